This design comes from an exercise in tuning for small area, a short achievable clock period and few clock cycles on the open sky130 flow, not from production work.
Function was checked by simulation only, so behaviour that the tests miss may differ from the original.
The runs stand in the order in which they began. Some may have run side by side, so a run need not build on the results above it, and the first need not be the original design.
The series may have gaps, and a smaller design here may also do less where the tests do not look.

### flow/design.v
module hcpu_alu (
    input  wire [4:0]  op,
    input  wire [31:0] a,       
    input  wire [31:0] b,       
    input  wire        cin,     
    output reg  [31:0] y,
    output reg         cout,
    output reg         valid
);
    wire [32:0] add_s = {1'b0, a} + {1'b0, b} + {32'd0, cin};
    wire [32:0] sub_s = {1'b0, a} + {1'b0, ~b} + {32'd0, ~cin};
    wire [4:0]  n     = b[4:0];                  
    wire [63:0] rot   = {a, a} >> n;
    always @* begin
        y     = 32'd0;
        cout  = cin;
        valid = 1'b1;
        case (op)
            5'h10: {cout, y} = add_s;                                    
            5'h11: {cout, y} = sub_s;                                    
            5'h12: y = (a > b) ? 32'd1 : ((a == b) ? 32'd0 : 32'hFFFFFFFF);  
            5'h13: y = a & b;                                            
            5'h14: y = a | b;                                            
            5'h15: y = ~a;                                               
            5'h16: y = a >> n;                                           
            5'h17: y = a << n;                                           
            5'h18: y = $unsigned($signed(a) >>> n);                      
            5'h19: y = rot[31:0];                                        
            default: begin                                               
                y     = 32'd0;
                valid = 1'b0;
            end
        endcase
    end
endmodule
module hcpu_core (
    input  wire        clk,
    input  wire        rst,          
    output reg         mem_req,
    output reg         mem_we,
    output reg  [15:0] mem_addr,
    output reg  [1:0]  mem_size,     
    output reg  [31:0] mem_wdata,
    input  wire        mem_gnt,
    input  wire        mem_rvalid,
    input  wire [31:0] mem_rdata,
    output wire        halted,
    output wire        memfault
);
    localparam [31:0] STACK_BASE = 32'h0000_F000;
    localparam [31:0] IRQ_VECTOR = 32'h0000_0040;
    localparam [3:0] ST_START = 4'd0,
                     ST_FETCH = 4'd1,
                     ST_FWAIT = 4'd2,
                     ST_EXEC  = 4'd3,
                     ST_MEM   = 4'd4,
                     ST_MWAIT = 4'd5,
                     ST_DISP  = 4'd6,
                     ST_HALT  = 4'd7,
                     ST_FAULT = 4'd8;
    reg [3:0] state;
    reg [31:0] r [1:5];          
    reg [31:0] sp;
    reg [31:0] pc;
    reg        f_pc_halt, f_pc_double, f_store_reg, f_wfi, f_halt;
    reg        carry;
    reg [15:0] imask, ipend;
    reg [31:0] ir;
    wire [15:0] hi   = ir[15:0];
    wire [15:0] lo   = ir[31:16];
    wire [4:0]  op   = hi[15:11];
    wire [2:0]  rd   = hi[10:8];
    wire [2:0]  ra   = hi[7:5];
    wire [2:0]  rb   = hi[4:2];
    wire [1:0]  mode = hi[1:0];
    function [31:0] rf_read(input [2:0] idx);
        case (idx)
            3'd0:    rf_read = 32'd0;
            3'd6:    rf_read = sp;
            3'd7:    rf_read = pc;
            default: rf_read = r[idx];
        endcase
    endfunction
    wire [31:0] op1 = rf_read(ra);
    reg  [31:0] op2;
    always @* begin
        case (mode)
            2'b00:   op2 = rf_read(rb);
            2'b01:   op2 = {{29{rb[2]}}, rb};
            2'b10:   op2 = {{16{lo[15]}}, lo};
            default: op2 = 32'd0;               
        endcase
    end
    wire is_mem  = (op < 5'h08);
    wire is_flow = (op >= 5'h08) && (op < 5'h0F);
    wire is_alu  = (op >= 5'h0F);
    wire [31:0] alu_y;
    wire        alu_c, alu_valid;
    hcpu_alu u_alu (
        .op(op), .a(op1), .b(op2), .cin(carry),
        .y(alu_y), .cout(alu_c), .valid(alu_valid)
    );
    wire ifault = (mode == 2'b11) || (is_alu && !alu_valid);
    wire        idx_ok  = (op1 < 32'd16);
    wire [3:0]  idx     = op1[3:0];
    wire        mask_bit = idx_ok ? imask[idx] : 1'b0;
    reg  [31:0] acc_addr;
    reg  [1:0]  acc_size;
    reg         acc_we;
    always @* begin
        acc_addr = op1;
        acc_size = 2'd2;
        acc_we   = 1'b0;
        case (op[2:0])
            3'd0: begin acc_size = 2'd0; end                   
            3'd1: begin acc_size = 2'd1; end                   
            3'd2: begin acc_size = 2'd2; end                   
            3'd3: begin acc_size = 2'd0; acc_we = 1'b1; end    
            3'd4: begin acc_size = 2'd1; acc_we = 1'b1; end    
            3'd5: begin acc_size = 2'd2; acc_we = 1'b1; end    
            3'd6: begin acc_addr = sp; acc_we = 1'b1; end      
            default: begin acc_addr = sp; end                  
        endcase
    end
    function in_bounds(input [31:0] a, input [1:0] size);
        case (size)
            2'd0:    in_bounds = (a <= 32'h0000_FFFF);
            2'd1:    in_bounds = (a <= 32'h0000_FFFE);
            default: in_bounds = (a <= 32'h0000_FFFC);
        endcase
    endfunction
    wire acc_ok  = in_bounds(acc_addr, acc_size);
    wire disp_ok = in_bounds(sp, 2'd2);
    reg [31:0] load_val;
    always @* begin
        case (acc_size)
            2'd0:    load_val = {24'd0, mem_rdata[7:0]};
            2'd1:    load_val = {16'd0, mem_rdata[15:0]};
            default: load_val = mem_rdata;
        endcase
    end
    wire [31:0] pc_adv = f_pc_halt ? pc : (pc + (f_pc_double ? 32'd4 : 32'd2));
    always @* begin
        mem_req   = 1'b0;
        mem_we    = 1'b0;
        mem_addr  = pc[15:0];
        mem_size  = 2'd2;
        mem_wdata = 32'd0;
        case (state)
            ST_FETCH: begin
                mem_req  = 1'b1;
                mem_addr = pc[15:0];
                mem_size = 2'd2;
            end
            ST_MEM: begin
                mem_req   = 1'b1;
                mem_we    = acc_we;
                mem_addr  = acc_addr[15:0];
                mem_size  = acc_size;
                mem_wdata = op2;
            end
            ST_DISP: begin
                mem_req   = 1'b1;
                mem_we    = 1'b1;
                mem_addr  = sp[15:0];
                mem_size  = 2'd2;
                mem_wdata = pc;
            end
            default: ;
        endcase
    end
    assign halted   = (state == ST_HALT);
    assign memfault = (state == ST_FAULT);
    task automatic reg_write(input [2:0] i, input [31:0] v);
        begin
            case (i)
                3'd0: ;
                3'd6: sp <= v;
                3'd7: begin pc <= v; f_pc_halt <= 1'b1; end
                default: r[i] <= v;
            endcase
        end
    endtask
    integer k;
    always @(posedge clk) begin
        if (rst) begin
            state       <= ST_START;
            for (k = 1; k <= 5; k = k + 1) r[k] <= 32'd0;
            sp          <= STACK_BASE;
            pc          <= 32'd0;
            f_pc_halt   <= 1'b1;
            f_pc_double <= 1'b0;
            f_store_reg <= 1'b0;
            f_wfi       <= 1'b0;
            f_halt      <= 1'b0;
            carry       <= 1'b0;
            imask       <= 16'h0001;
            ipend       <= 16'h0000;
        end else begin
            case (state)
                ST_START: begin
                    if (f_halt) begin
                        state <= ST_HALT;
                    end else begin
                        pc          <= pc_adv;
                        f_pc_halt   <= 1'b0;
                        f_pc_double <= 1'b0;
                        if (pc_adv > 32'h0000_FFFC) begin
                            f_halt <= 1'b1;
                            state  <= ST_HALT;
                        end else begin
                            state <= ST_FETCH;
                        end
                    end
                end
                ST_FETCH: begin
                    if (mem_gnt) state <= ST_FWAIT;
                end
                ST_FWAIT: begin
                    if (mem_rvalid) begin
                        ir    <= mem_rdata;
                        state <= ST_EXEC;
                    end
                end
                ST_EXEC: begin
                    if ((imask & ipend) != 16'd0) begin
                        state <= disp_ok ? ST_DISP : ST_FAULT;
                    end else if (f_wfi) begin
                        state <= ST_START;
                    end else begin
                        if (mode == 2'b10) f_pc_double <= 1'b1;
                        if (is_mem) begin
                            if (ifault) ipend[0] <= 1'b1;
                            state <= acc_ok ? ST_MEM : ST_FAULT;
                        end else if (is_flow) begin
                            if (ifault) ipend[0] <= 1'b1;
                            case (op)
                                5'h08: if (op1 != 32'd0) begin           
                                    pc        <= op2;
                                    f_pc_halt <= 1'b1;
                                end
                                5'h09: f_wfi <= 1'b1;                    
                                5'h0A: if (idx_ok) imask[idx] <= (op2 != 32'd0);  
                                5'h0C: if (idx_ok) ipend[idx] <= (op2 != 32'd0);  
                                5'h0E: f_halt <= 1'b1;                   
                                default: ;                               
                            endcase
                            if (op == 5'h0B || op == 5'h0D) begin
                                f_store_reg <= 1'b1;
                                reg_write(rd, {31'd0, mask_bit});
                            end else if (f_store_reg) begin
                                reg_write(rd, 32'd0);
                            end
                            state <= (op == 5'h0E) ? ST_HALT : ST_START;
                        end else begin
                            if (ifault) ipend[0] <= 1'b1;
                            if (alu_valid) begin
                                carry       <= alu_c;
                                f_store_reg <= 1'b1;
                                reg_write(rd, alu_y);
                            end else if (f_store_reg) begin
                                reg_write(rd, 32'd0);
                            end
                            state <= ST_START;
                        end
                    end
                end
                ST_MEM: begin
                    if (mem_gnt) begin
                        if (acc_we) begin
                            if (op[2:0] == 3'd6) sp <= sp + 32'd4;
                            if (f_store_reg) reg_write(rd, 32'd0);
                            state <= ST_START;
                        end else begin
                            state <= ST_MWAIT;
                        end
                    end
                end
                ST_MWAIT: begin
                    if (mem_rvalid) begin
                        if (op[2:0] == 3'd7) sp <= sp - 32'd4;
                        f_store_reg <= 1'b1;
                        reg_write(rd, load_val);
                        state <= ST_START;
                    end
                end
                ST_DISP: begin
                    if (mem_gnt) begin
                        sp        <= sp - 32'd4;
                        pc        <= IRQ_VECTOR;
                        f_pc_halt <= 1'b1;
                        f_wfi     <= 1'b0;
                        state     <= ST_START;
                    end
                end
                ST_HALT:  state <= ST_HALT;
                ST_FAULT: state <= ST_FAULT;
                default:  state <= ST_FAULT;
            endcase
        end
    end
endmodule
### flow/run.sh
#!/bin/bash
# synth_recipe.tcl (not shown) runs the flow's synth.tcl, then flattens the netlist and writes it again
# the make line also repeats each setting of config.mk as NAME=value (left out here)
make -C /OpenROAD-flow-scripts/flow DESIGN_CONFIG=/design/flow/config.mk WORK_HOME=/design/flow/orfs CLKGATE_MAP_FILE= SYNTH_SCRIPT=/design/flow/synth_recipe.tcl finish
### flow/constraint.sdc
create_clock -name core_clock -period 10.0 [get_ports {clk}]
set_input_delay 2.0000 -clock core_clock [delete_from_list [all_inputs] [get_ports {clk}]]
set_output_delay 2.0000 -clock core_clock [all_outputs]
set_load 0.01 [all_outputs]
### flow/config.mk
export PLATFORM = sky130hd
export DESIGN_NAME = hcpu_core
export DESIGN_NICKNAME = hcpu_core
export VERILOG_FILES = /design/flow/design.v
export SDC_FILE = /design/flow/constraint.sdc
export NUM_CORES = 4
export LEC_CHECK = 0
export CAP_MARGIN = 20
export CORE_MARGIN = 2
export CORE_UTILIZATION = 30
export SLEW_MARGIN = 20
==> results of run 1 <==
[per-layer routing]
| metal | vias up | global-route usage (%) | part of all wire (%) |
|---|---|---|---|
| li1 | 17430 | - | - |
| met1 | 20174 | 39.9 | 37 |
| met2 | 3464 | 44.2 | 40 |
| met4 | 10 | 21.6 | 8.6 |
| met5 | - | 0 | 0.045 |
| met3 | 806 | 10.9 | 14 |
[layout make-up]
type                            count  area (um^2)
Antenna cell                       10         25.0
Clock buffer                       59         1230
Clock inverter                     27          334
Fill cell                       12756        80100
Inverter                          133          500
Multi-Input combinational cell   3733        24400
Sequential cell                   400        10900
Tap cell                         1625         2030
Timing Repair Buffer              278         2340
[worst reg2reg max path: cells and delay by family, from the launching register on]
| family | cells | cell delay (ns) |
|---|---|---|
| compound gates | 7 | 3.50 |
| fa+ha+maj | 1 | 0.42 |
| mux | 2 | 0.86 |
| flops | 1 | 0.92 |
| buf+inv | 4 | 1.21 |
| simple gates | 2 | 0.69 |
[cells by family (layout without fill, tap and decap cells)]
logic type,Yosys count,count (layout),synth area share [%]
adders and majority gates,111,111,3.89
DFF,400,400,29.5
muxes,302,302,10.4
other,1,106,0.0102
xor gates and xnor gates,60,60,1.43
buffers and inverters,540,497,6.01
and+or+nand+nor,1520,1520,19.3
AOI/OAI and AO/OA,1644,1644,29.5
[stage by stage]
stage / worst slack [ns] / util, %
floorplan: 4.30 / -
global placement: 0.742 / 32.9
detailed placement: 2.53 / 32.9
CTS: 2.49 / 34.2
global route: 1.98 / 34.2
finish: 2.08 / 34.3
[cells in the final DEF, fill, tap and decap left out, types with 112 or more instances in the layout]
cell type	count
sky130_fd_sc_hd__nor2_1	441
sky130_fd_sc_hd__nand2_1	430
sky130_fd_sc_hd__a21oi_1	398
sky130_fd_sc_hd__o21ai_0	315
sky130_fd_sc_hd__edfxtp_1	288
sky130_fd_sc_hd__mux2i_1	224
sky130_fd_sc_hd__buf_4	186
sky130_fd_sc_hd__nor3_1	158
sky130_fd_sc_hd__o22ai_1	151
sky130_fd_sc_hd__inv_1	125
sky130_fd_sc_hd__nand3_1	112
[final timing paths]
check             startpoint        to  slack, ns
setup / recovery    register   r[0][1]       2.08
hold / removal      ipend[9]  ipend[9]       0.49
setup reg to reg    register   r[0][1]       2.08
hold reg to reg     ipend[9]  ipend[9]       0.49
==> run_summary.xml, run 1 <==
<?xml version="1.0" encoding="UTF-8"?>
<metrics>
  <group name="routing">
    <metric name="routed_wire_length_per_instance" unit="um">33.0</metric>
    <metric name="dr_total_vias" unit="">41884</metric>
    <metric name="drc" unit="">0</metric>
    <metric name="detailedRoute.firstIterationViolations" unit="">7732</metric>
    <metric name="detailed_routing_iterations_pass_1" unit="">7</metric>
    <metric name="ant_nets" unit="">0</metric>
    <metric name="routed_wirelength" unit="mm">207</metric>
    <metric name="avgViaCountPerCell" unit="">6.69</metric>
  </group>
  <group name="grt">
    <metric name="track_usage" unit="%">31.3</metric>
    <metric name="grt_pass1_vias" unit="">37847</metric>
    <metric name="grt_antenna_before_repair" unit="">10</metric>
    <metric name="grt_start_max_net_pins" unit="">68</metric>
    <metric name="globalRoute.totalOverflow" unit="">0</metric>
    <metric name="first_pass_grt_wire_length" unit="mm">288</metric>
  </group>
  <group name="sta">
    <metric name="hold_violations" unit="">0</metric>
    <metric name="period_needed" unit="ns">7.92</metric>
    <metric name="final_layout_setup_total_negative_slack" unit="ns">0</metric>
    <metric name="final.period_utilization" unit="%">79.2</metric>
    <metric name="max_freq" unit="MHz">126</metric>
    <metric name="rsz0062_at_grt" unit="">no</metric>
    <metric name="timing.max_slew.rel_slack" unit="%">14.0</metric>
    <metric name="tightestPinTransition" unit="ns">1.29</metric>
    <metric name="finClkSkew" unit="ns">0.0610</metric>
    <metric name="maxSlewViolCount" unit="">0</metric>
    <metric name="hold_ws" unit="ns">0.491</metric>
    <metric name="number_of_endpoints_failing_setup_at_the_final_stage" unit="">0</metric>
  </group>
  <group name="finish">
    <metric name="largest_register_ffs" unit="">256</metric>
    <metric name="area_delta_synth_final" unit="%">13.3</metric>
    <metric name="layoutNonFillerInstCount" unit="">6265</metric>
    <metric name="postLayoutCellArea" unit="mm^2">0.0418</metric>
    <metric name="final_nets" unit="">4739</metric>
    <metric name="drive_above_1_share" unit="%">10.1</metric>
    <metric name="largest_register" unit="">r</metric>
  </group>
  <group name="setup_path">
    <metric name="critical_path_required" unit="ns">10.32</metric>
    <metric name="timing.critical_path.slowest_stage_cell" unit="">sky130_fd_sc_hd__dfxtp_2</metric>
    <metric name="cpLargestDelayFamily" unit="">compound AO/OA/AOI/OAI gates</metric>
    <metric name="worstPathCellList" unit="">buf_4 &gt; mux4_2 &gt; mux2i_1 &gt; a221oi_1 &gt; nor2_1 &gt; ha_1 &gt; inv_1 &gt; o31ai_1 &gt; a31oi_1 &gt; o211ai_1 &gt; nor3_2 &gt; buf_4 &gt; a2111oi_2 &gt; o2111ai_2 &gt; a22oi_1 &gt; inv_1</metric>
    <metric name="crit_cells" unit="">16</metric>
    <metric name="worst_setup_path_start_kind" unit="">register</metric>
    <metric name="critical-path-max-stage-delay" unit="ns">0.92</metric>
    <metric name="wp_data_arrival" unit="ns">8.24</metric>
    <metric name="critical_path_buf_inv_count" unit="">4</metric>
    <metric name="rr_worst_depth" unit="">16</metric>
    <metric name="critical_path.endpoint_type" unit="">register</metric>
    <metric name="worst-path-max-fanout" unit="">36</metric>
    <metric name="critical_path_class" unit="">reg -&gt; reg</metric>
  </group>
  <group name="yosys">
    <metric name="synthesized_area_per_cell" unit="um^2">8.05</metric>
    <metric name="synth.largest_area_cell" unit="">sky130_fd_sc_hd__edfxtp_1</metric>
    <metric name="synthFlopType" unit="">sky130_fd_sc_hd__edfxtp_1</metric>
    <metric name="ys_types" unit="">104</metric>
    <metric name="ys_warn_count" unit="">2</metric>
    <metric name="synth_enable_flop_cells" unit="">288</metric>
    <metric name="synth_area" unit="mm^2">0.0369</metric>
    <metric name="synth_top_cells_by_count" unit="">sky130_fd_sc_hd__nor2_1 (445), sky130_fd_sc_hd__nand2_1 (436), sky130_fd_sc_hd__a21oi_1 (402)</metric>
    <metric name="netlist_top_cells_area" unit="">sky130_fd_sc_hd__edfxtp_1 (23%), sky130_fd_sc_hd__dfxtp_1 (6.1%), sky130_fd_sc_hd__mux2i_1 (6.1%), sky130_fd_sc_hd__a21oi_1 (5.5%), sky130_fd_sc_hd__nor2_1 (4.5%)</metric>
    <metric name="register_area_share_after_synthesis" unit="%">29.5</metric>
    <metric name="synth_most_common_cell" unit="">sky130_fd_sc_hd__nor2_1</metric>
    <metric name="post_synth_inst_count" unit="">4578</metric>
    <metric name="netlist.area_leader.share" unit="%">23.5</metric>
    <metric name="asyncSetResetFlopFracSynth" unit="%">0</metric>
    <metric name="ys_seq_elements" unit="">400</metric>
  </group>
  <group name="clocking">
    <metric name="count_of_clock_tree_sinks" unit="">400</metric>
    <metric name="cts.clk_slew.worst_paths" unit="ns">0.06</metric>
    <metric name="post_cts.repair.setup_buffers" unit="">0</metric>
    <metric name="cts-hold-fix-buffers" unit="">0</metric>
    <metric name="insertion_delay" unit="ns">0.66</metric>
    <metric name="ctsRootBufferMaster" unit="">sky130_fd_sc_hd__clkbuf_16</metric>
    <metric name="clock_path_buffers" unit="">3</metric>
    <metric name="numCtsBuffers" unit="">46</metric>
    <metric name="htreeDepth" unit="">2</metric>
    <metric name="cts_resized" unit="">0</metric>
    <metric name="tritoncts" unit="">done</metric>
  </group>
  <group name="die">
    <metric name="die_w" unit="um">355</metric>
    <metric name="fp.coreArea" unit="mm^2">0.122</metric>
    <metric name="io_count" unit="">90</metric>
    <metric name="fp-row-count" unit="">128</metric>
    <metric name="fp.dieArea" unit="mm^2">0.126</metric>
    <metric name="dieHeight" unit="um">355</metric>
    <metric name="floorplan.initialDensity" unit="%">30.3</metric>
  </group>
  <group name="place">
    <metric name="portBuffers" unit="">89</metric>
    <metric name="dpl.cell_count" unit="">6168</metric>
    <metric name="dpl_cell_area" unit="mm^2">0.0401</metric>
    <metric name="gp_congestion" unit="">1.13</metric>
    <metric name="dp_hpwl" unit="mm">154</metric>
  </group>
  <group name="run_status">
    <metric name="outcome" unit="">no timing/DRC/antenna violations</metric>
  </group>
  <group name="hold_path">
    <metric name="min_path_cells" unit="">2</metric>
    <metric name="min_path_type" unit="">reg -&gt; reg</metric>
  </group>
  <group name="job">
    <metric name="cap_violations" unit="">0</metric>
  </group>
</metrics>
Testbench counts, summed over its fixed seeds: cycles 328,964.
Power of run 1 is not shown: the default activity estimate is doubtful for this run.
==> run 2, diff against run 1 <==
==> flow/design.v (replaced) <==
module hcpu_alu (
    input  wire [4:0]  op,
    input  wire [31:0] a,       
    input  wire [31:0] b,       
    input  wire        cin,     
    output reg  [31:0] y,
    output reg         cout,
    output reg         valid
);
    wire [32:0] add_s = {1'b0, a} + {1'b0, b} + {32'd0, cin};
    wire [32:0] sub_s = {1'b0, a} + {1'b0, ~b} + {32'd0, ~cin};
    wire [4:0]  n     = b[4:0];                  
    wire [63:0] rot   = {a, a} >> n;
    always @* begin
        y     = 32'd0;
        cout  = cin;
        valid = 1'b1;
        case (op)
            5'h10: {cout, y} = add_s;                                    
            5'h11: {cout, y} = sub_s;                                    
            5'h12: y = (a > b) ? 32'd1 : ((a == b) ? 32'd0 : 32'hFFFFFFFF);  
            5'h13: y = a & b;                                            
            5'h14: y = a | b;                                            
            5'h15: y = ~a;                                               
            5'h16: y = a >> n;                                           
            5'h17: y = a << n;                                           
            5'h18: y = $unsigned($signed(a) >>> n);                      
            5'h19: y = rot[31:0];                                        
            default: begin                                               
                y     = 32'd0;
                valid = 1'b0;
            end
        endcase
    end
endmodule
module hcpu_core (
    input  wire        clk,
    input  wire        rst,          
    output reg         mem_req,
    output reg         mem_we,
    output reg  [15:0] mem_addr,
    output reg  [1:0]  mem_size,     
    output reg  [31:0] mem_wdata,
    input  wire        mem_gnt,
    input  wire        mem_rvalid,
    input  wire [31:0] mem_rdata,
    output wire        halted,
    output wire        memfault
);
    localparam [31:0] STACK_BASE = 32'h0000_F000;
    localparam [15:0] IRQ_VECTOR = 16'h0040;
    localparam [2:0] ST_FETCH = 3'd0,
                     ST_EXEC  = 3'd1,
                     ST_MWAIT = 3'd2,
                     ST_DISP  = 3'd3,
                     ST_HALT  = 3'd4,
                     ST_FAULT = 3'd5;
    reg [2:0] state;
    reg [31:0] r [1:5];          
    reg [31:0] sp;
    reg [15:0] pc;
    reg        f_store_reg, f_wfi;
    reg        carry;
    reg [15:0] imask, ipend;
    reg        skip;             
    reg [2:0]  ld_rd;
    reg [1:0]  ld_size;
    reg        ld_pop;
    reg        ld_over;          
    wire [15:0] hi   = mem_rdata[15:0];
    wire [15:0] lo   = mem_rdata[31:16];
    wire [4:0]  op   = hi[15:11];
    wire [2:0]  rd   = hi[10:8];
    wire [2:0]  ra   = hi[7:5];
    wire [2:0]  rb   = hi[4:2];
    wire [1:0]  mode = hi[1:0];
    function [31:0] rf_read(input [2:0] idx);
        case (idx)
            3'd0:    rf_read = 32'd0;
            3'd6:    rf_read = sp;
            3'd7:    rf_read = {16'd0, pc};
            default: rf_read = r[idx];
        endcase
    endfunction
    wire [31:0] op1 = rf_read(ra);
    reg  [31:0] op2;
    always @* begin
        case (mode)
            2'b00:   op2 = rf_read(rb);
            2'b01:   op2 = {{29{rb[2]}}, rb};
            2'b10:   op2 = {{16{lo[15]}}, lo};
            default: op2 = 32'd0;               
        endcase
    end
    wire is_mem  = (op[4:3] == 2'b00);
    wire is_alu  = (op >= 5'h0F);
    wire [31:0] alu_y;
    wire        alu_c, alu_valid;
    hcpu_alu u_alu (
        .op(op), .a(op1), .b(op2), .cin(carry),
        .y(alu_y), .cout(alu_c), .valid(alu_valid)
    );
    wire ifault = (mode == 2'b11) || (is_alu && !alu_valid);
    wire        idx_ok   = (op1[31:4] == 28'd0);
    wire [3:0]  idx      = op1[3:0];
    wire        mask_bit = idx_ok & imask[idx];
    wire        acc_sp   = (op[2:1] == 2'b11);                  
    wire [31:0] acc_addr = acc_sp ? sp : op1;
    wire        acc_we   = (op[2:0] >= 3'd3) && (op[2:0] <= 3'd6);
    reg  [1:0]  acc_size;
    always @* begin
        case (op[2:0])
            3'd0, 3'd3: acc_size = 2'd0;
            3'd1, 3'd4: acc_size = 2'd1;
            default:    acc_size = 2'd2;
        endcase
    end
    wire acc_ok = (acc_addr[31:16] == 16'd0) &&
                  ((acc_size == 2'd0) ||
                   (acc_size == 2'd1 && acc_addr[15:0] != 16'hFFFF) ||
                   (acc_addr[15:2] != 14'h3FFF) || (acc_addr[1:0] == 2'd0));
    wire disp_ok = (sp[31:16] == 16'd0) && ((sp[15:2] != 14'h3FFF) || (sp[1:0] == 2'd0));
    reg [31:0] load_val;
    always @* begin
        case (ld_size)
            2'd0:    load_val = {24'd0, mem_rdata[7:0]};
            2'd1:    load_val = {16'd0, mem_rdata[15:0]};
            default: load_val = mem_rdata;
        endcase
    end
    wire [16:0] pc_p2  = {1'b0, pc} + 17'd2;
    wire [16:0] pc_p4  = {1'b0, pc} + 17'd4;
    wire [16:0] pc_seq = (mode == 2'b10) ? pc_p4 : pc_p2;
    wire        seq_over = (pc_seq > 17'h0FFFC);
    wire        p2_over  = (pc_p2 > 17'h0FFFC);
    wire irq    = (imask & ipend) != 16'd0;
    wire fresh  = mem_rvalid && !skip;        
    wire run    = !irq && !f_wfi;             
    wire is_mskr = (op == 5'h0B) || (op == 5'h0D);
    wire sets_sr = is_mskr || (is_alu && alu_valid);
    reg  [31:0] res;
    always @* begin
        if (is_mskr)                  res = {31'd0, mask_bit};
        else if (is_alu && alu_valid) res = alu_y;
        else                          res = 32'd0;
    end
    wire wb_en   = sets_sr || f_store_reg;
    wire bnz_tk  = (op == 5'h08) && (op1 != 32'd0);
    always @* begin
        mem_req   = 1'b0;
        mem_we    = 1'b0;
        mem_addr  = pc;
        mem_size  = 2'd2;
        mem_wdata = op2;
        case (state)
            ST_FETCH: mem_req = 1'b1;
            ST_EXEC: begin
                mem_req = fresh && !irq;
                if (f_wfi) begin
                    mem_addr = pc_p2[15:0];
                end else if (is_mem) begin
                    mem_we   = acc_we && acc_ok;
                    mem_addr = acc_addr[15:0];
                    mem_size = acc_size;
                end else begin
                    mem_addr = pc_seq[15:0];
                end
            end
            ST_MWAIT: mem_req = mem_rvalid && (ld_rd != 3'd7) && !ld_over;
            ST_DISP: begin
                mem_req   = 1'b1;
                mem_we    = 1'b1;
                mem_addr  = sp[15:0];
                mem_wdata = {16'd0, pc};
            end
            default: ;
        endcase
    end
    assign halted   = (state == ST_HALT);
    assign memfault = (state == ST_FAULT);
    task automatic reg_write(input [2:0] i, input [31:0] v);
        begin
            case (i)
                3'd0, 3'd7: ;                
                3'd6: sp <= v;
                default: r[i] <= v;
            endcase
        end
    endtask
    task automatic jump(input [31:0] t, input stale);
        begin
            pc <= t[15:0];
            if (t > 32'h0000_FFFC) begin
                state <= ST_HALT;
            end else begin
                state <= ST_FETCH;
                skip  <= stale;
            end
        end
    endtask
    integer k;
    always @(posedge clk) begin
        if (rst) begin
            state       <= ST_FETCH;
            for (k = 1; k <= 5; k = k + 1) r[k] <= 32'd0;
            sp          <= STACK_BASE;
            pc          <= 16'd0;
            f_store_reg <= 1'b0;
            f_wfi       <= 1'b0;
            carry       <= 1'b0;
            imask       <= 16'h0001;
            ipend       <= 16'h0000;
            skip        <= 1'b0;
            ld_rd       <= 3'd0;
            ld_size     <= 2'd0;
            ld_pop      <= 1'b0;
            ld_over     <= 1'b0;
        end else begin
            case (state)
                ST_FETCH: begin
                    if (mem_rvalid) skip <= 1'b0;
                    if (mem_gnt) state <= ST_EXEC;
                end
                ST_EXEC: begin
                    if (mem_rvalid && skip) begin
                        skip <= 1'b0;
                    end else if (mem_rvalid) begin
                        if (irq) begin
                            state <= disp_ok ? ST_DISP : ST_FAULT;
                        end else if (f_wfi) begin
                            pc <= pc_p2[15:0];
                            if (p2_over)      state <= ST_HALT;
                            else if (!mem_gnt) state <= ST_FETCH;
                        end else if (is_mem) begin
                            if (!acc_ok) begin
                                state <= ST_FAULT;
                            end else if (!mem_gnt) begin
                                state <= ST_FETCH;
                            end else begin
                                if (mode == 2'b11) ipend[0] <= 1'b1;
                                pc <= pc_seq[15:0];
                                if (acc_we) begin
                                    if (op[2:0] == 3'd6) sp <= sp + 32'd4;
                                    if (f_store_reg) reg_write(rd, 32'd0);
                                    if (f_store_reg && rd == 3'd7) jump(32'd0, 1'b0);
                                    else state <= seq_over ? ST_HALT : ST_FETCH;
                                end else begin
                                    ld_rd   <= rd;
                                    ld_size <= acc_size;
                                    ld_pop  <= (op[2:0] == 3'd7);
                                    ld_over <= seq_over;
                                    state   <= ST_MWAIT;
                                end
                            end
                        end else begin
                            if (ifault) ipend[0] <= 1'b1;
                            case (op)
                                5'h09: f_wfi <= 1'b1;
                                5'h0A: if (idx_ok) imask[idx] <= (op2 != 32'd0);
                                5'h0C: if (idx_ok) ipend[idx] <= (op2 != 32'd0);
                                default: ;
                            endcase
                            if (is_alu && alu_valid) carry <= alu_c;
                            if (sets_sr) f_store_reg <= 1'b1;
                            if (wb_en) reg_write(rd, res);
                            if (op == 5'h0E) begin
                                state <= ST_HALT;
                            end else if (wb_en && rd == 3'd7) begin
                                jump(res, mem_gnt);
                            end else if (bnz_tk) begin
                                jump(op2, mem_gnt);
                            end else begin
                                pc <= pc_seq[15:0];
                                if (seq_over)      state <= ST_HALT;
                                else if (!mem_gnt) state <= ST_FETCH;
                            end
                        end
                    end
                end
                ST_MWAIT: begin
                    if (mem_rvalid) begin
                        if (ld_pop) sp <= sp - 32'd4;
                        f_store_reg <= 1'b1;
                        reg_write(ld_rd, load_val);
                        if (ld_rd == 3'd7)  jump(load_val, 1'b0);
                        else if (ld_over)   state <= ST_HALT;
                        else                state <= mem_gnt ? ST_EXEC : ST_FETCH;
                    end
                end
                ST_DISP: begin
                    if (mem_gnt) begin
                        sp    <= sp - 32'd4;
                        pc    <= IRQ_VECTOR;
                        f_wfi <= 1'b0;
                        state <= ST_FETCH;
                    end
                end
                ST_HALT:  state <= ST_HALT;
                ST_FAULT: state <= ST_FAULT;
                default:  state <= ST_FAULT;
            endcase
        end
    end
endmodule
==> run 2 against run 1 <==
  * Cell count is 16% lower
  * Critical path type is now in -> reg
  * Synthesized area is 19% lower
  * Die area is 19% lower
  * First-iteration DRC count is 26% lower
  * Register-to-register slack better by 0.72 ns
  * Clock skew is 0.019 ns lower
  * Sequential share of layout area is 6.1 points lower
  * Largest cell class unchanged
==> run_summary.xml, run 2 <==
<?xml version="1.0" encoding="UTF-8"?>
<metrics>
  <group name="run_status">
    <metric name="outcome" unit="">no timing/DRC/antenna violations</metric>
  </group>
  <group name="yosys">
    <metric name="synth_area" unit="mm^2">0.0299</metric>
    <metric name="synth_enable_flop_cells" unit="">162</metric>
    <metric name="synthesized_area_per_cell" unit="um^2">7.52</metric>
    <metric name="netlist.area_leader.share" unit="%">16.3</metric>
    <metric name="asyncSetResetFlopFracSynth" unit="%">0</metric>
    <metric name="synthFlopType" unit="">sky130_fd_sc_hd__edfxtp_1</metric>
    <metric name="ys_seq_elements" unit="">256</metric>
    <metric name="synth.largest_area_cell" unit="">sky130_fd_sc_hd__edfxtp_1</metric>
    <metric name="netlist_top_cells_area" unit="">sky130_fd_sc_hd__edfxtp_1 (16%), sky130_fd_sc_hd__nor2_1 (6.6%), sky130_fd_sc_hd__dfxtp_1 (6.3%), sky130_fd_sc_hd__a21oi_1 (5.1%), sky130_fd_sc_hd__mux2i_1 (5.1%)</metric>
    <metric name="ys_types" unit="">102</metric>
    <metric name="post_synth_inst_count" unit="">3977</metric>
    <metric name="ys_warn_count" unit="">2</metric>
    <metric name="synth_most_common_cell" unit="">sky130_fd_sc_hd__nor2_1</metric>
    <metric name="synth_top_cells_by_count" unit="">sky130_fd_sc_hd__nor2_1 (522), sky130_fd_sc_hd__nand2_1 (367), sky130_fd_sc_hd__a21oi_1 (306)</metric>
    <metric name="register_area_share_after_synthesis" unit="%">22.6</metric>
  </group>
  <group name="clocking">
    <metric name="insertion_delay" unit="ns">0.62</metric>
    <metric name="cts_resized" unit="">0</metric>
    <metric name="htreeDepth" unit="">1</metric>
    <metric name="count_of_clock_tree_sinks" unit="">256</metric>
    <metric name="clock_path_buffers" unit="">3</metric>
    <metric name="numCtsBuffers" unit="">31</metric>
    <metric name="ctsRootBufferMaster" unit="">sky130_fd_sc_hd__clkbuf_16</metric>
    <metric name="cts-hold-fix-buffers" unit="">0</metric>
    <metric name="post_cts.repair.setup_buffers" unit="">0</metric>
    <metric name="tritoncts" unit="">done</metric>
    <metric name="cts.clk_slew.worst_paths" unit="ns">0.07</metric>
  </group>
  <group name="place">
    <metric name="gp_congestion" unit="">1.11</metric>
    <metric name="portBuffers" unit="">89</metric>
    <metric name="dpl.cell_count" unit="">5209</metric>
    <metric name="dp_hpwl" unit="mm">138</metric>
  </group>
  <group name="routing">
    <metric name="ant_nets" unit="">0</metric>
    <metric name="dr_total_vias" unit="">35643</metric>
    <metric name="detailedRoute.firstIterationViolations" unit="">5744</metric>
    <metric name="detailed_routing_iterations_pass_1" unit="">6</metric>
    <metric name="routed_wire_length_per_instance" unit="um">34.3</metric>
    <metric name="drc" unit="">0</metric>
    <metric name="routed_wirelength" unit="mm">181</metric>
    <metric name="avgViaCountPerCell" unit="">6.77</metric>
  </group>
  <group name="finish">
    <metric name="final_nets" unit="">4101</metric>
    <metric name="footprint_of_the_multi_input_gates" unit="mm^2">0.0213</metric>
    <metric name="reg.largest.list" unit="">r: 162 flops, sp: 32 flops</metric>
    <metric name="layout.cells.most_common_list" unit="">sky130_fd_sc_hd__nor2_1 (519), sky130_fd_sc_hd__nand2_1 (367), sky130_fd_sc_hd__a21oi_1 (306), sky130_fd_sc_hd__buf_4 (215), sky130_fd_sc_hd__o21ai_0 (181)</metric>
    <metric name="drive_above_1_share" unit="%">11.0</metric>
    <metric name="layout_commonest_cell" unit="">sky130_fd_sc_hd__nor2_1</metric>
    <metric name="fillers" unit="">10478</metric>
    <metric name="layoutNonFillerInstCount" unit="">5267</metric>
    <metric name="largest_register_ffs" unit="">162</metric>
    <metric name="final_core_utilization" unit="%">34.1</metric>
    <metric name="area_delta_synth_final" unit="%">12.5</metric>
    <metric name="register_area" unit="mm^2">0.00675</metric>
    <metric name="largest_register" unit="">r</metric>
  </group>
  <group name="sta">
    <metric name="final.period_utilization" unit="%">87.8</metric>
    <metric name="period_needed" unit="ns">8.78</metric>
    <metric name="rsz0062_at_grt" unit="">no</metric>
    <metric name="finClkSkew" unit="ns">0.0419</metric>
    <metric name="timing.max_slew.rel_slack" unit="%">12.5</metric>
    <metric name="maxSlewViolCount" unit="">0</metric>
    <metric name="max_freq" unit="MHz">114</metric>
    <metric name="tightestPinTransition" unit="ns">1.30</metric>
    <metric name="final_layout_setup_total_negative_slack" unit="ns">0</metric>
    <metric name="hold_ws" unit="ns">0.502</metric>
    <metric name="number_of_endpoints_failing_setup_at_the_final_stage" unit="">0</metric>
    <metric name="hold_violations" unit="">0</metric>
  </group>
  <group name="grt">
    <metric name="globalRoute.totalOverflow" unit="">0</metric>
    <metric name="grt_antenna_before_repair" unit="">12</metric>
    <metric name="track_usage" unit="%">34.0</metric>
    <metric name="first_pass_grt_wire_length" unit="mm">253</metric>
    <metric name="grt_start_max_net_pins" unit="">67</metric>
    <metric name="grt_pass1_vias" unit="">32721</metric>
  </group>
  <group name="die">
    <metric name="fp.dieArea" unit="mm^2">0.102</metric>
    <metric name="fp.coreArea" unit="mm^2">0.0986</metric>
    <metric name="floorplan.initialDensity" unit="%">30.3</metric>
    <metric name="die_w" unit="um">320</metric>
    <metric name="fp-row-count" unit="">115</metric>
    <metric name="dieHeight" unit="um">320</metric>
    <metric name="io_count" unit="">90</metric>
  </group>
  <group name="setup_path">
    <metric name="worst-path-max-fanout" unit="">22</metric>
    <metric name="critical_path.endpoint_type" unit="">register</metric>
    <metric name="critical_path_required" unit="ns">10.49</metric>
    <metric name="wp_data_arrival" unit="ns">9.27</metric>
    <metric name="critical_path_class" unit="">in -&gt; reg</metric>
    <metric name="worst_setup_path_start_kind" unit="">input pin</metric>
  </group>
  <group name="hold_path">
    <metric name="min_path_type" unit="">reg -&gt; reg</metric>
  </group>
  <group name="job">
    <metric name="cap_violations" unit="">0</metric>
  </group>
</metrics>
==> run 2: cell types whose count changed after synthesis, sizes merged, moves of 67 or more <==
cell and change:
a21oi -99, edfxtp -126, mux2i -71, nand2 -67, nor2 +76, nor3 -71, o21ai -145, o22ai -100
==> run 2: worst max-delay path, stage by stage <==
cell and delay (ns):
sky130_fd_sc_hd__clkdlybuf4s50_1 0.56, sky130_fd_sc_hd__buf_4 0.30, sky130_fd_sc_hd__nor2b_2 0.15, sky130_fd_sc_hd__buf_4 0.29, sky130_fd_sc_hd__a22o_1 0.41, sky130_fd_sc_hd__a211o_1 0.71, sky130_fd_sc_hd__a31o_2 0.32, sky130_fd_sc_hd__inv_1 0.12
sky130_fd_sc_hd__fa_1 0.40, sky130_fd_sc_hd__nand2b_1 0.19, sky130_fd_sc_hd__a21oi_1 0.30, sky130_fd_sc_hd__o21ai_0 0.24, sky130_fd_sc_hd__nand4_1 0.18, sky130_fd_sc_hd__nand2_1 0.12, sky130_fd_sc_hd__o21ai_0 0.55, sky130_fd_sc_hd__a211oi_1 0.20
sky130_fd_sc_hd__nor2_1 0.14, sky130_fd_sc_hd__nor2_1 0.05, sky130_fd_sc_hd__o311ai_0 0.40, sky130_fd_sc_hd__o211ai_1 0.44, sky130_fd_sc_hd__nor4_1 0.58, sky130_fd_sc_hd__and4b_1 0.48, sky130_fd_sc_hd__o41ai_1 0.10
==> run 2: through the flow <==
stage / worst slack, ns / area [um^2]
after floorplan: 1.99 / 29900
after global placement: 0.792 / 32600
after detailed placement: 0.904 / 32600
after CTS: 1.53 / 33600
after global routing: 0.949 / 33600
final: 1.22 / 33600
==> run 2: routing by layer <==
| metal | track usage, % | routed length, um | vias to the layer above |
|---|---|---|---|
| li1 | - | - | 14979 |
| met5 | 0 | 124 | - |
| met1 | 44.3 | 70100 | 17327 |
| met2 | 50.7 | 75400 | 2675 |
| met3 | 8.48 | 21700 | 644 |
| met4 | 20.0 | 13500 | 18 |
==> run 2: path summary, 6_finish.rpt <==
kind	start	to	slack [ns]	cells past startpoint
worst min-delay path	ld_size[0]	ld_size[0]	0.50	2
worst max register to register	sp[2]	state[2]	2.80	19
worst min register to register	ld_size[0]	ld_size[0]	0.50	2
worst max-delay path	mem_rdata[0]	state[2]	1.22	23
==> run 2: cell families after synthesis <==
logic type      count (synthesis)  synth area share (%)
other cells                     1                0.0125
xor+xnor                      109                  3.19
buf+inv                       482                  6.50
simple gates                 1469                  22.7
fa+ha+maj                     109                  4.66
mux                           257                  10.6
flops                         256                  22.6
compound gates               1294                  29.8
==> run 2: cell type report <==
class	instances	area share [%]
diodes	3	0.0223
well taps	1287	4.79
flip-flops and latches	256	20.1
clock inverters	18	0.662
clock buffers	36	2.36
repair buffers	303	7.40
multi-input cells	3240	63.3
inverters	124	1.38
Testbench counts for the RTL of run 2, summed over its fixed seeds: cycles 98,723.
Power of run 2 is not shown: the default activity estimate is doubtful for this run.
==> run 3, diff against run 2 <==
--- a/flow/design.v
+++ b/flow/design.v
@@ -7,26 +7,35 @@
     output reg         cout,
     output reg         valid
 );
-    wire [32:0] add_s = {1'b0, a} + {1'b0, b} + {32'd0, cin};
-    wire [32:0] sub_s = {1'b0, a} + {1'b0, ~b} + {32'd0, ~cin};
-    wire [4:0]  n     = b[4:0];                  
-    wire [63:0] rot   = {a, a} >> n;
+    wire        inv  = (op[1:0] != 2'b00);                   
+    wire        ci   = (op[1:0] == 2'b00) ? cin : ((op[1:0] == 2'b01) ? ~cin : 1'b1);
+    wire [32:0] sum  = {1'b0, a} + {1'b0, b ^ {32{inv}}} + {32'd0, ci};
+    wire        eq   = (a == b);
+    wire [4:0]  n    = b[4:0];
+    wire        lsl  = (op[3:0] == 4'h7);
+    wire [4:0]  s    = lsl ? (5'd0 - n) : n;
+    wire [31:0] r0   = s[0] ? {a[0],     a[31:1]}  : a;
+    wire [31:0] r1   = s[1] ? {r0[1:0],  r0[31:2]} : r0;
+    wire [31:0] r2   = s[2] ? {r1[3:0],  r1[31:4]} : r1;
+    wire [31:0] r3   = s[3] ? {r2[7:0],  r2[31:8]} : r2;
+    wire [31:0] rot  = s[4] ? {r3[15:0], r3[31:16]} : r3;
+    wire [31:0] mr   = 32'hFFFF_FFFF >> n;                   
+    wire [31:0] ml   = 32'hFFFF_FFFF << n;                   
+    wire [31:0] m    = lsl ? ml : ((op[3:0] == 4'h9) ? 32'hFFFF_FFFF : mr);
+    wire        fill = (op[3:0] == 4'h8) & a[31];            
+    wire [31:0] sh   = (rot & m) | ({32{fill}} & ~m);
     always @* begin
         y     = 32'd0;
         cout  = cin;
         valid = 1'b1;
         case (op)
-            5'h10: {cout, y} = add_s;                                    
-            5'h11: {cout, y} = sub_s;                                    
-            5'h12: y = (a > b) ? 32'd1 : ((a == b) ? 32'd0 : 32'hFFFFFFFF);  
-            5'h13: y = a & b;                                            
-            5'h14: y = a | b;                                            
-            5'h15: y = ~a;                                               
-            5'h16: y = a >> n;                                           
-            5'h17: y = a << n;                                           
-            5'h18: y = $unsigned($signed(a) >>> n);                      
-            5'h19: y = rot[31:0];                                        
-            default: begin                                               
+            5'h10, 5'h11: {cout, y} = sum;                                
+            5'h12: y = eq ? 32'd0 : (sum[32] ? 32'd1 : 32'hFFFF_FFFF);    
+            5'h13: y = a & b;                                             
+            5'h14: y = a | b;                                             
+            5'h15: y = ~a;                                                
+            5'h16, 5'h17, 5'h18, 5'h19: y = sh;                           
+            default: begin                                                
                 y     = 32'd0;
                 valid = 1'b0;
             end
@@ -56,13 +65,14 @@
                      ST_HALT  = 3'd4,
                      ST_FAULT = 3'd5;
     reg [2:0] state;
-    reg [31:0] r [1:5];          
+    reg [31:0] r1, r2, r3, r4, r5;    
     reg [31:0] sp;
     reg [15:0] pc;
     reg        f_store_reg, f_wfi;
     reg        carry;
     reg [15:0] imask, ipend;
     reg        skip;             
+    reg        pc_bad;           
     reg [2:0]  ld_rd;
     reg [1:0]  ld_size;
     reg        ld_pop;
@@ -77,9 +87,13 @@
     function [31:0] rf_read(input [2:0] idx);
         case (idx)
             3'd0:    rf_read = 32'd0;
+            3'd1:    rf_read = r1;
+            3'd2:    rf_read = r2;
+            3'd3:    rf_read = r3;
+            3'd4:    rf_read = r4;
+            3'd5:    rf_read = r5;
             3'd6:    rf_read = sp;
-            3'd7:    rf_read = {16'd0, pc};
-            default: rf_read = r[idx];
+            default: rf_read = {16'd0, pc};
         endcase
     endfunction
     wire [31:0] op1 = rf_read(ra);
@@ -134,8 +148,11 @@
     wire        seq_over = (pc_seq > 17'h0FFFC);
     wire        p2_over  = (pc_p2 > 17'h0FFFC);
     wire irq    = (imask & ipend) != 16'd0;
-    wire fresh  = mem_rvalid && !skip;        
-    wire run    = !irq && !f_wfi;             
+    wire fresh  = (state == ST_EXEC) && mem_rvalid && !skip;    
+    wire ex     = fresh && !irq && !f_wfi;                      
+    wire ex_mem = ex && is_mem;
+    wire ex_go  = ex_mem && acc_ok && mem_gnt;                  
+    wire ex_op  = ex && !is_mem;                                
     wire is_mskr = (op == 5'h0B) || (op == 5'h0D);
     wire sets_sr = is_mskr || (is_alu && alu_valid);
     reg  [31:0] res;
@@ -144,8 +161,13 @@
         else if (is_alu && alu_valid) res = alu_y;
         else                          res = 32'd0;
     end
-    wire wb_en   = sets_sr || f_store_reg;
     wire bnz_tk  = (op == 5'h08) && (op1 != 32'd0);
+    wire        wb_ld  = (state == ST_MWAIT) && mem_rvalid;
+    wire        wb_en  = wb_ld || (ex_op && (sets_sr || f_store_reg)) ||
+                         (ex_go && acc_we && f_store_reg);
+    wire [2:0]  wb_idx = wb_ld ? ld_rd : rd;
+    wire [31:0] wb_val = wb_ld ? load_val : res;
+    wire        wb_pc  = wb_en && (wb_idx == 3'd7);
     always @* begin
         mem_req   = 1'b0;
         mem_we    = 1'b0;
@@ -153,9 +175,9 @@
         mem_size  = 2'd2;
         mem_wdata = op2;
         case (state)
-            ST_FETCH: mem_req = 1'b1;
+            ST_FETCH: mem_req = !pc_bad;
             ST_EXEC: begin
-                mem_req = fresh && !irq;
+                mem_req = mem_rvalid && !skip && !irq;
                 if (f_wfi) begin
                     mem_addr = pc_p2[15:0];
                 end else if (is_mem) begin
@@ -178,32 +200,30 @@
     end
     assign halted   = (state == ST_HALT);
     assign memfault = (state == ST_FAULT);
-    task automatic reg_write(input [2:0] i, input [31:0] v);
-        begin
-            case (i)
-                3'd0, 3'd7: ;                
-                3'd6: sp <= v;
-                default: r[i] <= v;
+    always @(posedge clk) begin
+        if (rst) begin
+            r1 <= 32'd0; r2 <= 32'd0; r3 <= 32'd0; r4 <= 32'd0; r5 <= 32'd0;
+        end else if (wb_en) begin
+            case (wb_idx)
+                3'd1: r1 <= wb_val;
+                3'd2: r2 <= wb_val;
+                3'd3: r3 <= wb_val;
+                3'd4: r4 <= wb_val;
+                3'd5: r5 <= wb_val;
+                default: ;
             endcase
         end
-    endtask
-    task automatic jump(input [31:0] t, input stale);
-        begin
-            pc <= t[15:0];
-            if (t > 32'h0000_FFFC) begin
-                state <= ST_HALT;
-            end else begin
-                state <= ST_FETCH;
-                skip  <= stale;
-            end
-        end
-    endtask
-    integer k;
+    end
+    wire sp_inc = ex_go && (op[2:0] == 3'd6);
+    wire sp_dec = (wb_ld && ld_pop) || (state == ST_DISP && mem_gnt);
+    always @(posedge clk) begin
+        if (rst)                              sp <= STACK_BASE;
+        else if (wb_en && wb_idx == 3'd6)     sp <= wb_val;
+        else if (sp_inc || sp_dec)            sp <= sp + (sp_dec ? 32'hFFFF_FFFC : 32'd4);
+    end
     always @(posedge clk) begin
         if (rst) begin
             state       <= ST_FETCH;
-            for (k = 1; k <= 5; k = k + 1) r[k] <= 32'd0;
-            sp          <= STACK_BASE;
             pc          <= 16'd0;
             f_store_reg <= 1'b0;
             f_wfi       <= 1'b0;
@@ -211,15 +231,18 @@
             imask       <= 16'h0001;
             ipend       <= 16'h0000;
             skip        <= 1'b0;
+            pc_bad      <= 1'b0;
             ld_rd       <= 3'd0;
             ld_size     <= 2'd0;
             ld_pop      <= 1'b0;
             ld_over     <= 1'b0;
         end else begin
+            if (wb_en && (wb_ld || sets_sr)) f_store_reg <= 1'b1;
             case (state)
                 ST_FETCH: begin
                     if (mem_rvalid) skip <= 1'b0;
-                    if (mem_gnt) state <= ST_EXEC;
+                    if (pc_bad)       state <= ST_HALT;
+                    else if (mem_gnt) state <= ST_EXEC;
                 end
                 ST_EXEC: begin
                     if (mem_rvalid && skip) begin
@@ -229,7 +252,7 @@
                             state <= disp_ok ? ST_DISP : ST_FAULT;
                         end else if (f_wfi) begin
                             pc <= pc_p2[15:0];
-                            if (p2_over)      state <= ST_HALT;
+                            if (p2_over)       state <= ST_HALT;
                             else if (!mem_gnt) state <= ST_FETCH;
                         end else if (is_mem) begin
                             if (!acc_ok) begin
@@ -238,18 +261,16 @@
                                 state <= ST_FETCH;
                             end else begin
                                 if (mode == 2'b11) ipend[0] <= 1'b1;
-                                pc <= pc_seq[15:0];
-                                if (acc_we) begin
-                                    if (op[2:0] == 3'd6) sp <= sp + 32'd4;
-                                    if (f_store_reg) reg_write(rd, 32'd0);
-                                    if (f_store_reg && rd == 3'd7) jump(32'd0, 1'b0);
-                                    else state <= seq_over ? ST_HALT : ST_FETCH;
+                                ld_rd   <= rd;
+                                ld_size <= acc_size;
+                                ld_pop  <= (op[2:0] == 3'd7);
+                                ld_over <= seq_over;
+                                if (wb_pc) begin
+                                    pc    <= 16'd0;
+                                    state <= ST_FETCH;
                                 end else begin
-                                    ld_rd   <= rd;
-                                    ld_size <= acc_size;
-                                    ld_pop  <= (op[2:0] == 3'd7);
-                                    ld_over <= seq_over;
-                                    state   <= ST_MWAIT;
+                                    pc    <= pc_seq[15:0];
+                                    state <= !acc_we ? ST_MWAIT : (seq_over ? ST_HALT : ST_FETCH);
                                 end
                             end
                         end else begin
@@ -261,14 +282,13 @@
                                 default: ;
                             endcase
                             if (is_alu && alu_valid) carry <= alu_c;
-                            if (sets_sr) f_store_reg <= 1'b1;
-                            if (wb_en) reg_write(rd, res);
                             if (op == 5'h0E) begin
                                 state <= ST_HALT;
-                            end else if (wb_en && rd == 3'd7) begin
-                                jump(res, mem_gnt);
-                            end else if (bnz_tk) begin
-                                jump(op2, mem_gnt);
+                            end else if (wb_pc || bnz_tk) begin
+                                pc     <= wb_pc ? wb_val[15:0] : op2[15:0];
+                                pc_bad <= (wb_pc ? wb_val : op2) > 32'h0000_FFFC;
+                                skip   <= mem_gnt;
+                                state  <= ST_FETCH;
                             end else begin
                                 pc <= pc_seq[15:0];
                                 if (seq_over)      state <= ST_HALT;
@@ -279,17 +299,19 @@
                 end
                 ST_MWAIT: begin
                     if (mem_rvalid) begin
-                        if (ld_pop) sp <= sp - 32'd4;
-                        f_store_reg <= 1'b1;
-                        reg_write(ld_rd, load_val);
-                        if (ld_rd == 3'd7)  jump(load_val, 1'b0);
-                        else if (ld_over)   state <= ST_HALT;
-                        else                state <= mem_gnt ? ST_EXEC : ST_FETCH;
+                        if (wb_pc) begin
+                            pc     <= load_val[15:0];
+                            pc_bad <= load_val > 32'h0000_FFFC;
+                            state  <= ST_FETCH;
+                        end else if (ld_over) begin
+                            state <= ST_HALT;
+                        end else begin
+                            state <= mem_gnt ? ST_EXEC : ST_FETCH;
+                        end
                     end
                 end
                 ST_DISP: begin
                     if (mem_gnt) begin
-                        sp    <= sp - 32'd4;
                         pc    <= IRQ_VECTOR;
                         f_wfi <= 1'b0;
                         state <= ST_FETCH;
==> run 3 against run 2 <==
  * Routed wire length fell by 22%
  * Critical path depth did not move
  * Global-route usage fell by 3.9 points
  * Sequential share of layout area fell by 2.6 points
  * Clock skew barely moved
  * Die area fell by 13%
  * Clock-buffer cell count rose by 8
  * Core utilization rose by 0.11 points
  * Cell count fell by 7.8%
  * Worst setup slack got worse by 0.58 ns
  * Maximum frequency fell by 6.2%
  * Final area fell by 13%
  * Critical endpoint is now pc_bad
==> run_summary.xml, run 3 <==
<?xml version="1.0" encoding="UTF-8"?>
<metrics>
  <group name="sta">
    <metric name="timing.max_slew.rel_slack" unit="%">13.2</metric>
    <metric name="hold_ws" unit="ns">0.462</metric>
    <metric name="worst_slack" unit="ns">0.644</metric>
    <metric name="max_freq" unit="MHz">107</metric>
    <metric name="rsz0062_at_grt" unit="">no</metric>
    <metric name="final.period_utilization" unit="%">93.6</metric>
    <metric name="hold_violations" unit="">0</metric>
    <metric name="finClkSkew" unit="ns">0.0423</metric>
    <metric name="maxSlewViolCount" unit="">0</metric>
    <metric name="tightestPinTransition" unit="ns">1.29</metric>
    <metric name="number_of_endpoints_failing_setup_at_the_final_stage" unit="">0</metric>
    <metric name="final_layout_setup_total_negative_slack" unit="ns">0</metric>
    <metric name="period_needed" unit="ns">9.36</metric>
  </group>
  <group name="setup_path">
    <metric name="critical_path_required" unit="ns">10.49</metric>
    <metric name="rr_worst_depth" unit="">18</metric>
    <metric name="worst-path-max-fanout" unit="">17</metric>
    <metric name="critical_path.endpoint_type" unit="">register</metric>
    <metric name="worst_setup_path_start_kind" unit="">input pin</metric>
    <metric name="wp_data_arrival" unit="ns">9.85</metric>
    <metric name="rrSetupSlack" unit="ns">2.91</metric>
    <metric name="critical_path_class" unit="">in -&gt; reg</metric>
  </group>
  <group name="clocking">
    <metric name="cts_resized" unit="">0</metric>
    <metric name="post_cts.repair.setup_buffers" unit="">0</metric>
    <metric name="count_of_clock_tree_sinks" unit="">255</metric>
    <metric name="ctsRootBufferMaster" unit="">sky130_fd_sc_hd__clkbuf_16</metric>
    <metric name="cts.clk_slew.worst_paths" unit="ns">0.06</metric>
    <metric name="numCtsBuffers" unit="">31</metric>
    <metric name="tritoncts" unit="">done</metric>
    <metric name="insertion_delay" unit="ns">0.62</metric>
    <metric name="htreeDepth" unit="">1</metric>
    <metric name="clock_path_buffers" unit="">3</metric>
    <metric name="cts-hold-fix-buffers" unit="">0</metric>
  </group>
  <group name="grt">
    <metric name="first_pass_grt_wire_length" unit="mm">201</metric>
    <metric name="grt_pass1_vias" unit="">28358</metric>
    <metric name="grt_antenna_before_repair" unit="">9</metric>
    <metric name="track_usage" unit="%">30.0</metric>
    <metric name="grt_start_max_net_pins" unit="">101</metric>
    <metric name="globalRoute.totalOverflow" unit="">0</metric>
  </group>
  <group name="finish">
    <metric name="footprint_of_the_multi_input_gates" unit="mm^2">0.0193</metric>
    <metric name="postLayoutCellArea" unit="mm^2">0.0293</metric>
    <metric name="register_area" unit="mm^2">0.00510</metric>
    <metric name="layout_commonest_cell" unit="">sky130_fd_sc_hd__nand2_1</metric>
    <metric name="final_nets" unit="">3860</metric>
    <metric name="layout.cells.most_common_list" unit="">sky130_fd_sc_hd__nand2_1 (505), sky130_fd_sc_hd__a21oi_1 (384), sky130_fd_sc_hd__nor2_1 (374), sky130_fd_sc_hd__dfxtp_1 (255), sky130_fd_sc_hd__o21ai_0 (223)</metric>
    <metric name="drive_above_1_share" unit="%">9.01</metric>
    <metric name="area_delta_synth_final" unit="%">12.8</metric>
    <metric name="fillers" unit="">9297</metric>
  </group>
  <group name="yosys">
    <metric name="synthFlopType" unit="">sky130_fd_sc_hd__dfxtp_1</metric>
    <metric name="synth_most_common_cell" unit="">sky130_fd_sc_hd__nand2_1</metric>
    <metric name="synth.largest_area_cell" unit="">sky130_fd_sc_hd__dfxtp_1</metric>
    <metric name="ys_seq_elements" unit="">255</metric>
    <metric name="synth_area" unit="mm^2">0.0259</metric>
    <metric name="ys_warn_count" unit="">2</metric>
    <metric name="synth_enable_flop_cells" unit="">0</metric>
    <metric name="ys_types" unit="">107</metric>
    <metric name="netlist.area_leader.share" unit="%">19.7</metric>
    <metric name="register_area_share_after_synthesis" unit="%">19.7</metric>
    <metric name="netlist_top_cells_area" unit="">sky130_fd_sc_hd__dfxtp_1 (20%), sky130_fd_sc_hd__a21oi_1 (7.4%), sky130_fd_sc_hd__nand2_1 (7.3%), sky130_fd_sc_hd__ha_1 (6.5%), sky130_fd_sc_hd__nor2_1 (5.4%)</metric>
    <metric name="asyncSetResetFlopFracSynth" unit="%">0</metric>
    <metric name="synthesized_area_per_cell" unit="um^2">6.96</metric>
    <metric name="post_synth_inst_count" unit="">3725</metric>
    <metric name="synth_top_cells_by_count" unit="">sky130_fd_sc_hd__nand2_1 (506), sky130_fd_sc_hd__a21oi_1 (386), sky130_fd_sc_hd__nor2_1 (376)</metric>
  </group>
  <group name="run_status">
    <metric name="outcome" unit="">no timing/DRC/antenna violations</metric>
  </group>
  <group name="place">
    <metric name="portBuffers" unit="">89</metric>
    <metric name="dp_hpwl" unit="mm">104</metric>
    <metric name="dpl_cell_area" unit="mm^2">0.0282</metric>
    <metric name="gp_congestion" unit="">1.02</metric>
    <metric name="detailedPlace.worstSlack" unit="ns">0.600</metric>
  </group>
  <group name="die">
    <metric name="fp-row-count" unit="">107</metric>
    <metric name="fp.dieArea" unit="mm^2">0.0888</metric>
    <metric name="floorplan.initialDensity" unit="%">30.4</metric>
    <metric name="die_w" unit="um">298</metric>
    <metric name="dieHeight" unit="um">298</metric>
    <metric name="fp.coreArea" unit="mm^2">0.0854</metric>
    <metric name="io_count" unit="">90</metric>
  </group>
  <group name="hold_path">
    <metric name="min_path_cells" unit="">2</metric>
    <metric name="min_path_type" unit="">reg -&gt; reg</metric>
  </group>
  <group name="routing">
    <metric name="routed_wire_length_per_instance" unit="um">29.0</metric>
    <metric name="dr_total_vias" unit="">31112</metric>
    <metric name="routed_wirelength" unit="mm">141</metric>
    <metric name="detailed_routing_iterations_pass_1" unit="">8</metric>
    <metric name="ant_nets" unit="">0</metric>
    <metric name="drc" unit="">0</metric>
    <metric name="avgViaCountPerCell" unit="">6.41</metric>
    <metric name="detailedRoute.firstIterationViolations" unit="">4708</metric>
  </group>
  <group name="job">
    <metric name="cap_violations" unit="">0</metric>
  </group>
</metrics>
-- run 3: cell types whose count changed after synthesis, sizes merged, moves of 29 or more --
cell    before  now
edfxtp     162    0
dfxtp       94  255
nor2       525  378
nand2      369  506
a21oi      307  386
mux2i      153   85
o211ai     101   39
a221oi      96   40
a22oi       74  114
o21ai      197  235
ha         105  134
o22ai       53   24
-- run 3: layout make-up --
cell class | instances | share of cell area, %
antenna | 2 | 0.0171
timing repair buffer | 233 | 6.68
sequential | 255 | 17.4
multi-input combinational | 3056 | 66.0
inverter | 110 | 1.41
clock buffer | 44 | 3.09
clock inverter | 10 | 0.492
tap | 1144 | 4.89
-- run 3: through the flow --
step	instances	utilization (%)
final	4854	34.3
after CTS	4852	34.2
after global routing	4852	34.2
after global placement	4795	33.0
after detailed placement	4798	33.0
after floorplan	3725	-
-- run 3: logic make-up after synthesis --
logic type / Yosys count / share of synthesized area (%)
xor gates and xnor gates: 117 / 3.98
muxes: 136 / 6.03
adders and majority gates: 137 / 6.70
buffers and inverters: 414 / 6.48
AOI/OAI and AO/OA: 1282 / 32.7
and+or+nand+nor: 1384 / 24.4
DFF: 255 / 19.7
-- run 3: path summary, 6_finish.rpt --
kind | start | endpoint
max | mem_rdata[4] | pc_bad
min | ipend[12] | ipend[12]
max reg2reg | sp[2] | pc_bad
min reg2reg | ipend[12] | ipend[12]
-- run 3: worst max-delay path: stages --
cell	delay [ns]
sky130_fd_sc_hd__clkdlybuf4s50_1	0.81
sky130_fd_sc_hd__buf_4	0.41
sky130_fd_sc_hd__buf_4	0.17
sky130_fd_sc_hd__or4bb_1	0.49
sky130_fd_sc_hd__o211ai_1	0.24
sky130_fd_sc_hd__o21ai_1	0.18
sky130_fd_sc_hd__and2_1	0.19
sky130_fd_sc_hd__buf_4	0.21
sky130_fd_sc_hd__xnor2_1	0.15
sky130_fd_sc_hd__ha_1	0.30
sky130_fd_sc_hd__o31ai_1	0.53
sky130_fd_sc_hd__a211oi_1	0.22
sky130_fd_sc_hd__o2111ai_1	0.37
sky130_fd_sc_hd__nand3_1	0.22
sky130_fd_sc_hd__a2111oi_0	0.83
sky130_fd_sc_hd__nor2_1	0.17
sky130_fd_sc_hd__nor4b_1	0.20
sky130_fd_sc_hd__nor3_1	0.25
sky130_fd_sc_hd__o311a_1	0.43
sky130_fd_sc_hd__nor2b_1	0.17
sky130_fd_sc_hd__nor4bb_1	0.96
sky130_fd_sc_hd__buf_4	0.25
sky130_fd_sc_hd__o32ai_2	0.06
-- run 3: routing by layer --
| layer | global-route usage (%) | vias up | part of all wire (%) |
|---|---|---|---|
| met1 | 39.9 | 14838 | 40 |
| li1 | - | 13659 | - |
| met5 | 0 | - | 0.10 |
| met4 | 17.2 | 16 | 7.0 |
| met2 | 44.1 | 2101 | 41 |
| met3 | 7.26 | 498 | 12 |
Testbench counts for the RTL of run 3, summed over its fixed seeds: cycles 98,723.
Power of run 3 is not shown: the default activity estimate is doubtful for this run.
==> run 4, diff against run 3 <==
--- a/flow/design.v
+++ b/flow/design.v
@@ -58,27 +58,29 @@
 );
     localparam [31:0] STACK_BASE = 32'h0000_F000;
     localparam [15:0] IRQ_VECTOR = 16'h0040;
-    localparam [2:0] ST_FETCH = 3'd0,
-                     ST_EXEC  = 3'd1,
-                     ST_MWAIT = 3'd2,
-                     ST_DISP  = 3'd3,
-                     ST_HALT  = 3'd4,
-                     ST_FAULT = 3'd5;
+    localparam [2:0] ST_RUN   = 3'd0,
+                     ST_MWAIT = 3'd1,
+                     ST_DISP  = 3'd2,
+                     ST_HALT  = 3'd3,
+                     ST_FAULT = 3'd4;
     reg [2:0] state;
     reg [31:0] r1, r2, r3, r4, r5;    
     reg [31:0] sp;
-    reg [15:0] pc;
     reg        f_store_reg, f_wfi;
     reg        carry;
     reg [15:0] imask, ipend;
-    reg        skip;             
+    reg [31:0] ir;               
+    reg        ir_v;             
+    reg [15:0] pc_x;             
+    reg [16:0] pc_f;             
+    reg        fo;               
     reg        pc_bad;           
     reg [2:0]  ld_rd;
     reg [1:0]  ld_size;
     reg        ld_pop;
     reg        ld_over;          
-    wire [15:0] hi   = mem_rdata[15:0];
-    wire [15:0] lo   = mem_rdata[31:16];
+    wire [15:0] hi   = ir[15:0];
+    wire [15:0] lo   = ir[31:16];
     wire [4:0]  op   = hi[15:11];
     wire [2:0]  rd   = hi[10:8];
     wire [2:0]  ra   = hi[7:5];
@@ -93,7 +95,7 @@
             3'd4:    rf_read = r4;
             3'd5:    rf_read = r5;
             3'd6:    rf_read = sp;
-            default: rf_read = {16'd0, pc};
+            default: rf_read = {16'd0, pc_x};
         endcase
     endfunction
     wire [31:0] op1 = rf_read(ra);
@@ -134,6 +136,8 @@
                    (acc_size == 2'd1 && acc_addr[15:0] != 16'hFFFF) ||
                    (acc_addr[15:2] != 14'h3FFF) || (acc_addr[1:0] == 2'd0));
     wire disp_ok = (sp[31:16] == 16'd0) && ((sp[15:2] != 14'h3FFF) || (sp[1:0] == 2'd0));
+    wire [15:0] st_d   = acc_addr[15:0] - pc_f[15:0];
+    wire        st_hit = (st_d[15:2] == 14'h0000) || (st_d[15:2] == 14'h3FFF);
     reg [31:0] load_val;
     always @* begin
         case (ld_size)
@@ -142,17 +146,19 @@
             default: load_val = mem_rdata;
         endcase
     end
-    wire [16:0] pc_p2  = {1'b0, pc} + 17'd2;
-    wire [16:0] pc_p4  = {1'b0, pc} + 17'd4;
-    wire [16:0] pc_seq = (mode == 2'b10) ? pc_p4 : pc_p2;
-    wire        seq_over = (pc_seq > 17'h0FFFC);
-    wire        p2_over  = (pc_p2 > 17'h0FFFC);
-    wire irq    = (imask & ipend) != 16'd0;
-    wire fresh  = (state == ST_EXEC) && mem_rvalid && !skip;    
-    wire ex     = fresh && !irq && !f_wfi;                      
-    wire ex_mem = ex && is_mem;
-    wire ex_go  = ex_mem && acc_ok && mem_gnt;                  
-    wire ex_op  = ex && !is_mem;                                
+    wire        arrive  = (state == ST_RUN) && fo && mem_rvalid;
+    wire        s_long  = (mem_rdata[1:0] == 2'b10);
+    wire [16:0] pf_p2   = {1'b0, pc_f[15:0]} + 17'd2;
+    wire [16:0] pf_p4   = {1'b0, pc_f[15:0]} + 17'd4;
+    wire [16:0] pf_next = s_long ? pf_p4 : pf_p2;
+    wire        f_over  = (pc_f > 17'h0FFFC);
+    wire        p2_over = (pf_p2 > 17'h0FFFC);
+    wire irq     = (imask & ipend) != 16'd0;
+    wire can_ex  = (state == ST_RUN) && !pc_bad && !f_wfi && ir_v && (!fo || mem_rvalid);
+    wire ex      = can_ex && !irq;
+    wire ex_mem  = ex && is_mem;
+    wire ex_go   = ex_mem && acc_ok && mem_gnt;                 
+    wire ex_op   = ex && !is_mem;                               
     wire is_mskr = (op == 5'h0B) || (op == 5'h0D);
     wire sets_sr = is_mskr || (is_alu && alu_valid);
     reg  [31:0] res;
@@ -162,6 +168,9 @@
         else                          res = 32'd0;
     end
     wire bnz_tk  = (op == 5'h08) && (op1 != 32'd0);
+    wire is_halt = (op == 5'h0E);
+    wire is_wfi  = (op == 5'h09);
+    wire ir_wpc  = (rd == 3'd7) && (sets_sr || f_store_reg) && !(is_mem && !acc_we);
     wire        wb_ld  = (state == ST_MWAIT) && mem_rvalid;
     wire        wb_en  = wb_ld || (ex_op && (sets_sr || f_store_reg)) ||
                          (ex_go && acc_we && f_store_reg);
@@ -171,21 +180,31 @@
     always @* begin
         mem_req   = 1'b0;
         mem_we    = 1'b0;
-        mem_addr  = pc;
+        mem_addr  = pc_f[15:0];
         mem_size  = 2'd2;
         mem_wdata = op2;
         case (state)
-            ST_FETCH: mem_req = !pc_bad;
-            ST_EXEC: begin
-                mem_req = mem_rvalid && !skip && !irq;
-                if (f_wfi) begin
-                    mem_addr = pc_p2[15:0];
-                end else if (is_mem) begin
-                    mem_we   = acc_we && acc_ok;
-                    mem_addr = acc_addr[15:0];
-                    mem_size = acc_size;
-                end else begin
-                    mem_addr = pc_seq[15:0];
+            ST_RUN: begin
+                if (pc_bad || f_wfi) begin
+                    mem_req = 1'b0;
+                end else if (!ir_v) begin
+                    mem_req  = arrive || !fo;
+                    mem_addr = arrive ? pf_next[15:0] : pc_f[15:0];
+                end else if (can_ex && !irq) begin
+                    if (is_mem) begin
+                        mem_req  = acc_ok;
+                        mem_we   = acc_we;
+                        mem_addr = acc_addr[15:0];
+                        mem_size = acc_size;
+                    end else if (is_halt || is_wfi || ir_wpc) begin
+                        mem_req = 1'b0;
+                    end else if (bnz_tk) begin
+                        mem_req  = 1'b1;
+                        mem_addr = op2[15:0];
+                    end else begin
+                        mem_req  = 1'b1;
+                        mem_addr = arrive ? pf_next[15:0] : pc_f[15:0];
+                    end
                 end
             end
             ST_MWAIT: mem_req = mem_rvalid && (ld_rd != 3'd7) && !ld_over;
@@ -193,7 +212,7 @@
                 mem_req   = 1'b1;
                 mem_we    = 1'b1;
                 mem_addr  = sp[15:0];
-                mem_wdata = {16'd0, pc};
+                mem_wdata = {16'd0, (f_wfi ? pc_f[15:0] : pc_x)};
             end
             default: ;
         endcase
@@ -221,16 +240,34 @@
         else if (wb_en && wb_idx == 3'd6)     sp <= wb_val;
         else if (sp_inc || sp_dec)            sp <= sp + (sp_dec ? 32'hFFFF_FFFC : 32'd4);
     end
+    task automatic take_successor;
+        begin
+            ir   <= mem_rdata;
+            ir_v <= 1'b1;
+            pc_x <= pc_f[15:0];
+            pc_f <= pf_next;
+        end
+    endtask
+    task automatic jump(input [31:0] t);
+        begin
+            ir_v   <= 1'b0;
+            pc_f   <= {1'b0, t[15:0]};
+            pc_bad <= (t > 32'h0000_FFFC);
+        end
+    endtask
     always @(posedge clk) begin
         if (rst) begin
-            state       <= ST_FETCH;
-            pc          <= 16'd0;
+            state       <= ST_RUN;
             f_store_reg <= 1'b0;
             f_wfi       <= 1'b0;
             carry       <= 1'b0;
             imask       <= 16'h0001;
             ipend       <= 16'h0000;
-            skip        <= 1'b0;
+            ir          <= 32'd0;
+            ir_v        <= 1'b0;
+            pc_x        <= 16'd0;
+            pc_f        <= 17'd0;
+            fo          <= 1'b0;
             pc_bad      <= 1'b0;
             ld_rd       <= 3'd0;
             ld_size     <= 2'd0;
@@ -239,38 +276,47 @@
         end else begin
             if (wb_en && (wb_ld || sets_sr)) f_store_reg <= 1'b1;
             case (state)
-                ST_FETCH: begin
-                    if (mem_rvalid) skip <= 1'b0;
-                    if (pc_bad)       state <= ST_HALT;
-                    else if (mem_gnt) state <= ST_EXEC;
-                end
-                ST_EXEC: begin
-                    if (mem_rvalid && skip) begin
-                        skip <= 1'b0;
-                    end else if (mem_rvalid) begin
+                ST_RUN: begin
+                    if (pc_bad) begin
+                        state <= ST_HALT;
+                    end else if (f_wfi) begin
+                        if (irq) begin
+                            state <= disp_ok ? ST_DISP : ST_FAULT;
+                        end else begin
+                            pc_f <= pf_p2;
+                            if (p2_over) state <= ST_HALT;
+                        end
+                    end else if (!ir_v) begin
+                        if (arrive) begin
+                            take_successor;
+                            fo <= mem_gnt;
+                        end else if (!fo) begin
+                            fo <= mem_gnt;
+                        end
+                    end else if (can_ex) begin
                         if (irq) begin
+                            ir_v  <= 1'b0;
+                            fo    <= 1'b0;
                             state <= disp_ok ? ST_DISP : ST_FAULT;
-                        end else if (f_wfi) begin
-                            pc <= pc_p2[15:0];
-                            if (p2_over)       state <= ST_HALT;
-                            else if (!mem_gnt) state <= ST_FETCH;
                         end else if (is_mem) begin
                             if (!acc_ok) begin
                                 state <= ST_FAULT;
                             end else if (!mem_gnt) begin
-                                state <= ST_FETCH;
+                                fo <= 1'b0;
                             end else begin
                                 if (mode == 2'b11) ipend[0] <= 1'b1;
+                                fo      <= 1'b0;
                                 ld_rd   <= rd;
                                 ld_size <= acc_size;
                                 ld_pop  <= (op[2:0] == 3'd7);
-                                ld_over <= seq_over;
-                                if (wb_pc) begin
-                                    pc    <= 16'd0;
-                                    state <= ST_FETCH;
+                                ld_over <= f_over;
+                                if (ir_wpc) begin
+                                    jump(32'd0);
                                 end else begin
-                                    pc    <= pc_seq[15:0];
-                                    state <= !acc_we ? ST_MWAIT : (seq_over ? ST_HALT : ST_FETCH);
+                                    if (fo && !(acc_we && st_hit)) take_successor;
+                                    else                          ir_v <= 1'b0;
+                                    if (!acc_we)     state <= ST_MWAIT;
+                                    else if (f_over) state <= ST_HALT;
                                 end
                             end
                         end else begin
@@ -282,17 +328,23 @@
                                 default: ;
                             endcase
                             if (is_alu && alu_valid) carry <= alu_c;
-                            if (op == 5'h0E) begin
+                            if (is_halt) begin
                                 state <= ST_HALT;
-                            end else if (wb_pc || bnz_tk) begin
-                                pc     <= wb_pc ? wb_val[15:0] : op2[15:0];
-                                pc_bad <= (wb_pc ? wb_val : op2) > 32'h0000_FFFC;
-                                skip   <= mem_gnt;
-                                state  <= ST_FETCH;
+                            end else if (ir_wpc) begin
+                                jump(wb_val);
+                                fo <= 1'b0;
+                            end else if (bnz_tk) begin
+                                jump(op2);
+                                fo <= mem_gnt;
+                            end else if (is_wfi) begin
+                                ir_v <= 1'b0;
+                                fo   <= 1'b0;
+                                if (f_over) state <= ST_HALT;
                             end else begin
-                                pc <= pc_seq[15:0];
-                                if (seq_over)      state <= ST_HALT;
-                                else if (!mem_gnt) state <= ST_FETCH;
+                                if (f_over) state <= ST_HALT;
+                                if (fo) take_successor;
+                                else    ir_v <= 1'b0;
+                                fo <= mem_gnt;
                             end
                         end
                     end
@@ -300,21 +352,22 @@
                 ST_MWAIT: begin
                     if (mem_rvalid) begin
                         if (wb_pc) begin
-                            pc     <= load_val[15:0];
-                            pc_bad <= load_val > 32'h0000_FFFC;
-                            state  <= ST_FETCH;
+                            jump(load_val);
                         end else if (ld_over) begin
                             state <= ST_HALT;
                         end else begin
-                            state <= mem_gnt ? ST_EXEC : ST_FETCH;
+                            fo <= mem_gnt;
                         end
+                        if (!ld_over || wb_pc) state <= ST_RUN;
                     end
                 end
                 ST_DISP: begin
                     if (mem_gnt) begin
-                        pc    <= IRQ_VECTOR;
+                        pc_f  <= {1'b0, IRQ_VECTOR};
+                        ir_v  <= 1'b0;
+                        fo    <= 1'b0;
                         f_wfi <= 1'b0;
-                        state <= ST_FETCH;
+                        state <= ST_RUN;
                     end
                 end
                 ST_HALT:  state <= ST_HALT;
==> run 4 against run 3 <==
  * First-iteration DRC count up 13%
  * Synthesized cell count up 8.3%
  * Non-clock buffer count down 35
  * Via count up 7.0%
  * Critical path type is now reg -> out
  * Still clean
  * Worst setup slack better by 0.68 ns
==> run_summary.xml, run 4 <==
<?xml version="1.0" encoding="UTF-8"?>
<metrics>
  <group name="sta">
    <metric name="period_needed" unit="ns">8.67</metric>
    <metric name="hold_ws" unit="ns">0.463</metric>
    <metric name="max_freq" unit="MHz">115</metric>
    <metric name="maxSlewViolCount" unit="">0</metric>
    <metric name="tightestPinTransition" unit="ns">1.34</metric>
    <metric name="final.period_utilization" unit="%">86.7</metric>
    <metric name="timing.max_slew.rel_slack" unit="%">10.0</metric>
    <metric name="rsz0062_at_grt" unit="">no</metric>
    <metric name="worst_slack" unit="ns">1.33</metric>
    <metric name="final_layout_setup_total_negative_slack" unit="ns">0</metric>
    <metric name="number_of_endpoints_failing_setup_at_the_final_stage" unit="">0</metric>
    <metric name="finClkSkew" unit="ns">0.0389</metric>
    <metric name="hold_violations" unit="">0</metric>
  </group>
  <group name="setup_path">
    <metric name="critPathLaunch" unit="">ir[7]</metric>
    <metric name="critical_path_required" unit="ns">8.00</metric>
    <metric name="critical_path_class" unit="">reg -&gt; out</metric>
    <metric name="worst_setup_path_start_kind" unit="">register</metric>
    <metric name="wp_data_arrival" unit="ns">6.67</metric>
    <metric name="critical_path.endpoint_type" unit="">primary output</metric>
    <metric name="worst-path-max-fanout" unit="">44</metric>
    <metric name="regToRegStartpoint" unit="">ir[4]</metric>
    <metric name="rr_worst_depth" unit="">22</metric>
    <metric name="rrSetupSlack" unit="ns">2.03</metric>
    <metric name="rr_endpoint" unit="">pc_bad</metric>
  </group>
  <group name="die">
    <metric name="fp.coreArea" unit="mm^2">0.0966</metric>
    <metric name="io_count" unit="">90</metric>
    <metric name="fp.dieArea" unit="mm^2">0.0998</metric>
    <metric name="fp-row-count" unit="">114</metric>
    <metric name="dieHeight" unit="um">316</metric>
    <metric name="floorplan.initialDensity" unit="%">30.2</metric>
    <metric name="die_w" unit="um">316</metric>
  </group>
  <group name="yosys">
    <metric name="asyncSetResetFlopFracSynth" unit="%">0</metric>
    <metric name="synthFlopType" unit="">sky130_fd_sc_hd__dfxtp_1</metric>
    <metric name="ys_seq_elements" unit="">305</metric>
    <metric name="synth_most_common_cell" unit="">sky130_fd_sc_hd__nand2_1</metric>
    <metric name="synth_area" unit="mm^2">0.0292</metric>
    <metric name="synthesized_area_per_cell" unit="um^2">7.23</metric>
    <metric name="post_synth_fa_ha_maj_area_fraction" unit="%">6.55</metric>
    <metric name="yosys-mux-area-fraction" unit="%">10.5</metric>
    <metric name="synth_top_cells_by_count" unit="">sky130_fd_sc_hd__nand2_1 (516), sky130_fd_sc_hd__nor2_1 (451), sky130_fd_sc_hd__a21oi_1 (394)</metric>
    <metric name="register_area_share_after_synthesis" unit="%">20.9</metric>
    <metric name="synth_enable_flop_cells" unit="">0</metric>
    <metric name="post_synth_inst_count" unit="">4036</metric>
    <metric name="synth_comb_area_leader" unit="">compound AO/OA/AOI/OAI gates</metric>
    <metric name="netlist_top_cells_area" unit="">sky130_fd_sc_hd__dfxtp_1 (21%), sky130_fd_sc_hd__a21oi_1 (6.8%), sky130_fd_sc_hd__nand2_1 (6.6%), sky130_fd_sc_hd__mux2i_1 (6.4%), sky130_fd_sc_hd__ha_1 (6.3%)</metric>
    <metric name="netlist.area_leader.share" unit="%">20.9</metric>
    <metric name="ys_types" unit="">106</metric>
    <metric name="synth-compound-area-share" unit="%">29.8</metric>
    <metric name="ys_warn_count" unit="">2</metric>
    <metric name="synth.largest_area_cell" unit="">sky130_fd_sc_hd__dfxtp_1</metric>
    <metric name="synthXorXnorAreaFrac" unit="%">3.89</metric>
    <metric name="synthSimpleGateAreaFrac" unit="%">22.1</metric>
  </group>
  <group name="routing">
    <metric name="drc" unit="">0</metric>
    <metric name="routed_wire_length_per_instance" unit="um">27.5</metric>
    <metric name="detailed_routing_iterations_pass_1" unit="">10</metric>
    <metric name="routed_wirelength" unit="mm">145</metric>
    <metric name="avgViaCountPerCell" unit="">6.33</metric>
    <metric name="dr_total_vias" unit="">33287</metric>
    <metric name="detailedRoute.firstIterationViolations" unit="">5322</metric>
    <metric name="ant_nets" unit="">0</metric>
  </group>
  <group name="grt">
    <metric name="grtUsageMet3" unit="%">7.85</metric>
    <metric name="grt_start_max_net_pins" unit="">94</metric>
    <metric name="first_pass_grt_wire_length" unit="mm">209</metric>
    <metric name="globalRouteMet2Util" unit="%">40.6</metric>
    <metric name="grt_antenna_before_repair" unit="">2</metric>
    <metric name="globalRoute.busiestLayer" unit="">met2</metric>
    <metric name="grt_pass1_vias" unit="">30241</metric>
    <metric name="track_usage" unit="%">27.9</metric>
    <metric name="globalRoute.totalOverflow" unit="">0</metric>
    <metric name="global_route.usage.met1" unit="%">35.7</metric>
  </group>
  <group name="run_status">
    <metric name="outcome" unit="">no timing/DRC/antenna violations</metric>
  </group>
  <group name="finish">
    <metric name="final_nets" unit="">4141</metric>
    <metric name="footprint_of_the_multi_input_gates" unit="mm^2">0.0214</metric>
    <metric name="layout.cells.most_common_list" unit="">sky130_fd_sc_hd__nand2_1 (515), sky130_fd_sc_hd__nor2_1 (444), sky130_fd_sc_hd__a21oi_1 (393), sky130_fd_sc_hd__dfxtp_1 (298), sky130_fd_sc_hd__o21ai_0 (204)</metric>
    <metric name="layout_commonest_cell" unit="">sky130_fd_sc_hd__nand2_1</metric>
    <metric name="drive_above_1_share" unit="%">8.59</metric>
    <metric name="area_delta_synth_final" unit="%">11.2</metric>
    <metric name="fillers" unit="">10293</metric>
    <metric name="register_area" unit="mm^2">0.00612</metric>
  </group>
  <group name="clocking">
    <metric name="ctsRootBufferMaster" unit="">sky130_fd_sc_hd__clkbuf_16</metric>
    <metric name="tritoncts" unit="">done</metric>
    <metric name="htreeDepth" unit="">2</metric>
    <metric name="cts-hold-fix-buffers" unit="">0</metric>
    <metric name="numCtsBuffers" unit="">36</metric>
    <metric name="cts.clk_slew.worst_paths" unit="ns">0.06</metric>
    <metric name="count_of_clock_tree_sinks" unit="">305</metric>
    <metric name="insertion_delay" unit="ns">0.59</metric>
    <metric name="post_cts.repair.setup_buffers" unit="">0</metric>
    <metric name="clock_path_buffers" unit="">3</metric>
    <metric name="cts_resized" unit="">0</metric>
  </group>
  <group name="job">
    <metric name="cap_violations" unit="">0</metric>
  </group>
  <group name="hold_path">
    <metric name="worst_hold_path.endpoint" unit="">ipend[4]</metric>
    <metric name="hold_start" unit="">ipend[4]</metric>
    <metric name="min_path_type" unit="">reg -&gt; reg</metric>
    <metric name="min_path_cells" unit="">2</metric>
  </group>
  <group name="place">
    <metric name="portBuffers" unit="">89</metric>
    <metric name="gp_congestion" unit="">1.09</metric>
    <metric name="detailedPlace.worstSlack" unit="ns">2.00</metric>
    <metric name="dp_hpwl" unit="mm">107</metric>
  </group>
</metrics>
## run 4: changes by cell type in the layout (fill, tap and decap cells not counted), sizes merged, moves of 13 or more
cell,before,now
buf,148,110
mux2,39,65
mux2i,85,189
a22oi,114,52
nand3,109,80
nor2,378,452
a221o,17,30
ha,134,148
a21o,22,38
a221oi,40,90
dfxtp,255,305
o22ai,24,55
## run 4: cell families after synthesis
| kind of cell | Yosys count |
|---|---|
| XOR/XNOR | 128 |
| buffers and inverters | 433 |
| adder cells (fa/ha/maj) | 151 |
| multiplexers | 273 |
| flip-flops | 305 |
| AND/OR/NAND/NOR | 1435 |
| AO/OA/AOI/OAI | 1311 |
## run 4: layout make-up
cell class	count	area share (%)
diodes	4	0.0308
repair buffers	198	5.34
clock inverters	17	0.597
clock buffers	47	3.06
inverters	115	1.33
flip-flops and latches	305	18.8
well taps	1276	4.92
multi-input cells	3298	65.9
## run 4: per-layer routing
| metal | wire length [um] | vias to the layer above |
|---|---|---|
| li1 | - | 14699 |
| met1 | 55300 | 15629 |
| met2 | 58600 | 2342 |
| met3 | 18300 | 613 |
| met4 | 12300 | 4 |
| met5 | 31 | - |
## run 4: how the worst max path moves through the flow
stage,depth (start not counted),end,slack (ns)
detailed placement,15,mem_addr[12],2.00
global placement,14,mem_addr[9],2.11
global route,15,mem_addr[14],1.01
finish,15,mem_addr[12],1.33
CTS,15,mem_addr[12],1.43
floorplan,18,sp[30],3.88
## run 4: metrics by stage
step | utilization, % | cells | instance area (um^2)
floorplan | - | 4036 | 29200
global placement | 32.3 | 5191 | 31200
global route | 33.6 | 5256 | 32500
finish | 33.6 | 5260 | 32500
detailed placement | 32.3 | 5191 | 31200
CTS | 33.6 | 5255 | 32400
## run 4: critical path, cell delays in order (launching register included)
cell	delay, ns
sky130_fd_sc_hd__dfxtp_4	0.67
sky130_fd_sc_hd__buf_4	0.53
sky130_fd_sc_hd__nand2b_1	0.32
sky130_fd_sc_hd__o22ai_1	0.10
sky130_fd_sc_hd__a21oi_1	0.64
sky130_fd_sc_hd__nand3_1	0.15
sky130_fd_sc_hd__or4b_4	0.59
sky130_fd_sc_hd__nor4_4	0.54
sky130_fd_sc_hd__a211o_1	0.65
sky130_fd_sc_hd__nand2_1	0.33
sky130_fd_sc_hd__o22ai_1	0.21
sky130_fd_sc_hd__a221oi_1	0.10
sky130_fd_sc_hd__o21ai_0	0.18
sky130_fd_sc_hd__o21ai_0	0.11
sky130_fd_sc_hd__a221oi_1	0.33
sky130_fd_sc_hd__clkdlybuf4s50_1	0.60
Testbench counts for the RTL of run 4, summed over its fixed seeds: cycles 99,745.
Power of run 4 is not shown: the default activity estimate is doubtful for this run.
==> run 5, diff against run 4 <==
--- a/flow/design.v
+++ b/flow/design.v
@@ -9,8 +9,9 @@
 );
     wire        inv  = (op[1:0] != 2'b00);                   
     wire        ci   = (op[1:0] == 2'b00) ? cin : ((op[1:0] == 2'b01) ? ~cin : 1'b1);
-    wire [32:0] sum  = {1'b0, a} + {1'b0, b ^ {32{inv}}} + {32'd0, ci};
-    wire        eq   = (a == b);
+    wire [31:0] bx   = b ^ {32{inv}};
+    wire [32:0] sum  = {1'b0, a} + {1'b0, bx} + {32'd0, ci};
+    wire        eq   = &(a ^ bx);                            
     wire [4:0]  n    = b[4:0];
     wire        lsl  = (op[3:0] == 4'h7);
     wire [4:0]  s    = lsl ? (5'd0 - n) : n;
@@ -98,6 +99,34 @@
             default: rf_read = {16'd0, pc_x};
         endcase
     endfunction
+    function [16:0] inc_at(input [15:0] a, input integer k);
+        integer i;
+        reg c;
+        begin
+            c = 1'b1;
+            for (i = 0; i < 16; i = i + 1) begin
+                if (i < k) begin
+                    inc_at[i] = a[i];
+                end else begin
+                    inc_at[i] = a[i] ^ c;
+                    c = c & a[i];
+                end
+            end
+            inc_at[16] = c;
+        end
+    endfunction
+    function [31:0] sp_step(input [31:0] a, input dec);
+        integer i;
+        reg c;
+        begin
+            sp_step[1:0] = a[1:0];
+            c = 1'b1;
+            for (i = 2; i < 32; i = i + 1) begin
+                sp_step[i] = a[i] ^ c;
+                c = c & (a[i] ^ dec);
+            end
+        end
+    endfunction
     wire [31:0] op1 = rf_read(ra);
     reg  [31:0] op2;
     always @* begin
@@ -136,8 +165,8 @@
                    (acc_size == 2'd1 && acc_addr[15:0] != 16'hFFFF) ||
                    (acc_addr[15:2] != 14'h3FFF) || (acc_addr[1:0] == 2'd0));
     wire disp_ok = (sp[31:16] == 16'd0) && ((sp[15:2] != 14'h3FFF) || (sp[1:0] == 2'd0));
-    wire [15:0] st_d   = acc_addr[15:0] - pc_f[15:0];
-    wire        st_hit = (st_d[15:2] == 14'h0000) || (st_d[15:2] == 14'h3FFF);
+    wire [7:0]  st_d   = acc_addr[7:0] - pc_f[7:0];
+    wire        st_hit = (st_d[7:2] == 6'h00) || (st_d[7:2] == 6'h3F);
     reg [31:0] load_val;
     always @* begin
         case (ld_size)
@@ -148,8 +177,8 @@
     end
     wire        arrive  = (state == ST_RUN) && fo && mem_rvalid;
     wire        s_long  = (mem_rdata[1:0] == 2'b10);
-    wire [16:0] pf_p2   = {1'b0, pc_f[15:0]} + 17'd2;
-    wire [16:0] pf_p4   = {1'b0, pc_f[15:0]} + 17'd4;
+    wire [16:0] pf_p2   = inc_at(pc_f[15:0], 1);
+    wire [16:0] pf_p4   = inc_at(pc_f[15:0], 2);
     wire [16:0] pf_next = s_long ? pf_p4 : pf_p2;
     wire        f_over  = (pc_f > 17'h0FFFC);
     wire        p2_over = (pf_p2 > 17'h0FFFC);
@@ -238,7 +267,7 @@
     always @(posedge clk) begin
         if (rst)                              sp <= STACK_BASE;
         else if (wb_en && wb_idx == 3'd6)     sp <= wb_val;
-        else if (sp_inc || sp_dec)            sp <= sp + (sp_dec ? 32'hFFFF_FFFC : 32'd4);
+        else if (sp_inc || sp_dec)            sp <= sp_step(sp, state != ST_RUN);
     end
     task automatic take_successor;
         begin
==> run 5 against run 4 <==
  * Sequential share of layout area grew 0.50 points
  * Global-route usage grew 3.9 points
  * Routed wire length is 12% higher
  * Clock-buffer cell count grew 3
  * Critical endpoint unchanged
  * Critical path type unchanged
==> run_summary.xml, run 5 <==
<?xml version="1.0" encoding="UTF-8"?>
<metrics>
  <group name="run_status">
    <metric name="outcome" unit="">no timing/DRC/antenna violations</metric>
  </group>
  <group name="clocking">
    <metric name="numCtsBuffers" unit="">37</metric>
    <metric name="htreeDepth" unit="">2</metric>
    <metric name="cts-hold-fix-buffers" unit="">0</metric>
    <metric name="count_of_clock_tree_sinks" unit="">305</metric>
    <metric name="ctsRootBufferMaster" unit="">sky130_fd_sc_hd__clkbuf_16</metric>
    <metric name="cts.clk_slew.worst_paths" unit="ns">0.06</metric>
    <metric name="cts_resized" unit="">0</metric>
    <metric name="clock_path_buffers" unit="">3</metric>
    <metric name="tritoncts" unit="">done</metric>
    <metric name="insertion_delay" unit="ns">0.59</metric>
    <metric name="post_cts.repair.setup_buffers" unit="">0</metric>
  </group>
  <group name="die">
    <metric name="dieHeight" unit="um">311</metric>
    <metric name="fp.coreArea" unit="mm^2">0.0935</metric>
    <metric name="die_w" unit="um">311</metric>
    <metric name="floorplan.initialDensity" unit="%">30.3</metric>
    <metric name="fp-row-count" unit="">112</metric>
    <metric name="fp.dieArea" unit="mm^2">0.0969</metric>
    <metric name="io_count" unit="">90</metric>
  </group>
  <group name="yosys">
    <metric name="netlist.area_leader.share" unit="%">21.5</metric>
    <metric name="ys_seq_elements" unit="">305</metric>
    <metric name="synthesized_area_per_cell" unit="um^2">7.20</metric>
    <metric name="synthFlopType" unit="">sky130_fd_sc_hd__dfxtp_1</metric>
    <metric name="synth_top_cells_by_count" unit="">sky130_fd_sc_hd__nor2_1 (548), sky130_fd_sc_hd__nand2_1 (363), sky130_fd_sc_hd__a21oi_1 (355)</metric>
    <metric name="ys_warn_count" unit="">2</metric>
    <metric name="register_area_share_after_synthesis" unit="%">21.5</metric>
    <metric name="synth.largest_area_cell" unit="">sky130_fd_sc_hd__dfxtp_1</metric>
    <metric name="post_synth_inst_count" unit="">3936</metric>
    <metric name="ys_types" unit="">113</metric>
    <metric name="synth_enable_flop_cells" unit="">0</metric>
    <metric name="synth_most_common_cell" unit="">sky130_fd_sc_hd__nor2_1</metric>
    <metric name="asyncSetResetFlopFracSynth" unit="%">0</metric>
    <metric name="netlist_top_cells_area" unit="">sky130_fd_sc_hd__dfxtp_1 (22%), sky130_fd_sc_hd__nor2_1 (7.3%), sky130_fd_sc_hd__a21oi_1 (6.3%), sky130_fd_sc_hd__nand2_1 (4.8%), sky130_fd_sc_hd__mux2i_1 (4.6%)</metric>
    <metric name="synth_area" unit="mm^2">0.0283</metric>
  </group>
  <group name="sta">
    <metric name="final.period_utilization" unit="%">88.3</metric>
    <metric name="period_needed" unit="ns">8.83</metric>
    <metric name="final_layout_setup_total_negative_slack" unit="ns">0</metric>
    <metric name="finClkSkew" unit="ns">0.0449</metric>
    <metric name="hold_violations" unit="">0</metric>
    <metric name="max_freq" unit="MHz">113</metric>
    <metric name="number_of_endpoints_failing_setup_at_the_final_stage" unit="">0</metric>
    <metric name="rsz0062_at_grt" unit="">no</metric>
    <metric name="timing.max_slew.rel_slack" unit="%">19.8</metric>
    <metric name="tightestPinTransition" unit="ns">1.20</metric>
    <metric name="maxSlewViolCount" unit="">0</metric>
  </group>
  <group name="grt">
    <metric name="globalRoute.totalOverflow" unit="">0</metric>
    <metric name="grt_antenna_before_repair" unit="">6</metric>
    <metric name="track_usage" unit="%">31.8</metric>
    <metric name="grt_pass1_vias" unit="">30842</metric>
    <metric name="grt_start_max_net_pins" unit="">129</metric>
    <metric name="first_pass_grt_wire_length" unit="mm">230</metric>
  </group>
  <group name="setup_path">
    <metric name="timing.critical_path.slowest_stage_cell" unit="">sky130_fd_sc_hd__dfxtp_2</metric>
    <metric name="wp_data_arrival" unit="ns">6.83</metric>
    <metric name="rr_worst_depth" unit="">21</metric>
    <metric name="regToRegStartpoint" unit="">ir[4]</metric>
    <metric name="rr_endpoint" unit="">pc_f[7]</metric>
    <metric name="worstPathCellList" unit="">nand2b_1 &gt; o32ai_1 &gt; nor3_4 &gt; inv_1 &gt; ha_1 &gt; and3_1 &gt; a311o_1 &gt; nand2_1 &gt; o22ai_1 &gt; a221oi_1 &gt; a311oi_1 &gt; a2111oi_0 &gt; nor2_1 &gt; clkdlybuf4s50_1</metric>
    <metric name="worst_setup_path_start_kind" unit="">register</metric>
    <metric name="critical_path_class" unit="">reg -&gt; out</metric>
    <metric name="critical_path.endpoint_type" unit="">primary output</metric>
    <metric name="critical-path-max-stage-delay" unit="ns">0.98</metric>
    <metric name="critPathLaunch" unit="">ir[5]</metric>
    <metric name="worst-path-max-fanout" unit="">44</metric>
    <metric name="critical_path_required" unit="ns">8.00</metric>
    <metric name="rrSetupSlack" unit="ns">2.05</metric>
  </group>
  <group name="routing">
    <metric name="drc" unit="">0</metric>
    <metric name="avgViaCountPerCell" unit="">6.69</metric>
    <metric name="detailedRoute.firstIterationViolations" unit="">5659</metric>
    <metric name="detailed_routing_iterations_pass_1" unit="">9</metric>
    <metric name="ant_nets" unit="">0</metric>
    <metric name="routed_wirelength" unit="mm">162</metric>
    <metric name="routed_wire_length_per_instance" unit="um">31.7</metric>
    <metric name="dr_total_vias" unit="">34224</metric>
  </group>
  <group name="hold_path">
    <metric name="min_path_type" unit="">reg -&gt; reg</metric>
    <metric name="hold_start" unit="">r5[23]</metric>
    <metric name="worst_hold_path.endpoint" unit="">r5[23]</metric>
    <metric name="min_path_cells" unit="">2</metric>
  </group>
  <group name="finish">
    <metric name="layout.cells.most_common_list" unit="">sky130_fd_sc_hd__nor2_1 (540), sky130_fd_sc_hd__nand2_1 (363), sky130_fd_sc_hd__a21oi_1 (354), sky130_fd_sc_hd__dfxtp_1 (298), sky130_fd_sc_hd__o21ai_0 (200)</metric>
    <metric name="postLayoutCellArea" unit="mm^2">0.0316</metric>
    <metric name="drive_above_1_share" unit="%">9.70</metric>
    <metric name="area_delta_synth_final" unit="%">11.6</metric>
    <metric name="final_nets" unit="">3940</metric>
    <metric name="layout_commonest_cell" unit="">sky130_fd_sc_hd__nor2_1</metric>
    <metric name="layoutNonFillerInstCount" unit="">5114</metric>
  </group>
  <group name="place">
    <metric name="portBuffers" unit="">89</metric>
    <metric name="gp_congestion" unit="">1.05</metric>
    <metric name="dpl_cell_area" unit="mm^2">0.0303</metric>
    <metric name="dp_hpwl" unit="mm">119</metric>
    <metric name="dpl.cell_count" unit="">5044</metric>
  </group>
  <group name="job">
    <metric name="cap_violations" unit="">0</metric>
  </group>
</metrics>
==> run 5: kinds of logic (layout without fill, tap and decap cells) <==
| kind of cell | after synthesis | count (layout) | synth area share (%) |
|---|---|---|---|
| other | 0 | 5 | 0 |
| muxes | 207 | 207 | 8.01 |
| DFF | 305 | 305 | 21.5 |
| AOI/OAI and AO/OA | 1359 | 1359 | 33.2 |
| xor gates and xnor gates | 92 | 92 | 2.90 |
| buffers and inverters | 428 | 347 | 6.62 |
| and+or+nand+nor | 1470 | 1470 | 24.3 |
| adders and majority gates | 75 | 75 | 3.36 |
==> run 5: final cells by class <==
class | instances | area, um^2
clock inverter | 15 | 259
tap | 1254 | 1570
sequential | 305 | 6120
clock buffer | 50 | 995
timing repair buffer | 218 | 1930
inverter | 64 | 240
fill | 10080 | 61800
multi-input combinational | 3203 | 20500
antenna | 5 | 12.5
==> run 5: worst max path at each step <==
stage,end,slack [ns],cells past startpoint
finish,mem_addr[12],1.17,14
floorplan,mem_addr[12],3.95,21
detailed placement,mem_addr[15],2.06,15
global route,mem_addr[5],1.06,14
global placement,mem_addr[12],2.07,14
CTS,mem_addr[12],1.44,14
==> run 5: metal layers <==
layer	track usage [%]	up-vias	part of all wire, %
met5	0.346	-	0.040
met4	18.7	6	7.1
met3	9.20	595	14
met2	45.5	2637	40
met1	42.1	16421	39
li1	-	14565	-
==> run 5: critical path: cells and delay by family (launching register included) <==
family	cells	cell delay [ns]
simple gates	5	1.59
compound gates	6	2.04
flops	1	0.98
fa+ha+maj	1	0.37
buf+inv	2	1.20
==> run 5: metrics by stage <==
step / hold WS [ns] / worst slack [ns] / util (%)
2_1_floorplan: 0.436 / 3.95 / -
3_3_place_gp: 0.445 / 2.07 / 32.4
3_5_place_dp: 0.458 / 2.06 / 32.5
4_1_cts: 0.466 / 1.44 / 33.8
5_1_grt: 0.496 / 1.06 / 33.8
6_report: 0.468 / 1.17 / 33.8
Testbench counts for the RTL of run 5, summed over its fixed seeds: cycles 99,984.
Power of run 5 is not shown: the default activity estimate is doubtful for this run.
==> run 6, diff against run 5 <==
--- a/flow/config.mk
+++ b/flow/config.mk
@@ -7,5 +7,6 @@
 export LEC_CHECK = 0
 export CAP_MARGIN = 20
 export CORE_MARGIN = 2
-export CORE_UTILIZATION = 30
+export CORE_UTILIZATION = 45
+export SETUP_SLACK_MARGIN = 2.0
 export SLEW_MARGIN = 20
==> run 6 against run 5 <==
  * Still clean
  * Critical path depth rose by 1
  * Clock-buffer cell count did not move
  * Cell count is 7.9% lower
  * Synthesized cell count stayed put
  * Die area down 33%
  * Critical endpoint unchanged
  * Largest cell class unchanged
==> run_summary.xml, run 6 <==
<?xml version="1.0" encoding="UTF-8"?>
<metrics>
  <group name="die">
    <metric name="fp.dieArea" unit="mm^2">0.0650</metric>
    <metric name="dieHeight" unit="um">255</metric>
    <metric name="fp.coreArea" unit="mm^2">0.0619</metric>
    <metric name="floorplan.initialDensity" unit="%">45.8</metric>
    <metric name="die_w" unit="um">255</metric>
    <metric name="fp-row-count" unit="">91</metric>
    <metric name="io_count" unit="">90</metric>
  </group>
  <group name="finish">
    <metric name="area_delta_synth_final" unit="%">10.3</metric>
    <metric name="postLayoutCellArea" unit="mm^2">0.0313</metric>
    <metric name="layout_commonest_cell" unit="">sky130_fd_sc_hd__nor2_1</metric>
    <metric name="drive_above_1_share" unit="%">10.3</metric>
    <metric name="final_nets" unit="">3950</metric>
    <metric name="footprint_of_the_multi_input_gates" unit="mm^2">0.0205</metric>
    <metric name="layout.cells.most_common_list" unit="">sky130_fd_sc_hd__nor2_1 (541), sky130_fd_sc_hd__nand2_1 (362), sky130_fd_sc_hd__a21oi_1 (354), sky130_fd_sc_hd__dfxtp_1 (298), sky130_fd_sc_hd__o21ai_0 (200)</metric>
    <metric name="register_area" unit="mm^2">0.00612</metric>
    <metric name="fillers" unit="">6268</metric>
  </group>
  <group name="setup_path">
    <metric name="critical_path_required" unit="ns">8.00</metric>
    <metric name="worst_setup_path_start_kind" unit="">register</metric>
    <metric name="wp_data_arrival" unit="ns">6.02</metric>
    <metric name="critical-path-max-stage-delay" unit="ns">0.65</metric>
    <metric name="critical_path.endpoint_type" unit="">primary output</metric>
    <metric name="timing.critical_path.slowest_stage_cell" unit="">sky130_fd_sc_hd__a41oi_1</metric>
    <metric name="worstPathCellList" unit="">nor2b_2 &gt; buf_4 &gt; a22oi_1 &gt; a41oi_1 &gt; a22oi_1 &gt; and4_1 &gt; a311o_1 &gt; buf_4 &gt; nand2_1 &gt; nand2_1 &gt; a221oi_1 &gt; a311oi_1 &gt; a2111oi_0 &gt; nor2_1 &gt; clkdlybuf4s50_1</metric>
    <metric name="critical_path_class" unit="">reg -&gt; out</metric>
    <metric name="worst-path-max-fanout" unit="">28</metric>
  </group>
  <group name="routing">
    <metric name="detailed_routing_iterations_pass_1" unit="">7</metric>
    <metric name="ant_nets" unit="">0</metric>
    <metric name="detailedRoute.firstIterationViolations" unit="">5775</metric>
    <metric name="routed_wire_length_per_instance" unit="um">32.9</metric>
    <metric name="routed_wirelength" unit="mm">155</metric>
    <metric name="avgViaCountPerCell" unit="">7.17</metric>
    <metric name="dr_total_vias" unit="">33784</metric>
    <metric name="drc" unit="">0</metric>
  </group>
  <group name="yosys">
    <metric name="synth_area" unit="mm^2">0.0283</metric>
    <metric name="post_synth_inst_count" unit="">3936</metric>
    <metric name="ys_seq_elements" unit="">305</metric>
    <metric name="synth_enable_flop_cells" unit="">0</metric>
    <metric name="netlist.area_leader.share" unit="%">21.5</metric>
    <metric name="synth_top_cells_by_count" unit="">sky130_fd_sc_hd__nor2_1 (548), sky130_fd_sc_hd__nand2_1 (363), sky130_fd_sc_hd__a21oi_1 (355)</metric>
    <metric name="ys_types" unit="">113</metric>
    <metric name="synthesized_area_per_cell" unit="um^2">7.20</metric>
    <metric name="synth.largest_area_cell" unit="">sky130_fd_sc_hd__dfxtp_1</metric>
    <metric name="asyncSetResetFlopFracSynth" unit="%">0</metric>
    <metric name="synthFlopType" unit="">sky130_fd_sc_hd__dfxtp_1</metric>
    <metric name="ys_warn_count" unit="">2</metric>
    <metric name="netlist_top_cells_area" unit="">sky130_fd_sc_hd__dfxtp_1 (22%), sky130_fd_sc_hd__nor2_1 (7.3%), sky130_fd_sc_hd__a21oi_1 (6.3%), sky130_fd_sc_hd__nand2_1 (4.8%), sky130_fd_sc_hd__mux2i_1 (4.6%)</metric>
    <metric name="synth_most_common_cell" unit="">sky130_fd_sc_hd__nor2_1</metric>
    <metric name="register_area_share_after_synthesis" unit="%">21.5</metric>
  </group>
  <group name="place">
    <metric name="gp_congestion" unit="">1.09</metric>
    <metric name="detailedPlace.worstSlack" unit="ns">2.05</metric>
    <metric name="portBuffers" unit="">89</metric>
    <metric name="dp_hpwl" unit="mm">113</metric>
    <metric name="dpl_cell_area" unit="mm^2">0.0298</metric>
  </group>
  <group name="clocking">
    <metric name="insertion_delay" unit="ns">0.61</metric>
    <metric name="ctsRootBufferMaster" unit="">sky130_fd_sc_hd__clkbuf_16</metric>
    <metric name="cts.clk_slew.worst_paths" unit="ns">0.06</metric>
    <metric name="cts-hold-fix-buffers" unit="">0</metric>
    <metric name="numCtsBuffers" unit="">39</metric>
    <metric name="clock_path_buffers" unit="">3</metric>
    <metric name="count_of_clock_tree_sinks" unit="">305</metric>
    <metric name="tritoncts" unit="">done</metric>
    <metric name="htreeDepth" unit="">2</metric>
  </group>
  <group name="sta">
    <metric name="worst_slack" unit="ns">1.98</metric>
    <metric name="period_needed" unit="ns">8.02</metric>
    <metric name="timing.max_slew.rel_slack" unit="%">16.5</metric>
    <metric name="maxSlewViolCount" unit="">0</metric>
    <metric name="number_of_endpoints_failing_setup_at_the_final_stage" unit="">0</metric>
    <metric name="finClkSkew" unit="ns">0.0464</metric>
    <metric name="hold_violations" unit="">0</metric>
    <metric name="rsz0062_at_grt" unit="">yes</metric>
    <metric name="final.period_utilization" unit="%">80.2</metric>
    <metric name="tightestPinTransition" unit="ns">1.25</metric>
    <metric name="max_freq" unit="MHz">125</metric>
    <metric name="final_layout_setup_total_negative_slack" unit="ns">0</metric>
  </group>
  <group name="grt">
    <metric name="globalRoute.totalOverflow" unit="">0</metric>
    <metric name="grt_pass1_vias" unit="">30100</metric>
    <metric name="first_pass_grt_wire_length" unit="mm">220</metric>
    <metric name="grt_start_max_net_pins" unit="">163</metric>
    <metric name="track_usage" unit="%">46.1</metric>
    <metric name="grt_antenna_before_repair" unit="">6</metric>
  </group>
  <group name="job">
    <metric name="cap_violations" unit="">0</metric>
  </group>
  <group name="run_status">
    <metric name="outcome" unit="">no timing/DRC/antenna violations</metric>
  </group>
  <group name="hold_path">
    <metric name="min_path_type" unit="">reg -&gt; reg</metric>
  </group>
</metrics>
-- run 6: cell counts after synthesis --
No cell type changed its count.
-- run 6: area by class of cell --
type | count | share of cell area [%]
Multi-Input combinational cell | 3203 | 65.6
Sequential cell | 305 | 19.6
Timing Repair Buffer | 226 | 6.34
Clock buffer | 50 | 3.55
Tap cell | 837 | 3.35
Inverter | 64 | 0.780
Clock inverter | 20 | 0.772
Antenna cell | 4 | 0.0320
-- run 6: path summary, 6_finish.rpt --
| check | from | cells past startpoint | slack [ns] | endpoint |
|---|---|---|---|---|
| worst min register to register | r5[23] | 2 | 0.47 | r5[23] |
| worst min-delay path | r5[23] | 2 | 0.47 | r5[23] |
| worst max-delay path | ir[7] | 15 | 1.98 | mem_addr[12] |
| worst max register to register | ir[4] | 21 | 2.17 | pc_bad |
-- run 6: logic make-up after synthesis --
kind of cell               share of synthesized area (%)
buffers and inverters                               6.62
xor gates and xnor gates                            2.90
and+or+nand+nor                                     24.3
adders and majority gates                           3.36
DFF                                                 21.5
muxes                                               8.01
AOI/OAI and AO/OA                                   33.2
-- run 6: timing repair --
| action | in CTS | in global routing |
|---|---|---|
| setup buffers | 1 | 0 |
| gates resized for setup | 4 | 9 |
| setup endpoints to repair | 16 | 15 |
-- run 6: critical path: cells and delay by family (launching register included) --
kind                   cells  cell delay [ns]
DFF                        1             0.64
AOI/OAI and AO/OA          7             2.42
and+or+nand+nor            5             1.28
buffers and inverters      3             1.03
-- run 6: through the flow --
stage                     cells  utilization, %  hold slack, ns
after global routing       4705            50.5           0.497
after global placement     4631            48.1           0.449
after floorplan            3936               -           0.436
final                      4709            50.5           0.469
after detailed placement   4632            48.1           0.457
after CTS                  4703            50.3           0.465
-- run 6: layer usage --
layer / share of wire (%) / GRT usage, % / routed length [um]
met5: 0.041 / 0 / 63
met4: 7.4 / 28.0 / 11400
met3: 14 / 14.2 / 21600
met2: 40 / 64.2 / 61200
met1: 39 / 61.8 / 60700
Power of run 6 is not shown: the default activity estimate is doubtful for this run.
==> run 7, diff against run 6 <==
--- a/flow/design.v
+++ b/flow/design.v
@@ -71,11 +71,13 @@
     reg        carry;
     reg [15:0] imask, ipend;
     reg [31:0] ir;               
+    reg [7:0]  sel_a;            
+    reg [7:0]  sel_b;            
     reg        ir_v;             
     reg [15:0] pc_x;             
-    reg [16:0] pc_f;             
+    reg [31:0] pc_f;             
     reg        fo;               
-    reg        pc_bad;           
+    reg        skip;             
     reg [2:0]  ld_rd;
     reg [1:0]  ld_size;
     reg        ld_pop;
@@ -84,21 +86,8 @@
     wire [15:0] lo   = ir[31:16];
     wire [4:0]  op   = hi[15:11];
     wire [2:0]  rd   = hi[10:8];
-    wire [2:0]  ra   = hi[7:5];
     wire [2:0]  rb   = hi[4:2];
     wire [1:0]  mode = hi[1:0];
-    function [31:0] rf_read(input [2:0] idx);
-        case (idx)
-            3'd0:    rf_read = 32'd0;
-            3'd1:    rf_read = r1;
-            3'd2:    rf_read = r2;
-            3'd3:    rf_read = r3;
-            3'd4:    rf_read = r4;
-            3'd5:    rf_read = r5;
-            3'd6:    rf_read = sp;
-            default: rf_read = {16'd0, pc_x};
-        endcase
-    endfunction
     function [16:0] inc_at(input [15:0] a, input integer k);
         integer i;
         reg c;
@@ -127,16 +116,24 @@
             end
         end
     endfunction
-    wire [31:0] op1 = rf_read(ra);
-    reg  [31:0] op2;
+    function [7:0] onehot(input [2:0] i);
+        onehot = 8'd1 << i;
+    endfunction
+    function [31:0] rf_read(input [7:0] s);
+        rf_read = ({32{s[1]}} & r1) | ({32{s[2]}} & r2) | ({32{s[3]}} & r3) |
+                  ({32{s[4]}} & r4) | ({32{s[5]}} & r5) | ({32{s[6]}} & sp) |
+                  ({32{s[7]}} & {16'd0, pc_x});
+    endfunction
+    wire [31:0] op1 = rf_read(sel_a);
+    reg  [31:0] imm;
     always @* begin
         case (mode)
-            2'b00:   op2 = rf_read(rb);
-            2'b01:   op2 = {{29{rb[2]}}, rb};
-            2'b10:   op2 = {{16{lo[15]}}, lo};
-            default: op2 = 32'd0;               
+            2'b01:   imm = {{29{rb[2]}}, rb};
+            2'b10:   imm = {{16{lo[15]}}, lo};
+            default: imm = 32'd0;               
         endcase
     end
+    wire [31:0] op2 = rf_read(sel_b) | imm;
     wire is_mem  = (op[4:3] == 2'b00);
     wire is_alu  = (op >= 5'h0F);
     wire [31:0] alu_y;
@@ -175,15 +172,14 @@
             default: load_val = mem_rdata;
         endcase
     end
-    wire        arrive  = (state == ST_RUN) && fo && mem_rvalid;
+    wire        arrive  = (state == ST_RUN) && fo && mem_rvalid && !skip;
     wire        s_long  = (mem_rdata[1:0] == 2'b10);
     wire [16:0] pf_p2   = inc_at(pc_f[15:0], 1);
     wire [16:0] pf_p4   = inc_at(pc_f[15:0], 2);
     wire [16:0] pf_next = s_long ? pf_p4 : pf_p2;
-    wire        f_over  = (pc_f > 17'h0FFFC);
-    wire        p2_over = (pf_p2 > 17'h0FFFC);
+    wire        f_over  = (pc_f[31:16] != 16'd0) || (pc_f[15:2] == 14'h3FFF && pc_f[1:0] != 2'd0);
     wire irq     = (imask & ipend) != 16'd0;
-    wire can_ex  = (state == ST_RUN) && !pc_bad && !f_wfi && ir_v && (!fo || mem_rvalid);
+    wire can_ex  = (state == ST_RUN) && !f_wfi && ir_v && (!fo || arrive);
     wire ex      = can_ex && !irq;
     wire ex_mem  = ex && is_mem;
     wire ex_go   = ex_mem && acc_ok && mem_gnt;                 
@@ -196,47 +192,41 @@
         else if (is_alu && alu_valid) res = alu_y;
         else                          res = 32'd0;
     end
-    wire bnz_tk  = (op == 5'h08) && (op1 != 32'd0);
+    wire is_bnz  = (op == 5'h08);
+    wire bnz_tk  = is_bnz && (op1 != 32'd0);
     wire is_halt = (op == 5'h0E);
     wire is_wfi  = (op == 5'h09);
     wire ir_wpc  = (rd == 3'd7) && (sets_sr || f_store_reg) && !(is_mem && !acc_we);
-    wire        wb_ld  = (state == ST_MWAIT) && mem_rvalid;
+    wire        wb_ld  = (state == ST_MWAIT) && mem_rvalid && !skip;
     wire        wb_en  = wb_ld || (ex_op && (sets_sr || f_store_reg)) ||
                          (ex_go && acc_we && f_store_reg);
     wire [2:0]  wb_idx = wb_ld ? ld_rd : rd;
     wire [31:0] wb_val = wb_ld ? load_val : res;
     wire        wb_pc  = wb_en && (wb_idx == 3'd7);
+    wire run_ok = (state == ST_RUN) && !f_wfi && (ir_v || !f_over);
+    wire ready  = !fo || (mem_rvalid && !skip);     
+    wire ir_mem = ir_v && is_mem;
+    wire ir_bnz = ir_v && is_bnz;
+    wire ir_req = !ir_v || (!irq && (is_mem ? acc_ok : !(is_halt || is_wfi || ir_wpc || (is_bnz && skip))));
     always @* begin
         mem_req   = 1'b0;
         mem_we    = 1'b0;
-        mem_addr  = pc_f[15:0];
         mem_size  = 2'd2;
         mem_wdata = op2;
+        if (ir_mem)      mem_addr = acc_addr[15:0];
+        else if (ir_bnz) mem_addr = op2[15:0];    
+        else if (fo)     mem_addr = pf_next[15:0];
+        else             mem_addr = pc_f[15:0];
         case (state)
             ST_RUN: begin
-                if (pc_bad || f_wfi) begin
-                    mem_req = 1'b0;
-                end else if (!ir_v) begin
-                    mem_req  = arrive || !fo;
-                    mem_addr = arrive ? pf_next[15:0] : pc_f[15:0];
-                end else if (can_ex && !irq) begin
-                    if (is_mem) begin
-                        mem_req  = acc_ok;
-                        mem_we   = acc_we;
-                        mem_addr = acc_addr[15:0];
-                        mem_size = acc_size;
-                    end else if (is_halt || is_wfi || ir_wpc) begin
-                        mem_req = 1'b0;
-                    end else if (bnz_tk) begin
-                        mem_req  = 1'b1;
-                        mem_addr = op2[15:0];
-                    end else begin
-                        mem_req  = 1'b1;
-                        mem_addr = arrive ? pf_next[15:0] : pc_f[15:0];
-                    end
-                end
+                mem_req = run_ok && ready && ir_req;
+                mem_we  = ir_mem && acc_we;
+                if (ir_mem) mem_size = acc_size;
+            end
+            ST_MWAIT: begin
+                mem_req  = mem_rvalid && !skip && (ld_rd != 3'd7) && !ld_over;
+                mem_addr = pc_f[15:0];
             end
-            ST_MWAIT: mem_req = mem_rvalid && (ld_rd != 3'd7) && !ld_over;
             ST_DISP: begin
                 mem_req   = 1'b1;
                 mem_we    = 1'b1;
@@ -271,17 +261,18 @@
     end
     task automatic take_successor;
         begin
-            ir   <= mem_rdata;
-            ir_v <= 1'b1;
-            pc_x <= pc_f[15:0];
-            pc_f <= pf_next;
+            ir    <= mem_rdata;
+            sel_a <= onehot(mem_rdata[7:5]);
+            sel_b <= (mem_rdata[1:0] == 2'b00) ? onehot(mem_rdata[4:2]) : 8'd0;
+            ir_v  <= 1'b1;
+            pc_x  <= pc_f[15:0];
+            pc_f  <= {15'd0, pf_next};
         end
     endtask
     task automatic jump(input [31:0] t);
         begin
-            ir_v   <= 1'b0;
-            pc_f   <= {1'b0, t[15:0]};
-            pc_bad <= (t > 32'h0000_FFFC);
+            ir_v <= 1'b0;
+            pc_f <= t;
         end
     endtask
     always @(posedge clk) begin
@@ -293,30 +284,30 @@
             imask       <= 16'h0001;
             ipend       <= 16'h0000;
             ir          <= 32'd0;
+            sel_a       <= 8'd0;
+            sel_b       <= 8'd0;
             ir_v        <= 1'b0;
             pc_x        <= 16'd0;
-            pc_f        <= 17'd0;
+            pc_f        <= 32'd0;
             fo          <= 1'b0;
-            pc_bad      <= 1'b0;
+            skip        <= 1'b0;
             ld_rd       <= 3'd0;
             ld_size     <= 2'd0;
             ld_pop      <= 1'b0;
             ld_over     <= 1'b0;
         end else begin
             if (wb_en && (wb_ld || sets_sr)) f_store_reg <= 1'b1;
+            if (mem_rvalid && skip) skip <= 1'b0;
             case (state)
                 ST_RUN: begin
-                    if (pc_bad) begin
-                        state <= ST_HALT;
-                    end else if (f_wfi) begin
-                        if (irq) begin
-                            state <= disp_ok ? ST_DISP : ST_FAULT;
-                        end else begin
-                            pc_f <= pf_p2;
-                            if (p2_over) state <= ST_HALT;
-                        end
+                    if (f_wfi) begin
+                        if (f_over)   state <= ST_HALT;
+                        else if (irq) state <= disp_ok ? ST_DISP : ST_FAULT;
+                        else          pc_f <= {15'd0, pf_p2};
                     end else if (!ir_v) begin
-                        if (arrive) begin
+                        if (f_over) begin
+                            state <= ST_HALT;
+                        end else if (arrive) begin
                             take_successor;
                             fo <= mem_gnt;
                         end else if (!fo) begin
@@ -364,7 +355,7 @@
                                 fo <= 1'b0;
                             end else if (bnz_tk) begin
                                 jump(op2);
-                                fo <= mem_gnt;
+                                fo <= mem_gnt && !skip;
                             end else if (is_wfi) begin
                                 ir_v <= 1'b0;
                                 fo   <= 1'b0;
@@ -373,13 +364,18 @@
                                 if (f_over) state <= ST_HALT;
                                 if (fo) take_successor;
                                 else    ir_v <= 1'b0;
-                                fo <= mem_gnt;
+                                if (is_bnz) begin
+                                    fo <= 1'b0;
+                                    if (mem_gnt && !skip) skip <= 1'b1;
+                                end else begin
+                                    fo <= mem_gnt;
+                                end
                             end
                         end
                     end
                 end
                 ST_MWAIT: begin
-                    if (mem_rvalid) begin
+                    if (mem_rvalid && !skip) begin
                         if (wb_pc) begin
                             jump(load_val);
                         end else if (ld_over) begin
@@ -392,7 +388,7 @@
                 end
                 ST_DISP: begin
                     if (mem_gnt) begin
-                        pc_f  <= {1'b0, IRQ_VECTOR};
+                        pc_f  <= {16'd0, IRQ_VECTOR};
                         ir_v  <= 1'b0;
                         fo    <= 1'b0;
                         f_wfi <= 1'b0;
--- a/flow/config.mk
+++ b/flow/config.mk
@@ -7,6 +7,5 @@
 export LEC_CHECK = 0
 export CAP_MARGIN = 20
 export CORE_MARGIN = 2
-export CORE_UTILIZATION = 45
-export SETUP_SLACK_MARGIN = 2.0
+export CORE_UTILIZATION = 30
 export SLEW_MARGIN = 20
==> run 7 against run 6 <==
  * Still clean
  * Synthesized cell count is 6.9% lower
  * Worst setup slack better by 0.66 ns
  * Non-clock buffer count is 36 lower
  * Clock-buffer cell count is 3 higher
  * Die area is 40% higher
  * Core utilization is 17 points lower
  * Final area is 4.2% lower
  * Cell count is 1.2% higher
  * Synthesized area is 5.9% lower
  * Hold slack worse by 0.015 ns
  * Via count is 6.3% lower
==> run_summary.xml, run 7 <==
<?xml version="1.0" encoding="UTF-8"?>
<metrics>
  <group name="die">
    <metric name="die_w" unit="um">302</metric>
    <metric name="fp.coreArea" unit="mm^2">0.0882</metric>
    <metric name="fp.dieArea" unit="mm^2">0.0913</metric>
    <metric name="io_count" unit="">90</metric>
    <metric name="fp-row-count" unit="">109</metric>
    <metric name="dieHeight" unit="um">302</metric>
    <metric name="floorplan.initialDensity" unit="%">30.2</metric>
  </group>
  <group name="yosys">
    <metric name="synthFlopType" unit="">sky130_fd_sc_hd__dfxtp_1</metric>
    <metric name="synth-compound-area-share" unit="%">35.3</metric>
    <metric name="ys_warn_count" unit="">2</metric>
    <metric name="post_synth_fa_ha_maj_area_fraction" unit="%">3.71</metric>
    <metric name="netlist_top_cells_area" unit="">sky130_fd_sc_hd__dfxtp_1 (25%), sky130_fd_sc_hd__a21oi_1 (6.1%), sky130_fd_sc_hd__nand2_1 (6.0%), sky130_fd_sc_hd__a22oi_1 (5.7%), sky130_fd_sc_hd__nor2_1 (5.4%)</metric>
    <metric name="synthXorXnorAreaFrac" unit="%">3.17</metric>
    <metric name="register_area_share_after_synthesis" unit="%">24.8</metric>
    <metric name="synth_most_common_cell" unit="">sky130_fd_sc_hd__nand2_1</metric>
    <metric name="synth_top_cells_by_count" unit="">sky130_fd_sc_hd__nand2_1 (426), sky130_fd_sc_hd__nor2_1 (385), sky130_fd_sc_hd__dfxtp_1 (331)</metric>
    <metric name="synthSimpleGateAreaFrac" unit="%">21.4</metric>
    <metric name="netlist.area_leader.share" unit="%">24.8</metric>
    <metric name="synth.largest_area_cell" unit="">sky130_fd_sc_hd__dfxtp_1</metric>
    <metric name="yosys-mux-area-fraction" unit="%">5.53</metric>
    <metric name="ys_types" unit="">100</metric>
    <metric name="synth_enable_flop_cells" unit="">0</metric>
    <metric name="ys_seq_elements" unit="">331</metric>
    <metric name="synthesized_area_per_cell" unit="um^2">7.28</metric>
    <metric name="asyncSetResetFlopFracSynth" unit="%">0</metric>
    <metric name="synth_area" unit="mm^2">0.0267</metric>
    <metric name="post_synth_inst_count" unit="">3666</metric>
    <metric name="synth_comb_area_leader" unit="">compound AO/OA/AOI/OAI gates</metric>
  </group>
  <group name="run_status">
    <metric name="outcome" unit="">no timing/DRC/antenna violations</metric>
  </group>
  <group name="sta">
    <metric name="timing.max_slew.rel_slack" unit="%">13.3</metric>
    <metric name="max_freq" unit="MHz">136</metric>
    <metric name="rsz0062_at_grt" unit="">no</metric>
    <metric name="period_needed" unit="ns">7.37</metric>
    <metric name="worst_slack" unit="ns">2.63</metric>
    <metric name="finClkSkew" unit="ns">0.0336</metric>
    <metric name="number_of_endpoints_failing_setup_at_the_final_stage" unit="">0</metric>
    <metric name="maxSlewViolCount" unit="">0</metric>
    <metric name="final_layout_setup_total_negative_slack" unit="ns">0</metric>
    <metric name="hold_violations" unit="">0</metric>
    <metric name="final.period_utilization" unit="%">73.7</metric>
    <metric name="tightestPinTransition" unit="ns">1.29</metric>
  </group>
  <group name="setup_path">
    <metric name="cpLargestDelayFamily" unit="">buffers and inverters</metric>
    <metric name="regToRegStartpoint" unit="">ir[0]</metric>
    <metric name="critical_path_class" unit="">reg -&gt; out</metric>
    <metric name="rrSetupSlack" unit="ns">3.21</metric>
    <metric name="worst-path-max-fanout" unit="">18</metric>
    <metric name="critical-path-max-stage-delay" unit="ns">1.01</metric>
    <metric name="worstPathCellList" unit="">buf_4 &gt; a22oi_1 &gt; and3_1 &gt; inv_1 &gt; a31oi_1 &gt; a2111oi_0 &gt; nand4_1 &gt; and2_1 &gt; o21ai_0 &gt; o311ai_0 &gt; clkdlybuf4s50_1</metric>
    <metric name="crit_cells" unit="">11</metric>
    <metric name="critical_path_required" unit="ns">8.00</metric>
    <metric name="worst_setup_path_start_kind" unit="">register</metric>
    <metric name="timing.critical_path.to" unit="">mem_req</metric>
    <metric name="rr_worst_depth" unit="">20</metric>
    <metric name="rr_endpoint" unit="">pc_f[14]</metric>
    <metric name="wp_data_arrival" unit="ns">5.37</metric>
    <metric name="critical_path.endpoint_type" unit="">primary output</metric>
    <metric name="critPathLaunch" unit="">sel_a[1]</metric>
    <metric name="critical_path_buf_inv_count" unit="">3</metric>
    <metric name="timing.critical_path.slowest_stage_cell" unit="">sky130_fd_sc_hd__dfxtp_1</metric>
  </group>
  <group name="clocking">
    <metric name="insertion_delay" unit="ns">0.62</metric>
    <metric name="tritoncts" unit="">done</metric>
    <metric name="cts-hold-fix-buffers" unit="">0</metric>
    <metric name="ctsRootBufferMaster" unit="">sky130_fd_sc_hd__clkbuf_16</metric>
    <metric name="count_of_clock_tree_sinks" unit="">331</metric>
    <metric name="post_cts.repair.setup_buffers" unit="">0</metric>
    <metric name="numCtsBuffers" unit="">40</metric>
    <metric name="cts.clk_slew.worst_paths" unit="ns">0.06</metric>
    <metric name="htreeDepth" unit="">2</metric>
    <metric name="clock_path_buffers" unit="">3</metric>
    <metric name="cts_resized" unit="">0</metric>
  </group>
  <group name="grt">
    <metric name="grt_pass1_vias" unit="">28554</metric>
    <metric name="first_pass_grt_wire_length" unit="mm">201</metric>
    <metric name="track_usage" unit="%">29.4</metric>
    <metric name="grt_start_max_net_pins" unit="">180</metric>
    <metric name="globalRoute.totalOverflow" unit="">0</metric>
    <metric name="grt_antenna_before_repair" unit="">2</metric>
  </group>
  <group name="finish">
    <metric name="layout_commonest_cell" unit="">sky130_fd_sc_hd__nand2_1</metric>
    <metric name="final_nets" unit="">3678</metric>
    <metric name="drive_above_1_share" unit="%">7.20</metric>
    <metric name="area_delta_synth_final" unit="%">12.2</metric>
    <metric name="layout.cells.most_common_list" unit="">sky130_fd_sc_hd__nand2_1 (425), sky130_fd_sc_hd__nor2_1 (380), sky130_fd_sc_hd__dfxtp_1 (330), sky130_fd_sc_hd__a21oi_1 (322), sky130_fd_sc_hd__a22oi_1 (204)</metric>
  </group>
  <group name="routing">
    <metric name="avgViaCountPerCell" unit="">6.64</metric>
    <metric name="ant_nets" unit="">0</metric>
    <metric name="detailedRoute.firstIterationViolations" unit="">5496</metric>
    <metric name="routed_wirelength" unit="mm">140</metric>
    <metric name="dr_total_vias" unit="">31661</metric>
    <metric name="routed_wire_length_per_instance" unit="um">29.4</metric>
    <metric name="drc" unit="">0</metric>
    <metric name="detailed_routing_iterations_pass_1" unit="">9</metric>
  </group>
  <group name="job">
    <metric name="cap_violations" unit="">0</metric>
  </group>
  <group name="place">
    <metric name="gp_congestion" unit="">1.06</metric>
    <metric name="portBuffers" unit="">89</metric>
    <metric name="dp_hpwl" unit="mm">97.9</metric>
    <metric name="detailedPlace.worstSlack" unit="ns">3.30</metric>
  </group>
  <group name="hold_path">
    <metric name="min_path_type" unit="">reg -&gt; reg</metric>
  </group>
</metrics>
==> run 7: cell types whose count changed in the layout (fill, tap and decap cells not counted), moves of 35 or more <==
cell,before,now
sky130_fd_sc_hd__o22ai_1,59,14
sky130_fd_sc_hd__mux2_2,60,10
sky130_fd_sc_hd__nor2_1,541,380
sky130_fd_sc_hd__a22oi_1,71,204
sky130_fd_sc_hd__nand2_1,362,425
sky130_fd_sc_hd__o211ai_1,47,112
sky130_fd_sc_hd__nand3_1,89,124
sky130_fd_sc_hd__nor3_1,124,64
==> run 7: final cells by class <==
class | instances | area (um^2)
fill | 9359 | 58300
multi-input combinational | 2948 | 18600
inverter | 53 | 199
clock buffer | 53 | 1140
sequential | 331 | 6630
tap | 1165 | 1460
timing repair buffer | 190 | 1670
antenna | 4 | 10.0
clock inverter | 21 | 259
==> run 7: worst reg2reg max path, cell delays in order (launching register included) <==
cell                        delay (ns)
sky130_fd_sc_hd__dfxtp_1          0.38
sky130_fd_sc_hd__inv_1            0.06
sky130_fd_sc_hd__ha_1             0.89
sky130_fd_sc_hd__nor2_1           0.10
sky130_fd_sc_hd__or2_2            0.60
sky130_fd_sc_hd__xnor2_1          0.28
sky130_fd_sc_hd__inv_1            0.11
sky130_fd_sc_hd__fa_1             0.20
sky130_fd_sc_hd__inv_1            0.07
sky130_fd_sc_hd__fa_1             0.47
sky130_fd_sc_hd__a211oi_1         0.31
sky130_fd_sc_hd__o21bai_1         0.15
sky130_fd_sc_hd__a2111oi_0        0.76
sky130_fd_sc_hd__o31ai_1          0.29
sky130_fd_sc_hd__a211oi_1         0.41
sky130_fd_sc_hd__xor2_1           0.18
sky130_fd_sc_hd__nor2_1           0.05
sky130_fd_sc_hd__o21ai_0          0.16
sky130_fd_sc_hd__o2111ai_1        0.51
sky130_fd_sc_hd__o311ai_0         0.54
sky130_fd_sc_hd__a21oi_1          0.12
==> run 7: per-layer routing <==
layer | vias to the layer above | share of wire, % | track usage (%)
met5 | - | 0.065 | 0.207
met4 | 6 | 7.6 | 18.2
met3 | 603 | 13 | 9.29
met2 | 2376 | 40 | 42.3
met1 | 15027 | 39 | 37.9
li1 | 13649 | - | -
==> run 7: kinds of logic after synthesis <==
| logic type | count (synthesis) |
|---|---|
| AO/OA/AOI/OAI | 1381 |
| AND/OR/NAND/NOR | 1253 |
| buffers and inverters | 387 |
| flip-flops | 331 |
| multiplexers | 141 |
| XOR/XNOR | 95 |
| adder cells (fa/ha/maj) | 78 |
==> run 7: per-stage QoR <==
stage	hold WS [ns]	util, %	instance area [um^2]	cells
after floorplan	0.432	-	26700	3666
after global placement	0.440	32.3	28500	4687
after detailed placement	0.445	32.3	28500	4687
after CTS	0.453	33.9	29900	4761
after global routing	0.481	33.9	29900	4761
final	0.454	33.9	29900	4765
==> run 7: worst min path at each step <==
stage | from | to | slack [ns] | cells past startpoint
6_report | ir[17] | ir[17] | 0.45 | 2
2_1_floorplan | ir[16] | ir[16] | 0.43 | 2
4_1_cts | ir[17] | ir[17] | 0.45 | 2
5_1_grt | ir[2] | ir[2] | 0.48 | 2
3_5_place_dp | ir[17] | ir[17] | 0.45 | 2
3_3_place_gp | sel_a[6] | sel_a[6] | 0.44 | 2
Testbench counts for the RTL of run 7, summed over its fixed seeds: cycles 102,324.
Power of run 7 is not shown: the default activity estimate is doubtful for this run.
==> run 8, diff against run 7 <==
--- a/flow/design.v
+++ b/flow/design.v
@@ -89,19 +89,16 @@
     wire [2:0]  rb   = hi[4:2];
     wire [1:0]  mode = hi[1:0];
     function [16:0] inc_at(input [15:0] a, input integer k);
-        integer i;
+        integer i, j;
         reg c;
         begin
-            c = 1'b1;
-            for (i = 0; i < 16; i = i + 1) begin
-                if (i < k) begin
-                    inc_at[i] = a[i];
-                end else begin
-                    inc_at[i] = a[i] ^ c;
-                    c = c & a[i];
-                end
+            for (i = 0; i < 17; i = i + 1) begin
+                c = 1'b1;
+                for (j = k; j < i; j = j + 1) c = c & a[j];
+                if (i < k)       inc_at[i] = a[i];
+                else if (i < 16) inc_at[i] = a[i] ^ c;
+                else             inc_at[i] = c;
             end
-            inc_at[16] = c;
         end
     endfunction
     function [31:0] sp_step(input [31:0] a, input dec);
@@ -173,13 +170,16 @@
         endcase
     end
     wire        arrive  = (state == ST_RUN) && fo && mem_rvalid && !skip;
-    wire        s_long  = (mem_rdata[1:0] == 2'b10);
-    wire [16:0] pf_p2   = inc_at(pc_f[15:0], 1);
-    wire [16:0] pf_p4   = inc_at(pc_f[15:0], 2);
+    wire        ir_long = (mode == 2'b10);
+    wire [31:0] s_word  = (ir_v && !ir_long) ? {mem_rdata[15:0], ir[31:16]} : mem_rdata;
+    wire        s_long  = (s_word[1:0] == 2'b10);
+    wire [16:0] pf_p2   = {1'b0, pc_f[15:0]} + 17'd2;
+    wire [16:0] pf_p4   = {1'b0, pc_f[15:0]} + 17'd4;
     wire [16:0] pf_next = s_long ? pf_p4 : pf_p2;
+    wire [15:0] fetch_a = fo ? pf_p4[15:0] : (!ir_v ? pc_f[15:0] : (ir_long ? pc_f[15:0] : pf_p2[15:0]));
     wire        f_over  = (pc_f[31:16] != 16'd0) || (pc_f[15:2] == 14'h3FFF && pc_f[1:0] != 2'd0);
     wire irq     = (imask & ipend) != 16'd0;
-    wire can_ex  = (state == ST_RUN) && !f_wfi && ir_v && (!fo || arrive);
+    wire can_ex  = (state == ST_RUN) && !f_wfi && ir_v && (fo ? arrive : (is_mem || irq));
     wire ex      = can_ex && !irq;
     wire ex_mem  = ex && is_mem;
     wire ex_go   = ex_mem && acc_ok && mem_gnt;                 
@@ -206,8 +206,9 @@
     wire run_ok = (state == ST_RUN) && !f_wfi && (ir_v || !f_over);
     wire ready  = !fo || (mem_rvalid && !skip);     
     wire ir_mem = ir_v && is_mem;
-    wire ir_bnz = ir_v && is_bnz;
-    wire ir_req = !ir_v || (!irq && (is_mem ? acc_ok : !(is_halt || is_wfi || ir_wpc || (is_bnz && skip))));
+    wire ir_bnz = ir_v && is_bnz && fo;
+    wire ir_req = !ir_v || !fo ||
+                  (!irq && (is_mem ? acc_ok : !(is_halt || is_wfi || ir_wpc || (is_bnz && skip))));
     always @* begin
         mem_req   = 1'b0;
         mem_we    = 1'b0;
@@ -215,17 +216,16 @@
         mem_wdata = op2;
         if (ir_mem)      mem_addr = acc_addr[15:0];
         else if (ir_bnz) mem_addr = op2[15:0];    
-        else if (fo)     mem_addr = pf_next[15:0];
-        else             mem_addr = pc_f[15:0];
+        else             mem_addr = fetch_a;
         case (state)
             ST_RUN: begin
-                mem_req = run_ok && ready && ir_req;
+                mem_req = run_ok && ready && ir_req && !(ir_v && !fo && (irq || (is_mem && !acc_ok)));
                 mem_we  = ir_mem && acc_we;
                 if (ir_mem) mem_size = acc_size;
             end
             ST_MWAIT: begin
                 mem_req  = mem_rvalid && !skip && (ld_rd != 3'd7) && !ld_over;
-                mem_addr = pc_f[15:0];
+                mem_addr = fetch_a;
             end
             ST_DISP: begin
                 mem_req   = 1'b1;
@@ -261,9 +261,9 @@
     end
     task automatic take_successor;
         begin
-            ir    <= mem_rdata;
-            sel_a <= onehot(mem_rdata[7:5]);
-            sel_b <= (mem_rdata[1:0] == 2'b00) ? onehot(mem_rdata[4:2]) : 8'd0;
+            ir    <= s_word;
+            sel_a <= onehot(s_word[7:5]);
+            sel_b <= (s_word[1:0] == 2'b00) ? onehot(s_word[4:2]) : 8'd0;
             ir_v  <= 1'b1;
             pc_x  <= pc_f[15:0];
             pc_f  <= {15'd0, pf_next};
@@ -313,6 +313,8 @@
                         end else if (!fo) begin
                             fo <= mem_gnt;
                         end
+                    end else if (!fo && !can_ex) begin
+                        fo <= mem_gnt;
                     end else if (can_ex) begin
                         if (irq) begin
                             ir_v  <= 1'b0;
==> run 8 against run 7 <==
  * Sequential share of layout area decreased by 0.65 points
  * Critical path depth increased by 1
  * Synthesized area increased by 3.1%
  * Maximum frequency decreased by 2.3%
  * Final area increased by 3.0%
  * Die area increased by 3.1%
  * Cell count increased by 2.8%
  * Hold slack improved by 0.017 ns
  * Flip-flop and latch count unchanged
  * Clock-buffer cell count unchanged
  * Critical path type unchanged
==> run_summary.xml, run 8 <==
<?xml version="1.0" encoding="UTF-8"?>
<metrics>
  <group name="run_status">
    <metric name="outcome" unit="">no timing/DRC/antenna violations</metric>
  </group>
  <group name="setup_path">
    <metric name="rr_worst_depth" unit="">18</metric>
    <metric name="worstPathCellList" unit="">buf_4 &gt; a222oi_1 &gt; a41oi_1 &gt; o2111ai_1 &gt; a2111oi_0 &gt; and4_1 &gt; nor2_1 &gt; nor2_1 &gt; o21ai_0 &gt; o2111ai_1 &gt; nand2_1 &gt; clkdlybuf4s50_1</metric>
    <metric name="worst-path-max-fanout" unit="">19</metric>
    <metric name="critical-path-max-stage-delay" unit="ns">1.00</metric>
    <metric name="worst_setup_path_start_kind" unit="">register</metric>
    <metric name="critical_path_required" unit="ns">8.00</metric>
    <metric name="critical_path_class" unit="">reg -&gt; out</metric>
    <metric name="timing.critical_path.slowest_stage_cell" unit="">sky130_fd_sc_hd__dfxtp_1</metric>
    <metric name="cpLargestDelayFamily" unit="">compound AO/OA/AOI/OAI gates</metric>
    <metric name="critical_path_buf_inv_count" unit="">2</metric>
    <metric name="crit_cells" unit="">12</metric>
    <metric name="critical_path.endpoint_type" unit="">primary output</metric>
    <metric name="wp_data_arrival" unit="ns">5.54</metric>
  </group>
  <group name="sta">
    <metric name="timing.max_slew.rel_slack" unit="%">22.7</metric>
    <metric name="hold_ws" unit="ns">0.471</metric>
    <metric name="max_freq" unit="MHz">133</metric>
    <metric name="tightestPinTransition" unit="ns">1.16</metric>
    <metric name="maxSlewViolCount" unit="">0</metric>
    <metric name="rsz0062_at_grt" unit="">no</metric>
    <metric name="number_of_endpoints_failing_setup_at_the_final_stage" unit="">0</metric>
    <metric name="final.period_utilization" unit="%">75.4</metric>
    <metric name="period_needed" unit="ns">7.54</metric>
    <metric name="finClkSkew" unit="ns">0.0257</metric>
    <metric name="final_layout_setup_total_negative_slack" unit="ns">0</metric>
    <metric name="hold_violations" unit="">0</metric>
  </group>
  <group name="routing">
    <metric name="avgViaCountPerCell" unit="">6.51</metric>
    <metric name="detailed_routing_iterations_pass_1" unit="">7</metric>
    <metric name="routed_wirelength" unit="mm">141</metric>
    <metric name="drc" unit="">0</metric>
    <metric name="dr_total_vias" unit="">31893</metric>
    <metric name="routed_wire_length_per_instance" unit="um">28.8</metric>
    <metric name="ant_nets" unit="">0</metric>
    <metric name="detailedRoute.firstIterationViolations" unit="">5373</metric>
  </group>
  <group name="clocking">
    <metric name="numCtsBuffers" unit="">40</metric>
    <metric name="count_of_clock_tree_sinks" unit="">331</metric>
    <metric name="ctsRootBufferMaster" unit="">sky130_fd_sc_hd__clkbuf_16</metric>
    <metric name="insertion_delay" unit="ns">0.59</metric>
    <metric name="cts_resized" unit="">0</metric>
    <metric name="cts-hold-fix-buffers" unit="">0</metric>
    <metric name="clock_path_buffers" unit="">3</metric>
    <metric name="htreeDepth" unit="">2</metric>
    <metric name="post_cts.repair.setup_buffers" unit="">0</metric>
    <metric name="cts.clk_slew.worst_paths" unit="ns">0.06</metric>
    <metric name="tritoncts" unit="">done</metric>
  </group>
  <group name="yosys">
    <metric name="synth.largest_area_cell" unit="">sky130_fd_sc_hd__dfxtp_1</metric>
    <metric name="netlist_top_cells_area" unit="">sky130_fd_sc_hd__dfxtp_1 (24%), sky130_fd_sc_hd__nor2_1 (7.1%), sky130_fd_sc_hd__nand2_1 (5.8%), sky130_fd_sc_hd__a22oi_1 (5.4%), sky130_fd_sc_hd__a21oi_1 (5.3%)</metric>
    <metric name="register_area_share_after_synthesis" unit="%">24.1</metric>
    <metric name="ys_warn_count" unit="">2</metric>
    <metric name="synthFlopType" unit="">sky130_fd_sc_hd__dfxtp_1</metric>
    <metric name="asyncSetResetFlopFracSynth" unit="%">0</metric>
    <metric name="ys_types" unit="">100</metric>
    <metric name="synthesized_area_per_cell" unit="um^2">7.27</metric>
    <metric name="netlist.area_leader.share" unit="%">24.1</metric>
    <metric name="synth_top_cells_by_count" unit="">sky130_fd_sc_hd__nor2_1 (519), sky130_fd_sc_hd__nand2_1 (424), sky130_fd_sc_hd__dfxtp_1 (331)</metric>
    <metric name="post_synth_inst_count" unit="">3784</metric>
    <metric name="ys_seq_elements" unit="">331</metric>
    <metric name="synth_most_common_cell" unit="">sky130_fd_sc_hd__nor2_1</metric>
    <metric name="synth_area" unit="mm^2">0.0275</metric>
    <metric name="synth_enable_flop_cells" unit="">0</metric>
  </group>
  <group name="die">
    <metric name="fp.coreArea" unit="mm^2">0.0912</metric>
    <metric name="fp.dieArea" unit="mm^2">0.0941</metric>
    <metric name="fp-row-count" unit="">111</metric>
    <metric name="io_count" unit="">90</metric>
    <metric name="floorplan.initialDensity" unit="%">30.1</metric>
    <metric name="die_w" unit="um">307</metric>
    <metric name="dieHeight" unit="um">307</metric>
  </group>
  <group name="finish">
    <metric name="final_nets" unit="">3771</metric>
    <metric name="layout_commonest_cell" unit="">sky130_fd_sc_hd__nor2_1</metric>
    <metric name="drive_above_1_share" unit="%">8.67</metric>
    <metric name="fillers" unit="">9668</metric>
    <metric name="area_delta_synth_final" unit="%">12.1</metric>
    <metric name="layout.cells.most_common_list" unit="">sky130_fd_sc_hd__nor2_1 (516), sky130_fd_sc_hd__nand2_1 (423), sky130_fd_sc_hd__dfxtp_1 (330), sky130_fd_sc_hd__a21oi_1 (289), sky130_fd_sc_hd__a22oi_1 (198)</metric>
    <metric name="antenna-diode-count" unit="">0</metric>
  </group>
  <group name="place">
    <metric name="portBuffers" unit="">89</metric>
    <metric name="dp_hpwl" unit="mm">101</metric>
    <metric name="gp_congestion" unit="">1.03</metric>
  </group>
  <group name="job">
    <metric name="cap_violations" unit="">0</metric>
  </group>
  <group name="grt">
    <metric name="track_usage" unit="%">28.7</metric>
    <metric name="grt_start_max_net_pins" unit="">132</metric>
    <metric name="grt_antenna_before_repair" unit="">6</metric>
    <metric name="grt_pass1_vias" unit="">28486</metric>
    <metric name="first_pass_grt_wire_length" unit="mm">203</metric>
    <metric name="globalRoute.totalOverflow" unit="">0</metric>
  </group>
  <group name="hold_path">
    <metric name="min_path_cells" unit="">2</metric>
    <metric name="min_path_type" unit="">reg -&gt; reg</metric>
  </group>
</metrics>
## run 8: tightest hold or removal path, stage by stage (launching register included)
cell	delay [ns]
sky130_fd_sc_hd__dfxtp_1	0.32
sky130_fd_sc_hd__nand2_1	0.06
sky130_fd_sc_hd__a21oi_1	0.05
## run 8: cell type report
cell class / count / area (um^2) / share of cell area, %
multi-input combinational: 3050 / 19400 / 62.9
sequential: 331 / 6630 / 21.5
timing repair buffer: 199 / 1740 / 5.65
tap: 1186 / 1480 / 4.81
clock buffer: 53 / 1130 / 3.66
clock inverter: 20 / 230 / 0.746
inverter: 60 / 230 / 0.746
## run 8: routing by layer
metal	up-vias	track usage, %	share of wire, %
met5	-	0	0.038
met4	8	16.3	6.7
met3	438	8.68	14
met2	2320	40.2	40
met1	15199	38.8	40
li1	13928	-	-
## run 8: path summary, 6_finish.rpt
check                               from       to  slack (ns)
worst max-delay path            sel_a[5]  mem_req        2.46
worst min-delay path               r4[0]    r4[0]        0.47
worst max register to register  sel_a[5]   ir[14]        2.96
worst min register to register     r4[0]    r4[0]        0.47
## run 8: kinds of logic after synthesis
logic type      Yosys count  share of synthesized area (%)
mux                     193                           8.37
flops                   331                           24.1
fa+ha+maj                53                           2.47
buf+inv                 403                           5.93
xor+xnor                135                           4.33
simple gates           1426                           23.3
compound gates         1243                           31.5
## run 8: stage by stage
step | util [%] | setup WS (ns) | cells | instance area, um^2
finish | 33.8 | 2.46 | 4899 | 30900
floorplan | - | 3.86 | 3784 | 27500
global placement | 32.2 | 3.18 | 4824 | 29400
global route | 33.8 | 2.41 | 4899 | 30900
detailed placement | 32.3 | 3.20 | 4824 | 29400
CTS | 33.7 | 2.90 | 4897 | 30800
Testbench counts for the RTL of run 8, summed over its fixed seeds: cycles 102,690.
Power of run 8 is not shown: the default activity estimate is doubtful for this run.
==> run 9, diff against run 8 <==
--- a/flow/config.mk
+++ b/flow/config.mk
@@ -7,5 +7,6 @@
 export LEC_CHECK = 0
 export CAP_MARGIN = 20
 export CORE_MARGIN = 2
-export CORE_UTILIZATION = 30
+export CORE_UTILIZATION = 50
+export SETUP_SLACK_MARGIN = 3.0
 export SLEW_MARGIN = 20
==> run 9 against run 8 <==
  * Still clean on timing, DRC and antenna
  * Via count is 2.7% higher
  * Synthesized cell count stayed put
  * Global-route usage up 19 points
  * Register-to-register slack worse by 0.03 ns
  * Worst setup slack gained 0.30 ns
  * Critical endpoint unchanged
==> run_summary.xml, run 9 <==
<?xml version="1.0" encoding="UTF-8"?>
<metrics>
  <group name="yosys">
    <metric name="netlist.area_leader.share" unit="%">24.1</metric>
    <metric name="netlist_top_cells_area" unit="">sky130_fd_sc_hd__dfxtp_1 (24%), sky130_fd_sc_hd__nor2_1 (7.1%), sky130_fd_sc_hd__nand2_1 (5.8%), sky130_fd_sc_hd__a22oi_1 (5.4%), sky130_fd_sc_hd__a21oi_1 (5.3%)</metric>
    <metric name="ys_warn_count" unit="">2</metric>
    <metric name="synth_area" unit="mm^2">0.0275</metric>
    <metric name="synth_top_cells_by_count" unit="">sky130_fd_sc_hd__nor2_1 (519), sky130_fd_sc_hd__nand2_1 (424), sky130_fd_sc_hd__dfxtp_1 (331)</metric>
    <metric name="ys_types" unit="">100</metric>
    <metric name="synthFlopType" unit="">sky130_fd_sc_hd__dfxtp_1</metric>
    <metric name="synth_enable_flop_cells" unit="">0</metric>
    <metric name="synth.largest_area_cell" unit="">sky130_fd_sc_hd__dfxtp_1</metric>
    <metric name="asyncSetResetFlopFracSynth" unit="%">0</metric>
    <metric name="synthesized_area_per_cell" unit="um^2">7.27</metric>
    <metric name="post_synth_inst_count" unit="">3784</metric>
    <metric name="register_area_share_after_synthesis" unit="%">24.1</metric>
    <metric name="ys_seq_elements" unit="">331</metric>
    <metric name="synth_most_common_cell" unit="">sky130_fd_sc_hd__nor2_1</metric>
  </group>
  <group name="clocking">
    <metric name="cts.clk_slew.worst_paths" unit="ns">0.07</metric>
    <metric name="htreeDepth" unit="">2</metric>
    <metric name="clock_path_buffers" unit="">3</metric>
    <metric name="cts-hold-fix-buffers" unit="">0</metric>
    <metric name="ctsRootBufferMaster" unit="">sky130_fd_sc_hd__clkbuf_16</metric>
    <metric name="count_of_clock_tree_sinks" unit="">331</metric>
    <metric name="insertion_delay" unit="ns">0.62</metric>
    <metric name="numCtsBuffers" unit="">39</metric>
    <metric name="tritoncts" unit="">done</metric>
  </group>
  <group name="place">
    <metric name="gp_congestion" unit="">1.05</metric>
    <metric name="dpl_cell_area" unit="mm^2">0.0288</metric>
    <metric name="dp_hpwl" unit="mm">102</metric>
    <metric name="portBuffers" unit="">89</metric>
  </group>
  <group name="sta">
    <metric name="maxSlewViolCount" unit="">0</metric>
    <metric name="final_layout_setup_total_negative_slack" unit="ns">0</metric>
    <metric name="finClkSkew" unit="ns">0.0278</metric>
    <metric name="rsz0062_at_grt" unit="">yes</metric>
    <metric name="period_needed" unit="ns">7.24</metric>
    <metric name="tightestPinTransition" unit="ns">1.27</metric>
    <metric name="final.period_utilization" unit="%">72.4</metric>
    <metric name="hold_violations" unit="">0</metric>
    <metric name="number_of_endpoints_failing_setup_at_the_final_stage" unit="">0</metric>
    <metric name="timing.max_slew.rel_slack" unit="%">14.0</metric>
    <metric name="max_freq" unit="MHz">138</metric>
  </group>
  <group name="hold_path">
    <metric name="hold_start" unit="">r5[28]</metric>
    <metric name="min_path_cells" unit="">2</metric>
    <metric name="worst_hold_path.endpoint" unit="">r5[28]</metric>
    <metric name="min_path_type" unit="">reg -&gt; reg</metric>
  </group>
  <group name="finish">
    <metric name="final_nets" unit="">3758</metric>
    <metric name="layout_commonest_cell" unit="">sky130_fd_sc_hd__nor2_1</metric>
    <metric name="layout.cells.most_common_list" unit="">sky130_fd_sc_hd__nor2_1 (515), sky130_fd_sc_hd__nand2_1 (423), sky130_fd_sc_hd__dfxtp_1 (326), sky130_fd_sc_hd__a21oi_1 (289), sky130_fd_sc_hd__a22oi_1 (198)</metric>
    <metric name="final_core_utilization" unit="%">55.9</metric>
    <metric name="footprint_of_the_multi_input_gates" unit="mm^2">0.0194</metric>
    <metric name="postLayoutCellArea" unit="mm^2">0.0303</metric>
    <metric name="area_delta_synth_final" unit="%">9.99</metric>
    <metric name="fillers" unit="">5086</metric>
    <metric name="drive_above_1_share" unit="%">8.60</metric>
    <metric name="register_area" unit="mm^2">0.00663</metric>
  </group>
  <group name="setup_path">
    <metric name="rrSetupSlack" unit="ns">2.93</metric>
    <metric name="path_common_cell" unit="">sky130_fd_sc_hd__nor2_1</metric>
    <metric name="worstPathCellList" unit="">buf_4 &gt; a22oi_1 &gt; and3_1 &gt; inv_1 &gt; nand4_1 &gt; o22ai_2 &gt; and4_1 &gt; nor2_1 &gt; nor2_1 &gt; o21ai_0 &gt; o2111ai_1 &gt; nand2_1 &gt; clkdlybuf4s50_1</metric>
    <metric name="worst-path-max-fanout" unit="">18</metric>
    <metric name="timing.critical_path.slowest_stage_cell" unit="">sky130_fd_sc_hd__dfxtp_1</metric>
    <metric name="critical_path.endpoint_type" unit="">primary output</metric>
    <metric name="regToRegStartpoint" unit="">sel_a[5]</metric>
    <metric name="wp_data_arrival" unit="ns">5.24</metric>
    <metric name="critical_path_class" unit="">reg -&gt; out</metric>
    <metric name="cpLargestDelayFamily" unit="">simple AND/OR/NAND/NOR gates</metric>
    <metric name="critical-path-max-stage-delay" unit="ns">0.91</metric>
    <metric name="rr_endpoint" unit="">pc_f[11]</metric>
    <metric name="critical_path_buf_inv_count" unit="">3</metric>
    <metric name="rr_worst_depth" unit="">15</metric>
    <metric name="worst_setup_path_start_kind" unit="">register</metric>
    <metric name="critical_path_required" unit="ns">8.00</metric>
  </group>
  <group name="die">
    <metric name="io_count" unit="">90</metric>
    <metric name="fp-row-count" unit="">85</metric>
    <metric name="die_w" unit="um">239</metric>
    <metric name="fp.dieArea" unit="mm^2">0.0569</metric>
    <metric name="floorplan.initialDensity" unit="%">50.8</metric>
    <metric name="fp.coreArea" unit="mm^2">0.0541</metric>
    <metric name="dieHeight" unit="um">239</metric>
  </group>
  <group name="run_status">
    <metric name="outcome" unit="">no timing/DRC/antenna violations</metric>
  </group>
  <group name="routing">
    <metric name="drc" unit="">0</metric>
    <metric name="detailed_routing_iterations_pass_1" unit="">13</metric>
    <metric name="ant_nets" unit="">0</metric>
    <metric name="dr_total_vias" unit="">32764</metric>
    <metric name="routed_wirelength" unit="mm">141</metric>
    <metric name="avgViaCountPerCell" unit="">7.45</metric>
    <metric name="detailedRoute.firstIterationViolations" unit="">5857</metric>
    <metric name="routed_wire_length_per_instance" unit="um">32.1</metric>
  </group>
  <group name="grt">
    <metric name="globalRoute.totalOverflow" unit="">0</metric>
    <metric name="grt_antenna_before_repair" unit="">10</metric>
    <metric name="grt_start_max_net_pins" unit="">98</metric>
    <metric name="first_pass_grt_wire_length" unit="mm">203</metric>
    <metric name="track_usage" unit="%">48.1</metric>
    <metric name="grt_pass1_vias" unit="">29694</metric>
  </group>
  <group name="job">
    <metric name="cap_violations" unit="">0</metric>
  </group>
</metrics>
## run 9: what timing repair did
action | CTS | global route
setup buffers | 0 | 0
cloned | 0 | 0
endpoints found under the setup margin | 1 | 21
gates resized for setup | 1 | 8
pin swaps | 0 | 0
## run 9: kinds of logic (layout without fill, tap and decap cells)
kind of cell	count (synthesis)	after routing	synth area share, %
multiplexers	193	193	8.37
XOR/XNOR	135	135	4.33
buffers and inverters	403	315	5.93
flip-flops	331	331	24.1
AND/OR/NAND/NOR	1426	1426	23.3
AO/OA/AOI/OAI	1243	1243	31.5
adder cells (fa/ha/maj)	53	53	2.47
other	0	8	0
## run 9: worst register-to-register path: cells and delay by family, from the launching register on
| family | cells | cell delay, ns |
|---|---|---|
| AOI/OAI and AO/OA | 7 | 3.40 |
| buffers and inverters | 3 | 0.94 |
| DFF | 1 | 0.60 |
| and+or+nand+nor | 5 | 2.01 |
## run 9: worst max-delay path by stage
stage               start  endpoint  slack, ns  cells after the start
6_report         sel_a[5]   mem_req       2.76                     13
5_1_grt          sel_a[5]   mem_req       2.90                     13
4_1_cts          sel_a[4]   mem_req       3.07                     13
3_5_place_dp   mem_rvalid    r5[28]       3.04                     11
3_3_place_gp   mem_rvalid    sp[20]       2.95                     12
2_1_floorplan       ir[0]  pc_f[22]       3.86                     22
## run 9: layer usage
layer / up-vias / global-route usage (%) / share of wire (%)
li1: 13888 / - / -
met1: 15339 / 60.0 / 36
met2: 2809 / 68.3 / 40
met3: 714 / 17.9 / 15
met4: 14 / 33.8 / 9.0
met5: - / 0 / 0.070
## run 9: cell type report
cell class / instances / area share, %
tap: 696 / 2.88
sequential: 331 / 21.9
antenna: 8 / 0.0662
inverter: 60 / 0.773
timing repair buffer: 187 / 5.47
clock inverter: 19 / 1.01
clock buffer: 49 / 3.65
multi-input combinational: 3050 / 64.2
## run 9: per-stage QoR
stage                     hold slack [ns]  setup slack (ns)  instances
after floorplan                     0.444              3.86       3784
after global placement              0.455              2.95       4323
after detailed placement            0.462              3.04       4324
after CTS                           0.472              3.07       4392
after global routing                0.496              2.90       4392
final                               0.478              2.76       4400
Power of run 9 is not shown: the default activity estimate is doubtful for this run.
==> run 10, diff against run 9 <==
--- a/flow/design.v
+++ b/flow/design.v
@@ -73,11 +73,13 @@
     reg [31:0] ir;               
     reg [7:0]  sel_a;            
     reg [7:0]  sel_b;            
+    reg        m_i3, m_i16;      
     reg        ir_v;             
     reg [15:0] pc_x;             
     reg [31:0] pc_f;             
     reg        fo;               
     reg        skip;             
+    reg        refetch;          
     reg [2:0]  ld_rd;
     reg [1:0]  ld_size;
     reg        ld_pop;
@@ -122,14 +124,7 @@
                   ({32{s[7]}} & {16'd0, pc_x});
     endfunction
     wire [31:0] op1 = rf_read(sel_a);
-    reg  [31:0] imm;
-    always @* begin
-        case (mode)
-            2'b01:   imm = {{29{rb[2]}}, rb};
-            2'b10:   imm = {{16{lo[15]}}, lo};
-            default: imm = 32'd0;               
-        endcase
-    end
+    wire [31:0] imm = ({32{m_i3}} & {{29{rb[2]}}, rb}) | ({32{m_i16}} & {{16{lo[15]}}, lo});
     wire [31:0] op2 = rf_read(sel_b) | imm;
     wire is_mem  = (op[4:3] == 2'b00);
     wire is_alu  = (op >= 5'h0F);
@@ -160,7 +155,9 @@
                    (acc_addr[15:2] != 14'h3FFF) || (acc_addr[1:0] == 2'd0));
     wire disp_ok = (sp[31:16] == 16'd0) && ((sp[15:2] != 14'h3FFF) || (sp[1:0] == 2'd0));
     wire [7:0]  st_d   = acc_addr[7:0] - pc_f[7:0];
-    wire        st_hit = (st_d[7:2] == 6'h00) || (st_d[7:2] == 6'h3F);
+    wire        st_hit = ((st_d[7:2] == 6'h00) || (st_d[7:2] == 6'h3F)) &&
+                         ((acc_addr[15:8] == pc_f[15:8]) ||
+                          (acc_addr[7:2] == 6'h00) || (acc_addr[7:2] == 6'h3F));
     reg [31:0] load_val;
     always @* begin
         case (ld_size)
@@ -179,7 +176,7 @@
     wire [15:0] fetch_a = fo ? pf_p4[15:0] : (!ir_v ? pc_f[15:0] : (ir_long ? pc_f[15:0] : pf_p2[15:0]));
     wire        f_over  = (pc_f[31:16] != 16'd0) || (pc_f[15:2] == 14'h3FFF && pc_f[1:0] != 2'd0);
     wire irq     = (imask & ipend) != 16'd0;
-    wire can_ex  = (state == ST_RUN) && !f_wfi && ir_v && (fo ? arrive : (is_mem || irq));
+    wire can_ex  = (state == ST_RUN) && !refetch && !f_wfi && ir_v && (fo ? arrive : (is_mem || irq));
     wire ex      = can_ex && !irq;
     wire ex_mem  = ex && is_mem;
     wire ex_go   = ex_mem && acc_ok && mem_gnt;                 
@@ -203,7 +200,7 @@
     wire [2:0]  wb_idx = wb_ld ? ld_rd : rd;
     wire [31:0] wb_val = wb_ld ? load_val : res;
     wire        wb_pc  = wb_en && (wb_idx == 3'd7);
-    wire run_ok = (state == ST_RUN) && !f_wfi && (ir_v || !f_over);
+    wire run_ok = (state == ST_RUN) && !refetch && !f_wfi && (ir_v || !f_over);
     wire ready  = !fo || (mem_rvalid && !skip);     
     wire ir_mem = ir_v && is_mem;
     wire ir_bnz = ir_v && is_bnz && fo;
@@ -238,32 +235,29 @@
     end
     assign halted   = (state == ST_HALT);
     assign memfault = (state == ST_FAULT);
+    wire [31:0] wr_val = wb_val & {32{~rst}};
+    wire [7:0]  wr_sel = {8{wb_en}} & onehot(wb_idx);
     always @(posedge clk) begin
-        if (rst) begin
-            r1 <= 32'd0; r2 <= 32'd0; r3 <= 32'd0; r4 <= 32'd0; r5 <= 32'd0;
-        end else if (wb_en) begin
-            case (wb_idx)
-                3'd1: r1 <= wb_val;
-                3'd2: r2 <= wb_val;
-                3'd3: r3 <= wb_val;
-                3'd4: r4 <= wb_val;
-                3'd5: r5 <= wb_val;
-                default: ;
-            endcase
-        end
+        if (rst || wr_sel[1]) r1 <= wr_val;
+        if (rst || wr_sel[2]) r2 <= wr_val;
+        if (rst || wr_sel[3]) r3 <= wr_val;
+        if (rst || wr_sel[4]) r4 <= wr_val;
+        if (rst || wr_sel[5]) r5 <= wr_val;
     end
     wire sp_inc = ex_go && (op[2:0] == 3'd6);
     wire sp_dec = (wb_ld && ld_pop) || (state == ST_DISP && mem_gnt);
+    wire [31:0] sp_val = wr_sel[6] ? wb_val : sp_step(sp, state != ST_RUN);
     always @(posedge clk) begin
-        if (rst)                              sp <= STACK_BASE;
-        else if (wb_en && wb_idx == 3'd6)     sp <= wb_val;
-        else if (sp_inc || sp_dec)            sp <= sp_step(sp, state != ST_RUN);
+        if (rst || wr_sel[6] || sp_inc || sp_dec)
+            sp <= (sp_val & {32{~rst}}) | (STACK_BASE & {32{rst}});
     end
     task automatic take_successor;
         begin
             ir    <= s_word;
             sel_a <= onehot(s_word[7:5]);
             sel_b <= (s_word[1:0] == 2'b00) ? onehot(s_word[4:2]) : 8'd0;
+            m_i3  <= (s_word[1:0] == 2'b01);
+            m_i16 <= (s_word[1:0] == 2'b10);
             ir_v  <= 1'b1;
             pc_x  <= pc_f[15:0];
             pc_f  <= {15'd0, pf_next};
@@ -283,24 +277,20 @@
             carry       <= 1'b0;
             imask       <= 16'h0001;
             ipend       <= 16'h0000;
-            ir          <= 32'd0;
-            sel_a       <= 8'd0;
-            sel_b       <= 8'd0;
             ir_v        <= 1'b0;
-            pc_x        <= 16'd0;
             pc_f        <= 32'd0;
             fo          <= 1'b0;
             skip        <= 1'b0;
-            ld_rd       <= 3'd0;
-            ld_size     <= 2'd0;
-            ld_pop      <= 1'b0;
-            ld_over     <= 1'b0;
+            refetch     <= 1'b0;
         end else begin
             if (wb_en && (wb_ld || sets_sr)) f_store_reg <= 1'b1;
             if (mem_rvalid && skip) skip <= 1'b0;
             case (state)
                 ST_RUN: begin
-                    if (f_wfi) begin
+                    if (refetch) begin
+                        refetch <= 1'b0;
+                        jump({16'd0, pc_x});
+                    end else if (f_wfi) begin
                         if (f_over)   state <= ST_HALT;
                         else if (irq) state <= disp_ok ? ST_DISP : ST_FAULT;
                         else          pc_f <= {15'd0, pf_p2};
@@ -335,8 +325,9 @@
                                 if (ir_wpc) begin
                                     jump(32'd0);
                                 end else begin
-                                    if (fo && !(acc_we && st_hit)) take_successor;
-                                    else                          ir_v <= 1'b0;
+                                    if (fo) take_successor;
+                                    else    ir_v <= 1'b0;
+                                    refetch <= fo && acc_we && st_hit;
                                     if (!acc_we)     state <= ST_MWAIT;
                                     else if (f_over) state <= ST_HALT;
                                 end
==> run 10 against run 9 <==
  * Still clean on timing, DRC and antenna
  * Worst setup slack better by 0.29 ns
  * Register-to-register slack better by 0.22 ns
  * Cell count is 7.3% lower
  * First-iteration DRC count is 2.8% higher
  * Via count is 4.9% lower
  * Sequential share of layout area is 8.3 points higher
  * Global-route usage hardly changed
  * Routed wire length is 0.61% higher
  * Clock-buffer cell count is 7 higher
  * Critical path type unchanged
  * Largest cell class unchanged
==> run_summary.xml, run 10 <==
<?xml version="1.0" encoding="UTF-8"?>
<metrics>
  <group name="run_status">
    <metric name="outcome" unit="">no timing/DRC/antenna violations</metric>
  </group>
  <group name="finish">
    <metric name="drive_above_1_share" unit="%">7.84</metric>
    <metric name="layout.cells.most_common_list" unit="">sky130_fd_sc_hd__nand2_1 (389), sky130_fd_sc_hd__nor2_1 (315), sky130_fd_sc_hd__edfxtp_1 (260), sky130_fd_sc_hd__a21oi_1 (231), sky130_fd_sc_hd__a22oi_1 (222)</metric>
    <metric name="fillers" unit="">5099</metric>
    <metric name="area_delta_synth_final" unit="%">10.8</metric>
    <metric name="layout_commonest_cell" unit="">sky130_fd_sc_hd__nand2_1</metric>
    <metric name="final_nets" unit="">3381</metric>
    <metric name="layoutNonFillerInstCount" unit="">4079</metric>
  </group>
  <group name="clocking">
    <metric name="cts.clk_slew.worst_paths" unit="ns">0.06</metric>
    <metric name="ctsRootBufferMaster" unit="">sky130_fd_sc_hd__clkbuf_16</metric>
    <metric name="insertion_delay" unit="ns">0.62</metric>
    <metric name="numCtsBuffers" unit="">40</metric>
    <metric name="htreeDepth" unit="">2</metric>
    <metric name="clock_path_buffers" unit="">3</metric>
    <metric name="count_of_clock_tree_sinks" unit="">334</metric>
    <metric name="cts-hold-fix-buffers" unit="">0</metric>
    <metric name="tritoncts" unit="">done</metric>
  </group>
  <group name="sta">
    <metric name="hold_violations" unit="">0</metric>
    <metric name="number_of_endpoints_failing_setup_at_the_final_stage" unit="">0</metric>
    <metric name="final.period_utilization" unit="%">69.5</metric>
    <metric name="tightestPinTransition" unit="ns">1.38</metric>
    <metric name="rsz0062_at_grt" unit="">no</metric>
    <metric name="finClkSkew" unit="ns">0.0481</metric>
    <metric name="max_freq" unit="MHz">144</metric>
    <metric name="maxSlewViolCount" unit="">0</metric>
    <metric name="timing.max_slew.rel_slack" unit="%">8.24</metric>
    <metric name="worst_slack" unit="ns">3.05</metric>
    <metric name="final_layout_setup_total_negative_slack" unit="ns">0</metric>
    <metric name="period_needed" unit="ns">6.95</metric>
  </group>
  <group name="yosys">
    <metric name="netlist_top_cells_area" unit="">sky130_fd_sc_hd__edfxtp_1 (28%), sky130_fd_sc_hd__a22oi_1 (6.0%), sky130_fd_sc_hd__dfxtp_1 (5.3%), sky130_fd_sc_hd__nand2_1 (5.3%), sky130_fd_sc_hd__nor2_1 (4.4%)</metric>
    <metric name="synthesized_area_per_cell" unit="um^2">8.29</metric>
    <metric name="synth.largest_area_cell" unit="">sky130_fd_sc_hd__edfxtp_1</metric>
    <metric name="synth_top_cells_by_count" unit="">sky130_fd_sc_hd__nand2_1 (390), sky130_fd_sc_hd__nor2_1 (324), sky130_fd_sc_hd__edfxtp_1 (260)</metric>
    <metric name="asyncSetResetFlopFracSynth" unit="%">0</metric>
    <metric name="netlist.area_leader.share" unit="%">28.1</metric>
    <metric name="register_area_share_after_synthesis" unit="%">33.5</metric>
    <metric name="synthFlopType" unit="">sky130_fd_sc_hd__edfxtp_1</metric>
    <metric name="synth_most_common_cell" unit="">sky130_fd_sc_hd__nand2_1</metric>
    <metric name="ys_types" unit="">93</metric>
    <metric name="synth_enable_flop_cells" unit="">260</metric>
    <metric name="ys_seq_elements" unit="">334</metric>
    <metric name="ys_warn_count" unit="">2</metric>
    <metric name="post_synth_inst_count" unit="">3347</metric>
    <metric name="synth_area" unit="mm^2">0.0278</metric>
  </group>
  <group name="setup_path">
    <metric name="worst-path-max-fanout" unit="">32</metric>
    <metric name="critical-path-max-stage-delay" unit="ns">0.61</metric>
    <metric name="cpLargestDelayFamily" unit="">compound AO/OA/AOI/OAI gates</metric>
    <metric name="timing.critical_path.slowest_stage_cell" unit="">sky130_fd_sc_hd__a41oi_1</metric>
    <metric name="rr_worst_depth" unit="">17</metric>
    <metric name="rr_endpoint" unit="">r4[1]</metric>
    <metric name="regToRegStartpoint" unit="">sel_a[6]</metric>
    <metric name="worst_setup_path_start_kind" unit="">register</metric>
    <metric name="wp_data_arrival" unit="ns">4.95</metric>
    <metric name="critical_path.endpoint_type" unit="">primary output</metric>
    <metric name="crit_cells" unit="">12</metric>
    <metric name="worstPathCellList" unit="">buf_4 &gt; nand2_1 &gt; buf_4 &gt; a41oi_1 &gt; nand4_1 &gt; a2111oi_1 &gt; o211a_1 &gt; o21ai_0 &gt; nand2_1 &gt; o21ai_0 &gt; a311o_1 &gt; clkdlybuf4s50_1</metric>
    <metric name="critical_path_buf_inv_count" unit="">3</metric>
    <metric name="critical_path_class" unit="">reg -&gt; out</metric>
    <metric name="critical_path_required" unit="ns">8.00</metric>
    <metric name="rrSetupSlack" unit="ns">3.15</metric>
  </group>
  <group name="routing">
    <metric name="dr_total_vias" unit="">31156</metric>
    <metric name="routed_wire_length_per_instance" unit="um">34.9</metric>
    <metric name="avgViaCountPerCell" unit="">7.64</metric>
    <metric name="total_met2_wirelength_after_detailed_routing" unit="mm">57.2</metric>
    <metric name="ant_nets" unit="">0</metric>
    <metric name="met3RoutedLength" unit="mm">22.9</metric>
    <metric name="detailed_routing_iterations_pass_1" unit="">10</metric>
    <metric name="highest_layer" unit="">met5</metric>
    <metric name="routed_wirelength" unit="mm">142</metric>
    <metric name="detail_route.wirelength.met1" unit="mm">50.2</metric>
    <metric name="drc" unit="">0</metric>
    <metric name="detailedRoute.firstIterationViolations" unit="">6020</metric>
  </group>
  <group name="grt">
    <metric name="first_pass_grt_wire_length" unit="mm">201</metric>
    <metric name="grt_pass1_vias" unit="">28098</metric>
    <metric name="grt_start_max_net_pins" unit="">68</metric>
    <metric name="track_usage" unit="%">48.1</metric>
    <metric name="globalRoute.totalOverflow" unit="">0</metric>
    <metric name="grt_antenna_before_repair" unit="">6</metric>
  </group>
  <group name="die">
    <metric name="fp.coreArea" unit="mm^2">0.0550</metric>
    <metric name="die_w" unit="um">240</metric>
    <metric name="fp.dieArea" unit="mm^2">0.0574</metric>
    <metric name="floorplan.initialDensity" unit="%">50.5</metric>
    <metric name="dieHeight" unit="um">240</metric>
    <metric name="fp-row-count" unit="">86</metric>
    <metric name="io_count" unit="">90</metric>
  </group>
  <group name="hold_path">
    <metric name="min_path_cells" unit="">2</metric>
    <metric name="hold_start" unit="">ipend[12]</metric>
    <metric name="min_path_type" unit="">reg -&gt; reg</metric>
    <metric name="worst_hold_path.endpoint" unit="">ipend[12]</metric>
  </group>
  <group name="place">
    <metric name="gp_congestion" unit="">1.06</metric>
    <metric name="detailedPlace.worstSlack" unit="ns">3.20</metric>
    <metric name="dpl.cell_count" unit="">3998</metric>
    <metric name="dp_hpwl" unit="mm">101</metric>
    <metric name="portBuffers" unit="">89</metric>
  </group>
  <group name="job">
    <metric name="cap_violations" unit="">0</metric>
  </group>
</metrics>
-- run 10: cells by family (layout without fill, tap and decap cells) --
group / Yosys count / count (layout) / synth area share [%]
adder cells (fa/ha/maj): 50 / 50 / 2.31
multiplexers: 156 / 156 / 6.16
XOR/XNOR: 164 / 164 / 5.18
buffers and inverters: 336 / 316 / 4.94
AO/OA/AOI/OAI: 1120 / 1120 / 27.9
flip-flops: 334 / 334 / 33.5
other: 0 / 4 / 0
AND/OR/NAND/NOR: 1187 / 1187 / 20.1
-- run 10: worst max path at each step --
| stage | from | slack [ns] | endpoint |
|---|---|---|---|
| after floorplan | mem_rvalid | 3.93 | ir[0] |
| after global placement | sel_a[7] | 3.20 | sp[13] |
| after detailed placement | sel_a[7] | 3.20 | r4[1] |
| after CTS | ir[13] | 3.19 | mem_req |
| after global routing | sel_a[3] | 3.02 | mem_req |
| final | ir[13] | 3.05 | mem_req |
-- run 10: per-layer routing --
layer	GRT usage [%]	vias to the layer above
met4	31.0	2
li1	-	12713
met3	18.3	680
met5	0	-
met2	68.2	2946
met1	61.0	14815
-- run 10: tightest hold or removal path, stage by stage, from the launching register on --
cell	delay [ns]
sky130_fd_sc_hd__dfxtp_1	0.31
sky130_fd_sc_hd__nand2_1	0.05
sky130_fd_sc_hd__a21oi_1	0.06
-- run 10: stage by stage --
stage	cell area [um^2]	hold slack (ns)	utilization, %
after floorplan	27800	0.406	-
after global placement	29200	0.445	53.2
after detailed placement	29200	0.470	53.2
after CTS	30700	0.478	55.8
after global routing	30700	0.488	55.9
final	30700	0.477	55.9
-- run 10: layout make-up --
class / instances / area [um^2] / share of cell area, %
antenna: 4 / 10.0 / 0.0326
tap: 748 / 936 / 3.04
timing repair buffer: 190 / 1660 / 5.41
clock buffer: 56 / 1160 / 3.79
inverter: 52 / 195 / 0.635
sequential: 334 / 9290 / 30.2
multi-input combinational: 2677 / 17200 / 56.1
clock inverter: 18 / 249 / 0.810
-- run 10: timing repair --
action / 4_1_cts / 5_1_grt
setup buffers: 1 / 2
endpoints found under the setup margin: 1 / 12
resized for setup: 0 / 4
Testbench counts for the RTL of run 10, summed over its fixed seeds: cycles 103,025.
Power of run 10 is not shown: the default activity estimate is doubtful for this run.
==> run 11, diff against run 10 <==
==> flow/design.v: back to that of run 7 <==
--- a/flow/config.mk
+++ b/flow/config.mk
@@ -7,6 +7,6 @@
 export LEC_CHECK = 0
 export CAP_MARGIN = 20
 export CORE_MARGIN = 2
-export CORE_UTILIZATION = 50
+export CORE_UTILIZATION = 45
 export SETUP_SLACK_MARGIN = 3.0
 export SLEW_MARGIN = 20
==> run 11 against run 10 <==
  * Still clean on timing, DRC and antenna
  * Clock skew is 0.0052 ns lower
  * First-iteration DRC count is 13% lower
  * Hold slack worse by 0.020 ns
  * Final area is 4.4% lower
  * Non-clock buffer count is 2 lower
  * Maximum frequency is 0.58% lower
  * Sequential share of layout area is 7.6 points lower
==> run_summary.xml, run 11 <==
<?xml version="1.0" encoding="UTF-8"?>
<metrics>
  <group name="clocking">
    <metric name="cts.clk_slew.worst_paths" unit="ns">0.06</metric>
    <metric name="insertion_delay" unit="ns">0.61</metric>
    <metric name="post_cts.repair.setup_buffers" unit="">0</metric>
    <metric name="clock_path_buffers" unit="">3</metric>
    <metric name="numCtsBuffers" unit="">40</metric>
    <metric name="tritoncts" unit="">done</metric>
    <metric name="cts-hold-fix-buffers" unit="">0</metric>
    <metric name="ctsRootBufferMaster" unit="">sky130_fd_sc_hd__clkbuf_16</metric>
    <metric name="htreeDepth" unit="">2</metric>
    <metric name="count_of_clock_tree_sinks" unit="">331</metric>
  </group>
  <group name="grt">
    <metric name="global_route.usage.met1" unit="%">57.7</metric>
    <metric name="globalRoute.totalOverflow" unit="">0</metric>
    <metric name="grt_antenna_before_repair" unit="">6</metric>
    <metric name="grt_pass1_vias" unit="">29037</metric>
    <metric name="grtUsageMet3" unit="%">15.4</metric>
    <metric name="first_pass_grt_wire_length" unit="mm">202</metric>
    <metric name="track_usage" unit="%">44.6</metric>
    <metric name="globalRouteMet2Util" unit="%">64.7</metric>
    <metric name="grt_start_max_net_pins" unit="">113</metric>
    <metric name="globalRoute.busiestLayer" unit="">met2</metric>
  </group>
  <group name="sta">
    <metric name="final.period_utilization" unit="%">69.9</metric>
    <metric name="rsz0062_at_grt" unit="">yes</metric>
    <metric name="timing.max_slew.rel_slack" unit="%">13.3</metric>
    <metric name="tightestPinTransition" unit="ns">1.29</metric>
    <metric name="max_freq" unit="MHz">143</metric>
    <metric name="hold_violations" unit="">0</metric>
    <metric name="final_layout_setup_total_negative_slack" unit="ns">0</metric>
    <metric name="number_of_endpoints_failing_setup_at_the_final_stage" unit="">0</metric>
    <metric name="period_needed" unit="ns">6.99</metric>
    <metric name="finClkSkew" unit="ns">0.0429</metric>
    <metric name="maxSlewViolCount" unit="">0</metric>
  </group>
  <group name="yosys">
    <metric name="ys_types" unit="">100</metric>
    <metric name="asyncSetResetFlopFracSynth" unit="%">0</metric>
    <metric name="synth_enable_flop_cells" unit="">0</metric>
    <metric name="ys_seq_elements" unit="">331</metric>
    <metric name="synth_top_cells_by_count" unit="">sky130_fd_sc_hd__nand2_1 (426), sky130_fd_sc_hd__nor2_1 (385), sky130_fd_sc_hd__dfxtp_1 (331)</metric>
    <metric name="synth_most_common_cell" unit="">sky130_fd_sc_hd__nand2_1</metric>
    <metric name="ys_warn_count" unit="">2</metric>
    <metric name="register_area_share_after_synthesis" unit="%">24.8</metric>
    <metric name="yosys-mux-area-fraction" unit="%">5.53</metric>
    <metric name="netlist.area_leader.share" unit="%">24.8</metric>
    <metric name="synth.largest_area_cell" unit="">sky130_fd_sc_hd__dfxtp_1</metric>
    <metric name="synth-compound-area-share" unit="%">35.3</metric>
    <metric name="netlist_top_cells_area" unit="">sky130_fd_sc_hd__dfxtp_1 (25%), sky130_fd_sc_hd__a21oi_1 (6.1%), sky130_fd_sc_hd__nand2_1 (6.0%), sky130_fd_sc_hd__a22oi_1 (5.7%), sky130_fd_sc_hd__nor2_1 (5.4%)</metric>
    <metric name="synthFlopType" unit="">sky130_fd_sc_hd__dfxtp_1</metric>
    <metric name="post_synth_inst_count" unit="">3666</metric>
    <metric name="synth_comb_area_leader" unit="">compound AO/OA/AOI/OAI gates</metric>
    <metric name="synth_area" unit="mm^2">0.0267</metric>
    <metric name="synthSimpleGateAreaFrac" unit="%">21.4</metric>
    <metric name="post_synth_fa_ha_maj_area_fraction" unit="%">3.71</metric>
    <metric name="synthesized_area_per_cell" unit="um^2">7.28</metric>
    <metric name="synthXorXnorAreaFrac" unit="%">3.17</metric>
  </group>
  <group name="die">
    <metric name="floorplan.initialDensity" unit="%">45.4</metric>
    <metric name="fp.coreArea" unit="mm^2">0.0588</metric>
    <metric name="io_count" unit="">90</metric>
    <metric name="dieHeight" unit="um">247</metric>
    <metric name="fp-row-count" unit="">89</metric>
    <metric name="fp.dieArea" unit="mm^2">0.0612</metric>
    <metric name="die_w" unit="um">247</metric>
  </group>
  <group name="routing">
    <metric name="detailed_routing_iterations_pass_1" unit="">10</metric>
    <metric name="dr_total_vias" unit="">32155</metric>
    <metric name="ant_nets" unit="">0</metric>
    <metric name="routed_wirelength" unit="mm">142</metric>
    <metric name="routed_wire_length_per_instance" unit="um">32.5</metric>
    <metric name="detailedRoute.firstIterationViolations" unit="">5241</metric>
    <metric name="drc" unit="">0</metric>
    <metric name="avgViaCountPerCell" unit="">7.36</metric>
  </group>
  <group name="setup_path">
    <metric name="critical_path_class" unit="">reg -&gt; reg</metric>
    <metric name="wp_data_arrival" unit="ns">7.50</metric>
    <metric name="critical_path_required" unit="ns">10.50</metric>
    <metric name="worst-path-max-fanout" unit="">25</metric>
    <metric name="worst_setup_path_start_kind" unit="">register</metric>
    <metric name="critical_path.endpoint_type" unit="">register</metric>
  </group>
  <group name="finish">
    <metric name="footprint_of_the_multi_input_gates" unit="mm^2">0.0186</metric>
    <metric name="final_core_utilization" unit="%">50.0</metric>
    <metric name="final_nets" unit="">3676</metric>
    <metric name="drive_above_1_share" unit="%">7.18</metric>
    <metric name="register_area" unit="mm^2">0.00663</metric>
    <metric name="fillers" unit="">5843</metric>
    <metric name="layout.cells.most_common_list" unit="">sky130_fd_sc_hd__nand2_1 (426), sky130_fd_sc_hd__nor2_1 (380), sky130_fd_sc_hd__dfxtp_1 (327), sky130_fd_sc_hd__a21oi_1 (323), sky130_fd_sc_hd__a22oi_1 (204)</metric>
    <metric name="area_delta_synth_final" unit="%">10.1</metric>
    <metric name="layout_commonest_cell" unit="">sky130_fd_sc_hd__nand2_1</metric>
  </group>
  <group name="place">
    <metric name="dp_hpwl" unit="mm">100</metric>
    <metric name="portBuffers" unit="">89</metric>
    <metric name="gp_congestion" unit="">1.06</metric>
  </group>
  <group name="job">
    <metric name="cap_violations" unit="">0</metric>
  </group>
  <group name="hold_path">
    <metric name="min_path_type" unit="">reg -&gt; reg</metric>
  </group>
  <group name="run_status">
    <metric name="outcome" unit="">no timing/DRC/antenna violations</metric>
  </group>
</metrics>
[run 11: cell types whose count changed in the layout (fill, tap and decap cells not counted), moves of 37 or more]
cell                       change
sky130_fd_sc_hd__o211ai_1     +69
sky130_fd_sc_hd__nor2_1       +65
sky130_fd_sc_hd__nand2_1      +37
sky130_fd_sc_hd__xnor2_1      -50
sky130_fd_sc_hd__edfxtp_1    -260
sky130_fd_sc_hd__a211oi_1     +83
sky130_fd_sc_hd__a21oi_1      +92
sky130_fd_sc_hd__dfxtp_1     +255
[run 11: kinds of logic after synthesis]
| logic type | Yosys count |
|---|---|
| AO/OA/AOI/OAI | 1381 |
| XOR/XNOR | 95 |
| adder cells (fa/ha/maj) | 78 |
| buffers and inverters | 387 |
| flip-flops | 331 |
| multiplexers | 141 |
| AND/OR/NAND/NOR | 1253 |
[run 11: timing repair]
item,4_1_cts,5_1_grt
endpoints found under the setup margin,1,72
gates resized for setup,4,15
hold endpoints to repair,0,0
[run 11: path summary, 6_finish.rpt]
path | start | end | slack, ns | cells after the start
setup / recovery | ir[0] | r5[4] | 3.01 | 19
setup reg to reg | ir[0] | r5[4] | 3.01 | 19
hold / removal | ir[21] | ir[21] | 0.46 | 2
hold reg to reg | ir[21] | ir[21] | 0.46 | 2
[run 11: layout make-up]
| type | count | share of cell area, % |
|---|---|---|
| multi-input combinational | 2948 | 63.4 |
| sequential | 331 | 22.6 |
| timing repair buffer | 188 | 5.58 |
| clock buffer | 60 | 3.97 |
| tap | 773 | 3.29 |
| inverter | 53 | 0.677 |
| clock inverter | 13 | 0.456 |
| antenna | 4 | 0.0341 |
[run 11: worst max-delay path: stages (launching register included)]
cell,delay [ns]
sky130_fd_sc_hd__dfxtp_1,0.38
sky130_fd_sc_hd__inv_1,0.06
sky130_fd_sc_hd__ha_1,0.40
sky130_fd_sc_hd__nand2_1,0.15
sky130_fd_sc_hd__a21o_1,0.13
sky130_fd_sc_hd__buf_4,0.33
sky130_fd_sc_hd__nand3_1,0.11
sky130_fd_sc_hd__a221oi_1,0.62
sky130_fd_sc_hd__clkdlybuf4s18_2,0.39
sky130_fd_sc_hd__xor2_1,0.18
sky130_fd_sc_hd__ha_1,0.30
sky130_fd_sc_hd__nand3_1,0.19
sky130_fd_sc_hd__o31a_1,0.22
sky130_fd_sc_hd__o21ai_0,0.24
sky130_fd_sc_hd__a221oi_1,0.82
sky130_fd_sc_hd__nand3_2,0.75
sky130_fd_sc_hd__o311a_1,0.39
sky130_fd_sc_hd__o311ai_1,0.32
sky130_fd_sc_hd__a32oi_1,0.56
sky130_fd_sc_hd__a211oi_1,0.34
[run 11: routing by layer]
layer / vias up / wire length (um)
li1: 13628 / -
met1: 15258 / 53300
met2: 2649 / 57700
met3: 610 / 21000
met4: 10 / 9870
met5: - / 102
[run 11: per-stage QoR]
| step | cell area [um^2] | hold slack, ns | cells | worst slack (ns) |
|---|---|---|---|---|
| after floorplan | 26700 | 0.432 | 3666 | 4.36 |
| after global placement | 28000 | 0.440 | 4291 | 2.93 |
| after detailed placement | 28000 | 0.450 | 4293 | 3.05 |
| after CTS | 29300 | 0.457 | 4366 | 3.01 |
| after global routing | 29400 | 0.469 | 4366 | 2.96 |
| final | 29400 | 0.458 | 4370 | 3.01 |
Testbench counts for the RTL of run 11, summed over its fixed seeds: cycles 102,324.
Power of run 11 is not shown: the default activity estimate is doubtful for this run.
==> run 12, diff against run 11 <==
==> flow/design.v: back to that of run 10 <==
--- a/flow/config.mk
+++ b/flow/config.mk
@@ -8,5 +8,5 @@
 export CAP_MARGIN = 20
 export CORE_MARGIN = 2
 export CORE_UTILIZATION = 45
-export SETUP_SLACK_MARGIN = 3.0
+export SETUP_SLACK_MARGIN = 4.5
 export SLEW_MARGIN = 20
==> run 12 against run 11 <==
  * Final area up 13%
  * Die area grew 4.0%
  * Worst setup slack better by 1.4 ns
  * Cell count fell by 3.0%
  * First-iteration DRC count decreased by 3.0%
==> run_summary.xml, run 12 <==
<?xml version="1.0" encoding="UTF-8"?>
<metrics>
  <group name="place">
    <metric name="portBuffers" unit="">89</metric>
    <metric name="gp_congestion" unit="">1.04</metric>
    <metric name="detailedPlace.worstSlack" unit="ns">3.12</metric>
    <metric name="dp_hpwl" unit="mm">104</metric>
  </group>
  <group name="yosys">
    <metric name="synth-compound-area-share" unit="%">27.9</metric>
    <metric name="netlist_top_cells_area" unit="">sky130_fd_sc_hd__edfxtp_1 (28%), sky130_fd_sc_hd__a22oi_1 (6.0%), sky130_fd_sc_hd__dfxtp_1 (5.3%), sky130_fd_sc_hd__nand2_1 (5.3%), sky130_fd_sc_hd__nor2_1 (4.4%)</metric>
    <metric name="synthXorXnorAreaFrac" unit="%">5.18</metric>
    <metric name="synthSimpleGateAreaFrac" unit="%">20.1</metric>
    <metric name="synth_area" unit="mm^2">0.0278</metric>
    <metric name="synth_enable_flop_cells" unit="">260</metric>
    <metric name="synth_comb_area_leader" unit="">compound AO/OA/AOI/OAI gates</metric>
    <metric name="synth.largest_area_cell" unit="">sky130_fd_sc_hd__edfxtp_1</metric>
    <metric name="ys_warn_count" unit="">2</metric>
    <metric name="netlist.area_leader.share" unit="%">28.1</metric>
    <metric name="asyncSetResetFlopFracSynth" unit="%">0</metric>
    <metric name="post_synth_fa_ha_maj_area_fraction" unit="%">2.31</metric>
    <metric name="synth_most_common_cell" unit="">sky130_fd_sc_hd__nand2_1</metric>
    <metric name="ys_types" unit="">93</metric>
    <metric name="ys_seq_elements" unit="">334</metric>
    <metric name="post_synth_inst_count" unit="">3347</metric>
    <metric name="synthFlopType" unit="">sky130_fd_sc_hd__edfxtp_1</metric>
    <metric name="register_area_share_after_synthesis" unit="%">33.5</metric>
    <metric name="synth_top_cells_by_count" unit="">sky130_fd_sc_hd__nand2_1 (390), sky130_fd_sc_hd__nor2_1 (324), sky130_fd_sc_hd__edfxtp_1 (260)</metric>
    <metric name="synthesized_area_per_cell" unit="um^2">8.29</metric>
    <metric name="yosys-mux-area-fraction" unit="%">6.16</metric>
  </group>
  <group name="setup_path">
    <metric name="crit_cells" unit="">11</metric>
    <metric name="critical_path_buf_inv_count" unit="">2</metric>
    <metric name="worst_setup_path_start_kind" unit="">register</metric>
    <metric name="rr_worst_depth" unit="">12</metric>
    <metric name="critical-path-max-stage-delay" unit="ns">0.48</metric>
    <metric name="worstPathCellList" unit="">buf_8 &gt; nand2_8 &gt; a41oi_4 &gt; nand4_1 &gt; a2111oi_4 &gt; o211a_4 &gt; o21ai_4 &gt; nand2_2 &gt; o21ai_2 &gt; a311o_1 &gt; buf_2</metric>
    <metric name="cpLargestDelayFamily" unit="">compound AO/OA/AOI/OAI gates</metric>
    <metric name="critical_path_required" unit="ns">8.00</metric>
    <metric name="critical_path_class" unit="">reg -&gt; out</metric>
    <metric name="wp_data_arrival" unit="ns">3.58</metric>
    <metric name="critical_path.endpoint_type" unit="">primary output</metric>
    <metric name="worst-path-max-fanout" unit="">34</metric>
    <metric name="timing.critical_path.slowest_stage_cell" unit="">sky130_fd_sc_hd__a41oi_4</metric>
  </group>
  <group name="finish">
    <metric name="drive_above_1_share" unit="%">15.4</metric>
    <metric name="area_delta_synth_final" unit="%">19.2</metric>
    <metric name="final_core_utilization" unit="%">53.9</metric>
    <metric name="layout.cells.most_common_list" unit="">sky130_fd_sc_hd__nand2_1 (382), sky130_fd_sc_hd__nor2_1 (309), sky130_fd_sc_hd__edfxtp_1 (260), sky130_fd_sc_hd__a21oi_1 (225), sky130_fd_sc_hd__a22oi_1 (209)</metric>
    <metric name="fillers" unit="">5674</metric>
    <metric name="register_area" unit="mm^2">0.00930</metric>
    <metric name="layout_commonest_cell" unit="">sky130_fd_sc_hd__nand2_1</metric>
    <metric name="footprint_of_the_multi_input_gates" unit="mm^2">0.0182</metric>
    <metric name="final_nets" unit="">3503</metric>
  </group>
  <group name="clocking">
    <metric name="cts.clk_slew.worst_paths" unit="ns">0.06</metric>
    <metric name="numCtsBuffers" unit="">41</metric>
    <metric name="count_of_clock_tree_sinks" unit="">334</metric>
    <metric name="insertion_delay" unit="ns">0.62</metric>
    <metric name="clock_path_buffers" unit="">3</metric>
    <metric name="ctsRootBufferMaster" unit="">sky130_fd_sc_hd__clkbuf_16</metric>
    <metric name="htreeDepth" unit="">2</metric>
    <metric name="tritoncts" unit="">done</metric>
    <metric name="cts-hold-fix-buffers" unit="">0</metric>
  </group>
  <group name="routing">
    <metric name="detailedRoute.firstIterationViolations" unit="">5082</metric>
    <metric name="drc" unit="">0</metric>
    <metric name="ant_nets" unit="">0</metric>
    <metric name="routed_wire_length_per_instance" unit="um">35.6</metric>
    <metric name="routed_wirelength" unit="mm">151</metric>
    <metric name="dr_total_vias" unit="">31464</metric>
    <metric name="avgViaCountPerCell" unit="">7.42</metric>
    <metric name="detailed_routing_iterations_pass_1" unit="">9</metric>
  </group>
  <group name="grt">
    <metric name="globalRoute.totalOverflow" unit="">0</metric>
    <metric name="grt_start_max_net_pins" unit="">70</metric>
    <metric name="track_usage" unit="%">45.4</metric>
    <metric name="first_pass_grt_wire_length" unit="mm">209</metric>
    <metric name="grt_antenna_before_repair" unit="">4</metric>
    <metric name="grt_pass1_vias" unit="">28689</metric>
  </group>
  <group name="sta">
    <metric name="finClkSkew" unit="ns">0.0587</metric>
    <metric name="number_of_endpoints_failing_setup_at_the_final_stage" unit="">0</metric>
    <metric name="max_freq" unit="MHz">179</metric>
    <metric name="maxSlewViolCount" unit="">0</metric>
    <metric name="rsz0062_at_grt" unit="">yes</metric>
    <metric name="final.period_utilization" unit="%">55.8</metric>
    <metric name="timing.max_slew.rel_slack" unit="%">15.4</metric>
    <metric name="hold_ws" unit="ns">0.477</metric>
    <metric name="period_needed" unit="ns">5.58</metric>
    <metric name="worst_slack" unit="ns">4.42</metric>
    <metric name="tightestPinTransition" unit="ns">1.25</metric>
    <metric name="hold_violations" unit="">0</metric>
    <metric name="final_layout_setup_total_negative_slack" unit="ns">0</metric>
  </group>
  <group name="die">
    <metric name="io_count" unit="">90</metric>
    <metric name="fp.dieArea" unit="mm^2">0.0637</metric>
    <metric name="die_w" unit="um">252</metric>
    <metric name="fp-row-count" unit="">91</metric>
    <metric name="fp.coreArea" unit="mm^2">0.0614</metric>
    <metric name="dieHeight" unit="um">252</metric>
    <metric name="floorplan.initialDensity" unit="%">45.2</metric>
  </group>
  <group name="run_status">
    <metric name="outcome" unit="">no timing/DRC/antenna violations</metric>
  </group>
  <group name="job">
    <metric name="cap_violations" unit="">0</metric>
  </group>
  <group name="hold_path">
    <metric name="min_path_type" unit="">reg -&gt; reg</metric>
    <metric name="min_path_cells" unit="">2</metric>
  </group>
</metrics>
run 12: cell types whose count changed in the layout (fill, tap and decap cells not counted), sizes merged, moves of 69 or more:
| cell | delta |
|---|---|
| a211oi | -82 |
| buf | +118 |
| dfxtp | -257 |
| o211ai | -69 |
| a21oi | -94 |
| edfxtp | +260 |
run 12: layer usage:
| metal | GRT usage (%) | part of all wire (%) | vias up |
|---|---|---|---|
| li1 | - | - | 13001 |
| met1 | 58.0 | 36 | 15059 |
| met2 | 64.4 | 40 | 2751 |
| met3 | 16.0 | 15 | 653 |
| met4 | 29.8 | 8.3 | 0 |
| met5 | 0 | 0 | - |
run 12: cell families after synthesis:
family / Yosys count
and+or+nand+nor: 1187
AOI/OAI and AO/OA: 1120
buffers and inverters: 336
DFF: 334
xor gates and xnor gates: 164
muxes: 156
adders and majority gates: 50
run 12: through the flow:
stage               std cells  instance area [um^2]
floorplan                3347                 27800
global placement         4032                 29200
detailed placement       4032                 29200
CTS                      4161                 31900
global route             4236                 33100
finish                   4241                 33100
run 12: timing repair:
| item | 4_1_cts | 5_1_grt |
|---|---|---|
| gates cloned | 5 | 5 |
| endpoints found under the hold margin | 0 | 0 |
| pin swaps | 22 | 49 |
| resized for setup | 170 | 128 |
| setup buffers | 52 | 70 |
| setup endpoints to repair | 281 | 329 |
run 12: path summary, 6_finish.rpt:
path | endpoint | slack, ns | from
worst max-delay path | mem_req | 4.42 | ir[13]
worst min register to register | ipend[12] | 0.48 | ipend[12]
worst max register to register | r4[26] | 4.50 | sel_a[2]
worst min-delay path | ipend[12] | 0.48 | ipend[12]
run 12: worst register-to-register path, delay by kind of cell (launching register included):
kind | cells | cell delay (ns)
flip-flops | 1 | 0.41
buffers and inverters | 3 | 0.56
AND/OR/NAND/NOR | 5 | 1.79
AO/OA/AOI/OAI | 3 | 1.68
adder cells (fa/ha/maj) | 1 | 0.75
run 12: area by class of cell:
cell class	count	area share, %
Clock buffer	53	3.42
Multi-Input combinational cell	2680	55.1
Clock inverter	19	0.874
Sequential cell	334	28.1
Antenna cell	5	0.0378
Tap cell	790	2.99
Timing Repair Buffer	308	8.76
Inverter	52	0.674
Testbench counts for the RTL of run 12, summed over its fixed seeds: cycles 103,025.
Power of run 12 is not shown: the default activity estimate is doubtful for this run.
==> run 13, diff against run 12 <==
==> flow/design.v: back to that of run 7 <==
--- a/flow/config.mk
+++ b/flow/config.mk
@@ -8,5 +8,5 @@
 export CAP_MARGIN = 20
 export CORE_MARGIN = 2
 export CORE_UTILIZATION = 45
-export SETUP_SLACK_MARGIN = 4.5
+export SETUP_SLACK_MARGIN = 5.0
 export SLEW_MARGIN = 20
==> run 13 against run 12 <==
  * Cell count grew 6.4%
  * Clock-buffer cell count rose by 8
  * Hold slack got worse by 0.017 ns
  * Die area shrank 3.8%
  * Critical endpoint unchanged
==> run_summary.xml, run 13 <==
<?xml version="1.0" encoding="UTF-8"?>
<metrics>
  <group name="yosys">
    <metric name="post_synth_inst_count" unit="">3666</metric>
    <metric name="ys_warn_count" unit="">2</metric>
    <metric name="synth_area" unit="mm^2">0.0267</metric>
    <metric name="synthesized_area_per_cell" unit="um^2">7.28</metric>
    <metric name="asyncSetResetFlopFracSynth" unit="%">0</metric>
    <metric name="netlist.area_leader.share" unit="%">24.8</metric>
    <metric name="synth_top_cells_by_count" unit="">sky130_fd_sc_hd__nand2_1 (426), sky130_fd_sc_hd__nor2_1 (385), sky130_fd_sc_hd__dfxtp_1 (331)</metric>
    <metric name="synthFlopType" unit="">sky130_fd_sc_hd__dfxtp_1</metric>
    <metric name="ys_types" unit="">100</metric>
    <metric name="netlist_top_cells_area" unit="">sky130_fd_sc_hd__dfxtp_1 (25%), sky130_fd_sc_hd__a21oi_1 (6.1%), sky130_fd_sc_hd__nand2_1 (6.0%), sky130_fd_sc_hd__a22oi_1 (5.7%), sky130_fd_sc_hd__nor2_1 (5.4%)</metric>
    <metric name="synth_most_common_cell" unit="">sky130_fd_sc_hd__nand2_1</metric>
    <metric name="synth.largest_area_cell" unit="">sky130_fd_sc_hd__dfxtp_1</metric>
    <metric name="synth_enable_flop_cells" unit="">0</metric>
    <metric name="ys_seq_elements" unit="">331</metric>
    <metric name="register_area_share_after_synthesis" unit="%">24.8</metric>
  </group>
  <group name="clocking">
    <metric name="tritoncts" unit="">done</metric>
    <metric name="ctsRootBufferMaster" unit="">sky130_fd_sc_hd__clkbuf_16</metric>
    <metric name="cts-hold-fix-buffers" unit="">0</metric>
    <metric name="insertion_delay" unit="ns">0.60</metric>
    <metric name="count_of_clock_tree_sinks" unit="">331</metric>
    <metric name="htreeDepth" unit="">2</metric>
    <metric name="clock_path_buffers" unit="">3</metric>
    <metric name="cts.clk_slew.worst_paths" unit="ns">0.06</metric>
    <metric name="numCtsBuffers" unit="">41</metric>
  </group>
  <group name="die">
    <metric name="fp-row-count" unit="">89</metric>
    <metric name="floorplan.initialDensity" unit="%">45.4</metric>
    <metric name="fp.dieArea" unit="mm^2">0.0612</metric>
    <metric name="fp.coreArea" unit="mm^2">0.0588</metric>
    <metric name="die_w" unit="um">247</metric>
    <metric name="io_count" unit="">90</metric>
    <metric name="dieHeight" unit="um">247</metric>
  </group>
  <group name="setup_path">
    <metric name="worst-path-max-fanout" unit="">27</metric>
    <metric name="rrSetupSlack" unit="ns">4.44</metric>
    <metric name="timing.critical_path.to" unit="">mem_req</metric>
    <metric name="critical_path_required" unit="ns">8.00</metric>
    <metric name="rr_endpoint" unit="">r5[20]</metric>
    <metric name="critPathLaunch" unit="">sel_a[5]</metric>
    <metric name="wp_data_arrival" unit="ns">4.19</metric>
    <metric name="rr_worst_depth" unit="">30</metric>
    <metric name="regToRegStartpoint" unit="">ir[1]</metric>
    <metric name="worst_setup_path_start_kind" unit="">register</metric>
    <metric name="critical_path_class" unit="">reg -&gt; out</metric>
    <metric name="critical_path.endpoint_type" unit="">primary output</metric>
  </group>
  <group name="routing">
    <metric name="routed_wire_length_per_instance" unit="um">32.5</metric>
    <metric name="dr_total_vias" unit="">33562</metric>
    <metric name="avgViaCountPerCell" unit="">7.44</metric>
    <metric name="drc" unit="">0</metric>
    <metric name="routed_wirelength" unit="mm">147</metric>
    <metric name="ant_nets" unit="">0</metric>
    <metric name="detailed_routing_iterations_pass_1" unit="">14</metric>
    <metric name="detailedRoute.firstIterationViolations" unit="">5563</metric>
  </group>
  <group name="grt">
    <metric name="first_pass_grt_wire_length" unit="mm">207</metric>
    <metric name="track_usage" unit="%">45.6</metric>
    <metric name="grt_start_max_net_pins" unit="">127</metric>
    <metric name="grt_pass1_vias" unit="">29994</metric>
    <metric name="globalRoute.totalOverflow" unit="">0</metric>
    <metric name="grt_antenna_before_repair" unit="">8</metric>
  </group>
  <group name="sta">
    <metric name="rsz0062_at_grt" unit="">yes</metric>
    <metric name="worst_slack" unit="ns">3.81</metric>
    <metric name="final_layout_setup_total_negative_slack" unit="ns">0</metric>
    <metric name="final.period_utilization" unit="%">61.9</metric>
    <metric name="maxSlewViolCount" unit="">0</metric>
    <metric name="number_of_endpoints_failing_setup_at_the_final_stage" unit="">0</metric>
    <metric name="timing.max_slew.rel_slack" unit="%">16.5</metric>
    <metric name="finClkSkew" unit="ns">0.0265</metric>
    <metric name="period_needed" unit="ns">6.19</metric>
    <metric name="tightestPinTransition" unit="ns">1.24</metric>
    <metric name="max_freq" unit="MHz">162</metric>
    <metric name="hold_violations" unit="">0</metric>
  </group>
  <group name="hold_path">
    <metric name="min_path_type" unit="">reg -&gt; reg</metric>
    <metric name="min_path_cells" unit="">2</metric>
  </group>
  <group name="finish">
    <metric name="drive_above_1_share" unit="%">17.7</metric>
    <metric name="area_delta_synth_final" unit="%">22.5</metric>
    <metric name="layout.cells.most_common_list" unit="">sky130_fd_sc_hd__nand2_1 (419), sky130_fd_sc_hd__nor2_1 (374), sky130_fd_sc_hd__dfxtp_1 (318), sky130_fd_sc_hd__a21oi_1 (302), sky130_fd_sc_hd__a22oi_1 (196)</metric>
    <metric name="layout_commonest_cell" unit="">sky130_fd_sc_hd__nand2_1</metric>
    <metric name="final_nets" unit="">3812</metric>
  </group>
  <group name="job">
    <metric name="cap_violations" unit="">0</metric>
  </group>
  <group name="place">
    <metric name="dp_hpwl" unit="mm">98.2</metric>
    <metric name="gp_congestion" unit="">1.09</metric>
    <metric name="portBuffers" unit="">89</metric>
    <metric name="detailedPlace.worstSlack" unit="ns">3.09</metric>
  </group>
  <group name="run_status">
    <metric name="outcome" unit="">no timing/DRC/antenna violations</metric>
  </group>
</metrics>
run 13: changes by cell type after synthesis, sizes merged, moves of 36 or more:
| cell | delta |
|---|---|
| a211oi | +82 |
| a21oi | +94 |
| dfxtp | +257 |
| edfxtp | -260 |
| nand2 | +36 |
| nor2 | +61 |
| o211ai | +69 |
| xnor2 | -48 |
run 13: cell type report:
cell class	count	area [um^2]
Clock inverter	11	143
Inverter	53	213
Multi-Input combinational cell	2954	20500
Tap cell	773	967
Antenna cell	12	30.0
Sequential cell	331	6650
Timing Repair Buffer	317	3000
Clock buffer	61	1180
Fill cell	5535	26100
run 13: layer usage:
metal	track usage [%]	vias up	wire, um
li1	-	13946	-
met1	58.0	15903	53500
met2	65.0	2932	58600
met3	16.3	777	22100
met4	29.0	4	12400
met5	0	-	149
run 13: through the flow:
step                instances  utilization (%)  hold WS, ns  instance area (um^2)
floorplan                3666                -        0.432                 27000
global placement         4298             48.2        0.439                 28400
detailed placement       4299             48.3        0.448                 28400
CTS                      4438             53.0        0.457                 31200
global route             4502             55.5        0.482                 32600
finish                   4512             55.6        0.459                 32700
run 13: worst min path at each step:
stage                        end  slack, ns    from
after global placement     ir[2]       0.44   ir[2]
after floorplan           ir[16]       0.43  ir[16]
final                     ir[30]       0.46  ir[30]
after detailed placement   ir[2]       0.45   ir[2]
after global routing      ir[24]       0.48  ir[24]
after CTS                  ir[2]       0.46   ir[2]
run 13: repair_timing:
item,CTS,global route
gates resized for setup,298,206
pin swaps,44,43
endpoints found under the setup margin,335,323
setup buffers,62,60
cloned,5,2
run 13: cells by family after synthesis:
family,after synthesis,synth area share (%)
simple gates,1253,21.4
compound gates,1381,35.3
buf+inv,387,6.02
flops,331,24.8
xor+xnor,95,3.17
fa+ha+maj,78,3.71
mux,141,5.53
run 13: critical path, stage by stage (launching register included):
cell                              delay [ns]
sky130_fd_sc_hd__dfxtp_2                0.44
sky130_fd_sc_hd__buf_8                  0.31
sky130_fd_sc_hd__a22oi_1                0.14
sky130_fd_sc_hd__and3_1                 0.24
sky130_fd_sc_hd__o21ai_0                0.63
sky130_fd_sc_hd__and4_1                 0.36
sky130_fd_sc_hd__nand4_1                0.18
sky130_fd_sc_hd__and2_2                 0.33
sky130_fd_sc_hd__o21ai_1                0.24
sky130_fd_sc_hd__o311ai_4               0.18
sky130_fd_sc_hd__clkdlybuf4s50_1        0.54
Testbench counts for the RTL of run 13, summed over its fixed seeds: cycles 102,324.
Power of run 13 is not shown: the default activity estimate is doubtful for this run.
==> run 14, diff against run 13 <==
==> flow/design.v: back to that of run 10 <==
==> run 14 against run 13 <==
  * Clock skew increased by 0.032 ns
  * Maximum frequency increased by 11%
  * Synthesized area increased by 4.0%
  * Cell count decreased by 3.4%
  * Critical path depth increased by 3
  * Hold slack improved by 0.0058 ns
  * Worst setup slack improved by 0.60 ns
  * Highest routed layer unchanged
==> run_summary.xml, run 14 <==
<?xml version="1.0" encoding="UTF-8"?>
<metrics>
  <group name="clocking">
    <metric name="numCtsBuffers" unit="">40</metric>
    <metric name="count_of_clock_tree_sinks" unit="">334</metric>
    <metric name="ctsRootBufferMaster" unit="">sky130_fd_sc_hd__clkbuf_16</metric>
    <metric name="clock_path_buffers" unit="">3</metric>
    <metric name="htreeDepth" unit="">2</metric>
    <metric name="cts.clk_slew.worst_paths" unit="ns">0.06</metric>
    <metric name="tritoncts" unit="">done</metric>
    <metric name="insertion_delay" unit="ns">0.64</metric>
    <metric name="cts-hold-fix-buffers" unit="">0</metric>
  </group>
  <group name="yosys">
    <metric name="netlist_top_cells_area" unit="">sky130_fd_sc_hd__edfxtp_1 (28%), sky130_fd_sc_hd__a22oi_1 (6.0%), sky130_fd_sc_hd__dfxtp_1 (5.3%), sky130_fd_sc_hd__nand2_1 (5.3%), sky130_fd_sc_hd__nor2_1 (4.4%)</metric>
    <metric name="synth_enable_flop_cells" unit="">260</metric>
    <metric name="synth_area" unit="mm^2">0.0278</metric>
    <metric name="synth_top_cells_by_count" unit="">sky130_fd_sc_hd__nand2_1 (390), sky130_fd_sc_hd__nor2_1 (324), sky130_fd_sc_hd__edfxtp_1 (260)</metric>
    <metric name="ys_seq_elements" unit="">334</metric>
    <metric name="ys_warn_count" unit="">2</metric>
    <metric name="synth.largest_area_cell" unit="">sky130_fd_sc_hd__edfxtp_1</metric>
    <metric name="ys_types" unit="">93</metric>
    <metric name="register_area_share_after_synthesis" unit="%">33.5</metric>
    <metric name="synth_most_common_cell" unit="">sky130_fd_sc_hd__nand2_1</metric>
    <metric name="synthFlopType" unit="">sky130_fd_sc_hd__edfxtp_1</metric>
    <metric name="post_synth_inst_count" unit="">3347</metric>
    <metric name="asyncSetResetFlopFracSynth" unit="%">0</metric>
    <metric name="synthesized_area_per_cell" unit="um^2">8.29</metric>
    <metric name="netlist.area_leader.share" unit="%">28.1</metric>
  </group>
  <group name="finish">
    <metric name="layout_commonest_cell" unit="">sky130_fd_sc_hd__nand2_1</metric>
    <metric name="drive_above_1_share" unit="%">21.6</metric>
    <metric name="area_delta_synth_final" unit="%">26.5</metric>
    <metric name="layout.cells.most_common_list" unit="">sky130_fd_sc_hd__nand2_1 (376), sky130_fd_sc_hd__nor2_1 (286), sky130_fd_sc_hd__edfxtp_1 (260), sky130_fd_sc_hd__buf_4 (249), sky130_fd_sc_hd__a21oi_1 (212)</metric>
    <metric name="final_nets" unit="">3615</metric>
    <metric name="fillers" unit="">5535</metric>
  </group>
  <group name="routing">
    <metric name="avgViaCountPerCell" unit="">7.46</metric>
    <metric name="dr_total_vias" unit="">32497</metric>
    <metric name="ant_nets" unit="">0</metric>
    <metric name="routed_wirelength" unit="mm">158</metric>
    <metric name="detailed_routing_iterations_pass_1" unit="">11</metric>
    <metric name="routed_wire_length_per_instance" unit="um">36.3</metric>
    <metric name="detailedRoute.firstIterationViolations" unit="">5903</metric>
    <metric name="drc" unit="">0</metric>
  </group>
  <group name="sta">
    <metric name="final.period_utilization" unit="%">55.9</metric>
    <metric name="number_of_endpoints_failing_setup_at_the_final_stage" unit="">0</metric>
    <metric name="timing.max_slew.rel_slack" unit="%">14.3</metric>
    <metric name="hold_violations" unit="">0</metric>
    <metric name="rsz0062_at_grt" unit="">yes</metric>
    <metric name="maxSlewViolCount" unit="">0</metric>
    <metric name="max_freq" unit="MHz">179</metric>
    <metric name="finClkSkew" unit="ns">0.0583</metric>
    <metric name="tightestPinTransition" unit="ns">1.28</metric>
    <metric name="period_needed" unit="ns">5.59</metric>
    <metric name="final_layout_setup_total_negative_slack" unit="ns">0</metric>
  </group>
  <group name="setup_path">
    <metric name="worst-path-max-fanout" unit="">32</metric>
    <metric name="critical_path.endpoint_type" unit="">primary output</metric>
    <metric name="worst_setup_path_start_kind" unit="">register</metric>
    <metric name="wp_data_arrival" unit="ns">3.59</metric>
    <metric name="critical_path_required" unit="ns">8.00</metric>
    <metric name="critical_path_class" unit="">reg -&gt; out</metric>
  </group>
  <group name="run_status">
    <metric name="outcome" unit="">no timing/DRC/antenna violations</metric>
  </group>
  <group name="place">
    <metric name="portBuffers" unit="">89</metric>
    <metric name="gp_congestion" unit="">1.07</metric>
    <metric name="dp_hpwl" unit="mm">105</metric>
  </group>
  <group name="grt">
    <metric name="globalRoute.totalOverflow" unit="">0</metric>
    <metric name="first_pass_grt_wire_length" unit="mm">219</metric>
    <metric name="grt_pass1_vias" unit="">29657</metric>
    <metric name="grt_antenna_before_repair" unit="">9</metric>
    <metric name="grt_start_max_net_pins" unit="">62</metric>
    <metric name="track_usage" unit="%">47.8</metric>
  </group>
  <group name="die">
    <metric name="fp.dieArea" unit="mm^2">0.0637</metric>
    <metric name="io_count" unit="">90</metric>
    <metric name="fp.coreArea" unit="mm^2">0.0614</metric>
    <metric name="dieHeight" unit="um">252</metric>
    <metric name="die_w" unit="um">252</metric>
    <metric name="floorplan.initialDensity" unit="%">45.2</metric>
    <metric name="fp-row-count" unit="">91</metric>
  </group>
  <group name="hold_path">
    <metric name="min_path_type" unit="">reg -&gt; reg</metric>
  </group>
  <group name="job">
    <metric name="cap_violations" unit="">0</metric>
  </group>
</metrics>
[run 14: cell count changes after synthesis, moves of 61 or more]
cell                       previous run  this run
sky130_fd_sc_hd__a211oi_1           143        61
sky130_fd_sc_hd__a21oi_1            324       232
sky130_fd_sc_hd__dfxtp_1            331        74
sky130_fd_sc_hd__edfxtp_1             0       260
sky130_fd_sc_hd__nor2_1             385       324
sky130_fd_sc_hd__o211ai_1           112        43
[run 14: through the flow]
step                instance area, um^2  instances  util [%]  hold WS [ns]  worst slack [ns]
finish                            35100       4357      57.2         0.465              4.41
global route                      35100       4354      57.2         0.501              4.33
CTS                               33800       4285      55.0         0.467              4.52
detailed placement                29300       4043      47.8         0.459              3.33
global placement                  29300       4043      47.8         0.447              2.91
floorplan                         27800       3347         -         0.406              5.00
[run 14: layout make-up]
class                      count  area [um^2]  share of cell area (%)
sequential                   334         9310                    26.5
antenna                        6         15.0                  0.0428
tap                          790          988                    2.82
clock buffer                  51         1100                    3.14
clock inverter                23          355                    1.01
multi-input combinational   2682        18900                    53.8
inverter                      52          239                   0.681
timing repair buffer         419         4190                    12.0
[run 14: repair_timing]
| action | in CTS | in global routing |
|---|---|---|
| endpoints found under the setup margin | 556 | 318 |
| endpoints found under the hold margin | 0 | 0 |
| pin swaps | 67 | 46 |
| gates cloned | 16 | 7 |
| resized for setup | 362 | 186 |
| setup buffers | 152 | 59 |
[run 14: worst paths after layout]
path,cells after the start,slack (ns),to,start
max,13,4.41,mem_req,sel_a[1]
min reg2reg,2,0.47,ipend[12],ipend[12]
min,2,0.47,ipend[12],ipend[12]
max reg2reg,15,4.82,r3[27],pc_x[0]
[run 14: critical path, cell delays in order (launching register included)]
cell and delay [ns]:
sky130_fd_sc_hd__edfxtp_1 0.38, sky130_fd_sc_hd__buf_12 0.27, sky130_fd_sc_hd__a22oi_1 0.14, sky130_fd_sc_hd__nand4_1 0.17, sky130_fd_sc_hd__buf_12 0.16, sky130_fd_sc_hd__clkinvlp_4 0.16, sky130_fd_sc_hd__a21o_1 0.24, sky130_fd_sc_hd__a2111oi_4 0.37
sky130_fd_sc_hd__o211a_1 0.28, sky130_fd_sc_hd__o21ai_2 0.09, sky130_fd_sc_hd__nand2_2 0.10, sky130_fd_sc_hd__o21ai_1 0.06, sky130_fd_sc_hd__a311o_1 0.34, sky130_fd_sc_hd__buf_2 0.16
[run 14: per-layer routing]
metal	vias to the layer above	global-route usage, %	share of wire, %
met2	2897	68.6	40
met3	812	18.0	15
met4	14	31.2	9.1
li1	13212	-	-
met1	15562	59.7	35
met5	-	2.93	0.33
[run 14: cell families (layout without fill, tap and decap cells)]
| logic type | count (synthesis) | count (layout) | synth area share [%] |
|---|---|---|---|
| and+or+nand+nor | 1187 | 1190 | 20.1 |
| AOI/OAI and AO/OA | 1120 | 1122 | 27.9 |
| buffers and inverters | 336 | 545 | 4.94 |
| DFF | 334 | 334 | 33.5 |
| xor gates and xnor gates | 164 | 164 | 5.18 |
| muxes | 156 | 156 | 6.16 |
| adders and majority gates | 50 | 50 | 2.31 |
| other | 0 | 6 | 0 |
Testbench counts for the RTL of run 14, summed over its fixed seeds: cycles 103,025.
Power of run 14 is not shown: the default activity estimate is doubtful for this run.

## separate check: timing with driven ports
No port has a modelled driver above. Below, the same layouts with a new extraction and two added sets of constraints. Step 1 assumes that a clkbuf_16 drives the clock port and a buf_2 every other input. Step 2 adds t to the input delays and takes it off the output delays; t is the mean of the earliest and latest rising clock arrival at the registers after step 1. Input paths then give back, and output paths get back, about the clock's delay inside the block. Three values: no drivers, after step 1, after step 2; two values: the first two.
| run | t, ns | setup slack, ns | worst register clock-pin slew, ns | worst slew at a driven data input, ns | cell pins on the clock port's net |
|---|---|---|---|---|---|
| run 1 | 0.696 | 2.078 / 2.078 / 2.078 | 0.07 / 0.07 | 0.06 | 1 |
| run 2 | 0.660 | 1.225 / 1.268 / 0.608 | 0.07 / 0.07 | 0.05 | 1 |
| run 3 | 0.665 | 0.644 / 0.689 / 0.025 | 0.07 / 0.07 | 0.07 | 1 |
| run 4 | 0.645 | 1.328 / 1.255 / 1.899 | 0.08 / 0.08 | 0.08 | 1 |
| run 5 | 0.633 | 1.168 / 1.103 / 1.736 | 0.08 / 0.08 | 0.06 | 1 |
| run 6 | 0.645 | 1.979 / 1.923 / 2.166 | 0.08 / 0.08 | 0.05 | 1 |
| run 7 | 0.667 | 2.634 / 2.567 / 3.121 | 0.08 / 0.08 | 0.06 | 1 |
| run 8 | 0.649 | 2.459 / 2.391 / 2.955 | 0.07 / 0.07 | 0.06 | 1 |
| run 9 | 0.664 | 2.757 / 2.694 / 2.819 | 0.07 / 0.07 | 0.05 | 1 |
| run 10 | 0.667 | 3.046 / 2.979 / 3.150 | 0.07 / 0.07 | 0.06 | 1 |
| run 11 | 0.663 | 3.005 / 2.978 / 3.005 | 0.06 / 0.06 | 0.05 | 1 |
| run 12 | 0.663 | 4.417 / 4.346 / 3.952 | 0.07 / 0.07 | 0.04 | 1 |
| run 13 | 0.651 | 3.814 / 3.748 / 3.843 | 0.06 / 0.06 | 0.08 | 1 |
| run 14 | 0.684 | 4.411 / 4.336 / 4.383 | 0.07 / 0.07 | 0.07 | 1 |
After both steps every run listed still meets setup and hold. The setup slack of run 3, which loses most, moves by +0.045 ns with the drivers and by -0.619 ns with both steps.
